This is an optimization exercise on Yosys and OpenROAD, whose aim is small area, a short achievable clock period and few clock cycles per item, not a production implementation. Where RTL was checked, it was by simulation tests only, not by an equivalence proof against the original. Order is by start time. A run may have started before the one above it ended, and the first run may already hold edits. The series may have gaps, and a smaller design here may also do less where the tests do not look. For runs 2, 4, 6 to 8, 12 to 15, 17 to 19, 21 to 24 and 26, only the layout was checked, not whether the RTL still works.

<file path="flow/config.mk">
export PLATFORM = sky130hd
export DESIGN_NAME = carry_norm
export DESIGN_NICKNAME = carry_norm
export VERILOG_FILES = /design/flow/design.v
export SDC_FILE = /design/flow/constraint.sdc
export NUM_CORES = 4
export LEC_CHECK = 0
export ABC_CLOCK_PERIOD_IN_PS = 60000
export CAP_MARGIN = 20
export CORE_MARGIN = 2
export CORE_UTILIZATION = 40
export SETUP_SLACK_MARGIN = 2
export SLEW_MARGIN = 20
</file>
<file path="flow/constraint.sdc">
create_clock -name core_clock -period 100.0 [get_ports {clk}]
set_input_delay 20.0000 -clock core_clock [delete_from_list [all_inputs] [get_ports {clk}]]
set_output_delay 20.0000 -clock core_clock [all_outputs]
set_load 0.01 [all_outputs]
</file>
<file path="flow/design.v">
module carry_norm (
    input  wire        clk,
    input  wire        rst,
    input  wire        in_valid,
    output wire        in_ready,
    input  wire [63:0] in_data,
    input  wire        in_last,
    output reg         out_valid,
    input  wire        out_ready,
    output reg  [63:0] out_digit,
    output reg         out_last,
    output reg         out_err,
    output reg         out_topovf
);
    wire        f_sign = in_data[63];
    wire [10:0] f_exp  = in_data[62:52];
    wire [51:0] f_frac = in_data[51:0];
    wire [52:0] f_mant = {f_exp != 11'd0, f_frac};
    wire        f_special = (f_exp == 11'd2047);           
    wire        f_big     = (f_exp >= 11'd1075);           
    wire [10:0] lsh       = f_exp - 11'd1075;
    wire [63:0] big_mag   = {11'd0, f_mant} << lsh[5:0];
    wire        big_range = (lsh > 11'd11) ||
                            ((lsh == 11'd11) && !(f_sign && f_frac == 52'd0));
    wire [10:0] rsh_full  = 11'd1075 - f_exp;
    wire [6:0]  rsh       = (rsh_full > 11'd64) ? 7'd64 : rsh_full[6:0];
    wire [116:0] frac_ext = {f_mant, 64'd0} >> rsh;
    wire [52:0] frac_int  = frac_ext[116:64];
    wire        frac_half = frac_ext[63];
    wire        frac_stk  = |frac_ext[62:0];
    wire        round_up  = frac_half & (frac_stk | frac_int[0]);
    wire [63:0] small_mag = {11'd0, frac_int} + {63'd0, round_up};
    wire [63:0] mag       = f_big ? big_mag : small_mag;
    wire [64:0] rounded   = f_sign ? -{1'b0, mag} : {1'b0, mag};
    wire        rint_err  = f_special || (f_big && big_range);
    reg  [63:0] carry;                                    
    wire [64:0] sum       = rounded + {carry[63], carry};
    wire        sum_err   = (sum[64] != sum[63]);
    wire signed [63:0] value = sum[63:0];
    wire signed [63:0] tquot = value / 64'sd100;           
    wire signed [63:0] trem  = value - tquot * 64'sd100;
    wire               neg   = trem[63];
    wire signed [63:0] fquot = neg ? tquot - 64'sd1  : tquot;
    wire signed [63:0] frem  = neg ? trem  + 64'sd100 : trem;
    wire        elem_err  = rint_err || sum_err;
    reg  drop;                   
    assign in_ready = drop || !out_valid || out_ready;
    wire accept = in_valid && in_ready;
    always @(posedge clk) begin
        if (rst) begin
            carry      <= 64'd0;
            drop       <= 1'b0;
            out_valid  <= 1'b0;
            out_digit  <= 64'd0;
            out_last   <= 1'b0;
            out_err    <= 1'b0;
            out_topovf <= 1'b0;
        end else begin
            if (out_valid && out_ready)
                out_valid <= 1'b0;
            if (accept) begin
                if (drop) begin
                    if (in_last)
                        drop <= 1'b0;
                end else begin
                    out_valid  <= 1'b1;
                    out_err    <= elem_err;
                    out_last   <= in_last || elem_err;
                    out_digit  <= in_last ? value : frem;
                    out_topovf <= in_last && !elem_err &&
                                  (value < 64'sd0 || value > 64'sd99);
                    carry      <= (in_last || elem_err) ? 64'd0 : fquot;
                    drop       <= elem_err && !in_last;
                end
            end
        end
    end
endmodule
</file>
<file path="flow/run.sh">
#!/bin/bash
# synth_recipe.tcl (not shown) runs the flow's synth.tcl, then flattens the netlist and writes it again
# the make line also repeats each setting of config.mk as NAME=value (left out here)
make -C /OpenROAD-flow-scripts/flow DESIGN_CONFIG=/design/flow/config.mk WORK_HOME=/design/flow/orfs CLKGATE_MAP_FILE= SYNTH_SCRIPT=/design/flow/synth_recipe.tcl finish
</file>
==> flow_metrics.tcl, run 1 <==
set metrics [dict create \
    grt_overflow 0 \
    start_util_pct 40.4 \
    clk_pin_slew_ns 0.08 \
    routabilityCongestion 1.01 \
    drt-wirelength-per-cell_um 21.1 \
    min_period_ns 92.36 \
    critPathMaxFanout 55 \
    max_stage_delay_ns 0.98 \
    fin_setup_tns_ns 0 \
    cts_root_buffer "clkbuf_16" \
    h-tree-depth 4 \
    synth_compound_area_share_pct 31.6 \
    min_path_type "reg2reg" \
    first_global_vias 50189 \
    grt_max_degree 66 \
    vias 54739 \
    ys_seq_elements 133 \
    slew_headroom_pct 26.5 \
    cp_top_family "compound AO/OA/AOI/OAI gates" \
    wl_um 187000 \
    syn_area_um2 52400 \
    crit_required_ns 100.45 \
    yosysTopAreaCell "ha_1" \
    cts_buffers 17 \
    clock-sinks 133 \
    area_delta_synth_final_pct 6.04 \
    cp_common_cell "a21oi_1" \
    num_io_pins 138 \
    layout.nets 7566 \
    grt_pass1_wl_um 289000 \
    hpwl_um 151000 \
    setup_viol 0 \
    drc_errors 0 \
    die_h_um 366 \
    antenna_found_initial 6 \
    cts_tree "built" \
    yosys.area.top_type_share_pct 8.84 \
    synth.area.mux_share_pct 8.98 \
    synthFlopType "dfxtp_1" \
    syn_area_per_cell_um2 7.33 \
    cts_buffer_depth 2 \
    yosys.area_share.simple_pct 24.2 \
    fmax_mhz 10.8 \
    core_area_um2 130000 \
    die-width_um 366 \
    port_buffers 137 \
    drt_iter0_drc 5204 \
    cp-end-kind "flip-flop" \
    clkLatencyLatePin_ns 0.51 \
    start_kind "input pin" \
    synthTopCellsByArea "ha_1, xnor2_1, mux2i_1" \
    rsz0062_at_grt "false" \
    arrival_ns 92.82 \
    r2r_slack_ns 36.25 \
    vias_per_cell 6.19 \
    syn_inst 7145 \
    die-area_um2 134000 \
    ys_types 209 \
    slowest_stage "o41ai_1" \
    firstDrtPassIters 9 \
    synthArstFlopShare_pct 0 \
    slew_violations 0 \
    syn_nets 7628 \
    hold_violations 0 \
    synth_comb_area_leader "compound AO/OA/AOI/OAI gates" \
    crit_type "in2reg" \
    synth_xor_area_share_pct 11.6 \
    fin_skew_ns 0.0229 \
    synthAdderAreaFrac_pct 11.1 \
    drive_gt1_share_pct 13.6 \
    grt_usage_pct 26.3 \
    path_buf_inv 14 \
    antenna_left 0 \
    run_status "complete, no violations" \
    min_period_over_period_pct 92.4 \
    drv_cap 0 \
    core.rowCount 132 \
    tightest_slew_ns 1.10 \
    synth_edf_count 0 \
    yosys_warnings 1 \
    ys_seq_area_share_pct 5.08 \
]
-- metrics by stage --
stage	hold WS (ns)	cell area, µm²	setup slack (ns)	std cells	utilization [%]
after global routing	0.470	55500	1.97	8839	42.8
after global placement	0.438	54600	6.25	8790	42.1
after detailed placement	0.441	54600	4.84	8791	42.1
after floorplan	0.427	52400	18.95	7145	-
final	0.449	55500	7.64	8839	42.8
after CTS	0.452	55300	5.14	8823	42.6
-- cells by family (layout without fill, tap and decap cells) --
kind of cell	Yosys count	count (layout)
compound gates	2263	2264
buf+inv	781	731
other cells	0	1
flops	133	133
xor+xnor	651	651
fa+ha+maj	442	442
simple gates	2470	2470
mux	405	405
-- cells in the mapped netlist (all sizes together), types with 25 or more instances --
master	instances
mux4	43
ha	370
fa	44
o211ai	83
xor2	200
o21ai	540
and4	25
a211o	27
nor2b	30
o2111ai	33
or3	85
inv	430
clkbuf	194
mux2i	323
a22oi	43
o21bai	78
a21boi	28
nand4	101
xnor2	449
mux2	39
maj3	28
buf	143
nor4	83
nor2	538
a21oi	589
a31oi	108
o21a	50
o22ai	50
a211oi	84
a221oi	26
o31ai	56
or2	74
dfxtp	133
and3	68
nand2b	64
a21o	106
nand2	819
nand3	209
nor3	174
a311oi	29
and2	100
-- worst register-to-register path: cells and delay by family (launching register included) --
family / cells / cell delay (ns)
xor gates and xnor gates: 13 / 4.13
buffers and inverters: 9 / 1.75
and+or+nand+nor: 43 / 11.82
AOI/OAI and AO/OA: 153 / 39.43
muxes: 7 / 2.60
adders and majority gates: 10 / 3.65
DFF: 1 / 0.34
-- per-layer routing --
| metal | GRT usage (%) | up-vias | wire (µm) |
|---|---|---|---|
| li1 | - | 26237 | - |
| met1 | 36.3 | 26114 | 84100 |
| met2 | 42.7 | 2099 | 84400 |
| met3 | 3.17 | 285 | 12700 |
| met4 | 7.80 | 4 | 5450 |
| met5 | 0 | - | 22 |
-- cell usage in the layout (no fill, tap or decap), types with 65 or more instances in the layout --
cell type and count:
a21o_1 81, nor3_1 149, buf_4 131, o21ai_1 176, inv_1 424, nand4_1 98, xor2_1 186, mux2i_1 312
ha_1 369, clkdlybuf4s50_1 133, dfxtp_1 133, xnor2_1 416, nand3_1 200, o211ai_1 65, nand2_1 791, nor2_1 506
o21ai_0 324, o21bai_1 67, a21oi_1 537, nor4_1 78, a31oi_1 92
-- layout make-up --
type | instances | area [µm²]
clock inverters | 10 | 145
inverters | 432 | 1620
well taps | 1742 | 2180
multi-input cells | 6232 | 46100
repair buffers | 267 | 2350
clock buffers | 22 | 484
diodes | 1 | 2.50
flip-flops and latches | 133 | 2660
fillers | 13506 | 74300
-- state kept, by name (all words and copies together) (netlist names) --
name / count
out_digit: 64
out_valid: 1
carry: 64
out_last: 1
drop: 1
out_err: 1
out_topovf: 1
-- final timing paths --
kind,end,from,depth (start not counted)
hold reg to reg,out_digit[29],out_digit[29],2
setup reg to reg,carry[63],carry[10],235
setup / recovery,carry[63],in_data[54],279
hold / removal,out_digit[29],out_digit[29],2
-- what timing repair did --
| action | 4_1_cts | 5_1_grt |
|---|---|---|
| setup buffers | 0 | 12 |
| gates resized for setup | 0 | 25 |
| hold buffers | 0 | 0 |
| endpoints found under the setup margin | 0 | 126 |
Testbench counts, summed over its fixed seeds: cycles 18,522, items 18,514.
Power of run 1 is left out: the tool's default activity adds up to more than one toggle a clock period on the data nets, which glitch-free logic cannot reach.
==> run 2: changes to the inputs <==
==> flow/design.v (replaced) <==
module carry_norm (
    input  wire        clk,
    input  wire        rst,
    input  wire        in_valid,
    output wire        in_ready,
    input  wire [63:0] in_data,
    input  wire        in_last,
    output reg         out_valid,
    input  wire        out_ready,
    output wire [63:0] out_digit,
    output reg         out_last,
    output reg         out_err,
    output reg         out_topovf
);
    reg        v0, v1;
    reg [63:0] x0, x1;
    reg        l0, l1;
    reg        drop;         
    reg        cz;           
    reg [63:0] c;            
    reg [6:0]  dig;          
    reg        full;         
    assign in_ready  = !v1;
    assign out_digit = {c[63:7] & {57{full}}, dig};
    wire adv    = v0 && (drop || !out_valid || out_ready);
    wire accept = in_valid && !v1;
    wire        f_sign = x0[63];
    wire [10:0] f_exp  = x0[62:52];
    wire [52:0] f_mant = {f_exp != 11'd0, x0[51:0]};
    wire        f_special = (f_exp == 11'd2047);
    wire        f_tiny    = (f_exp < 11'd1022);
    wire        f_huge    = (f_exp > 11'd1086);
    wire [10:0] sh_full   = 11'd1086 - f_exp;
    wire [6:0]  sh        = sh_full[6:0];
    wire [127:0] sh_ext   = {f_mant, 75'd0} >> sh;
    wire [63:0] ipart     = f_tiny ? 64'd0 : sh_ext[127:64];
    wire        rbit      = !f_tiny && sh_ext[63];
    wire        stk       = |sh_ext[62:0];
    wire        rup       = rbit & (stk | ipart[0]);
    wire        big_err   = f_huge ||
                            ((f_exp == 11'd1086) && !(f_sign && x0[51:0] == 52'd0));
    wire        rint_err  = f_special || big_err;
    wire [63:0] cin   = cz ? 64'd0 : c;
    wire [65:0] opnd  = {2'b00, ipart} ^ {66{f_sign}};
    wire [65:0] sum   = {{2{cin[63]}}, cin} + opnd + {65'd0, rup ^ f_sign};
    wire        sum_err = (sum[65] != sum[63]) || (sum[64] != sum[63]);
    wire [63:0] value = sum[63:0];
    wire        elem_err = rint_err || sum_err;
    wire        vneg = value[63];
    wire [62:0] u    = value[62:0] ^ {63{vneg}};
    wire [62:0] uq   = u / 63'd100;
    wire [6:0]  ur   = u % 63'd100;
    wire [63:0] fquot = {vneg, uq ^ {63{vneg}}};
    wire [6:0]  frem  = vneg ? 7'd99 - ur : ur;
    wire        topovf = vneg || (value[62:7] != 56'd0) || (value[6:0] > 7'd99);
    always @(posedge clk) begin
        if (rst) begin
            v0         <= 1'b0;
            v1         <= 1'b0;
            drop       <= 1'b0;
            cz         <= 1'b1;
            full       <= 1'b0;
            out_valid  <= 1'b0;
            out_last   <= 1'b0;
            out_err    <= 1'b0;
            out_topovf <= 1'b0;
        end else begin
            if (adv || !v0) begin
                if (v1) begin
                    x0 <= x1; l0 <= l1; v0 <= 1'b1;
                    if (accept) begin
                        x1 <= in_data; l1 <= in_last;
                    end else
                        v1 <= 1'b0;
                end else begin
                    x0 <= in_data; l0 <= in_last; v0 <= accept;
                end
            end else if (accept) begin
                x1 <= in_data; l1 <= in_last; v1 <= 1'b1;
            end
            if (out_valid && out_ready)
                out_valid <= 1'b0;
            if (adv) begin
                if (drop) begin
                    if (l0)
                        drop <= 1'b0;
                end else begin
                    out_valid  <= 1'b1;
                    out_err    <= elem_err;
                    out_last   <= l0 || elem_err;
                    out_topovf <= l0 && !elem_err && topovf;
                    full       <= l0;
                    dig        <= l0 ? value[6:0] : frem;
                    c          <= l0 ? value : fquot;
                    cz         <= l0 || elem_err;
                    drop       <= elem_err && !l0;
                end
            end
        end
    end
endmodule
==> run 2 against run 1 <==
Against the previous run: still clean on timing, DRC and antenna; sequential share of layout area is 11 points higher; fmax is 82% higher; design area is 31% lower; routed wire length is 34% lower; via count is 34% lower; clock skew is 0.0040 ns higher; global-route usage is 0.16 points lower; worst hold slack better by 0.015 ns; register-to-register slack better by 13 ns; non-clock buffer count is 77 lower.
==> flow_metrics.tcl, run 2 <==
set metrics [dict create \
    max_stage_delay_ns 0.97 \
    area_delta_synth_final_pct 8.47 \
    clk_pin_slew_ns 0.07 \
    core_area_um2 88000 \
    h-tree-depth 1 \
    cp_top_family "compound AO/OA/AOI/OAI gates" \
    first_global_vias 33520 \
    slew_headroom_pct 12.0 \
    cp_common_cell "a21oi_1" \
    port_buffers 137 \
    drt-wirelength-per-cell_um 22.0 \
    hpwl_um 96300 \
    firstDrtPassIters 6 \
    r2r_slack_ns 49.21 \
    hold_violations 0 \
    syn_area_per_cell_um2 7.93 \
    final_cell_mix "nand2_1, nor2_1, a21oi_1" \
    num_io_pins 138 \
    synthTopCellsByArea "edfxtp_1, xnor2_1, nand2_1" \
    synth_most_common_cell "nand2_1" \
    synth_edf_count 201 \
    hold_depth 1 \
    min_period_ns 50.79 \
    r2r_end "dig[6]" \
    post_cts_resized 0 \
    core.rowCount 109 \
    tightest_slew_ns 1.31 \
    slew_violations 0 \
    routabilityCongestion 1.01 \
    rr_startpoint "x0[52]" \
    cp-end-kind "flip-flop" \
    die_h_um 301 \
    cts_buffer_depth 3 \
    yosys_warnings 1 \
    ys_seq_area_share_pct 17.6 \
    syn_inst 4458 \
    ys_seq_elements 210 \
    r2r_cells 157 \
    cts_buffers 26 \
    start_util_pct 40.2 \
    reg_top3 "c x64, x0 x64, x1 x64" \
    run_status "complete, no violations" \
    grt_usage_pct 26.2 \
    drv_cap 0 \
    wl_um 123000 \
    ys_types 169 \
    place_ws_ns 50.17 \
    setup_slack_ns 49.21 \
    die-area_um2 90800 \
    post-route-util_pct 43.6 \
    min_path_type "reg2reg" \
    cts_tree "built" \
    path_buf_inv 3 \
    synthFlopType "edfxtp_1" \
    vias_per_cell 6.44 \
    setup_viol 0 \
    crit_type "reg2reg" \
    die-width_um 301 \
    drc_errors 0 \
    critPathMaxFanout 110 \
    netlist_top_cells_count "nand2_1, nor2_1, a21oi_1" \
    hold_path_end "drop" \
    grt_max_degree 111 \
    synthArstFlopShare_pct 0 \
    rsz0062_at_grt "false" \
    grt_pass1_wl_um 194000 \
    hold_start "v0" \
    final_common_cell "nand2_1" \
    layout.nets 4580 \
    drt_iter0_drc 3543 \
    syn_area_um2 35400 \
    antenna_found_initial 1 \
    diodes 0 \
    yosysTopAreaCell "edfxtp_1" \
    antenna_left 0 \
    clock-sinks 210 \
    vias 36247 \
    syn_nets 4597 \
    start_kind "flip-flop" \
    fmax_mhz 19.7 \
    fin_skew_ns 0.0269 \
    fillCellCount 8918 \
    cts_hold_buf 0 \
    clkLatencyLatePin_ns 0.61 \
    slowest_stage "ha_4" \
    cts_setup_buffers 0 \
    fin_setup_tns_ns 0 \
    min_period_over_period_pct 50.8 \
    arrival_ns 51.16 \
    grt_overflow 0 \
    crit_required_ns 100.37 \
    yosys.area.top_type_share_pct 17.1 \
    cts_root_buffer "clkbuf_16" \
    drive_gt1_share_pct 11.8 \
]
-- run 2: how the worst max path moves through the flow --
stage	slack [ns]	start	depth (start not counted)	to
after floorplan	59.46	x0[52]	168	dig[6]
after global placement	50.24	x0[52]	156	dig[6]
after detailed placement	50.17	x0[52]	156	dig[6]
after CTS	50.04	x0[52]	157	dig[6]
after global routing	45.50	x0[52]	156	dig[6]
final	49.21	x0[52]	157	dig[6]
-- run 2: through the flow --
step	instances	hold WS, ns	cell area [µm²]
floorplan	4458	0.425	35400
global placement	5578	0.436	37500
detailed placement	5578	0.456	37500
CTS	5625	0.465	38300
global route	5625	0.479	38300
finish	5625	0.464	38300
-- run 2: cell type report --
type	count	area (µm²)	share of cell area [%]
inverters	40	155	0.405
well taps	1165	1460	3.80
multi-input cells	3973	27900	72.7
clock buffers	28	658	1.72
clock inverters	19	199	0.519
repair buffers	190	1780	4.65
flip-flops and latches	210	6220	16.2
-- run 2: logic make-up after synthesis --
family,synth area share [%]
xor gates and xnor gates,9.83
adders and majority gates,2.98
DFF,17.6
and+or+nand+nor,24.1
AOI/OAI and AO/OA,32.2
muxes,9.36
buffers and inverters,3.96
-- run 2: routing by layer --
metal	global-route usage, %	vias up	wire (µm)
met2	42.3	1460	56200
met5	0	-	12
met1	37.2	17413	55400
li1	-	17187	-
met3	2.14	185	8140
met4	7.45	2	3730
Power of run 2 is left out for the same reason.
==> run 3: changes to the inputs <==
==> flow/design.v (replaced) <==
module carry_norm (
    input  wire        clk,
    input  wire        rst,
    input  wire        in_valid,
    output wire        in_ready,
    input  wire [63:0] in_data,
    input  wire        in_last,
    output reg         out_valid,
    input  wire        out_ready,
    output wire [63:0] out_digit,
    output reg         out_last,
    output reg         out_err,
    output reg         out_topovf
);
    localparam [1:0] S_IDLE = 2'd0, S_RSH = 2'd1, S_ADD = 2'd2, S_DIV = 2'd3;
    reg        v0, v1;
    reg [63:0] x0, x1;
    reg        l0, l1;
    reg        drop;         
    reg        cz;           
    reg [63:0] c;            
    reg [6:0]  dig;          
    reg        full;         
    reg [1:0]  st;           
    reg [6:0]  cnt;          
    reg [3:0]  dly;          
    reg        sgn;          
    reg        rb, stk;      
    reg        cy;           
    reg        vneg;         
    assign in_ready  = !v1;
    assign out_digit = full ? c : {57'd0, dig};
    wire accept = in_valid && !v1;
    wire oslot  = !out_valid || out_ready;      
    wire adv    = v0 && (st == S_IDLE) && (drop || oslot);
    wire        f_sign = x0[63];
    wire [10:0] f_exp  = x0[62:52];
    wire [52:0] f_mant = {f_exp != 11'd0, x0[51:0]};
    wire        f_tiny = (f_exp < 11'd1022);             
    wire        f_bad  = (f_exp == 11'd2047) || (f_exp > 11'd1086) ||
                         ((f_exp == 11'd1086) && !(f_sign && x0[51:0] == 52'd0));
    wire        c_small = cz || (c[63:16] == 48'd0);
    wire        fast   = c_small && (f_tiny || (!f_sign && f_exp <= 11'd1043));
    wire [4:0]  sh5   = 5'd19 - f_exp[4:0];             
    wire [21:0] tsh   = f_mant[52:31] >> sh5;
    wire [20:0] ip    = f_tiny ? 21'd0 : tsh[21:1];
    wire        rbit  = !f_tiny && tsh[0];
    reg  [21:0] smask;
    integer k;
    always @(*)
        for (k = 0; k < 22; k = k + 1)
            smask[k] = (k <= sh5);
    wire        stkf  = (|f_mant[29:0]) || (|(f_mant[51:30] & smask));
    wire        rupf  = rbit & (stkf | ip[0]);
    wire [21:0] fv    = {1'b0, ip} + {6'd0, cz ? 16'd0 : c[15:0]} + {21'd0, rupf};
    wire [15:0] fq    = fv / 22'd100;
    wire [6:0]  fr    = fv % 22'd100;
    wire        ftop  = (fv > 22'd99);
    wire        a_bit  = ((dly == 4'd0) ? x0[0] : 1'b0) ^ sgn;
    wire        b_bit  = cz ? 1'b0 : c[0];
    wire        rup_s  = rb & (stk | x0[0]);
    wire        c_in   = (cnt == 7'd0) ? (rup_s ^ sgn) : cy;
    wire        s_bit  = a_bit ^ b_bit ^ c_in;
    wire        s_cy   = (a_bit & b_bit) | (a_bit & c_in) | (b_bit & c_in);
    wire        s_64   = sgn ^ b_bit ^ s_cy;
    wire        s_ovf  = (s_64 != s_bit);
    wire [63:0] vfin   = {s_bit, c[63:1]};
    wire        vtop   = vfin[63] || (|vfin[62:7]) || (vfin[6:0] > 7'd99);
    wire [7:0]  d_t    = {dig, c[63] ^ vneg};
    wire        d_ge   = (d_t >= 8'd100);
    wire [7:0]  d_r    = d_ge ? d_t - 8'd100 : d_t;
    wire        slow_end_err  = (st == S_ADD) && (cnt == 7'd63) && s_ovf;
    wire        slow_end_last = (st == S_ADD) && (cnt == 7'd63) && !s_ovf && l0;
    wire        slow_end_div  = (st == S_DIV) && (cnt == 7'd63);
    wire        start_slow = adv && !drop && !f_bad && !fast;
    wire        pop = (adv && !start_slow) || slow_end_err || slow_end_last || slow_end_div;
    always @(posedge clk) begin
        if (rst) begin
            v0         <= 1'b0;
            v1         <= 1'b0;
            drop       <= 1'b0;
            cz         <= 1'b1;
            full       <= 1'b0;
            st         <= S_IDLE;
            out_valid  <= 1'b0;
            out_last   <= 1'b0;
            out_err    <= 1'b0;
            out_topovf <= 1'b0;
        end else begin
            if (out_valid && out_ready)
                out_valid <= 1'b0;
            if (adv) begin
                if (drop) begin
                    if (l0)
                        drop <= 1'b0;
                end else if (f_bad) begin
                    out_valid <= 1'b1;
                    out_err   <= 1'b1;
                    out_last  <= 1'b1;
                    full      <= 1'b0;
                    cz        <= 1'b1;
                    drop      <= !l0;
                end else if (fast) begin
                    out_valid  <= 1'b1;
                    out_err    <= 1'b0;
                    out_last   <= l0;
                    out_topovf <= l0 && ftop;
                    full       <= l0;
                    dig        <= l0 ? fv[6:0] : fr;
                    c          <= l0 ? {42'd0, fv} : {48'd0, fq};
                    cz         <= l0;
                end else begin
                    x0[63:52] <= {11'd0, f_exp != 11'd0};
                    sgn       <= f_sign;
                    rb        <= 1'b0;
                    stk       <= 1'b0;
                    full      <= 1'b0;
                    if (f_exp >= 11'd1075) begin
                        st  <= S_ADD;
                        dly <= f_exp[3:0] - 4'd3;             
                        cnt <= 7'd0;
                    end else begin
                        st  <= S_RSH;
                        dly <= 4'd0;
                        cnt <= f_tiny ? 7'd54 : 7'd51 - f_exp[6:0];    
                    end
                end
            end
            case (st)
                S_RSH: begin
                    stk <= stk | rb;
                    rb  <= x0[0];
                    x0  <= {1'b0, x0[63:1]};
                    cnt <= cnt - 7'd1;
                    if (cnt == 7'd1) begin
                        st  <= S_ADD;
                        cnt <= 7'd0;
                    end
                end
                S_ADD: begin
                    if (dly == 4'd0)
                        x0 <= {1'b0, x0[63:1]};
                    else
                        dly <= dly - 4'd1;
                    c   <= vfin;
                    cy  <= s_cy;
                    cnt <= cnt + 7'd1;
                    if (cnt == 7'd63) begin
                        cz   <= 1'b0;
                        vneg <= s_bit;
                        dig  <= 7'd0;
                        st   <= S_DIV;
                        cnt  <= 7'd0;
                        if (s_ovf) begin
                            st        <= S_IDLE;
                            out_valid <= 1'b1;
                            out_err   <= 1'b1;
                            out_last  <= 1'b1;
                            cz        <= 1'b1;
                            drop      <= !l0;
                        end else if (l0) begin
                            st         <= S_IDLE;
                            out_valid  <= 1'b1;
                            out_err    <= 1'b0;
                            out_last   <= 1'b1;
                            out_topovf <= vtop;
                            full       <= 1'b1;
                            cz         <= 1'b1;
                        end
                    end
                end
                S_DIV: begin
                    c   <= {c[62:0], d_ge ^ vneg};
                    dig <= d_r[6:0];
                    cnt <= cnt + 7'd1;
                    if (cnt == 7'd63) begin
                        st         <= S_IDLE;
                        dig        <= vneg ? 7'd99 - d_r[6:0] : d_r[6:0];
                        out_valid  <= 1'b1;
                        out_err    <= 1'b0;
                        out_last   <= 1'b0;
                        out_topovf <= 1'b0;
                    end
                end
                default: ;
            endcase
            if (pop || !v0) begin
                if (v1) begin
                    x0 <= x1; l0 <= l1; v0 <= 1'b1; v1 <= 1'b0;
                end else begin
                    x0 <= in_data; l0 <= in_last; v0 <= accept;
                end
            end else if (accept) begin
                x1 <= in_data; l1 <= in_last; v1 <= 1'b1;
            end
        end
    end
endmodule
--- a/flow/config.mk
+++ b/flow/config.mk
@@ -5,7 +5,7 @@
 export SDC_FILE = /design/flow/constraint.sdc
 export NUM_CORES = 4
 export LEC_CHECK = 0
-export ABC_CLOCK_PERIOD_IN_PS = 60000
+export ABC_AREA = 1
 export CAP_MARGIN = 20
 export CORE_MARGIN = 2
 export CORE_UTILIZATION = 40
==> run 3 against run 2 <==
Against the previous run: worst setup slack better by 28 ns; final cell count is 49% lower; area after synthesis decreased by 52%; clock-buffer cell count increased by 6; design area decreased by 49%; clock skew fell by 0.012 ns; register-to-register slack gained 37 ns; sequential share of layout area is 18 points higher; critical path type is now in2reg; critical endpoint is now x1[33]; largest cell class unchanged.
==> flow_metrics.tcl, run 3 <==
set metrics [dict create \
    run_status "complete, no violations" \
    antenna_left 0 \
    vias_per_cell 5.31 \
    diodes 0 \
    cp-end-kind "flip-flop" \
    hpwl_um 35200 \
    slowest_stage "buf_4" \
    cts_buffers 27 \
    cts_hold_buf 0 \
    grt_max_degree 90 \
    start_kind "input pin" \
    num_io_pins 138 \
    syn_nets 2325 \
    synthTopCellsByArea "edfxtp_1, nand2_1, inv_1" \
    slew_violations 0 \
    cts_tree "built" \
    vias 15234 \
    cts_root_buffer "clkbuf_16" \
    drv_cap 0 \
    grt_overflow 0 \
    drive_gt1_share_pct 11.6 \
    synthArstFlopShare_pct 0 \
    crit_required_ns 100.18 \
    drt_iter0_drc 1059 \
    yosys.area.top_type_share_pct 38.3 \
    syn_inst 2218 \
    min_period_ns 23.12 \
    clkLatencyLatePin_ns 0.55 \
    core.rowCount 75 \
    synthFlopType "edfxtp_1" \
    min_path_type "reg2reg" \
    ys_types 69 \
    port_buffers 137 \
    hold_violations 0 \
    clock-sinks 228 \
    min_period_over_period_pct 23.1 \
    syn_area_per_cell_um2 7.67 \
    hold_depth 2 \
    die_h_um 210 \
    h-tree-depth 1 \
    die-area_um2 44200 \
    start_util_pct 40.5 \
    drc_errors 0 \
    max_stage_delay_ns 0.62 \
    wl_um 46600 \
    clk_pin_slew_ns 0.06 \
    synth_most_common_cell "nand2_1" \
    cp_common_cell "nand2_1" \
    r2r_cells 93 \
    netlist_top_cells_count "nand2_1, inv_1, edfxtp_1" \
    synth_edf_count 217 \
    grt_pass1_wl_um 74800 \
    drt-wirelength-per-cell_um 16.2 \
    yosysTopAreaCell "edfxtp_1" \
    routabilityCongestion 0.918 \
    ys_seq_elements 228 \
    final_common_cell "nand2_1" \
    antenna_found_initial 0 \
    post_cts_resized 0 \
    critPathMaxFanout 49 \
    crit_type "in2reg" \
    slew_headroom_pct 30.8 \
    crit_chain "clkdlybuf4s50_1 > nor2_1 > nand2_1 > nand3_1 > inv_1 > nand2_1 > inv_1 > nand2_1 > nand2_1 > nand2_4 > inv_1 > nand2_1 > nor2_4 > buf_4" \
    setup_viol 0 \
    syn_area_um2 17000 \
    final_cell_mix "nand2_1, inv_1, edfxtp_1" \
    yosys_warnings 1 \
    firstDrtPassIters 5 \
    tightest_slew_ns 1.04 \
    die-width_um 210 \
    cts_buffer_depth 3 \
    first_global_vias 14434 \
    arrival_ns 23.31 \
    ys_seq_area_share_pct 39.6 \
    fin_setup_tns_ns 0 \
    fmax_mhz 43.2 \
    fin_skew_ns 0.0147 \
    area_delta_synth_final_pct 15.8 \
    layout.nets 2422 \
    cts_setup_buffers 0 \
    core_area_um2 41900 \
    reg_top3 "c x64, x0 x64, x1 x64" \
    grt_usage_pct 20.7 \
    rsz0062_at_grt "false" \
    fillCellCount 4186 \
]
[run 3: layout make-up]
class | instances | area, µm² | area share [%]
Timing Repair Buffer | 152 | 1480 | 7.53
Tap cell | 539 | 674 | 3.42
Clock buffer | 34 | 702 | 3.56
Sequential cell | 228 | 6740 | 34.2
Inverter | 353 | 1350 | 6.87
Multi-Input combinational cell | 1553 | 8580 | 43.6
Clock inverter | 10 | 163 | 0.826
[run 3: kinds of logic after synthesis]
family / count (synthesis) / synth area share, %
compound gates: 405 / 14.7
xor+xnor: 44 / 2.31
fa+ha+maj: 38 / 2.93
buf+inv: 437 / 10.2
flops: 228 / 39.6
mux: 8 / 0.471
simple gates: 1058 / 29.8
[run 3: final timing paths]
path / to / slack, ns / startpoint
max: x1[33] / 76.88 / out_ready
min reg2reg: drop / 0.52 / drop
min: drop / 0.52 / drop
max reg2reg: dig[2] / 86.70 / x0[54]
[run 3: metrics by stage]
step / area [µm²] / hold WS (ns) / setup WS, ns / instances / utilization, %
floorplan: 17000 / 0.474 / 75.50 / 2218 / -
global placement: 18800 / 0.475 / 76.42 / 2825 / 44.9
detailed placement: 18800 / 0.483 / 76.31 / 2825 / 44.9
CTS: 19700 / 0.511 / 76.89 / 2869 / 47.0
global route: 19700 / 0.565 / 76.52 / 2869 / 47.0
finish: 19700 / 0.515 / 76.88 / 2869 / 47.0
[run 3: critical path: cells and delay by family]
family	cells	cell delay, ns
and+or+nand+nor	9	1.70
buffers and inverters	5	1.56
[run 3: routing by layer]
metal / track usage [%] / up-vias / share of wire (%)
li1: - / 7675 / -
met1: 27.3 / 7143 / 46
met2: 36.1 / 367 / 48
met3: 2.41 / 49 / 4.4
met4: 4.92 / 0 / 2.0
met5: 0 / - / 0
Testbench counts for the RTL of run 3, summed over its fixed seeds: cycles 18,530, items 18,514.
Power of run 3 is left out for the same reason.
==> run 4: changes to the inputs <==
==> flow/design.v (replaced) <==
module carry_norm (
    input  wire        clk,
    input  wire        rst,
    input  wire        in_valid,
    output reg         in_ready,
    input  wire [63:0] in_data,
    input  wire        in_last,
    output reg         out_valid,
    input  wire        out_ready,
    output wire [63:0] out_digit,
    output reg         out_last,
    output reg         out_err,
    output reg         out_topovf
);
    localparam [1:0] S_IDLE = 2'd0, S_RSH = 2'd1, S_ADD = 2'd2, S_DIV = 2'd3;
    reg        v0;
    reg [63:0] x0;
    reg        l0;
    reg        drop;         
    reg        cz;           
    reg        cbig;         
    reg [15:0] cs;           
    reg [63:0] c;            
    reg [6:0]  odig;         
    reg        ofull;
    reg        sv;           
    reg [6:0]  sdig;
    reg        slast, serr, stop, sfull;
    reg [1:0]  st;           
    reg [6:0]  cnt;          
    reg [3:0]  dly;          
    reg        sgn;          
    reg        rb, stk;      
    reg        cy;           
    reg        vneg;         
    assign out_digit = {c[63:7] & {57{ofull}}, odig};
    wire accept  = in_valid && in_ready;
    wire rd      = out_valid && out_ready;
    wire room    = !(out_valid && sv);                   
    wire qempty  = !out_valid && !sv;
    wire fullpend = (out_valid && ofull) || (sv && sfull);
    function fast_win;                  
        input [63:0] x;
        fast_win = (x[62:52] < 11'd1022) || (!x[63] && x[62:52] <= 11'd1043);
    endfunction
    function is_bad;                    
        input [63:0] x;
        is_bad = (x[62:52] == 11'd2047) || (x[62:52] > 11'd1086) ||
                 ((x[62:52] == 11'd1086) && !(x[63] && x[51:0] == 52'd0));
    endfunction
    function drain_f;
        input        v, idle, dr, rm, fp, cz_, cb, last, win, bad;
        drain_f = v && idle &&
                  (dr || (rm && (bad || (win && (cz_ || !cb) && !(last && fp)))));
    endfunction
    wire        f_sign = x0[63];
    wire [10:0] f_exp  = x0[62:52];
    wire [52:0] f_mant = {f_exp != 11'd0, x0[51:0]};
    wire        f_tiny = (f_exp < 11'd1022);
    wire        f_win  = fast_win(x0);
    wire        f_bad  = is_bad(x0);
    wire        fast   = f_win && (cz || !cbig);
    wire        idle   = (st == S_IDLE);
    wire        drain  = drain_f(v0, idle, drop, room, fullpend, cz, cbig, l0, f_win, f_bad);
    wire        start_slow = v0 && idle && !drop && !f_bad && !fast && qempty;
    wire [4:0]  sh5   = 5'd19 - f_exp[4:0];             
    wire [21:0] tsh   = f_mant[52:31] >> sh5;
    wire [20:0] ip    = f_tiny ? 21'd0 : tsh[21:1];
    wire        rbit  = !f_tiny && tsh[0];
    reg  [21:0] smask;
    integer k;
    always @(*)
        for (k = 0; k < 22; k = k + 1)
            smask[k] = (k <= sh5);
    wire        stkf  = (|f_mant[29:0]) || (|(f_mant[51:30] & smask));
    wire        rupf  = rbit & (stkf | ip[0]);
    wire [15:0] cadd  = cz ? 16'd0 : cs;
    reg  [21:0] fv;
    reg         rc;
    integer j;
    always @(*) begin
        rc = rupf;
        for (j = 0; j < 22; j = j + 1) begin
            fv[j] = (j < 21 ? ip[j] : 1'b0) ^ (j < 16 ? cadd[j] : 1'b0) ^ rc;
            rc    = ((j < 21 ? ip[j] : 1'b0) & (j < 16 ? cadd[j] : 1'b0)) |
                    (((j < 21 ? ip[j] : 1'b0) | (j < 16 ? cadd[j] : 1'b0)) & rc);
        end
    end
    wire [15:0] fq    = fv / 22'd100;
    wire [6:0]  fr    = fv % 22'd100;
    wire        ftop  = (fv[21:7] != 15'd0) || (fv[6:0] > 7'd99);
    wire        a_bit  = ((dly == 4'd0) ? x0[0] : 1'b0) ^ sgn;
    wire        b_bit  = cz ? 1'b0 : cbig ? c[0] : (cnt[6:4] == 3'd0) && cs[cnt[3:0]];
    wire        rup_s  = rb & (stk | x0[0]);
    wire        c_in   = (cnt == 7'd0) ? (rup_s ^ sgn) : cy;
    wire        s_bit  = a_bit ^ b_bit ^ c_in;
    wire        s_cy   = (a_bit & b_bit) | (a_bit & c_in) | (b_bit & c_in);
    wire        s_64   = sgn ^ (cbig & b_bit) ^ s_cy;    
    wire        s_ovf  = (s_64 != s_bit);
    wire [63:0] vfin   = {s_bit, c[63:1]};
    wire        vtop   = vfin[63] || (|vfin[62:7]) || (vfin[6:0] > 7'd99);
    wire [7:0]  d_t    = {cs[6:0], c[63] ^ vneg};
    wire        d_ge   = (d_t >= 8'd100);
    wire [7:0]  d_r    = d_ge ? d_t - 8'd100 : d_t;
    wire [6:0]  d_fin  = vneg ? 7'd99 - d_r[6:0] : d_r[6:0];
    wire        add_end = (st == S_ADD) && (cnt == 7'd63);
    wire        div_end = (st == S_DIV) && (cnt == 7'd63);
    reg         wr;                      
    reg  [6:0]  nd;
    reg         nlast, nerr, ntop, nfull;
    reg         pop;                     
    reg         n_drop, n_cz, n_cbig;
    always @(*) begin
        wr = 1'b0; nd = 7'd0; nlast = 1'b0; nerr = 1'b0; ntop = 1'b0; nfull = 1'b0;
        pop = 1'b0;
        n_drop = drop; n_cz = cz; n_cbig = cbig;
        if (drain) begin
            pop = 1'b1;
            if (drop) begin
                if (l0) n_drop = 1'b0;
            end else if (f_bad) begin
                wr = 1'b1; nerr = 1'b1; nlast = 1'b1;
                n_cz = 1'b1; n_cbig = 1'b0; n_drop = !l0;
            end else begin
                wr = 1'b1; nlast = l0; nfull = l0; ntop = l0 && ftop;
                nd = l0 ? fv[6:0] : fr;
                n_cz = l0; n_cbig = 1'b0;
            end
        end
        if (add_end) begin
            if (s_ovf) begin
                pop = 1'b1; wr = 1'b1; nerr = 1'b1; nlast = 1'b1;
                n_cz = 1'b1; n_cbig = 1'b0; n_drop = !l0;
            end else if (l0) begin
                pop = 1'b1; wr = 1'b1; nlast = 1'b1; nfull = 1'b1; ntop = vtop;
                nd = vfin[6:0];
                n_cz = 1'b1; n_cbig = 1'b0;
            end
        end
        if (div_end) begin
            pop = 1'b1; wr = 1'b1; nd = d_fin;
            n_cz = 1'b0; n_cbig = 1'b1;
        end
    end
    wire n_ov   = (out_valid && !rd) || sv || wr;
    wire n_sv   = (out_valid && !rd && (sv || wr)) || (sv && wr);
    wire n_room = !(n_ov && n_sv);
    wire n_fp   = (out_valid && !rd && ofull) || (sv && sfull) || (wr && nfull);
    wire n_v0   = accept || (v0 && !pop);
    wire [63:0] n_x0 = accept ? in_data : x0;
    wire        n_l0 = accept ? in_last : l0;
    wire n_idle = !(start_slow || (!idle && !(add_end && (s_ovf || l0)) && !div_end));
    wire n_drain = drain_f(n_v0, n_idle, n_drop, n_room, n_fp, n_cz, n_cbig, n_l0,
                           accept ? fast_win(in_data) : f_win,
                           accept ? is_bad(in_data) : f_bad);
    always @(posedge clk) begin
        if (rst) begin
            v0         <= 1'b0;
            in_ready   <= 1'b1;
            drop       <= 1'b0;
            cz         <= 1'b1;
            cbig       <= 1'b0;
            st         <= S_IDLE;
            out_valid  <= 1'b0;
            sv         <= 1'b0;
            ofull      <= 1'b0;
            sfull      <= 1'b0;
        end else begin
            v0       <= n_v0;
            in_ready <= !n_v0 || n_drain;
            drop     <= n_drop;
            cz       <= n_cz;
            cbig     <= n_cbig;
            if (accept) begin
                x0 <= in_data;
                l0 <= in_last;
            end
            if (rd || !out_valid) begin
                if (sv) begin
                    odig <= sdig; out_last <= slast; out_err <= serr;
                    out_topovf <= stop; ofull <= sfull;
                end else begin
                    odig <= nd; out_last <= nlast; out_err <= nerr;
                    out_topovf <= ntop; ofull <= nfull;
                end
            end
            if (wr && (sv || (out_valid && !rd))) begin
                sdig <= nd; slast <= nlast; serr <= nerr; stop <= ntop; sfull <= nfull;
            end
            out_valid <= n_ov;
            sv        <= n_sv;
            if (drain && !drop && !f_bad) begin
                if (l0)
                    c <= {42'd0, fv};
                else
                    cs <= fq;
            end
            if (start_slow) begin
                x0[63:52] <= {11'd0, f_exp != 11'd0};
                sgn       <= f_sign;
                rb        <= 1'b0;
                stk       <= 1'b0;
                cnt       <= 7'd0;
                if (f_exp >= 11'd1075) begin
                    st  <= S_ADD;
                    dly <= f_exp[3:0] - 4'd3;                     
                end else begin
                    st  <= S_RSH;
                    dly <= 4'd0;
                    cnt <= f_tiny ? 7'd54 : 7'd51 - f_exp[6:0];  
                end
            end
            case (st)
                S_RSH: begin
                    stk <= stk | rb;
                    rb  <= x0[0];
                    x0  <= {1'b0, x0[63:1]};
                    cnt <= cnt - 7'd1;
                    if (cnt == 7'd1)
                        st <= S_ADD;
                end
                S_ADD: begin
                    if (dly == 4'd0)
                        x0 <= {1'b0, x0[63:1]};
                    else
                        dly <= dly - 4'd1;
                    c    <= vfin;
                    cy   <= s_cy;
                    cnt  <= cnt + 7'd1;
                    vneg <= s_bit;
                    if (add_end)
                        cs <= 16'd0;
                    if (add_end) begin
                        st  <= (s_ovf || l0) ? S_IDLE : S_DIV;
                        cnt <= 7'd0;
                    end
                end
                S_DIV: begin
                    c   <= {c[62:0], d_ge ^ vneg};
                    cs  <= {9'd0, d_r[6:0]};
                    cnt <= cnt + 7'd1;
                    if (div_end)
                        st <= S_IDLE;
                end
                default: ;
            endcase
        end
    end
endmodule
==> run 4 against run 3 <==
Against the previous run: highest routed layer unchanged; sequential cell count down 36; clock-buffer cell count down 17; largest cell class unchanged; critical endpoint is now out_digit[7]; fmax up 3.7%.
==> flow_metrics.tcl, run 4 <==
set metrics [dict create \
    final_cell_mix "nand2_1, inv_1, o21ai_0" \
    synth_comb_area_leader "simple AND/OR/NAND/NOR gates" \
    grt_max_degree 72 \
    min_period_ns 22.29 \
    firstDrtPassIters 6 \
    post-route-util_pct 46.6 \
    post_cts_resized 0 \
    start_util_pct 40.4 \
    drv_cap 0 \
    h-tree-depth 4 \
    cts_buffer_depth 2 \
    min_period_over_period_pct 22.3 \
    synth.area.mux_share_pct 0.256 \
    final_common_cell "nand2_1" \
    port_buffers 137 \
    setup_slack_ns 77.71 \
    drive_gt1_share_pct 7.96 \
    synthAdderAreaFrac_pct 4.18 \
    critPathMaxFanout 58 \
    crit_type "reg2out" \
    area_delta_synth_final_pct 15.2 \
    yosys_warnings 1 \
    syn_inst 2162 \
    fin_skew_ns 0.0110 \
    hold_depth 2 \
    min_path_type "reg2reg" \
    syn_nets 2273 \
    synth_most_common_cell "nand2_1" \
    hpwl_um 34400 \
    hold_start "sfull" \
    synth_compound_area_share_pct 18.4 \
    grt_usage_pct 22.1 \
    core.rowCount 72 \
    hold_path_end "sfull" \
    run_status "complete, no violations" \
    core_area_um2 38600 \
    wl_um 45300 \
    slowest_stage "dfxtp_2" \
    grt_pass1_wl_um 73400 \
    arrival_ns 2.29 \
    die_h_um 202 \
    first_global_vias 14182 \
    rr_startpoint "x0[54]" \
    ys_types 61 \
    synthArstFlopShare_pct 0 \
    crit_required_ns 80.00 \
    drc_errors 0 \
    slew_headroom_pct 30.0 \
    clock-sinks 192 \
    diodes 0 \
    die-area_um2 40700 \
    ys_seq_elements 192 \
    layout.nets 2359 \
    synth_edf_count 181 \
    start_kind "flip-flop" \
    rsz0062_at_grt "false" \
    die-width_um 202 \
    r2r_end "odig[3]" \
    synth_xor_area_share_pct 1.57 \
    netlist_top_cells_count "nand2_1, inv_1, o21ai_0" \
    reg_top3 "c x64, x0 x64, cs x16" \
    syn_area_um2 15600 \
    vias_per_cell 5.42 \
    antenna_left 0 \
    slew_violations 0 \
    drt_iter0_drc 1174 \
    cp-end-kind "output pin" \
    syn_area_per_cell_um2 7.23 \
    synthFlopType "edfxtp_1" \
    setup_viol 0 \
    antenna_found_initial 0 \
    max_stage_delay_ns 1.00 \
    r2r_slack_ns 81.59 \
    drt-wirelength-per-cell_um 16.3 \
    cts_setup_buffers 0 \
    ys_seq_area_share_pct 36.2 \
    cts_root_buffer "clkbuf_16" \
    grt_overflow 0 \
    yosys.area_share.simple_pct 28.2 \
    cts_tree "built" \
    cts_hold_buf 0 \
    crit_chain "nand2_1 > inv_1 > clkdlybuf4s50_1" \
    tightest_slew_ns 1.05 \
    fin_setup_tns_ns 0 \
    hold_violations 0 \
    cts_buffers 17 \
    synthTopCellsByArea "edfxtp_1, nand2_1, inv_1" \
    r2r_cells 110 \
    place_ws_ns 77.26 \
    clkLatencyLatePin_ns 0.47 \
    yosys.area.top_type_share_pct 34.8 \
    vias 15057 \
    fmax_mhz 44.9 \
    num_io_pins 138 \
    yosysTopAreaCell "edfxtp_1" \
    clk_pin_slew_ns 0.08 \
    routabilityCongestion 0.923 \
]
-- run 4: cell types whose count changed in the layout (fill, tap and decap cells not counted), sizes merged, moves of 17 or more --
| cell | previous run | this run |
|---|---|---|
| edfxtp | 217 | 181 |
| nand2 | 629 | 596 |
| clkbuf | 34 | 17 |
| o22ai | 68 | 123 |
| a31oi | 73 | 12 |
| a22oi | 1 | 19 |
| o221ai | 26 | 6 |
| a21oi | 64 | 47 |
| nor2 | 220 | 150 |
| inv | 344 | 371 |
| o21ai | 122 | 218 |
| nand3 | 124 | 102 |
-- run 4: final cells by class --
type | count | area, µm²
Clock buffer | 17 | 425
Inverter | 371 | 1390
Timing Repair Buffer | 152 | 1480
Fill cell | 3903 | 20700
Sequential cell | 192 | 5660
Multi-Input combinational cell | 1514 | 8240
Clock inverter | 15 | 144
Tap cell | 518 | 648
-- run 4: worst max-delay path, delay by kind of cell (launching register included) --
kind	cells	cell delay, ns
AND/OR/NAND/NOR	1	0.16
flip-flops	1	1.00
buffers and inverters	2	0.62
-- run 4: per-layer routing --
| layer | share of wire [%] | up-vias | GRT usage [%] |
|---|---|---|---|
| met3 | 4.0 | 59 | 2.24 |
| met1 | 46 | 7090 | 29.1 |
| met4 | 2.3 | 0 | 7.09 |
| met5 | 0 | - | 0 |
| li1 | - | 7483 | - |
| met2 | 48 | 425 | 38.1 |
-- run 4: how the worst max path moves through the flow --
stage                      startpoint       endpoint  slack [ns]  cells past startpoint
after CTS                       ofull   out_digit[7]       77.69                      3
final                           ofull   out_digit[7]       77.71                      3
after global placement    in_data[48]       in_ready       77.24                     11
after floorplan                   rst           c[0]       76.17                      2
after global routing            ofull  out_digit[27]       77.54                      3
after detailed placement  in_data[48]       in_ready       77.26                     11
-- run 4: cell families (layout without fill, tap and decap cells) --
kind of cell	after synthesis	count (layout)
multiplexers	4	4
flip-flops	192	192
AO/OA/AOI/OAI	488	488
XOR/XNOR	28	28
buffers and inverters	456	555
AND/OR/NAND/NOR	952	952
adder cells (fa/ha/maj)	42	42
-- run 4: metrics by stage --
stage | cell area (µm²) | hold slack, ns | std cells
after floorplan | 15600 | 0.447 | 2162
after global placement | 17400 | 0.464 | 2747
after detailed placement | 17400 | 0.474 | 2747
after CTS | 18000 | 0.486 | 2779
after global routing | 18000 | 0.502 | 2779
final | 18000 | 0.481 | 2779
Power of run 4 is left out for the same reason.
==> run 5: changes to the inputs <==
--- a/flow/design.v
+++ b/flow/design.v
@@ -23,6 +23,7 @@
     reg [63:0] c;            
     reg [6:0]  odig;         
     reg        ofull;
+    reg        omk1, omk2;   
     reg        sv;           
     reg [6:0]  sdig;
     reg        slast, serr, stop, sfull;
@@ -33,7 +34,8 @@
     reg        rb, stk;      
     reg        cy;           
     reg        vneg;         
-    assign out_digit = {c[63:7] & {57{ofull}}, odig};
+    assign out_digit = {c[63:43] & {21{omk2}}, c[42:22] & {21{omk1}},
+                        c[21:7] & {15{ofull}}, odig};
     wire accept  = in_valid && in_ready;
     wire rd      = out_valid && out_ready;
     wire room    = !(out_valid && sv);                   
@@ -146,13 +148,15 @@
     wire n_sv   = (out_valid && !rd && (sv || wr)) || (sv && wr);
     wire n_room = !(n_ov && n_sv);
     wire n_fp   = (out_valid && !rd && ofull) || (sv && sfull) || (wr && nfull);
-    wire n_v0   = accept || (v0 && !pop);
-    wire [63:0] n_x0 = accept ? in_data : x0;
-    wire        n_l0 = accept ? in_last : l0;
+    wire n_keep = v0 && !pop;            
     wire n_idle = !(start_slow || (!idle && !(add_end && (s_ovf || l0)) && !div_end));
-    wire n_drain = drain_f(n_v0, n_idle, n_drop, n_room, n_fp, n_cz, n_cbig, n_l0,
-                           accept ? fast_win(in_data) : f_win,
-                           accept ? is_bad(in_data) : f_bad);
+    wire in_win    = (in_data[62:52] <= 11'd1043) &&
+                     (!in_data[63] || in_data[62:52] < 11'd1022);
+    wire drain_new = n_idle && (n_drop || (n_room && in_win && (n_cz || !n_cbig) &&
+                                           !(in_last && n_fp)));
+    wire drain_old = drain_f(1'b1, n_idle, n_drop, n_room, n_fp, n_cz, n_cbig, l0,
+                             f_win, f_bad);
+    wire n_ready   = accept ? drain_new : (!n_keep || drain_old);
     always @(posedge clk) begin
         if (rst) begin
             v0         <= 1'b0;
@@ -163,87 +167,87 @@
             st         <= S_IDLE;
             out_valid  <= 1'b0;
             sv         <= 1'b0;
-            ofull      <= 1'b0;
-            sfull      <= 1'b0;
         end else begin
-            v0       <= n_v0;
-            in_ready <= !n_v0 || n_drain;
-            drop     <= n_drop;
-            cz       <= n_cz;
-            cbig     <= n_cbig;
-            if (accept) begin
-                x0 <= in_data;
-                l0 <= in_last;
-            end
-            if (rd || !out_valid) begin
-                if (sv) begin
-                    odig <= sdig; out_last <= slast; out_err <= serr;
-                    out_topovf <= stop; ofull <= sfull;
-                end else begin
-                    odig <= nd; out_last <= nlast; out_err <= nerr;
-                    out_topovf <= ntop; ofull <= nfull;
-                end
-            end
-            if (wr && (sv || (out_valid && !rd))) begin
-                sdig <= nd; slast <= nlast; serr <= nerr; stop <= ntop; sfull <= nfull;
-            end
+            v0        <= accept || n_keep;
+            in_ready  <= n_ready;
+            drop      <= n_drop;
+            cz        <= n_cz;
+            cbig      <= n_cbig;
             out_valid <= n_ov;
             sv        <= n_sv;
-            if (drain && !drop && !f_bad) begin
-                if (l0)
-                    c <= {42'd0, fv};
-                else
-                    cs <= fq;
-            end
-            if (start_slow) begin
-                x0[63:52] <= {11'd0, f_exp != 11'd0};
-                sgn       <= f_sign;
-                rb        <= 1'b0;
-                stk       <= 1'b0;
-                cnt       <= 7'd0;
-                if (f_exp >= 11'd1075) begin
-                    st  <= S_ADD;
-                    dly <= f_exp[3:0] - 4'd3;                     
-                end else begin
-                    st  <= S_RSH;
-                    dly <= 4'd0;
-                    cnt <= f_tiny ? 7'd54 : 7'd51 - f_exp[6:0];  
-                end
-            end
+            if (start_slow)
+                st <= (f_exp >= 11'd1075) ? S_ADD : S_RSH;
             case (st)
-                S_RSH: begin
-                    stk <= stk | rb;
-                    rb  <= x0[0];
-                    x0  <= {1'b0, x0[63:1]};
-                    cnt <= cnt - 7'd1;
-                    if (cnt == 7'd1)
-                        st <= S_ADD;
-                end
-                S_ADD: begin
-                    if (dly == 4'd0)
-                        x0 <= {1'b0, x0[63:1]};
-                    else
-                        dly <= dly - 4'd1;
-                    c    <= vfin;
-                    cy   <= s_cy;
-                    cnt  <= cnt + 7'd1;
-                    vneg <= s_bit;
-                    if (add_end)
-                        cs <= 16'd0;
-                    if (add_end) begin
-                        st  <= (s_ovf || l0) ? S_IDLE : S_DIV;
-                        cnt <= 7'd0;
-                    end
-                end
-                S_DIV: begin
-                    c   <= {c[62:0], d_ge ^ vneg};
-                    cs  <= {9'd0, d_r[6:0]};
-                    cnt <= cnt + 7'd1;
-                    if (div_end)
-                        st <= S_IDLE;
-                end
+                S_RSH: if (cnt == 7'd1) st <= S_ADD;
+                S_ADD: if (add_end) st <= (s_ovf || l0) ? S_IDLE : S_DIV;
+                S_DIV: if (div_end) st <= S_IDLE;
                 default: ;
             endcase
         end
     end
+    always @(posedge clk) begin
+        if (in_ready) begin
+            x0 <= in_data;
+            l0 <= in_last;
+        end
+        if (rd || !out_valid) begin
+            if (sv) begin
+                odig <= sdig; out_last <= slast; out_err <= serr;
+                out_topovf <= stop; ofull <= sfull;
+                omk1 <= sfull && slast; omk2 <= sfull && !serr;
+            end else begin
+                odig <= nd; out_last <= nlast; out_err <= nerr;
+                out_topovf <= ntop; ofull <= nfull;
+                omk1 <= nfull && nlast; omk2 <= nfull && !nerr;
+            end
+        end
+        if (wr && (sv || (out_valid && !rd))) begin
+            sdig <= nd; slast <= nlast; serr <= nerr; stop <= ntop; sfull <= nfull;
+        end
+        if (drain && !drop && !f_bad) begin
+            if (l0)
+                c <= {42'd0, fv};
+            else
+                cs <= fq;
+        end
+        if (start_slow) begin
+            x0[63:52] <= {11'd0, f_exp != 11'd0};
+            sgn       <= f_sign;
+            rb        <= 1'b0;
+            stk       <= 1'b0;
+            cnt       <= 7'd0;
+            if (f_exp >= 11'd1075) begin
+                dly <= f_exp[3:0] - 4'd3;                     
+            end else begin
+                dly <= 4'd0;
+                cnt <= f_tiny ? 7'd54 : 7'd51 - f_exp[6:0];  
+            end
+        end
+        case (st)
+            S_RSH: begin
+                stk <= stk | rb;
+                rb  <= x0[0];
+                x0  <= {1'b0, x0[63:1]};
+                cnt <= cnt - 7'd1;
+            end
+            S_ADD: begin
+                if (dly == 4'd0)
+                    x0 <= {1'b0, x0[63:1]};
+                else
+                    dly <= dly - 4'd1;
+                c    <= vfin;
+                cy   <= s_cy;
+                cnt  <= add_end ? 7'd0 : cnt + 7'd1;
+                vneg <= s_bit;
+                if (add_end)
+                    cs <= 16'd0;
+            end
+            S_DIV: begin
+                c   <= {c[62:0], d_ge ^ vneg};
+                cs  <= {9'd0, d_r[6:0]};
+                cnt <= cnt + 7'd1;
+            end
+            default: ;
+        endcase
+    end
 endmodule
==> run 5 against run 4 <==
Against the previous run: still clean on timing, DRC and antenna; first-iteration DRC count is 28% lower; global-route usage hardly changed; synthesized cell count is 0.56% lower; final cell count is 2.2% lower; routed wire length is 5.6% lower; die area is 3.8% lower; critical path type unchanged; critical endpoint is now out_digit[11]; largest cell class unchanged.
==> flow_metrics.tcl, run 5 <==
set metrics [dict create \
    synthTopCellsByArea "edfxtp_1, dfxtp_1, nand2_1" \
    die-width_um 198 \
    vias 14424 \
    hpwl_um 32500 \
    drt-wirelength-per-cell_um 15.7 \
    drive_gt1_share_pct 8.71 \
    antenna_left 0 \
    final_cell_mix "nand2_1, inv_1, o21ai_0" \
    arrival_ns 1.97 \
    start_util_pct 40.8 \
    diodes 0 \
    run_status "complete, no violations" \
    clk_pin_slew_ns 0.08 \
    wl_um 42800 \
    critPathMaxFanout 16 \
    synth_most_common_cell "nand2_1" \
    firstDrtPassIters 5 \
    core_area_um2 36800 \
    grt_max_degree 99 \
    cts_tree "built" \
    yosysTopAreaCell "edfxtp_1" \
    cts_buffer_depth 2 \
    h-tree-depth 4 \
    synth_edf_count 101 \
    first_global_vias 13911 \
    syn_inst 2150 \
    fillCellCount 3747 \
    tightest_slew_ns 1.08 \
    rsz0062_at_grt "false" \
    slew_violations 0 \
    core.rowCount 70 \
    netlist_top_cells_count "nand2_1, inv_1, o21ai_0" \
    hold_violations 0 \
    clkLatencyLatePin_ns 0.46 \
    grt_overflow 0 \
    port_buffers 137 \
    vias_per_cell 5.31 \
    post_cts_resized 0 \
    yosys_warnings 1 \
    crit_type "reg2out" \
    syn_area_per_cell_um2 6.99 \
    yosys.area.top_type_share_pct 20.2 \
    setup_viol 0 \
    ys_seq_area_share_pct 32.6 \
    fin_setup_tns_ns 0 \
    area_delta_synth_final_pct 15.3 \
    drt_iter0_drc 843 \
    syn_area_um2 15000 \
    fin_skew_ns 0.0173 \
    hold_depth 1 \
    cts_root_buffer "clkbuf_16" \
    reg_top3 "c x64, x0 x64, cs x16" \
    die-area_um2 39100 \
    crit_required_ns 80.00 \
    die_h_um 198 \
    drv_cap 0 \
    layout.nets 2348 \
    min_period_over_period_pct 22.0 \
    synthFlopType "edfxtp_1" \
    syn_nets 2261 \
    ys_types 62 \
    drc_errors 0 \
    fmax_mhz 45.5 \
    clock-sinks 194 \
    grt_usage_pct 22.1 \
    grt_pass1_wl_um 70000 \
    final_common_cell "nand2_1" \
    num_io_pins 138 \
    cts_hold_buf 0 \
    antenna_found_initial 0 \
    synthArstFlopShare_pct 0 \
    min_path_type "reg2reg" \
    slew_headroom_pct 27.5 \
    routabilityCongestion 0.958 \
    r2r_cells 111 \
    ys_seq_elements 194 \
    cts_buffers 17 \
    cts_setup_buffers 0 \
    cp-end-kind "output pin" \
    start_kind "flip-flop" \
    min_period_ns 21.97 \
]
-- run 5: metrics by stage --
stage	setup slack [ns]	instances	hold WS [ns]	util, %	area (µm²)
finish	78.03	2718	0.472	47.1	17300
detailed placement	78.03	2686	0.458	45.6	16800
floorplan	78.75	2150	0.430	-	15000
global placement	78.09	2685	0.450	45.5	16700
CTS	77.97	2718	0.469	47.1	17300
global route	77.86	2718	0.489	47.1	17300
-- run 5: logic make-up (layout without fill, tap and decap cells) --
| family | count (synthesis) | count (layout) | share of synthesized area (%) |
|---|---|---|---|
| simple gates | 927 | 927 | 29.5 |
| flops | 194 | 194 | 32.6 |
| mux | 6 | 6 | 0.400 |
| fa+ha+maj | 42 | 42 | 4.35 |
| buf+inv | 464 | 564 | 11.8 |
| compound gates | 492 | 492 | 19.9 |
| xor+xnor | 25 | 25 | 1.46 |
-- run 5: worst paths after layout --
check | slack (ns) | startpoint | end
worst max-delay path | 78.03 | ofull | out_digit[11]
worst min-delay path | 0.47 | dly[0] | dly[0]
worst max register to register | 80.87 | x0[54] | odig[4]
worst min register to register | 0.47 | dly[0] | dly[0]
-- run 5: critical path: stages (launching register included) --
cell and delay (ns):
edfxtp_1 0.77, nand2_1 0.12, inv_1 0.07, clkdlybuf4s50_1 0.54
-- run 5: layer usage --
metal,up-vias,track usage [%],wire length (µm)
li1,7371,-,-
met1,6665,28.8,19800
met2,334,38.1,20300
met3,54,2.79,1750
met4,0,6.68,909
met5,-,0,0
-- run 5: layout make-up --
cell class | instances | area, µm² | share of cell area (%)
inverter | 382 | 1440 | 8.29
timing repair buffer | 150 | 1490 | 8.59
sequential | 194 | 4890 | 28.2
clock inverter | 14 | 131 | 0.758
clock buffer | 18 | 429 | 2.48
tap | 468 | 586 | 3.38
multi-input combinational | 1492 | 8360 | 48.3
Testbench counts for the RTL of run 5, summed over its fixed seeds: cycles 18,530, items 18,514.
Power of run 5 is left out for the same reason.
==> run 6: changes to the inputs <==
--- a/flow/design.v
+++ b/flow/design.v
@@ -23,7 +23,7 @@
     reg [63:0] c;            
     reg [6:0]  odig;         
     reg        ofull;
-    reg        omk1, omk2;   
+    reg        omk1, omk2, omk3;    
     reg        sv;           
     reg [6:0]  sdig;
     reg        slast, serr, stop, sfull;
@@ -34,8 +34,8 @@
     reg        rb, stk;      
     reg        cy;           
     reg        vneg;         
-    assign out_digit = {c[63:43] & {21{omk2}}, c[42:22] & {21{omk1}},
-                        c[21:7] & {15{ofull}}, odig};
+    assign out_digit = {c[63:50] & {14{omk3}}, c[49:36] & {14{omk2}},
+                        c[35:22] & {14{omk1}}, c[21:7] & {15{ofull}}, odig};
     wire accept  = in_valid && in_ready;
     wire rd      = out_valid && out_ready;
     wire room    = !(out_valid && sv);                   
@@ -195,10 +195,12 @@
                 odig <= sdig; out_last <= slast; out_err <= serr;
                 out_topovf <= stop; ofull <= sfull;
                 omk1 <= sfull && slast; omk2 <= sfull && !serr;
+                omk3 <= sfull && slast && !serr;
             end else begin
                 odig <= nd; out_last <= nlast; out_err <= nerr;
                 out_topovf <= ntop; ofull <= nfull;
                 omk1 <= nfull && nlast; omk2 <= nfull && !nerr;
+                omk3 <= nfull && nlast && !nerr;
             end
         end
         if (wr && (sv || (out_valid && !rd))) begin
--- a/flow/config.mk
+++ b/flow/config.mk
@@ -9,5 +9,6 @@
 export CAP_MARGIN = 20
 export CORE_MARGIN = 2
 export CORE_UTILIZATION = 40
+export CTS_BUF_LIST = sky130_fd_sc_hd__clkbuf_4 sky130_fd_sc_hd__clkbuf_8
 export SETUP_SLACK_MARGIN = 2
 export SLEW_MARGIN = 20
==> run 6 against run 5 <==
Against the previous run: still clean on timing, DRC and antenna; design area fell by 1.2%; core utilization fell by 0.45 points; synthesized cell count fell by 1.2%; via count barely moved; first-iteration DRC count rose by 12%; global-route usage rose by 0.056 points; clock skew rose by 0.0012 ns; worst hold slack improved by 0.0066 ns; area after synthesis fell by 0.52%; largest cell class unchanged.
==> flow_metrics.tcl, run 6 <==
set metrics [dict create \
    run_status "complete, no violations" \
    cts_buffer_depth 2 \
    place_ws_ns 78.03 \
    clock-sinks 195 \
    vias_per_cell 5.35 \
    clk_pin_slew_ns 0.11 \
    antenna_found_initial 0 \
    tightest_slew_ns 1.03 \
    dr_wl_met3_um 1930 \
    cts_setup_buffers 0 \
    arrival_ns 2.00 \
    ys_seq_area_share_pct 33.0 \
    drt_iter0_drc 946 \
    start_kind "flip-flop" \
    wl_um 42600 \
    dr_wl_met2_um 20100 \
    cp-end-kind "output pin" \
    synth_most_common_cell "nand2_1" \
    cts_root_buffer "clkbuf_8" \
    fin_skew_ns 0.0186 \
    first_global_vias 13437 \
    crit_required_ns 80.00 \
    cts_tree "built" \
    syn_nets 2235 \
    crit_type "reg2out" \
    core.rowCount 70 \
    synthFlopType "edfxtp_1" \
    antenna_left 0 \
    die_h_um 197 \
    final_cell_mix "nand2_1, inv_1, o21ai_0" \
    post_cts_resized 0 \
    dr.max_layer_used "met4" \
    grt_max_degree 69 \
    vias 14415 \
    hpwl_um 32700 \
    drc_errors 0 \
    firstDrtPassIters 6 \
    final_common_cell "nand2_1" \
    start_util_pct 40.7 \
    netlist_top_cells_count "nand2_1, inv_1, o21ai_0" \
    grt_overflow 0 \
    ys_types 62 \
    rsz0062_at_grt "false" \
    reg_top3 "c x64, x0 x64, cs x16" \
    cts_hold_buf 0 \
    h-tree-depth 4 \
    port_buffers 137 \
    area_delta_synth_final_pct 14.6 \
    hold_violations 0 \
    ys_seq_elements 195 \
    grt_usage_pct 22.2 \
    syn_area_um2 14900 \
    yosysTopAreaCell "edfxtp_1" \
    setup_slack_ns 78.00 \
    m1WireLength_um 19800 \
    core_area_um2 36700 \
    min_period_over_period_pct 22.0 \
    drive_gt1_share_pct 8.94 \
    setup_viol 0 \
    layout.nets 2324 \
    synth_edf_count 102 \
    grt_pass1_wl_um 69800 \
    die-area_um2 38900 \
    synthArstFlopShare_pct 0 \
    synthTopCellsByArea "edfxtp_1, nand2_1, dfxtp_1" \
    syn_inst 2124 \
    num_io_pins 138 \
    critPathMaxFanout 16 \
    fin_setup_tns_ns 0 \
    min_path_type "reg2reg" \
    slew_headroom_pct 30.9 \
    fmax_mhz 45.5 \
    min_period_ns 22.00 \
    yosys_warnings 1 \
    yosys.area.top_type_share_pct 20.5 \
    clkLatencyLatePin_ns 0.51 \
    slew_violations 0 \
    routabilityCongestion 0.918 \
    syn_area_per_cell_um2 7.04 \
    cts_buffers 17 \
    drv_cap 0 \
    die-width_um 197 \
    drt-wirelength-per-cell_um 15.8 \
    diodes 0 \
]
## run 6: cell types whose count changed in the layout (fill, tap and decap cells not counted), sizes merged, moves of 3 or more
| cell | delta |
|---|---|
| o2111ai | -3 |
| nand3 | -9 |
| nand4 | +12 |
| nor3 | +7 |
| or2 | +3 |
| o31ai | +4 |
| o21bai | +3 |
| o221ai | +4 |
| inv | -17 |
| nor2 | +10 |
| nor4 | -7 |
| o21ai | -33 |
| a21o | -4 |
## run 6: path summary, 6_finish.rpt
path              cells after the start  slack [ns]      endpoint    from
setup / recovery                      3       78.00  out_digit[7]   ofull
hold / removal                        1        0.48        dly[0]  dly[0]
setup reg to reg                    109       80.84       odig[3]  x0[54]
hold reg to reg                       1        0.48        dly[0]  dly[0]
## run 6: final cells by class
cell class / instances / area (µm²)
Fill cell: 3778 / 19600
Inverter: 365 / 1380
Sequential cell: 195 / 4920
Clock inverter: 14 / 150
Timing Repair Buffer: 152 / 1500
Clock buffer: 18 / 241
Multi-Input combinational cell: 1482 / 8340
Tap cell: 468 / 586
## run 6: cell families after synthesis
| group | count (synthesis) | synth area share, % |
|---|---|---|
| AO/OA/AOI/OAI | 461 | 19.0 |
| XOR/XNOR | 27 | 1.58 |
| adder cells (fa/ha/maj) | 42 | 4.37 |
| buffers and inverters | 447 | 11.3 |
| flip-flops | 195 | 33.0 |
| multiplexers | 7 | 0.469 |
| AND/OR/NAND/NOR | 945 | 30.3 |
## run 6: critical path, cell delays in order (launching register included)
cell,delay [ns]
edfxtp_1,0.76
nand2_1,0.13
inv_1,0.07
clkdlybuf4s50_1,0.52
## run 6: routing by layer
metal / global-route usage, % / vias up
met5: 0 / -
met4: 5.79 / 0
met3: 2.99 / 44
met2: 37.6 / 339
met1: 29.7 / 6738
li1: - / 7294
## run 6: through the flow
stage	area (µm²)	hold WS [ns]	utilization, %	instances
global placement	16700	0.446	45.5	2661
detailed placement	16700	0.454	45.6	2662
floorplan	14900	0.430	-	2124
finish	17100	0.478	46.7	2694
CTS	17100	0.473	46.7	2694
global route	17100	0.479	46.7	2694
Power of run 6 is left out for the same reason.
==> run 7: changes to the inputs <==
--- a/flow/design.v
+++ b/flow/design.v
@@ -23,7 +23,8 @@
     reg [63:0] c;            
     reg [6:0]  odig;         
     reg        ofull;
-    reg        omk1, omk2, omk3;    
+    reg        osf1, osf2, osf3;    
+    reg        ssf;                 
     reg        sv;           
     reg [6:0]  sdig;
     reg        slast, serr, stop, sfull;
@@ -34,8 +35,8 @@
     reg        rb, stk;      
     reg        cy;           
     reg        vneg;         
-    assign out_digit = {c[63:50] & {14{omk3}}, c[49:36] & {14{omk2}},
-                        c[35:22] & {14{omk1}}, c[21:7] & {15{ofull}}, odig};
+    assign out_digit = {c[63:50] & {14{osf3}}, c[49:36] & {14{osf2}},
+                        c[35:22] & {14{osf1}}, c[21:7] & {15{ofull}}, odig};
     wire accept  = in_valid && in_ready;
     wire rd      = out_valid && out_ready;
     wire room    = !(out_valid && sv);                   
@@ -101,7 +102,7 @@
     wire        s_ovf  = (s_64 != s_bit);
     wire [63:0] vfin   = {s_bit, c[63:1]};
     wire        vtop   = vfin[63] || (|vfin[62:7]) || (vfin[6:0] > 7'd99);
-    wire [7:0]  d_t    = {cs[6:0], c[63] ^ vneg};
+    wire [7:0]  d_t    = {(cnt == 7'd0) ? 7'd0 : cs[6:0], c[63] ^ vneg};
     wire        d_ge   = (d_t >= 8'd100);
     wire [7:0]  d_r    = d_ge ? d_t - 8'd100 : d_t;
     wire [6:0]  d_fin  = vneg ? 7'd99 - d_r[6:0] : d_r[6:0];
@@ -109,11 +110,12 @@
     wire        div_end = (st == S_DIV) && (cnt == 7'd63);
     reg         wr;                      
     reg  [6:0]  nd;
-    reg         nlast, nerr, ntop, nfull;
+    reg         nlast, nerr, ntop, nfull, nsf;
     reg         pop;                     
     reg         n_drop, n_cz, n_cbig;
     always @(*) begin
         wr = 1'b0; nd = 7'd0; nlast = 1'b0; nerr = 1'b0; ntop = 1'b0; nfull = 1'b0;
+        nsf = 1'b0;
         pop = 1'b0;
         n_drop = drop; n_cz = cz; n_cbig = cbig;
         if (drain) begin
@@ -135,6 +137,7 @@
                 n_cz = 1'b1; n_cbig = 1'b0; n_drop = !l0;
             end else if (l0) begin
                 pop = 1'b1; wr = 1'b1; nlast = 1'b1; nfull = 1'b1; ntop = vtop;
+                nsf = 1'b1;
                 nd = vfin[6:0];
                 n_cz = 1'b1; n_cbig = 1'b0;
             end
@@ -194,21 +197,20 @@
             if (sv) begin
                 odig <= sdig; out_last <= slast; out_err <= serr;
                 out_topovf <= stop; ofull <= sfull;
-                omk1 <= sfull && slast; omk2 <= sfull && !serr;
-                omk3 <= sfull && slast && !serr;
+                osf1 <= ssf; osf2 <= ssf && slast; osf3 <= ssf && !serr;
             end else begin
                 odig <= nd; out_last <= nlast; out_err <= nerr;
                 out_topovf <= ntop; ofull <= nfull;
-                omk1 <= nfull && nlast; omk2 <= nfull && !nerr;
-                omk3 <= nfull && nlast && !nerr;
+                osf1 <= nsf; osf2 <= nsf && nlast; osf3 <= nsf && !nerr;
             end
         end
         if (wr && (sv || (out_valid && !rd))) begin
             sdig <= nd; slast <= nlast; serr <= nerr; stop <= ntop; sfull <= nfull;
+            ssf <= nsf;
         end
         if (drain && !drop && !f_bad) begin
             if (l0)
-                c <= {42'd0, fv};
+                c[21:0] <= fv;
             else
                 cs <= fq;
         end
@@ -241,12 +243,10 @@
                 cy   <= s_cy;
                 cnt  <= add_end ? 7'd0 : cnt + 7'd1;
                 vneg <= s_bit;
-                if (add_end)
-                    cs <= 16'd0;
             end
             S_DIV: begin
                 c   <= {c[62:0], d_ge ^ vneg};
-                cs  <= {9'd0, d_r[6:0]};
+                cs[6:0] <= d_r[6:0];
                 cnt <= cnt + 7'd1;
             end
             default: ;
--- a/flow/config.mk
+++ b/flow/config.mk
@@ -9,6 +9,5 @@
 export CAP_MARGIN = 20
 export CORE_MARGIN = 2
 export CORE_UTILIZATION = 40
-export CTS_BUF_LIST = sky130_fd_sc_hd__clkbuf_4 sky130_fd_sc_hd__clkbuf_8
 export SETUP_SLACK_MARGIN = 2
 export SLEW_MARGIN = 20
==> run 7 against run 6 <==
Against the previous run: clock-buffer cell count is 1 higher; area after synthesis is 0.39% higher; clock skew shrank 0.0046 ns; die area up 0.38%; critical path depth unchanged; synthesized cell count increased by 1.4%; routed wire length shrank 3.3%; global-route usage fell by 0.67 points; sequential cell count up 1.
==> flow_metrics.tcl, run 7 <==
set metrics [dict create \
    run_status "complete, no violations" \
    clock-sinks 196 \
    h-tree-depth 4 \
    antenna_found_initial 0 \
    die-area_um2 39100 \
    layout.nets 2356 \
    arrival_ns 1.98 \
    syn_nets 2264 \
    port_buffers 137 \
    crit_required_ns 80.00 \
    die-width_um 198 \
    cts_hold_buf 0 \
    cts_buffer_depth 2 \
    min_period_over_period_pct 22.0 \
    fmax_mhz 45.5 \
    tightest_slew_ns 1.18 \
    ys_seq_elements 196 \
    slowest_stage "edfxtp_1" \
    core.rowCount 70 \
    syn_inst 2153 \
    die_h_um 198 \
    reg_top3 "c x64, x0 x64, cs x16" \
    syn_area_per_cell_um2 6.97 \
    crit_chain "nand2_1 > inv_1 > clkdlybuf4s50_1" \
    cts_setup_buffers 0 \
    yosys.area.top_type_share_pct 23.8 \
    fin_setup_tns_ns 0 \
    yosys_warnings 1 \
    drive_gt1_share_pct 9.03 \
    clkLatencyLatePin_ns 0.46 \
    yosysTopAreaCell "edfxtp_1" \
    start_kind "flip-flop" \
    netlist_top_cells_count "nand2_1, inv_1, o21ai_0" \
    cts_tree "built" \
    grt_overflow 0 \
    synthTopCellsByArea "edfxtp_1, nand2_1, dfxtp_1" \
    diodes 0 \
    cp-end-kind "output pin" \
    core_area_um2 36800 \
    ys_seq_area_share_pct 34.1 \
    drv_cap 0 \
    area_delta_synth_final_pct 15.9 \
    fillCellCount 3783 \
    grt_usage_pct 21.5 \
    grt_max_degree 91 \
    drt-wirelength-per-cell_um 15.1 \
    setup_viol 0 \
    drt_iter0_drc 926 \
    max_stage_delay_ns 0.79 \
    crit_type "reg2out" \
    post-route-util_pct 47.3 \
    cts_buffers 17 \
    synthArstFlopShare_pct 0 \
    vias_per_cell 5.25 \
    start_util_pct 40.8 \
    final_cell_mix "nand2_1, inv_1, o21ai_0" \
    final_common_cell "nand2_1" \
    firstDrtPassIters 5 \
    synth_most_common_cell "nand2_1" \
    r2r_slack_ns 81.50 \
    drc_errors 0 \
    grt_pass1_wl_um 68100 \
    min_period_ns 21.98 \
    critPathMaxFanout 16 \
    synthFlopType "edfxtp_1" \
    vias 14304 \
    ys_types 61 \
    cts_root_buffer "clkbuf_16" \
    wl_um 41200 \
    fin_skew_ns 0.0140 \
    first_global_vias 13689 \
    hold_violations 0 \
    post_cts_resized 0 \
    antenna_left 0 \
    synth_edf_count 119 \
    whs_ns 0.488 \
    clk_pin_slew_ns 0.08 \
    routabilityCongestion 0.917 \
    slew_headroom_pct 19.4 \
    hpwl_um 31500 \
    num_io_pins 138 \
    slew_violations 0 \
    min_path_type "reg2reg" \
    syn_area_um2 15000 \
    rsz0062_at_grt "false" \
]
[run 7: kinds of logic (layout without fill, tap and decap cells)]
family          count (synthesis)  count (layout)  share of synthesized area [%]
buf+inv                       423             528                           10.9
xor+xnor                       20              20                           1.17
simple gates                 1028            1028                           32.3
compound gates                440             440                           17.0
fa+ha+maj                      42              42                           4.35
flops                         196             196                           34.1
mux                             4               4                          0.267
[run 7: final timing paths]
path         depth (start not counted)   start             to
max                                  3   ofull  out_digit[16]
min                                  1  dly[0]         dly[0]
max reg2reg                        118  x0[54]        odig[3]
min reg2reg                          1  dly[0]         dly[0]
[run 7: metrics by stage]
stage | worst slack [ns] | area, µm² | cells
floorplan | 78.75 | 15000 | 2153
global placement | 78.01 | 16700 | 2694
detailed placement | 77.97 | 16700 | 2694
CTS | 77.99 | 17400 | 2726
global route | 77.88 | 17400 | 2726
finish | 78.02 | 17400 | 2726
[run 7: area by class of cell]
class / count / area (µm²) / area share (%)
clock buffers: 19 / 443 / 2.55
clock inverters: 13 / 211 / 1.22
inverters: 349 / 1310 / 7.55
multi-input cells: 1534 / 8270 / 47.6
flip-flops and latches: 196 / 5110 / 29.4
well taps: 468 / 586 / 3.37
repair buffers: 147 / 1450 / 8.32
[run 7: layer usage]
layer	global-route usage (%)	up-vias	part of all wire (%)
li1	-	7310	-
met3	2.53	57	4.3
met2	37.6	353	48
met1	27.4	6584	45
met4	7.27	0	2.5
met5	0	-	0
[run 7: critical path, delay by kind of cell, from the launching register on]
| family | cells | cell delay (ns) |
|---|---|---|
| flip-flops | 1 | 0.79 |
| buffers and inverters | 2 | 0.61 |
| AND/OR/NAND/NOR | 1 | 0.13 |
Power of run 7 is left out for the same reason.
==> run 8: changes to the inputs <==
--- a/flow/config.mk
+++ b/flow/config.mk
@@ -6,8 +6,8 @@
 export NUM_CORES = 4
 export LEC_CHECK = 0
 export ABC_AREA = 1
-export CAP_MARGIN = 20
+export CAP_MARGIN = 50
 export CORE_MARGIN = 2
 export CORE_UTILIZATION = 40
 export SETUP_SLACK_MARGIN = 2
-export SLEW_MARGIN = 20
+export SLEW_MARGIN = 70
==> run 8 against run 7 <==
Against the previous run: non-clock buffer count up 11; register-to-register slack better by 0.54 ns; worst setup slack better by 0.0090 ns; global-route usage about the same; area after synthesis unchanged; worst hold slack better by 0.0021 ns; critical endpoint is now out_digit[13].
==> flow_metrics.tcl, run 8 <==
set metrics [dict create \
    synthArstFlopShare_pct 0 \
    hpwl_um 31500 \
    setup_viol 0 \
    cts_buffers 17 \
    routabilityCongestion 0.917 \
    drt-wirelength-per-cell_um 15.1 \
    drc_errors 0 \
    synth_edf_count 119 \
    min_period_ns 21.97 \
    cts_setup_buffers 0 \
    syn_inst 2153 \
    vias_per_cell 5.31 \
    area_delta_synth_final_pct 17.0 \
    firstDrtPassIters 5 \
    postPlaceCellArea_um2 16900 \
    clkLatencyLatePin_ns 0.47 \
    num_io_pins 138 \
    hold_path_end "x0[24]" \
    fin_skew_ns 0.0144 \
    synthTopCellsByArea "edfxtp_1, nand2_1, dfxtp_1" \
    post_cts_resized 0 \
    syn_area_per_cell_um2 6.97 \
    yosys_warnings 1 \
    drt_iter0_drc 853 \
    drv_cap 0 \
    reg_top3 "c x64, x0 x64, cs x16" \
    cts_tree "built" \
    grt_pass1_wl_um 67900 \
    slew_violations 0 \
    yosysTopAreaCell "edfxtp_1" \
    antenna_left 0 \
    vias 14544 \
    first_global_vias 13477 \
    multi_input_area_um2 8380 \
    ys_seq_elements 196 \
    wl_um 41300 \
    syn_area_um2 15000 \
    die-area_um2 39100 \
    start_kind "flip-flop" \
    die-width_um 198 \
    slew_headroom_pct 71.3 \
    fin_area_um2 17600 \
    critPathMaxFanout 11 \
    min_path_type "reg2reg" \
    final_cell_mix "nand2_1, inv_1, o21ai_0" \
    syn_nets 2264 \
    h-tree-depth 4 \
    r2r_end "odig[3]" \
    antenna_found_initial 0 \
    drive_gt1_share_pct 10.5 \
    run_status "complete, no violations" \
    clock-sinks 196 \
    clk_pin_slew_ns 0.08 \
    tightest_slew_ns 0.426 \
    fillCellCount 3751 \
    grt_max_degree 91 \
    diodes 0 \
    grt_usage_pct 21.4 \
    hold_violations 0 \
    yosys.area.top_type_share_pct 23.8 \
    grt_overflow 0 \
    core_area_um2 36800 \
    cts_hold_buf 0 \
    synthFlopType "edfxtp_1" \
    crit_required_ns 80.00 \
    layout.nets 2367 \
    netlist_top_cells_count "nand2_1, inv_1, o21ai_0" \
    crit_type "reg2out" \
    cts_buffer_depth 2 \
    ys_types 61 \
    cp-end-kind "output pin" \
    r2r_slack_ns 82.04 \
    ys_seq_area_share_pct 34.1 \
    min_period_over_period_pct 22.0 \
    area.sequential_um2 5120 \
    fin_setup_tns_ns 0 \
    rr_startpoint "x0[54]" \
    start_util_pct 40.8 \
    port_buffers 137 \
    fmax_mhz 45.5 \
    r2r_cells 118 \
    final_common_cell "nand2_1" \
    core.rowCount 70 \
    hold_start "x0[25]" \
    rsz0062_at_grt "false" \
    synth_most_common_cell "nand2_1" \
    hold_depth 2 \
    cts_root_buffer "clkbuf_16" \
    die_h_um 198 \
    arrival_ns 1.97 \
]
-- run 8: changes by cell type in the layout (fill, tap and decap cells not counted), sizes merged --
cell and change:
buf +10, bufinv -4, clkdlybuf4s50 +1, clkinv +6
inv -2
-- run 8: how the worst max path moves through the flow --
| stage | from | to | slack [ns] | cells after the start |
|---|---|---|---|---|
| 6_report | ofull | out_digit[13] | 78.03 | 5 |
| 5_1_grt | ofull | out_digit[13] | 77.92 | 5 |
| 4_1_cts | ofull | out_digit[20] | 78.00 | 5 |
| 3_5_place_dp | out_ready | in_ready | 78.25 | 12 |
| 3_3_place_gp | out_ready | in_ready | 78.01 | 11 |
| 2_1_floorplan | out_ready | in_ready | 78.75 | 11 |
-- run 8: worst max-delay path, stage by stage, from the launching register on --
cell	delay [ns]
edfxtp_1	0.36
buf_2	0.22
buf_2	0.25
nand2_1	0.08
inv_1	0.06
clkdlybuf4s50_1	0.53
-- run 8: cells by family (layout without fill, tap and decap cells) --
group / after synthesis / after routing / synth area share [%]
AO/OA/AOI/OAI: 440 / 440 / 17.0
XOR/XNOR: 20 / 20 / 1.17
adder cells (fa/ha/maj): 42 / 42 / 4.35
buffers and inverters: 423 / 539 / 10.9
flip-flops: 196 / 196 / 34.1
multiplexers: 4 / 4 / 0.267
AND/OR/NAND/NOR: 1028 / 1028 / 32.3
-- run 8: per-stage QoR --
step                      setup slack [ns]  hold WS [ns]  util (%)  cells
after global routing                 77.92         0.515      47.7   2737
final                                78.03         0.490      47.7   2737
after floorplan                      78.75         0.431         -   2153
after detailed placement             78.25         0.473      45.9   2702
after CTS                            78.00         0.492      47.5   2734
after global placement               78.01         0.465      45.5   2694
-- run 8: metal layers --
metal	vias up	global-route usage [%]	routed length [µm]
met4	0	6.13	862
li1	7326	-	-
met2	429	37.8	20300
met5	-	0	0
met1	6730	27.4	18200
met3	59	2.70	1950
-- run 8: cell type report --
type,instances,area share [%]
Sequential cell,196,29.2
Tap cell,468,3.34
Clock inverter,13,0.684
Clock buffer,19,2.58
Multi-Input combinational cell,1534,47.7
Inverter,349,7.58
Timing Repair Buffer,158,8.93
Power of run 8 is left out for the same reason.
==> run 9: changes to the inputs <==
--- a/flow/design.v
+++ b/flow/design.v
@@ -149,17 +149,22 @@
     end
     wire n_ov   = (out_valid && !rd) || sv || wr;
     wire n_sv   = (out_valid && !rd && (sv || wr)) || (sv && wr);
-    wire n_room = !(n_ov && n_sv);
-    wire n_fp   = (out_valid && !rd && ofull) || (sv && sfull) || (wr && nfull);
     wire n_keep = v0 && !pop;            
     wire n_idle = !(start_slow || (!idle && !(add_end && (s_ovf || l0)) && !div_end));
-    wire in_win    = (in_data[62:52] <= 11'd1043) &&
-                     (!in_data[63] || in_data[62:52] < 11'd1022);
-    wire drain_new = n_idle && (n_drop || (n_room && in_win && (n_cz || !n_cbig) &&
-                                           !(in_last && n_fp)));
-    wire drain_old = drain_f(1'b1, n_idle, n_drop, n_room, n_fp, n_cz, n_cbig, l0,
-                             f_win, f_bad);
-    wire n_ready   = accept ? drain_new : (!n_keep || drain_old);
+    wire in_win = (in_data[62:52] <= 11'd1043) &&
+                  (!in_data[63] || in_data[62:52] < 11'd1022);
+    wire room0 = !((out_valid || wr) && (out_valid && (sv || wr)));
+    wire room1 = !((sv || wr) && (sv && wr));
+    wire fp0   = (out_valid && ofull) || (sv && sfull) || (wr && nfull);
+    wire fp1   = (sv && sfull) || (wr && nfull);
+    wire czb   = n_cz || !n_cbig;
+    wire dn0   = n_idle && (n_drop || (room0 && in_win && czb && !(in_last && fp0)));
+    wire dn1   = n_idle && (n_drop || (room1 && in_win && czb && !(in_last && fp1)));
+    wire do0   = !n_keep || drain_f(1'b1, n_idle, n_drop, room0, fp0, n_cz, n_cbig, l0, f_win, f_bad);
+    wire do1   = !n_keep || drain_f(1'b1, n_idle, n_drop, room1, fp1, n_cz, n_cbig, l0, f_win, f_bad);
+    wire r0    = in_ready ? (in_valid ? dn0 : do0) : do0;
+    wire r1    = in_ready ? (in_valid ? dn1 : do1) : do1;
+    wire n_ready = (out_ready && out_valid) ? r1 : r0;
     always @(posedge clk) begin
         if (rst) begin
             v0         <= 1'b0;
--- a/flow/config.mk
+++ b/flow/config.mk
@@ -6,8 +6,8 @@
 export NUM_CORES = 4
 export LEC_CHECK = 0
 export ABC_AREA = 1
-export CAP_MARGIN = 50
+export CAP_MARGIN = 20
 export CORE_MARGIN = 2
 export CORE_UTILIZATION = 40
 export SETUP_SLACK_MARGIN = 2
-export SLEW_MARGIN = 70
+export SLEW_MARGIN = 20
==> run 9 against run 8 <==
Against the previous run: still clean on timing, DRC and antenna; design area about the same; clock-buffer cell count down 1; sequential cell count is the same; clock skew grew 0.0018 ns; critical path type unchanged; highest routed layer unchanged.
==> flow_metrics.tcl, run 9 <==
set metrics [dict create \
    die-area_um2 39400 \
    final_cell_mix "nand2_1, inv_1, o21ai_0" \
    clkLatencyLatePin_ns 0.47 \
    synth_edf_count 119 \
    cts_hold_buf 0 \
    grt_overflow 0 \
    fmax_mhz 45.3 \
    setup_viol 0 \
    grt_max_degree 105 \
    synthFlopType "edfxtp_1" \
    final_common_cell "nand2_1" \
    synthArstFlopShare_pct 0 \
    slew_violations 0 \
    critPathMaxFanout 17 \
    synthTopCellsByArea "edfxtp_1, nand2_1, dfxtp_1" \
    hpwl_um 32000 \
    max_stage_delay_ns 0.84 \
    core.rowCount 71 \
    vias_per_cell 5.24 \
    reg_top3 "c x64, x0 x64, cs x16" \
    cts_root_buffer "clkbuf_16" \
    cts_tree "built" \
    diodes 0 \
    drv_cap 0 \
    min_path_type "reg2reg" \
    syn_area_per_cell_um2 7.15 \
    setup_slack_ns 77.91 \
    start_util_pct 40.4 \
    min_period_over_period_pct 22.1 \
    core_area_um2 37500 \
    place_inst 2701 \
    cts_setup_buffers 0 \
    ys_seq_area_share_pct 33.8 \
    antenna_left 0 \
    num_io_pins 138 \
    layout.nets 2321 \
    crit_required_ns 80.00 \
    h-tree-depth 4 \
    cts_buffers 17 \
    crit_type "reg2out" \
    drive_gt1_share_pct 10.5 \
    die-width_um 199 \
    ys_types 68 \
    hold_violations 0 \
    slew_headroom_pct 27.5 \
    whs_ns 0.474 \
    vias 14320 \
    tightest_slew_ns 1.08 \
    antenna_found_initial 0 \
    wl_um 41700 \
    firstDrtPassIters 6 \
    yosysTopAreaCell "edfxtp_1" \
    synth_most_common_cell "nand2_1" \
    netlist_top_cells_count "nand2_1, inv_1, o21ai_0" \
    start_kind "flip-flop" \
    syn_inst 2116 \
    finalNonFillerCells 2734 \
    clk_pin_slew_ns 0.08 \
    syn_area_um2 15100 \
    syn_nets 2227 \
    die_h_um 199 \
    yosys_warnings 1 \
    cts_buffer_depth 2 \
    routabilityCongestion 0.907 \
    run_status "complete, no violations" \
    rsz0062_at_grt "false" \
    crit_chain "nand2_1 > inv_1 > clkdlybuf4s50_1" \
    clock-sinks 196 \
    grt_usage_pct 21.5 \
    port_buffers 137 \
    post_cts_resized 0 \
    drt_iter0_drc 1075 \
    fin_setup_tns_ns 0 \
    yosys.area.top_type_share_pct 23.6 \
    cp-end-kind "output pin" \
    min_period_ns 22.09 \
    place_ws_ns 78.06 \
    first_global_vias 13505 \
    grt_pass1_wl_um 68300 \
    area_delta_synth_final_pct 15.9 \
    drc_errors 0 \
    drt-wirelength-per-cell_um 15.2 \
    slowest_stage "edfxtp_1" \
    ys_seq_elements 196 \
    arrival_ns 2.09 \
    fin_skew_ns 0.0162 \
]
==> run 9: metrics by stage <==
step                cell area (µm²)  utilization (%)
floorplan                     15100                -
global placement              17000             45.2
detailed placement            17000             45.2
CTS                           17500             46.8
global route                  17500             46.8
finish                        17500             46.8
==> run 9: routing by layer <==
metal  wire [µm]  global-route usage [%]
met1       18600                    27.3
met2       20300                    37.6
met3        1780                    2.80
met4         995                    7.13
met5           0                       0
==> run 9: final cells by class <==
class | instances | area [µm²]
fill | 3898 | 19900
tap | 511 | 639
inverter | 340 | 1290
clock buffer | 18 | 439
clock inverter | 14 | 141
timing repair buffer | 151 | 1480
sequential | 196 | 5110
multi-input combinational | 1504 | 8440
==> run 9: path summary, 6_finish.rpt <==
check              start           end  slack (ns)  cells past startpoint
setup reg to reg  x0[54]       odig[3]       82.35                    111
setup / recovery   ofull  out_digit[7]       77.91                      3
hold reg to reg   dly[0]        dly[0]        0.47                      1
hold / removal    dly[0]        dly[0]        0.47                      1
==> run 9: cell families (layout without fill, tap and decap cells) <==
group           count (synthesis)  after routing  share of synthesized area, %
compound gates                455            455                          17.8
flops                         196            196                          33.8
fa+ha+maj                      42             42                          4.31
xor+xnor                       20             20                          1.16
mux                             5              5                         0.331
buf+inv                       416            523                          10.5
simple gates                  982            982                          32.1
==> run 9: critical path: cells and delay by family (launching register included) <==
kind	cells	cell delay (ns)
buffers and inverters	2	0.60
and+or+nand+nor	1	0.19
DFF	1	0.84
Testbench counts for the RTL of run 9, summed over its fixed seeds: cycles 18,530, items 18,514.
Power of run 9 is left out for the same reason.
==> run 10: changes to the inputs <==
==> flow/flow/run.sh (new file) <==
#!/bin/bash
# The standard layout, with a plain small buffer (buf_1) on each port
# instead of the flow's default port buffer. Everything else is unchanged.
set -euo pipefail
bash standard.sh "BUFFER_PORTS_ARGS=-buffer_cell sky130_fd_sc_hd__buf_1" finish > standard.log 2>&1
==> flow/standard.sh (new file) <==
#!/bin/bash
# synth_recipe.tcl (not shown) runs the flow's synth.tcl, then flattens the netlist and writes it again
# the make line also repeats each setting of config.mk as NAME=value (left out here)
make -C /OpenROAD-flow-scripts/flow DESIGN_CONFIG=/design/flow/config.mk WORK_HOME=/design/flow/orfs CLKGATE_MAP_FILE= SYNTH_SCRIPT=/design/flow/synth_recipe.tcl "${@:-finish}"
removed: flow/run.sh
==> run 10 against run 9 <==
Against the previous run: synthesized cell count stayed put; register-to-register slack worse by 0.55 ns; still clean; largest cell class unchanged; core utilization shrank 2.3 points; clock-buffer cell count is 2 higher.
==> flow_metrics.tcl, run 10 <==
set metrics [dict create \
    grt_max_degree 64 \
    startpoint "ofull" \
    die-area_um2 39400 \
    drt_iter0_drc 980 \
    run_status "complete, no violations" \
    drive_gt1_share_pct 10.5 \
    clock-sinks 196 \
    vias 14203 \
    core.rowCount 71 \
    antenna_left 0 \
    slew_headroom_pct 29.9 \
    start_util_pct 40.4 \
    yosys_warnings 1 \
    cts_root_buffer "clkbuf_16" \
    synthArstFlopShare_pct 0 \
    vias_per_cell 5.20 \
    crit_type "reg2out" \
    grt_pass1_wl_um 68100 \
    min_period_over_period_pct 21.7 \
    yosys.area.top_type_share_pct 23.6 \
    r2r_cells 108 \
    drv_cap 0 \
    r2r_slack_ns 81.80 \
    cp-end-kind "output pin" \
    reg_top3 "c x64, x0 x64, cs x16" \
    wl_um 41300 \
    hold_violations 0 \
    cts_buffer_depth 2 \
    tightest_slew_ns 1.05 \
    synthTopCellsByArea "edfxtp_1, nand2_1, dfxtp_1" \
    syn_nets 2227 \
    endpoint "out_digit[7]" \
    die-width_um 199 \
    diodes 0 \
    start_kind "flip-flop" \
    final_cell_mix "nand2_1, inv_1, o21ai_0" \
    port_buffers 137 \
    final_common_cell "nand2_1" \
    setup_viol 0 \
    drt-wirelength-per-cell_um 15.1 \
    core_area_um2 37500 \
    ys_types 68 \
    area_delta_synth_final_pct 10.2 \
    grt_usage_pct 21.5 \
    rr_startpoint "x0[53]" \
    slew_violations 0 \
    firstDrtPassIters 7 \
    synthFlopType "edfxtp_1" \
    syn_inst 2116 \
    h-tree-depth 4 \
    arrival_ns 1.72 \
    layout.nets 2318 \
    critPathMaxFanout 17 \
    yosysTopAreaCell "edfxtp_1" \
    min_period_ns 21.72 \
    netlist_top_cells_count "nand2_1, inv_1, o21ai_0" \
    post_cts_resized 0 \
    syn_area_per_cell_um2 7.15 \
    multi_input_area_um2 8440 \
    ys_seq_elements 196 \
    cts_buffers 17 \
    grt_overflow 0 \
    r2r_end "odig[3]" \
    min_path_type "reg2reg" \
    routabilityCongestion 0.889 \
    num_io_pins 138 \
    area.sequential_um2 5110 \
    crit_chain "nand2_1 > inv_1 > buf_1" \
    clk_pin_slew_ns 0.08 \
    cts_tree "built" \
    first_global_vias 13519 \
    max_stage_delay_ns 0.85 \
    synth_most_common_cell "nand2_1" \
    slowest_stage "edfxtp_1" \
    drc_errors 0 \
    die_h_um 199 \
    synth_edf_count 119 \
    cts_hold_buf 0 \
    rsz0062_at_grt "false" \
    ys_seq_area_share_pct 33.8 \
    fmax_mhz 46.0 \
    syn_area_um2 15100 \
    hpwl_um 31600 \
    fin_setup_tns_ns 0 \
    antenna_found_initial 0 \
    fin_skew_ns 0.0162 \
    cts_setup_buffers 0 \
    clkLatencyLatePin_ns 0.47 \
    fillCellCount 3894 \
    crit_required_ns 80.00 \
]
-- run 10: cell types whose count changed in the layout (fill, tap and decap cells not counted), moves of 2 or more --
cell | previous run | this run
buf_1 | 0 | 137
clkdlybuf4s50_1 | 137 | 0
buf_4 | 13 | 11
clkbuf_16 | 17 | 19
clkinv_1 | 8 | 6
clkinv_2 | 0 | 2
inv_4 | 6 | 4
-- run 10: routing by layer --
layer / routed length (µm) / vias to the layer above / GRT usage [%] / share of wire (%)
met5: 0 / - / 0 / 0
met3: 1730 / 72 / 3.46 / 4.2
met2: 19700 / 339 / 37.1 / 48
li1: - / 7211 / - / -
met4: 1100 / 0 / 7.24 / 2.7
met1: 18800 / 6581 / 27.4 / 45
-- run 10: through the flow --
| stage | cells | hold WS (ns) | area, µm² | setup WS [ns] | utilization [%] |
|---|---|---|---|---|---|
| after floorplan | 2116 | 0.430 | 15100 | 78.83 | - |
| after global placement | 2699 | 0.451 | 16100 | 78.44 | 42.9 |
| after detailed placement | 2699 | 0.456 | 16100 | 78.38 | 42.9 |
| after CTS | 2731 | 0.472 | 16700 | 78.23 | 44.5 |
| after global routing | 2731 | 0.486 | 16700 | 78.16 | 44.5 |
| final | 2731 | 0.476 | 16700 | 78.28 | 44.5 |
-- run 10: how the worst min path moves through the flow --
stage / startpoint / to / cells after the start
CTS: dly[0] / dly[0] / 1
global placement: dly[0] / dly[0] / 1
finish: dly[0] / dly[0] / 1
global route: dly[0] / dly[0] / 1
detailed placement: dly[0] / dly[0] / 1
floorplan: x0[63] / sgn / 0
-- run 10: cell families after synthesis --
| logic type | share of synthesized area, % |
|---|---|
| simple gates | 32.1 |
| compound gates | 17.8 |
| buf+inv | 10.5 |
| flops | 33.8 |
| fa+ha+maj | 4.31 |
| xor+xnor | 1.16 |
| mux | 0.331 |
-- run 10: area by class of cell --
class	instances	area share, %
multi-input combinational	1504	50.6
sequential	196	30.7
inverter	340	7.73
tap	511	3.83
timing repair buffer	148	3.58
clock buffer	20	2.93
clock inverter	12	0.653
-- run 10: critical path, delay by kind of cell, from the launching register on --
| kind | cells | cell delay, ns |
|---|---|---|
| simple gates | 1 | 0.16 |
| buf+inv | 2 | 0.25 |
| flops | 1 | 0.85 |
Power of run 10 is left out for the same reason.
==> run 11: changes to the inputs <==
--- a/flow/config.mk
+++ b/flow/config.mk
@@ -9,5 +9,6 @@
 export CAP_MARGIN = 20
 export CORE_MARGIN = 2
 export CORE_UTILIZATION = 40
+export CTS_CLUSTER_SIZE = 30
 export SETUP_SLACK_MARGIN = 2
 export SLEW_MARGIN = 20
==> run 11 against run 10 <==
Against the previous run: synthesized cell count stayed put; final cell count unchanged; core utilization stayed put; register-to-register slack about the same; design area is the same; sequential cell count is the same; sequential share of layout area unchanged; worst hold slack is the same; routed wire length unchanged; clock skew stayed put; global-route usage unchanged; worst setup slack unchanged; critical path type unchanged.
==> flow_metrics.tcl, run 11 <==
set metrics [dict create \
    synth_most_common_cell "nand2_1" \
    reg_top3 "c x64, x0 x64, cs x16" \
    ys_types 68 \
    routabilityCongestion 0.889 \
    yosys_warnings 1 \
    clock-sinks 196 \
    start_util_pct 40.4 \
    setup_viol 0 \
    fin_skew_ns 0.0162 \
    diodes 0 \
    crit_required_ns 80.00 \
    min_period_over_period_pct 21.7 \
    drt-wirelength-per-cell_um 15.1 \
    min_period_ns 21.72 \
    h-tree-depth 4 \
    ys_seq_elements 196 \
    start_kind "flip-flop" \
    fmax_mhz 46.0 \
    netlist_top_cells_count "nand2_1, inv_1, o21ai_0" \
    area_delta_synth_final_pct 10.2 \
    syn_nets 2227 \
    die_h_um 199 \
    core.rowCount 71 \
    antenna_found_initial 0 \
    drt_iter0_drc 980 \
    synthTopCellsByArea "edfxtp_1, nand2_1, dfxtp_1" \
    min_path_type "reg2reg" \
    antenna_left 0 \
    run_status "complete, no violations" \
    cts_buffer_depth 2 \
    slowest_stage "edfxtp_1" \
    synth_edf_count 119 \
    fin_setup_tns_ns 0 \
    hpwl_um 31600 \
    cts_tree "built" \
    firstDrtPassIters 7 \
    synthFlopType "edfxtp_1" \
    synthArstFlopShare_pct 0 \
    core_area_um2 37500 \
    syn_area_um2 15100 \
    critPathMaxFanout 17 \
    r2r_cells 108 \
    grt_overflow 0 \
    final_cell_mix "nand2_1, inv_1, o21ai_0" \
    clk_pin_slew_ns 0.08 \
    cts_buffers 17 \
    slew_violations 0 \
    grt_usage_pct 21.5 \
    hold_depth 1 \
    syn_area_per_cell_um2 7.15 \
    cts_hold_buf 0 \
    drc_errors 0 \
    first_global_vias 13519 \
    syn_inst 2116 \
    layout.nets 2318 \
    port_buffers 137 \
    cp-end-kind "output pin" \
    crit_chain "nand2_1 > inv_1 > buf_1" \
    vias_per_cell 5.20 \
    grt_pass1_wl_um 68100 \
    crit_type "reg2out" \
    die-area_um2 39400 \
    post-route-util_pct 44.5 \
    cts_setup_buffers 0 \
    tightest_slew_ns 1.05 \
    wl_um 41300 \
    grt_max_degree 64 \
    cts_root_buffer "clkbuf_16" \
    ys_seq_area_share_pct 33.8 \
    num_io_pins 138 \
    drv_cap 0 \
    slew_headroom_pct 29.9 \
    hold_violations 0 \
    final_common_cell "nand2_1" \
    yosys.area.top_type_share_pct 23.6 \
    vias 14203 \
    max_stage_delay_ns 0.85 \
    post_cts_resized 0 \
    drive_gt1_share_pct 10.5 \
    yosysTopAreaCell "edfxtp_1" \
    die-width_um 199 \
    clkLatencyLatePin_ns 0.47 \
    rsz0062_at_grt "false" \
    arrival_ns 1.72 \
]
==> run 11: cell counts in the layout (fill, tap and decap cells not counted) <==
No cell type changed its count.
==> run 11: critical path, delay by kind of cell (launching register included) <==
kind          cells  cell delay (ns)
simple gates      1             0.16
flops             1             0.85
buf+inv           2             0.25
==> run 11: worst paths after layout <==
kind	from	end	slack [ns]
max	ofull	out_digit[7]	78.28
min	dly[0]	dly[0]	0.48
max reg2reg	x0[53]	odig[3]	81.80
min reg2reg	dly[0]	dly[0]	0.48
==> run 11: layout make-up <==
cell class | count | area [µm²]
tap | 511 | 639
sequential | 196 | 5110
clock inverter | 12 | 109
timing repair buffer | 148 | 597
fill | 3894 | 20800
inverter | 340 | 1290
multi-input combinational | 1504 | 8440
clock buffer | 20 | 489
==> run 11: routing by layer <==
metal	global-route usage (%)	up-vias	wire, µm
met5	0	-	0
met4	7.24	0	1100
met3	3.46	72	1730
met2	37.1	339	19700
met1	27.4	6581	18800
li1	-	7211	-
==> run 11: cells by family (layout without fill, tap and decap cells) <==
kind of cell / Yosys count / in the layout / share of synthesized area (%)
AOI/OAI and AO/OA: 455 / 455 / 17.8
xor gates and xnor gates: 20 / 20 / 1.16
adders and majority gates: 42 / 42 / 4.31
buffers and inverters: 416 / 520 / 10.5
DFF: 196 / 196 / 33.8
muxes: 5 / 5 / 0.331
and+or+nand+nor: 982 / 982 / 32.1
==> run 11: metrics by stage <==
| stage | worst slack (ns) | instances | hold WS, ns | area [µm²] |
|---|---|---|---|---|
| 6_report | 78.28 | 2731 | 0.476 | 16700 |
| 3_3_place_gp | 78.44 | 2699 | 0.451 | 16100 |
| 4_1_cts | 78.23 | 2731 | 0.472 | 16700 |
| 3_5_place_dp | 78.38 | 2699 | 0.456 | 16100 |
| 2_1_floorplan | 78.83 | 2116 | 0.430 | 15100 |
| 5_1_grt | 78.16 | 2731 | 0.486 | 16700 |
Power of run 11 is left out for the same reason.
==> run 12: changes to the inputs <==
--- a/flow/design.v
+++ b/flow/design.v
@@ -23,7 +23,8 @@
     reg [63:0] c;            
     reg [6:0]  odig;         
     reg        ofull;
-    reg        osf1, osf2, osf3;    
+    reg        ofl1, ofl2, ofl3;
+    reg        osf1, osf2, osf3, osf4, osf5, osf6;
     reg        ssf;                 
     reg        sv;           
     reg [6:0]  sdig;
@@ -35,8 +36,11 @@
     reg        rb, stk;      
     reg        cy;           
     reg        vneg;         
-    assign out_digit = {c[63:50] & {14{osf3}}, c[49:36] & {14{osf2}},
-                        c[35:22] & {14{osf1}}, c[21:7] & {15{ofull}}, odig};
+    assign out_digit = {c[63:57] & {7{osf6}}, c[56:50] & {7{osf5}},
+                        c[49:43] & {7{osf4}}, c[42:36] & {7{osf3}},
+                        c[35:29] & {7{osf2}}, c[28:22] & {7{osf1}},
+                        c[21:18] & {4{ofl3}}, c[17:14] & {4{ofl2}},
+                        c[13:11] & {3{ofl1}}, c[10:7] & {4{ofull}}, odig};
     wire accept  = in_valid && in_ready;
     wire rd      = out_valid && out_ready;
     wire room    = !(out_valid && sv);                   
@@ -203,10 +207,18 @@
                 odig <= sdig; out_last <= slast; out_err <= serr;
                 out_topovf <= stop; ofull <= sfull;
                 osf1 <= ssf; osf2 <= ssf && slast; osf3 <= ssf && !serr;
+                osf4 <= ssf && (slast || stop); osf5 <= ssf && slast && !serr;
+                osf6 <= ssf && !(serr && stop);
+                ofl1 <= slast && !serr; ofl2 <= sfull && (slast || stop);
+                ofl3 <= (sfull || serr) && !serr;
             end else begin
                 odig <= nd; out_last <= nlast; out_err <= nerr;
                 out_topovf <= ntop; ofull <= nfull;
                 osf1 <= nsf; osf2 <= nsf && nlast; osf3 <= nsf && !nerr;
+                osf4 <= nsf && (nlast || ntop); osf5 <= nsf && nlast && !nerr;
+                osf6 <= nsf && !(nerr && ntop);
+                ofl1 <= nlast && !nerr; ofl2 <= nfull && (nlast || ntop);
+                ofl3 <= (nfull || nerr) && !nerr;
             end
         end
         if (wr && (sv || (out_valid && !rd))) begin
--- a/flow/config.mk
+++ b/flow/config.mk
@@ -9,6 +9,6 @@
 export CAP_MARGIN = 20
 export CORE_MARGIN = 2
 export CORE_UTILIZATION = 40
-export CTS_CLUSTER_SIZE = 30
+export CTS_BUF_LIST = sky130_fd_sc_hd__clkbuf_8
 export SETUP_SLACK_MARGIN = 2
 export SLEW_MARGIN = 20
==> run 12 against run 11 <==
Against the previous run: clock-buffer cell count rose by 26; design area up 0.86%; area after synthesis is 0.60% lower; global-route usage increased by 0.48 points; worst hold slack got worse by 0.033 ns; critical path type unchanged; largest cell class unchanged; die area decreased by 0.59%; register-to-register slack worse by 1.3 ns.
==> flow_metrics.tcl, run 12 <==
set metrics [dict create \
    slew_violations 0 \
    start_kind "flip-flop" \
    firstDrtPassIters 5 \
    h-tree-depth 2 \
    drt_iter0_drc 967 \
    final_common_cell "nand2_1" \
    fillCellCount 3893 \
    place_ws_ns 78.23 \
    ys_types 68 \
    synth_most_common_cell "nand2_1" \
    grt_overflow 0 \
    die_h_um 198 \
    grt_pass1_wl_um 69800 \
    area_delta_synth_final_pct 11.8 \
    crit_chain "buf_1" \
    fin_skew_ns 0.0173 \
    tightest_slew_ns 1.09 \
    cts_hold_buf 0 \
    clock-sinks 202 \
    cts_tree "built" \
    drt-wirelength-per-cell_um 15.7 \
    min_path_type "reg2reg" \
    antenna_left 0 \
    layout.nets 2350 \
    slowest_stage "dfxtp_1" \
    wl_um 43000 \
    syn_inst 2121 \
    core.rowCount 71 \
    place_inst 2670 \
    antenna_found_initial 0 \
    clkLatencyLatePin_ns 0.57 \
    grt_usage_pct 22.0 \
    synth_edf_count 125 \
    cp_top_family "flip-flops" \
    yosys.area.top_type_share_pct 24.9 \
    rsz0062_at_grt "false" \
    reg_top3 "c x64, x0 x64, cs x16" \
    vias_per_cell 5.27 \
    ys_seq_area_share_pct 35.2 \
    first_global_vias 13643 \
    hpwl_um 32600 \
    post-route-util_pct 45.1 \
    cts_setup_buffers 0 \
    drc_errors 0 \
    final_cell_mix "nand2_1, inv_1, o21ai_0" \
    syn_area_per_cell_um2 7.09 \
    drive_gt1_share_pct 9.11 \
    drv_cap 0 \
    run_status "complete, no violations" \
    core_area_um2 37300 \
    slew_headroom_pct 26.5 \
    critPathMaxFanout 25 \
    synthFlopType "edfxtp_1" \
    yosysTopAreaCell "edfxtp_1" \
    min_period_ns 21.63 \
    die-width_um 198 \
    num_io_pins 138 \
    post_cts_resized 0 \
    hold_violations 0 \
    min_period_over_period_pct 21.6 \
    cts_buffers 41 \
    yosys_warnings 1 \
    setup_viol 0 \
    grt_max_degree 100 \
    netlist_top_cells_count "nand2_1, inv_1, o21ai_0" \
    cp-end-kind "output pin" \
    diodes 0 \
    fmax_mhz 46.2 \
    max_stage_delay_ns 0.85 \
    ys_seq_elements 202 \
    vias 14483 \
    clk_pin_slew_ns 0.06 \
    fin_setup_tns_ns 0 \
    die-area_um2 39200 \
    finalNonFillerCells 2746 \
    start_util_pct 40.3 \
    crit_type "reg2out" \
    port_buffers 137 \
    crit_required_ns 80.00 \
    path_buf_inv 1 \
    synthArstFlopShare_pct 0 \
    routabilityCongestion 0.913 \
    arrival_ns 1.63 \
    syn_area_um2 15000 \
    synthTopCellsByArea "edfxtp_1, nand2_1, dfxtp_1" \
    setup_slack_ns 78.37 \
    syn_nets 2232 \
    cts_buffer_depth 3 \
    cts_root_buffer "clkbuf_8" \
]
[run 12: logic make-up (layout without fill, tap and decap cells)]
family,count (synthesis),count (layout),synth area share (%)
AOI/OAI and AO/OA,471,471,18.6
adders and majority gates,42,42,4.34
DFF,202,202,35.2
buffers and inverters,415,566,10.5
and+or+nand+nor,964,964,29.8
xor gates and xnor gates,21,21,1.22
muxes,6,6,0.399
[run 12: layer usage]
| metal | wire length, µm | up-vias | track usage, % |
|---|---|---|---|
| li1 | - | 7337 | - |
| met1 | 19400 | 6674 | 28.5 |
| met2 | 19900 | 399 | 37.1 |
| met3 | 2240 | 73 | 3.32 |
| met4 | 1390 | 0 | 8.13 |
| met5 | 0 | - | 0 |
[run 12: worst paths after layout]
kind	cells after the start	start	slack (ns)	to
min reg2reg	0	x0[63]	0.44	sgn
max	1	in_ready	78.37	in_ready
max reg2reg	112	x0[54]	80.55	odig[3]
min	0	x0[63]	0.44	sgn
[run 12: metrics by stage]
| stage | hold slack (ns) | area (µm²) |
|---|---|---|
| 4_1_cts | 0.447 | 16800 |
| 2_1_floorplan | 0.408 | 15000 |
| 6_report | 0.443 | 16800 |
| 3_5_place_dp | 0.425 | 16000 |
| 3_3_place_gp | 0.420 | 16000 |
| 5_1_grt | 0.455 | 16800 |
[run 12: worst register-to-register path: cells and delay by family, from the launching register on]
| kind | cells | cell delay (ns) |
|---|---|---|
| flip-flops | 1 | 0.96 |
| AND/OR/NAND/NOR | 73 | 7.54 |
| adder cells (fa/ha/maj) | 21 | 7.64 |
| AO/OA/AOI/OAI | 8 | 1.47 |
| buffers and inverters | 10 | 1.56 |
[run 12: layout make-up]
cell class	instances	area, µm²	share of cell area [%]
clock buffers	46	633	3.76
clock inverters	30	220	1.31
inverters	343	1290	7.68
multi-input cells	1504	8200	48.7
flip-flops and latches	202	5300	31.5
well taps	474	593	3.53
repair buffers	147	589	3.50
Power of run 12 is left out for the same reason.
==> run 13: changes to the inputs <==
--- a/flow/design.v
+++ b/flow/design.v
@@ -23,7 +23,7 @@
     reg [63:0] c;            
     reg [6:0]  odig;         
     reg        ofull;
-    reg        ofl1, ofl2, ofl3;
+    reg        ofl1, ofl2, ofl3, ofl4;
     reg        osf1, osf2, osf3, osf4, osf5, osf6;
     reg        ssf;                 
     reg        sv;           
@@ -40,7 +40,7 @@
                         c[49:43] & {7{osf4}}, c[42:36] & {7{osf3}},
                         c[35:29] & {7{osf2}}, c[28:22] & {7{osf1}},
                         c[21:18] & {4{ofl3}}, c[17:14] & {4{ofl2}},
-                        c[13:11] & {3{ofl1}}, c[10:7] & {4{ofull}}, odig};
+                        c[13:11] & {3{ofl1}}, c[10:7] & {4{ofl4}}, odig};
     wire accept  = in_valid && in_ready;
     wire rd      = out_valid && out_ready;
     wire room    = !(out_valid && sv);                   
@@ -198,7 +198,7 @@
         end
     end
     always @(posedge clk) begin
-        if (in_ready) begin
+        if (!v0 || drain) begin
             x0 <= in_data;
             l0 <= in_last;
         end
@@ -211,6 +211,7 @@
                 osf6 <= ssf && !(serr && stop);
                 ofl1 <= slast && !serr; ofl2 <= sfull && (slast || stop);
                 ofl3 <= (sfull || serr) && !serr;
+                ofl4 <= sfull && !(serr && slast);
             end else begin
                 odig <= nd; out_last <= nlast; out_err <= nerr;
                 out_topovf <= ntop; ofull <= nfull;
@@ -219,6 +220,7 @@
                 osf6 <= nsf && !(nerr && ntop);
                 ofl1 <= nlast && !nerr; ofl2 <= nfull && (nlast || ntop);
                 ofl3 <= (nfull || nerr) && !nerr;
+                ofl4 <= nfull && !(nerr && nlast);
             end
         end
         if (wr && (sv || (out_valid && !rd))) begin
--- a/flow/config.mk
+++ b/flow/config.mk
@@ -9,6 +9,5 @@
 export CAP_MARGIN = 20
 export CORE_MARGIN = 2
 export CORE_UTILIZATION = 40
-export CTS_BUF_LIST = sky130_fd_sc_hd__clkbuf_8
 export SETUP_SLACK_MARGIN = 2
 export SLEW_MARGIN = 20
==> run 13 against run 12 <==
Against the previous run: still clean on timing, DRC and antenna; via count is 2.0% higher; first-iteration DRC count is 9.4% higher; sequential cell count is 1 higher; fmax grew 1.1%; core utilization is 0.33 points higher; sequential share of layout area shrank 0.28 points; worst hold slack gained 0.038 ns; final cell count rose by 2.0%; design area is 1.5% higher; clock-buffer cell count down 10; die area increased by 1.4%; highest routed layer unchanged.
==> flow_metrics.tcl, run 13 <==
set metrics [dict create \
    ys_seq_area_share_pct 34.9 \
    core_area_um2 37600 \
    wl_um 44800 \
    grt_max_degree 68 \
    layout.nets 2382 \
    synth_comb_area_leader "simple AND/OR/NAND/NOR gates" \
    postPlaceCellArea_um2 16200 \
    synth_most_common_cell "nand2_1" \
    grt_overflow 0 \
    hold_violations 0 \
    min_period_ns 21.40 \
    vias_per_cell 5.28 \
    diodes 0 \
    synth.area.mux_share_pct 0.262 \
    fin_area_um2 17100 \
    cts_tree "built" \
    num_io_pins 138 \
    arrival_ns 1.40 \
    port_buffers 137 \
    crit_type "reg2out" \
    min_period_over_period_pct 21.4 \
    grt_pass1_wl_um 71500 \
    min_path_type "reg2reg" \
    synth_xor_area_share_pct 1.09 \
    cts_root_buffer "clkbuf_16" \
    syn_area_um2 15300 \
    fillCellCount 3913 \
    synthFlopType "edfxtp_1" \
    crit_chain "nand2_1 > inv_1 > buf_1" \
    h-tree-depth 1 \
    synth_compound_area_share_pct 16.9 \
    start_kind "flip-flop" \
    final_common_cell "nand2_1" \
    clkLatencyLatePin_ns 0.55 \
    ys_seq_elements 203 \
    vias 14779 \
    yosys.area_share.simple_pct 32.9 \
    final_cell_mix "nand2_1, inv_1, o21ai_0" \
    grt_usage_pct 22.3 \
    synthArstFlopShare_pct 0 \
    clk_pin_slew_ns 0.06 \
    max_stage_delay_ns 0.51 \
    syn_area_per_cell_um2 7.04 \
    syn_inst 2166 \
    synth_edf_count 126 \
    cts_hold_buf 0 \
    antenna_found_initial 0 \
    drive_gt1_share_pct 9.00 \
    yosys_warnings 1 \
    core.rowCount 71 \
    fin_skew_ns 0.0140 \
    start_util_pct 40.6 \
    drc_errors 0 \
    fin_setup_tns_ns 0 \
    synthTopCellsByArea "edfxtp_1, nand2_1, dfxtp_1" \
    finalNonFillerCells 2800 \
    cts_setup_buffers 0 \
    tightest_slew_ns 1.05 \
    reg_top3 "c x64, x0 x64, cs x16" \
    slew_violations 0 \
    drv_cap 0 \
    cts_buffers 25 \
    place_inst 2754 \
    area_delta_synth_final_pct 11.9 \
    ys_types 61 \
    critPathMaxFanout 4 \
    cts_buffer_depth 3 \
    setup_viol 0 \
    syn_nets 2277 \
    post_cts_resized 0 \
    netlist_top_cells_count "nand2_1, inv_1, o21ai_0" \
    cp-end-kind "output pin" \
    drt_iter0_drc 1058 \
    first_global_vias 13810 \
    rsz0062_at_grt "false" \
    yosys.area.top_type_share_pct 24.8 \
    die_h_um 199 \
    slew_headroom_pct 30.2 \
    clock-sinks 203 \
    post-route-util_pct 45.4 \
    die-area_um2 39700 \
    synthAdderAreaFrac_pct 4.28 \
    antenna_left 0 \
    yosysTopAreaCell "edfxtp_1" \
    fmax_mhz 46.7 \
    run_status "complete, no violations" \
    die-width_um 199 \
    crit_required_ns 80.00 \
    routabilityCongestion 0.914 \
    firstDrtPassIters 6 \
    hpwl_um 34000 \
    drt-wirelength-per-cell_um 16.0 \
    slowest_stage "edfxtp_1" \
]
==> run 13: path summary, 6_finish.rpt <==
| path | start | to | slack (ns) | cells after the start |
|---|---|---|---|---|
| setup reg to reg | x0[55] | odig[3] | 82.06 | 113 |
| hold / removal | dly[0] | dly[0] | 0.48 | 1 |
| setup / recovery | ofl4 | out_digit[10] | 78.60 | 3 |
| hold reg to reg | dly[0] | dly[0] | 0.48 | 1 |
==> run 13: final cells by class <==
type / count / area (µm²) / share of cell area, %
flip-flops and latches: 203 / 5330 / 31.2
clock inverters: 9 / 51.3 / 0.301
clock buffers: 36 / 769 / 4.51
inverters: 320 / 1210 / 7.07
repair buffers: 149 / 602 / 3.53
well taps: 511 / 639 / 3.75
multi-input cells: 1572 / 8470 / 49.6
==> run 13: cells by family (layout without fill, tap and decap cells) <==
family                     after synthesis  after routing
muxes                                    4              4
and+or+nand+nor                       1061           1061
AOI/OAI and AO/OA                      446            446
xor gates and xnor gates                19             19
buffers and inverters                  391            514
adders and majority gates               42             42
DFF                                    203            203
==> run 13: worst max-delay path: cells and delay by family, from the launching register on <==
kind                   cells  cell delay, ns
DFF                        1            0.51
and+or+nand+nor            1            0.13
buffers and inverters      2            0.21
==> run 13: routing by layer <==
layer  up-vias  wire length, µm  GRT usage, %  share of wire (%)
met5         -                0             0                  0
met3        70             2100          2.31                4.7
met2       429            21000          38.0                 47
met1      6849            20400          29.8                 46
li1       7431                -             -                  -
met4         0             1290          6.72                2.9
==> run 13: metrics by stage <==
stage          setup slack [ns]  hold WS [ns]
4_1_cts                   78.53         0.469
6_report                  78.60         0.481
3_5_place_dp              78.16         0.459
2_1_floorplan             78.67         0.430
3_3_place_gp              78.27         0.448
5_1_grt                   78.50         0.500
Power of run 13 is left out for the same reason.
==> run 14: changes to the inputs <==
--- a/flow/design.v
+++ b/flow/design.v
@@ -23,9 +23,9 @@
     reg [63:0] c;            
     reg [6:0]  odig;         
     reg        ofull;
-    reg        ofl1, ofl2, ofl3, ofl4;
-    reg        osf1, osf2, osf3, osf4, osf5, osf6;
+    reg        osf1, osf2, osf3;    
     reg        ssf;                 
+    reg        ofm;                 
     reg        sv;           
     reg [6:0]  sdig;
     reg        slast, serr, stop, sfull;
@@ -36,11 +36,8 @@
     reg        rb, stk;      
     reg        cy;           
     reg        vneg;         
-    assign out_digit = {c[63:57] & {7{osf6}}, c[56:50] & {7{osf5}},
-                        c[49:43] & {7{osf4}}, c[42:36] & {7{osf3}},
-                        c[35:29] & {7{osf2}}, c[28:22] & {7{osf1}},
-                        c[21:18] & {4{ofl3}}, c[17:14] & {4{ofl2}},
-                        c[13:11] & {3{ofl1}}, c[10:7] & {4{ofl4}}, odig};
+    assign out_digit = {c[63:50] & {14{osf3}}, c[49:36] & {14{osf2}},
+                        c[35:22] & {14{osf1}}, c[21:7] & {15{ofm}}, odig};
     wire accept  = in_valid && in_ready;
     wire rd      = out_valid && out_ready;
     wire room    = !(out_valid && sv);                   
@@ -207,20 +204,12 @@
                 odig <= sdig; out_last <= slast; out_err <= serr;
                 out_topovf <= stop; ofull <= sfull;
                 osf1 <= ssf; osf2 <= ssf && slast; osf3 <= ssf && !serr;
-                osf4 <= ssf && (slast || stop); osf5 <= ssf && slast && !serr;
-                osf6 <= ssf && !(serr && stop);
-                ofl1 <= slast && !serr; ofl2 <= sfull && (slast || stop);
-                ofl3 <= (sfull || serr) && !serr;
-                ofl4 <= sfull && !(serr && slast);
+                ofm <= sfull && !serr;
             end else begin
                 odig <= nd; out_last <= nlast; out_err <= nerr;
                 out_topovf <= ntop; ofull <= nfull;
                 osf1 <= nsf; osf2 <= nsf && nlast; osf3 <= nsf && !nerr;
-                osf4 <= nsf && (nlast || ntop); osf5 <= nsf && nlast && !nerr;
-                osf6 <= nsf && !(nerr && ntop);
-                ofl1 <= nlast && !nerr; ofl2 <= nfull && (nlast || ntop);
-                ofl3 <= (nfull || nerr) && !nerr;
-                ofl4 <= nfull && !(nerr && nlast);
+                ofm <= nfull && !nerr;
             end
         end
         if (wr && (sv || (out_valid && !rd))) begin
--- a/flow/config.mk
+++ b/flow/config.mk
@@ -8,6 +8,6 @@
 export ABC_AREA = 1
 export CAP_MARGIN = 20
 export CORE_MARGIN = 2
-export CORE_UTILIZATION = 40
+export CORE_UTILIZATION = 60
 export SETUP_SLACK_MARGIN = 2
 export SLEW_MARGIN = 20
==> run 14 against run 13 <==
Against the previous run: fmax shrank 0.61%; die area fell by 33%; area after synthesis decreased by 1.1%; final cell count fell by 9.8%; largest cell class unchanged; highest routed layer unchanged.
==> flow_metrics.tcl, run 14 <==
set metrics [dict create \
    ys_seq_area_share_pct 34.1 \
    cts_buffers 17 \
    num_io_pins 138 \
    firstDrtPassIters 6 \
    die_h_um 163 \
    clk_pin_slew_ns 0.08 \
    yosysTopAreaCell "edfxtp_1" \
    syn_area_per_cell_um2 7.22 \
    core_area_um2 25000 \
    die-width_um 163 \
    cts_tree "built" \
    start_kind "flip-flop" \
    synth_edf_count 120 \
    arrival_ns 1.53 \
    layout.nets 2294 \
    tightest_slew_ns 0.926 \
    hold_violations 0 \
    hpwl_um 31000 \
    routabilityCongestion 0.933 \
    yosys.area.top_type_share_pct 23.9 \
    h-tree-depth 4 \
    crit_required_ns 80.00 \
    core.rowCount 58 \
    min_period_ns 21.53 \
    fmax_mhz 46.5 \
    synthTopCellsByArea "edfxtp_1, nand2_1, dfxtp_1" \
    synth_most_common_cell "nand2_1" \
    drt-wirelength-per-cell_um 16.2 \
    grt_usage_pct 31.2 \
    die-area_um2 26400 \
    syn_nets 2200 \
    wl_um 40900 \
    setup_viol 0 \
    cts_root_buffer "clkbuf_16" \
    final_cell_mix "nand2_1, inv_1, o21ai_0" \
    ys_types 73 \
    drv_cap 0 \
    syn_area_um2 15100 \
    vias 14417 \
    drc_errors 0 \
    syn_inst 2089 \
    first_global_vias 13383 \
    slew_headroom_pct 38.3 \
    fin_skew_ns 0.0185 \
    antenna_found_initial 0 \
    area_delta_synth_final_pct 8.54 \
    start_util_pct 60.4 \
    clkLatencyLatePin_ns 0.45 \
    vias_per_cell 5.71 \
    drive_gt1_share_pct 10.9 \
    grt_max_degree 69 \
    yosys_warnings 1 \
    cts_hold_buf 0 \
    diodes 0 \
    synthArstFlopShare_pct 0 \
    drt_iter0_drc 1215 \
    reg_top3 "c x64, x0 x64, cs x16" \
    slew_violations 0 \
    grt_overflow 0 \
    run_status "complete, no violations" \
    cts_buffer_depth 2 \
    critPathMaxFanout 15 \
    crit_type "reg2out" \
    fin_setup_tns_ns 0 \
    post_cts_resized 0 \
    netlist_top_cells_count "nand2_1, inv_1, o21ai_0" \
    rsz0062_at_grt "false" \
    grt_pass1_wl_um 67100 \
    antenna_left 0 \
    min_period_over_period_pct 21.5 \
    final_common_cell "nand2_1" \
    cts_setup_buffers 0 \
    port_buffers 137 \
    min_path_type "reg2reg" \
    cp-end-kind "output pin" \
    synthFlopType "edfxtp_1" \
    ys_seq_elements 197 \
    clock-sinks 197 \
]
## run 14: cell types whose count changed after synthesis, sizes merged, moves of 6 or more
cell / delta
clkbuf: -6
o21ai: -17
edfxtp: -6
nor2: -18
a31oi: -10
buf: +9
o22ai: +12
a21oi: -13
nand3: -15
nand2: -38
## run 14: critical path: stages, from the launching register on
cell	delay, ns
edfxtp_1	0.74
nand2_1	0.13
inv_1	0.08
buf_1	0.14
## run 14: path summary, 6_finish.rpt
kind	startpoint	to	slack (ns)	depth (start not counted)
hold / removal	dly[0]	dly[0]	0.46	1
setup reg to reg	x0[54]	odig[3]	81.02	115
setup / recovery	ofm	out_digit[7]	78.47	3
hold reg to reg	dly[0]	dly[0]	0.46	1
## run 14: layout make-up
type                    count  area (µm²)
repair buffers            149         604
flip-flops and latches    197        5140
clock inverters            15         189
multi-input cells        1496        8350
well taps                 330         413
fillers                  2297        8590
inverters                 322        1240
clock buffers              17         425
## run 14: per-layer routing
| layer | vias up | GRT usage, % | routed length, µm |
|---|---|---|---|
| li1 | 7176 | - | - |
| met5 | - | 0 | 0 |
| met2 | 494 | 52.6 | 19300 |
| met3 | 57 | 4.18 | 2500 |
| met1 | 6690 | 42.2 | 18300 |
| met4 | 0 | 8.85 | 850 |
## run 14: logic make-up after synthesis
logic type	synth area share (%)
compound gates	17.1
xor+xnor	1.51
fa+ha+maj	4.33
buf+inv	10.6
flops	34.1
mux	0.332
simple gates	32.0
## run 14: metrics by stage
| step | std cells | util [%] | instance area (µm²) | setup WS, ns | hold WS (ns) |
|---|---|---|---|---|---|
| floorplan | 2089 | - | 15100 | 78.73 | 0.432 |
| global placement | 2494 | 63.1 | 15800 | 78.37 | 0.451 |
| detailed placement | 2494 | 63.1 | 15800 | 78.38 | 0.454 |
| CTS | 2526 | 65.6 | 16400 | 78.48 | 0.463 |
| global route | 2526 | 65.6 | 16400 | 78.38 | 0.518 |
| finish | 2526 | 65.6 | 16400 | 78.47 | 0.462 |
Power of run 14 is left out for the same reason.
==> run 15: changes to the inputs <==
--- a/flow/config.mk
+++ b/flow/config.mk
@@ -8,6 +8,6 @@
 export ABC_AREA = 1
 export CAP_MARGIN = 20
 export CORE_MARGIN = 2
-export CORE_UTILIZATION = 60
+export CORE_UTILIZATION = 40
 export SETUP_SLACK_MARGIN = 2
 export SLEW_MARGIN = 20
==> run 15 against run 14 <==
Against the previous run: still clean; fmax hardly changed; sequential share of layout area is 0.37 points lower; area after synthesis unchanged; critical path depth unchanged; die area up 49%; first-iteration DRC count fell by 23%; routed wire length increased by 2.5%; via count down 1.5%.
==> flow_metrics.tcl, run 15 <==
set metrics [dict create \
    netlist_top_cells_count "nand2_1, inv_1, o21ai_0" \
    hpwl_um 32400 \
    drive_gt1_share_pct 11.0 \
    die-width_um 198 \
    post_cts_resized 0 \
    firstDrtPassIters 5 \
    layout.nets 2295 \
    area.sequential_um2 5140 \
    cts_hold_buf 0 \
    grt_max_degree 69 \
    r2r_cells 110 \
    fin_skew_ns 0.0162 \
    multi_input_area_um2 8360 \
    clk_pin_slew_ns 0.08 \
    syn_inst 2089 \
    ys_types 73 \
    slew_violations 0 \
    synth_most_common_cell "nand2_1" \
    clock-sinks 197 \
    slew_headroom_pct 29.0 \
    crit_type "reg2out" \
    synthFlopType "edfxtp_1" \
    min_period_ns 21.53 \
    cts_buffers 17 \
    reg_top3 "c x64, x0 x64, cs x16" \
    crit_chain "nand2_1 > inv_1 > buf_1" \
    cts_root_buffer "clkbuf_16" \
    drt_iter0_drc 938 \
    h-tree-depth 4 \
    setup_viol 0 \
    worst-path-stages 3 \
    synthArstFlopShare_pct 0 \
    ys_seq_area_share_pct 34.1 \
    drv_cap 0 \
    port_buffers 137 \
    area_delta_synth_final_pct 9.84 \
    slowest_stage "edfxtp_1" \
    antenna_left 0 \
    critPathMaxFanout 15 \
    die_h_um 198 \
    core.rowCount 71 \
    syn_area_um2 15100 \
    yosys_warnings 1 \
    first_global_vias 13707 \
    core_area_um2 37400 \
    diodes 0 \
    num_io_pins 138 \
    die-area_um2 39300 \
    routabilityCongestion 0.919 \
    run_status "complete, no violations" \
    max_stage_delay_ns 0.71 \
    synthTopCellsByArea "edfxtp_1, nand2_1, dfxtp_1" \
    rsz0062_at_grt "false" \
    hold_violations 0 \
    yosys.area.top_type_share_pct 23.9 \
    wl_um 42000 \
    fmax_mhz 46.5 \
    min_period_over_period_pct 21.5 \
    syn_nets 2200 \
    crit_required_ns 80.00 \
    synth_edf_count 120 \
    vias_per_cell 5.24 \
    antenna_found_initial 0 \
    drt-wirelength-per-cell_um 15.5 \
    final_common_cell "nand2_1" \
    grt_pass1_wl_um 69400 \
    start_util_pct 40.3 \
    final_cell_mix "nand2_1, inv_1, o21ai_0" \
    grt_usage_pct 21.8 \
    fillCellCount 3834 \
    clkLatencyLatePin_ns 0.46 \
    min_path_type "reg2reg" \
    cp-end-kind "output pin" \
    hold_depth 1 \
    cts_setup_buffers 0 \
    cts_tree "built" \
    fin_setup_tns_ns 0 \
    vias 14200 \
    tightest_slew_ns 1.05 \
    cp_top_family "flip-flops" \
    arrival_ns 1.53 \
    drc_errors 0 \
    yosysTopAreaCell "edfxtp_1" \
    syn_area_per_cell_um2 7.22 \
    path_buf_inv 2 \
    ys_seq_elements 197 \
    start_kind "flip-flop" \
    cts_buffer_depth 2 \
    grt_overflow 0 \
]
run 15: changes by cell type in the layout (fill, tap and decap cells not counted), sizes merged:
cell / change
buf: +1
clkinv: -1
inv: -1
clkinvlp: +2
run 15: path summary, 6_finish.rpt:
| check | startpoint | to | slack (ns) |
|---|---|---|---|
| setup / recovery | ofm | out_digit[7] | 78.47 |
| hold / removal | dly[0] | dly[0] | 0.47 |
| setup reg to reg | x0[54] | odig[3] | 81.03 |
| hold reg to reg | dly[0] | dly[0] | 0.47 |
run 15: cell type report:
class / instances / share of cell area (%)
clock buffer: 17 / 2.57
clock inverter: 15 / 0.883
inverter: 322 / 7.51
multi-input combinational: 1496 / 50.4
sequential: 197 / 31.0
tap: 511 / 3.86
timing repair buffer: 150 / 3.69
run 15: cells by family (layout without fill, tap and decap cells):
family | count (synthesis) | count (layout) | synth area share [%]
simple gates | 992 | 992 | 32.0
compound gates | 431 | 431 | 17.1
mux | 5 | 5 | 0.332
buf+inv | 396 | 504 | 10.6
fa+ha+maj | 42 | 42 | 4.33
flops | 197 | 197 | 34.1
xor+xnor | 26 | 26 | 1.51
run 15: layer usage:
layer	vias to the layer above	routed length, µm	track usage, %
met5	-	0	0
met4	0	754	5.96
met3	43	1870	2.79
met2	385	20400	38.0
met1	6606	19000	28.4
li1	7166	-	-
run 15: worst register-to-register path, delay by kind of cell (launching register included):
family                   cells  cell delay, ns
AO/OA/AOI/OAI                4            0.58
adder cells (fa/ha/maj)     21            7.90
buffers and inverters        4            1.22
flip-flops                   1            0.32
AND/OR/NAND/NOR             81            8.72
run 15: through the flow:
| stage | util (%) | setup slack, ns | instances | cell area, µm² | hold slack, ns |
|---|---|---|---|---|---|
| finish | 44.3 | 78.47 | 2708 | 16600 | 0.467 |
| global route | 44.3 | 78.32 | 2708 | 16600 | 0.487 |
| CTS | 44.3 | 78.41 | 2708 | 16600 | 0.466 |
| detailed placement | 42.8 | 78.28 | 2676 | 16000 | 0.455 |
| global placement | 42.8 | 78.35 | 2676 | 16000 | 0.449 |
| floorplan | - | 78.73 | 2089 | 15100 | 0.432 |
Power of run 15 is left out for the same reason.
==> run 16: changes to the inputs <==
--- a/flow/design.v
+++ b/flow/design.v
@@ -25,7 +25,6 @@
     reg        ofull;
     reg        osf1, osf2, osf3;    
     reg        ssf;                 
-    reg        ofm;                 
     reg        sv;           
     reg [6:0]  sdig;
     reg        slast, serr, stop, sfull;
@@ -37,7 +36,7 @@
     reg        cy;           
     reg        vneg;         
     assign out_digit = {c[63:50] & {14{osf3}}, c[49:36] & {14{osf2}},
-                        c[35:22] & {14{osf1}}, c[21:7] & {15{ofm}}, odig};
+                        c[35:22] & {14{osf1}}, c[21:7] & {15{ofull}}, odig};
     wire accept  = in_valid && in_ready;
     wire rd      = out_valid && out_ready;
     wire room    = !(out_valid && sv);                   
@@ -204,12 +203,10 @@
                 odig <= sdig; out_last <= slast; out_err <= serr;
                 out_topovf <= stop; ofull <= sfull;
                 osf1 <= ssf; osf2 <= ssf && slast; osf3 <= ssf && !serr;
-                ofm <= sfull && !serr;
             end else begin
                 odig <= nd; out_last <= nlast; out_err <= nerr;
                 out_topovf <= ntop; ofull <= nfull;
                 osf1 <= nsf; osf2 <= nsf && nlast; osf3 <= nsf && !nerr;
-                ofm <= nfull && !nerr;
             end
         end
         if (wr && (sv || (out_valid && !rd))) begin
==> run 16 against run 15 <==
Against the previous run: final cell count hardly changed; critical path type unchanged; critical endpoint unchanged; core utilization increased by 0.22 points; via count grew 1.8%; register-to-register slack improved by 1.2 ns; largest cell class unchanged; worst setup slack worse by 0.14 ns; critical path depth stayed put; worst hold slack lost 0.0040 ns; clock-buffer cell count is 2 higher; routed wire length fell by 1.1%; global-route usage fell by 0.082 points; clock skew decreased by 0.0025 ns.
==> flow_metrics.tcl, run 16 <==
set metrics [dict create \
    fin_area_um2 16300 \
    ys_seq_elements 196 \
    yosys_warnings 1 \
    min_path_type "reg2reg" \
    synthAdderAreaFrac_pct 4.41 \
    run_status "complete, no violations" \
    reg_top3 "c x64, x0 x64, cs x16" \
    slew_headroom_pct 40.8 \
    synth_comb_area_leader "simple AND/OR/NAND/NOR gates" \
    crit_required_ns 80.00 \
    netlist_top_cells_count "nand2_1, inv_1, o21ai_0" \
    core_area_um2 36500 \
    firstDrtPassIters 5 \
    antenna_found_initial 0 \
    synth_most_common_cell "nand2_1" \
    final_common_cell "nand2_1" \
    cts_tree "built" \
    start_kind "flip-flop" \
    synthArstFlopShare_pct 0 \
    drc_errors 0 \
    slew_violations 0 \
    routabilityCongestion 0.951 \
    drive_gt1_share_pct 7.73 \
    wl_um 41500 \
    arrival_ns 1.67 \
    grt_pass1_wl_um 68700 \
    synth.area.mux_share_pct 0.338 \
    fin_skew_ns 0.0137 \
    grt_overflow 0 \
    place_inst 2675 \
    vias 14460 \
    cts_buffer_depth 2 \
    setup_viol 0 \
    min_period_ns 21.67 \
    ys_types 57 \
    grt_max_degree 67 \
    hpwl_um 31200 \
    syn_area_um2 14800 \
    drt_iter0_drc 1265 \
    finalNonFillerCells 2707 \
    cts_setup_buffers 0 \
    die-area_um2 38500 \
    synth_edf_count 119 \
    cts_hold_buf 0 \
    syn_nets 2248 \
    die-width_um 196 \
    synthFlopType "edfxtp_1" \
    layout.nets 2337 \
    cts_root_buffer "clkbuf_16" \
    clkLatencyLatePin_ns 0.47 \
    max_stage_delay_ns 0.80 \
    synthTopCellsByArea "edfxtp_1, nand2_1, dfxtp_1" \
    cp-end-kind "output pin" \
    port_buffers 137 \
    yosysTopAreaCell "edfxtp_1" \
    first_global_vias 13611 \
    synth_compound_area_share_pct 17.0 \
    tightest_slew_ns 0.886 \
    syn_inst 2137 \
    critPathMaxFanout 16 \
    postPlaceCellArea_um2 15700 \
    whs_ns 0.463 \
    min_period_over_period_pct 21.7 \
    clock-sinks 196 \
    start_util_pct 40.5 \
    drt-wirelength-per-cell_um 15.3 \
    syn_area_per_cell_um2 6.92 \
    fin_setup_tns_ns 0 \
    vias_per_cell 5.34 \
    num_io_pins 138 \
    area_delta_synth_final_pct 9.91 \
    yosys.area.top_type_share_pct 24.2 \
    synth_xor_area_share_pct 1.18 \
    fmax_mhz 46.2 \
    drv_cap 0 \
    h-tree-depth 4 \
    slowest_stage "edfxtp_1" \
    ys_seq_area_share_pct 34.6 \
    hold_violations 0 \
    crit_type "reg2out" \
    core.rowCount 70 \
    antenna_left 0 \
    post_cts_resized 0 \
    die_h_um 196 \
    grt_usage_pct 21.7 \
    yosys.area_share.simple_pct 32.5 \
    final_cell_mix "nand2_1, inv_1, o21ai_0" \
    cts_buffers 17 \
    rsz0062_at_grt "false" \
    clk_pin_slew_ns 0.08 \
    crit_chain "nand2_1 > inv_1 > buf_1" \
    diodes 0 \
]
-- run 16: cell count changes after synthesis, moves of 11 or more --
cell | before | now
clkbuf_1 | 53 | 67
inv_1 | 293 | 281
nand2_1 | 459 | 535
nand2_2 | 78 | 43
nand3_1 | 111 | 134
nor2_1 | 188 | 209
nor2_4 | 12 | 1
o21ai_0 | 231 | 244
o22ai_1 | 55 | 43
-- run 16: cell families (layout without fill, tap and decap cells) --
group                    Yosys count  after routing
AND/OR/NAND/NOR                 1055           1055
buffers and inverters            384            486
adder cells (fa/ha/maj)           42             42
XOR/XNOR                          20             20
AO/OA/AOI/OAI                    435            435
multiplexers                       5              5
flip-flops                       196            196
-- run 16: layer usage --
| layer | part of all wire (%) | vias to the layer above | track usage, % |
|---|---|---|---|
| li1 | - | 7301 | - |
| met5 | 0 | - | 0 |
| met3 | 4.5 | 53 | 3.08 |
| met2 | 48 | 378 | 36.9 |
| met1 | 46 | 6728 | 29.0 |
| met4 | 1.7 | 0 | 6.03 |
-- run 16: cell type report --
type	count	area, µm²
repair buffers	151	619
multi-input cells	1557	8210
fillers	3777	20300
clock inverters	13	138
flip-flops and latches	196	5110
inverters	303	1140
clock buffers	19	458
well taps	468	586
-- run 16: metrics by stage --
stage                     util [%]  setup slack [ns]
after detailed placement      42.9             78.06
after CTS                     44.5             78.29
after global routing          44.5             78.20
after floorplan                  -             78.57
after global placement        42.9             78.12
final                         44.5             78.33
-- run 16: worst paths after layout --
kind,startpoint,end,slack [ns],cells after the start
max,ofull,out_digit[7],78.33,3
min,dly[0],dly[0],0.46,1
max reg2reg,x0[54],odig[5],82.18,110
min reg2reg,dly[0],dly[0],0.46,1
-- run 16: critical path, delay by kind of cell (launching register included) --
family / cells / cell delay, ns
simple gates: 1 / 0.13
flops: 1 / 0.80
buf+inv: 2 / 0.27
Testbench counts for the RTL of run 16, summed over its fixed seeds: cycles 18,530, items 18,514.
Power of run 16 is left out for the same reason.
==> run 17: changes to the inputs <==
--- a/flow/design.v
+++ b/flow/design.v
@@ -25,6 +25,7 @@
     reg        ofull;
     reg        osf1, osf2, osf3;    
     reg        ssf;                 
+    reg        ofm;                 
     reg        sv;           
     reg [6:0]  sdig;
     reg        slast, serr, stop, sfull;
@@ -36,7 +37,7 @@
     reg        cy;           
     reg        vneg;         
     assign out_digit = {c[63:50] & {14{osf3}}, c[49:36] & {14{osf2}},
-                        c[35:22] & {14{osf1}}, c[21:7] & {15{ofull}}, odig};
+                        c[35:22] & {14{osf1}}, c[21:7] & {15{ofm}}, odig};
     wire accept  = in_valid && in_ready;
     wire rd      = out_valid && out_ready;
     wire room    = !(out_valid && sv);                   
@@ -151,20 +152,21 @@
     wire n_sv   = (out_valid && !rd && (sv || wr)) || (sv && wr);
     wire n_keep = v0 && !pop;            
     wire n_idle = !(start_slow || (!idle && !(add_end && (s_ovf || l0)) && !div_end));
-    wire in_win = (in_data[62:52] <= 11'd1043) &&
-                  (!in_data[63] || in_data[62:52] < 11'd1022);
+    wire [10:0] ie  = in_data[62:52];
+    wire in_win = in_data[63] ? (!ie[10] && !(&ie[9:3]))
+                              : (!ie[10] || (!(|ie[9:5]) && (!ie[4] || !(|ie[3:2]))));
+    wire rd_n  = out_ready && out_valid;
     wire room0 = !((out_valid || wr) && (out_valid && (sv || wr)));
     wire room1 = !((sv || wr) && (sv && wr));
     wire fp0   = (out_valid && ofull) || (sv && sfull) || (wr && nfull);
     wire fp1   = (sv && sfull) || (wr && nfull);
+    wire n_room = rd_n ? room1 : room0;
+    wire n_fp   = rd_n ? fp1 : fp0;
     wire czb   = n_cz || !n_cbig;
-    wire dn0   = n_idle && (n_drop || (room0 && in_win && czb && !(in_last && fp0)));
-    wire dn1   = n_idle && (n_drop || (room1 && in_win && czb && !(in_last && fp1)));
-    wire do0   = !n_keep || drain_f(1'b1, n_idle, n_drop, room0, fp0, n_cz, n_cbig, l0, f_win, f_bad);
-    wire do1   = !n_keep || drain_f(1'b1, n_idle, n_drop, room1, fp1, n_cz, n_cbig, l0, f_win, f_bad);
-    wire r0    = in_ready ? (in_valid ? dn0 : do0) : do0;
-    wire r1    = in_ready ? (in_valid ? dn1 : do1) : do1;
-    wire n_ready = (out_ready && out_valid) ? r1 : r0;
+    wire p_new = n_idle && (n_drop || (n_room && czb && !(in_last && n_fp)));
+    wire q_new = n_idle && n_drop;
+    wire r_old = !n_keep || drain_f(1'b1, n_idle, n_drop, n_room, n_fp, n_cz, n_cbig, l0, f_win, f_bad);
+    wire n_ready = (in_valid && in_ready) ? (in_win ? p_new : q_new) : r_old;
     always @(posedge clk) begin
         if (rst) begin
             v0         <= 1'b0;
@@ -203,10 +205,12 @@
                 odig <= sdig; out_last <= slast; out_err <= serr;
                 out_topovf <= stop; ofull <= sfull;
                 osf1 <= ssf; osf2 <= ssf && slast; osf3 <= ssf && !serr;
+                ofm <= sfull && !serr;
             end else begin
                 odig <= nd; out_last <= nlast; out_err <= nerr;
                 out_topovf <= ntop; ofull <= nfull;
                 osf1 <= nsf; osf2 <= nsf && nlast; osf3 <= nsf && !nerr;
+                ofm <= nfull && !nerr;
             end
         end
         if (wr && (sv || (out_valid && !rd))) begin
==> run 17 against run 16 <==
Against the previous run: largest cell class unchanged; core utilization grew 0.29 points; clock-buffer cell count shrank 2; global-route usage shrank 0.18 points; non-clock buffer count shrank 1; highest routed layer unchanged.
==> flow_metrics.tcl, run 17 <==
set metrics [dict create \
    crit_required_ns 80.00 \
    ys_seq_elements 197 \
    reg_top3 "c x64, x0 x64, cs x16" \
    antenna_left 0 \
    syn_area_um2 15300 \
    routabilityCongestion 0.930 \
    drc_errors 0 \
    min_path_type "reg2reg" \
    cts_buffer_depth 2 \
    start_kind "flip-flop" \
    rsz0062_at_grt "false" \
    hold_depth 1 \
    hold_start "dly[0]" \
    yosys_warnings 1 \
    arrival_ns 1.68 \
    min_period_ns 21.68 \
    r2r_cells 113 \
    post_cts_resized 0 \
    cts_hold_buf 0 \
    rr_startpoint "x0[53]" \
    firstDrtPassIters 5 \
    cts_buffers 17 \
    fin_setup_tns_ns 0 \
    synthFlopType "edfxtp_1" \
    grt_max_degree 67 \
    post-route-util_pct 44.8 \
    tightest_slew_ns 0.915 \
    grt_usage_pct 21.6 \
    core.rowCount 71 \
    diodes 0 \
    final_cell_mix "nand2_1, inv_1, o21ai_0" \
    first_global_vias 13452 \
    die-width_um 200 \
    cts_tree "built" \
    r2r_end "odig[3]" \
    grt_pass1_wl_um 68700 \
    die_h_um 200 \
    cts_root_buffer "clkbuf_16" \
    netlist_top_cells_count "nand2_1, inv_1, o21ai_0" \
    r2r_slack_ns 81.84 \
    clkLatencyLatePin_ns 0.46 \
    area.sequential_um2 5140 \
    slew_headroom_pct 38.9 \
    final_common_cell "nand2_1" \
    clk_pin_slew_ns 0.08 \
    ys_seq_area_share_pct 33.6 \
    slew_violations 0 \
    drt_iter0_drc 840 \
    syn_area_per_cell_um2 7.14 \
    yosys.area.top_type_share_pct 23.5 \
    multi_input_area_um2 8620 \
    vias_per_cell 5.25 \
    port_buffers 137 \
    syn_nets 2256 \
    grt_overflow 0 \
    area_delta_synth_final_pct 10.2 \
    cp-end-kind "output pin" \
    hold_violations 0 \
    synth_most_common_cell "nand2_1" \
    min_period_over_period_pct 21.7 \
    hpwl_um 32800 \
    fin_skew_ns 0.0131 \
    die-area_um2 39900 \
    synthArstFlopShare_pct 0 \
    cts_setup_buffers 0 \
    synth_edf_count 120 \
    critPathMaxFanout 15 \
    syn_inst 2145 \
    hold_path_end "dly[0]" \
    ys_types 63 \
    wl_um 42600 \
    synthTopCellsByArea "edfxtp_1, nand2_1, dfxtp_1" \
    clock-sinks 197 \
    layout.nets 2350 \
    fillCellCount 3984 \
    drt-wirelength-per-cell_um 15.4 \
    crit_type "reg2out" \
    fmax_mhz 46.1 \
    run_status "complete, no violations" \
    setup_viol 0 \
    drv_cap 0 \
    num_io_pins 138 \
    core_area_um2 37700 \
    vias 14518 \
    start_util_pct 40.7 \
    yosysTopAreaCell "edfxtp_1" \
    antenna_found_initial 0 \
    drive_gt1_share_pct 11.3 \
    h-tree-depth 4 \
]
## run 17: changes by cell type in the layout (fill, tap and decap cells not counted), sizes merged, moves of 4 or more
cell     before  now
o21ai       251  271
nor2        224  205
inv         300  323
nand2       599  591
o22ai        43   54
nor3         11   21
o32ai        10    1
clkinv       15   11
nand3       146  141
o2111ai       1    6
## run 17: how the worst max path moves through the flow
stage,start,to,slack [ns],cells past startpoint
2_1_floorplan,out_ready,sdig[0],78.88,5
5_1_grt,ofm,out_digit[7],78.28,3
4_1_cts,ofm,out_digit[7],78.33,3
3_5_place_dp,out_ready,sv,78.54,8
3_3_place_gp,out_ready,sdig[4],78.58,6
6_report,ofm,out_digit[7],78.32,3
## run 17: cell type report
| type | count | share of cell area (%) |
|---|---|---|
| timing repair buffer | 150 | 3.62 |
| tap | 511 | 3.79 |
| inverter | 326 | 7.39 |
| multi-input combinational | 1547 | 51.1 |
| clock buffer | 17 | 2.52 |
| clock inverter | 15 | 1.13 |
| sequential | 197 | 30.5 |
## run 17: critical path, stage by stage (launching register included)
cell and delay, ns:
edfxtp_1 0.78, nand2_1 0.21, inv_1 0.09, buf_1 0.15
## run 17: stage by stage
step / hold slack (ns) / setup slack [ns] / instances / instance area [µm²]
global route: 0.520 / 78.28 / 2763 / 16900
floorplan: 0.432 / 78.88 / 2145 / 15300
detailed placement: 0.464 / 78.54 / 2731 / 16300
finish: 0.476 / 78.32 / 2763 / 16900
CTS: 0.476 / 78.33 / 2763 / 16900
global placement: 0.448 / 78.58 / 2731 / 16300
## run 17: metal layers
layer	track usage [%]	vias to the layer above	share of wire, %
met2	37.1	333	48
met4	5.60	0	1.9
met3	3.16	39	4.3
li1	-	7330	-
met5	0	-	0
met1	28.3	6816	46
## run 17: kinds of logic (layout without fill, tap and decap cells)
| kind of cell | count (synthesis) | in the layout | synth area share [%] |
|---|---|---|---|
| multiplexers | 6 | 6 | 0.392 |
| AO/OA/AOI/OAI | 454 | 454 | 17.1 |
| buffers and inverters | 401 | 508 | 10.2 |
| flip-flops | 197 | 197 | 33.6 |
| XOR/XNOR | 18 | 18 | 1.03 |
| AND/OR/NAND/NOR | 1027 | 1027 | 33.4 |
| adder cells (fa/ha/maj) | 42 | 42 | 4.26 |
Power of run 17 is left out for the same reason.
==> run 18: changes to the inputs <==
--- a/flow/design.v
+++ b/flow/design.v
@@ -19,7 +19,6 @@
     reg        drop;         
     reg        cz;           
     reg        cbig;         
-    reg [15:0] cs;           
     reg [63:0] c;            
     reg [6:0]  odig;         
     reg        ofull;
@@ -43,6 +42,7 @@
     wire room    = !(out_valid && sv);                   
     wire qempty  = !out_valid && !sv;
     wire fullpend = (out_valid && ofull) || (sv && sfull);
+    wire sfpend   = (out_valid && osf2) || (sv && ssf);
     function fast_win;                  
         input [63:0] x;
         fast_win = (x[62:52] < 11'd1022) || (!x[63] && x[62:52] <= 11'd1043);
@@ -53,9 +53,9 @@
                  ((x[62:52] == 11'd1086) && !(x[63] && x[51:0] == 52'd0));
     endfunction
     function drain_f;
-        input        v, idle, dr, rm, fp, cz_, cb, last, win, bad;
+        input        v, idle, dr, rm, fp, sfp, cz_, cb, last, win, bad;
         drain_f = v && idle &&
-                  (dr || (rm && (bad || (win && (cz_ || !cb) && !(last && fp)))));
+                  (dr || (rm && (bad || (win && (cz_ || !cb) && !(last ? fp : sfp)))));
     endfunction
     wire        f_sign = x0[63];
     wire [10:0] f_exp  = x0[62:52];
@@ -65,7 +65,7 @@
     wire        f_bad  = is_bad(x0);
     wire        fast   = f_win && (cz || !cbig);
     wire        idle   = (st == S_IDLE);
-    wire        drain  = drain_f(v0, idle, drop, room, fullpend, cz, cbig, l0, f_win, f_bad);
+    wire        drain  = drain_f(v0, idle, drop, room, fullpend, sfpend, cz, cbig, l0, f_win, f_bad);
     wire        start_slow = v0 && idle && !drop && !f_bad && !fast && qempty;
     wire [4:0]  sh5   = 5'd19 - f_exp[4:0];             
     wire [21:0] tsh   = f_mant[52:31] >> sh5;
@@ -78,7 +78,7 @@
             smask[k] = (k <= sh5);
     wire        stkf  = (|f_mant[29:0]) || (|(f_mant[51:30] & smask));
     wire        rupf  = rbit & (stkf | ip[0]);
-    wire [15:0] cadd  = cz ? 16'd0 : cs;
+    wire [15:0] cadd  = cz ? 16'd0 : c[63:48];
     reg  [21:0] fv;
     reg         rc;
     integer j;
@@ -94,7 +94,7 @@
     wire [6:0]  fr    = fv % 22'd100;
     wire        ftop  = (fv[21:7] != 15'd0) || (fv[6:0] > 7'd99);
     wire        a_bit  = ((dly == 4'd0) ? x0[0] : 1'b0) ^ sgn;
-    wire        b_bit  = cz ? 1'b0 : cbig ? c[0] : (cnt[6:4] == 3'd0) && cs[cnt[3:0]];
+    wire        b_bit  = cz ? 1'b0 : cbig ? c[0] : (cnt[6:4] == 3'd0) && c[48];
     wire        rup_s  = rb & (stk | x0[0]);
     wire        c_in   = (cnt == 7'd0) ? (rup_s ^ sgn) : cy;
     wire        s_bit  = a_bit ^ b_bit ^ c_in;
@@ -103,7 +103,7 @@
     wire        s_ovf  = (s_64 != s_bit);
     wire [63:0] vfin   = {s_bit, c[63:1]};
     wire        vtop   = vfin[63] || (|vfin[62:7]) || (vfin[6:0] > 7'd99);
-    wire [7:0]  d_t    = {(cnt == 7'd0) ? 7'd0 : cs[6:0], c[63] ^ vneg};
+    wire [7:0]  d_t    = {(cnt == 7'd0) ? 7'd0 : odig, c[63] ^ vneg};    
     wire        d_ge   = (d_t >= 8'd100);
     wire [7:0]  d_r    = d_ge ? d_t - 8'd100 : d_t;
     wire [6:0]  d_fin  = vneg ? 7'd99 - d_r[6:0] : d_r[6:0];
@@ -162,10 +162,13 @@
     wire fp1   = (sv && sfull) || (wr && nfull);
     wire n_room = rd_n ? room1 : room0;
     wire n_fp   = rd_n ? fp1 : fp0;
+    wire sfp0  = (out_valid && osf2) || (sv && ssf) || (wr && nsf);
+    wire sfp1  = (sv && ssf) || (wr && nsf);
+    wire n_sfp = rd_n ? sfp1 : sfp0;
     wire czb   = n_cz || !n_cbig;
-    wire p_new = n_idle && (n_drop || (n_room && czb && !(in_last && n_fp)));
+    wire p_new = n_idle && (n_drop || (n_room && czb && !(in_last ? n_fp : n_sfp)));
     wire q_new = n_idle && n_drop;
-    wire r_old = !n_keep || drain_f(1'b1, n_idle, n_drop, n_room, n_fp, n_cz, n_cbig, l0, f_win, f_bad);
+    wire r_old = !n_keep || drain_f(1'b1, n_idle, n_drop, n_room, n_fp, n_sfp, n_cz, n_cbig, l0, f_win, f_bad);
     wire n_ready = (in_valid && in_ready) ? (in_win ? p_new : q_new) : r_old;
     always @(posedge clk) begin
         if (rst) begin
@@ -221,7 +224,7 @@
             if (l0)
                 c[21:0] <= fv;
             else
-                cs <= fq;
+                c[63:48] <= fq;
         end
         if (start_slow) begin
             x0[63:52] <= {11'd0, f_exp != 11'd0};
@@ -255,7 +258,8 @@
             end
             S_DIV: begin
                 c   <= {c[62:0], d_ge ^ vneg};
-                cs[6:0] <= d_r[6:0];
+                if (!div_end)
+                    odig <= d_r[6:0];
                 cnt <= cnt + 7'd1;
             end
             default: ;
==> run 18 against run 17 <==
Against the previous run: routed wire length is 1.4% higher; via count rose by 0.89%; non-clock buffer count rose by 2; global-route usage is 0.79 points higher; register-to-register slack got worse by 0.38 ns; critical path depth did not move; sequential cell count down 16; sequential share of layout area down 2.1 points; highest routed layer unchanged.
==> flow_metrics.tcl, run 18 <==
set metrics [dict create \
    clk_pin_slew_ns 0.07 \
    h-tree-depth 4 \
    tightest_slew_ns 0.971 \
    fin_setup_tns_ns 0 \
    die-area_um2 38300 \
    syn_area_um2 14700 \
    yosys.area.top_type_share_pct 19.8 \
    r2r_end "odig[2]" \
    routabilityCongestion 0.929 \
    num_io_pins 138 \
    grt_max_degree 68 \
    antenna_left 0 \
    hpwl_um 32800 \
    syn_area_per_cell_um2 6.90 \
    synthFlopType "edfxtp_1" \
    layout.nets 2339 \
    core_area_um2 36400 \
    vias 14647 \
    ys_types 65 \
    synth_edf_count 97 \
    first_global_vias 13547 \
    fmax_mhz 46.2 \
    yosys_warnings 1 \
    fillCellCount 3832 \
    final_cell_mix "nand2_1, inv_1, o21ai_0" \
    diodes 0 \
    cts_buffers 17 \
    ys_seq_elements 181 \
    rsz0062_at_grt "false" \
    critPathMaxFanout 15 \
    die-width_um 196 \
    firstDrtPassIters 6 \
    drive_gt1_share_pct 10.3 \
    syn_inst 2133 \
    slew_headroom_pct 35.3 \
    vias_per_cell 5.41 \
    drv_cap 0 \
    slew_violations 0 \
    synthTopCellsByArea "edfxtp_1, nand2_1, dfxtp_1" \
    clock-sinks 181 \
    cts_hold_buf 0 \
    cts_root_buffer "clkbuf_16" \
    grt_usage_pct 22.4 \
    start_util_pct 40.4 \
    core.rowCount 70 \
    area_delta_synth_final_pct 10.0 \
    min_period_over_period_pct 21.6 \
    cts_tree "built" \
    cp-end-kind "output pin" \
    cts_setup_buffers 0 \
    synthArstFlopShare_pct 0 \
    grt_overflow 0 \
    crit_required_ns 80.00 \
    hold_path_end "dly[0]" \
    crit_type "reg2out" \
    reg_top3 "c x64, x0 x64" \
    drt_iter0_drc 1274 \
    synth_most_common_cell "nand2_1" \
    antenna_found_initial 0 \
    arrival_ns 1.65 \
    rr_startpoint "x0[54]" \
    fin_skew_ns 0.0224 \
    r2r_slack_ns 81.46 \
    run_status "complete, no violations" \
    syn_nets 2244 \
    die_h_um 196 \
    grt_pass1_wl_um 69500 \
    drt-wirelength-per-cell_um 15.9 \
    cts_buffer_depth 2 \
    ys_seq_area_share_pct 31.2 \
    port_buffers 137 \
    final_common_cell "nand2_1" \
    post_cts_resized 0 \
    min_period_ns 21.65 \
    hold_depth 1 \
    r2r_cells 108 \
    yosysTopAreaCell "edfxtp_1" \
    wl_um 43200 \
    min_path_type "reg2reg" \
    hold_start "dly[0]" \
    clkLatencyLatePin_ns 0.46 \
    setup_viol 0 \
    hold_violations 0 \
    netlist_top_cells_count "nand2_1, inv_1, o21ai_0" \
    start_kind "flip-flop" \
    drc_errors 0 \
]
[run 18: cell count changes after synthesis, moves of 7 or more]
cell      delta
o21ai_0     -34
edfxtp_1    -23
o221ai_1    +23
nor2_1      +18
a21oi_1     +14
nand2_4     -10
nand3_1     -10
o21ai_1     +10
nand3_2      +9
nand2_2      -8
dfxtp_1      +7
nand4_1      +7
nor3_1       -7
o22ai_1      -7
[run 18: layer usage]
layer / routed length [µm] / share of wire [%] / vias up / track usage, %
li1: - / - / 7322 / -
met1: 19900 / 46 / 6828 / 30.1
met2: 19900 / 46 / 435 / 36.9
met3: 2230 / 5.2 / 62 / 3.30
met4: 1150 / 2.7 / 0 / 7.52
met5: 0 / 0 / - / 0
[run 18: kinds of logic after synthesis]
family | share of synthesized area [%]
simple gates | 33.5
compound gates | 18.5
buf+inv | 10.8
flops | 31.2
fa+ha+maj | 4.44
xor+xnor | 1.19
mux | 0.417
[run 18: worst max-delay path by stage]
stage,from,end,slack (ns),depth (start not counted)
CTS,out_ready,stop,78.01,4
floorplan,in_data[59],in_ready,78.22,7
finish,ofm,out_digit[7],78.35,3
global route,out_ready,stop,78.16,4
detailed placement,out_ready,sdig[2],77.55,4
global placement,out_ready,sdig[2],77.64,4
[run 18: area by class of cell]
| class | count | area (µm²) | share of cell area [%] |
|---|---|---|---|
| Clock buffer | 22 | 517 | 3.19 |
| Clock inverter | 10 | 65.1 | 0.402 |
| Inverter | 330 | 1250 | 7.74 |
| Multi-Input combinational cell | 1546 | 8540 | 52.8 |
| Sequential cell | 181 | 4590 | 28.4 |
| Tap cell | 468 | 586 | 3.62 |
| Timing Repair Buffer | 152 | 627 | 3.87 |
[run 18: per-stage QoR]
stage | instance area [µm²] | hold WS, ns | util [%] | std cells | setup slack [ns]
2_1_floorplan | 14700 | 0.425 | - | 2133 | 78.22
3_3_place_gp | 15600 | 0.441 | 42.8 | 2677 | 77.64
3_5_place_dp | 15600 | 0.452 | 42.8 | 2677 | 77.55
4_1_cts | 16200 | 0.461 | 44.4 | 2709 | 78.01
5_1_grt | 16200 | 0.478 | 44.4 | 2709 | 78.16
6_report | 16200 | 0.469 | 44.4 | 2709 | 78.35
[run 18: worst max-delay path, cell delays in order, from the launching register on]
cell      delay (ns)
edfxtp_1        0.75
nand2_1         0.22
inv_1           0.08
buf_1           0.15
Power of run 18 is left out for the same reason.
==> run 19: changes to the inputs <==
--- a/flow/design.v
+++ b/flow/design.v
@@ -152,24 +152,22 @@
     wire n_sv   = (out_valid && !rd && (sv || wr)) || (sv && wr);
     wire n_keep = v0 && !pop;            
     wire n_idle = !(start_slow || (!idle && !(add_end && (s_ovf || l0)) && !div_end));
-    wire [10:0] ie  = in_data[62:52];
-    wire in_win = in_data[63] ? (!ie[10] && !(&ie[9:3]))
-                              : (!ie[10] || (!(|ie[9:5]) && (!ie[4] || !(|ie[3:2]))));
-    wire rd_n  = out_ready && out_valid;
+    wire in_win = (in_data[62:52] <= 11'd1043) &&
+                  (!in_data[63] || in_data[62:52] < 11'd1022);
     wire room0 = !((out_valid || wr) && (out_valid && (sv || wr)));
     wire room1 = !((sv || wr) && (sv && wr));
     wire fp0   = (out_valid && ofull) || (sv && sfull) || (wr && nfull);
     wire fp1   = (sv && sfull) || (wr && nfull);
-    wire n_room = rd_n ? room1 : room0;
-    wire n_fp   = rd_n ? fp1 : fp0;
+    wire czb   = n_cz || !n_cbig;
     wire sfp0  = (out_valid && osf2) || (sv && ssf) || (wr && nsf);
     wire sfp1  = (sv && ssf) || (wr && nsf);
-    wire n_sfp = rd_n ? sfp1 : sfp0;
-    wire czb   = n_cz || !n_cbig;
-    wire p_new = n_idle && (n_drop || (n_room && czb && !(in_last ? n_fp : n_sfp)));
-    wire q_new = n_idle && n_drop;
-    wire r_old = !n_keep || drain_f(1'b1, n_idle, n_drop, n_room, n_fp, n_sfp, n_cz, n_cbig, l0, f_win, f_bad);
-    wire n_ready = (in_valid && in_ready) ? (in_win ? p_new : q_new) : r_old;
+    wire dn0   = n_idle && (n_drop || (room0 && in_win && czb && !(in_last ? fp0 : sfp0)));
+    wire dn1   = n_idle && (n_drop || (room1 && in_win && czb && !(in_last ? fp1 : sfp1)));
+    wire do0   = !n_keep || drain_f(1'b1, n_idle, n_drop, room0, fp0, sfp0, n_cz, n_cbig, l0, f_win, f_bad);
+    wire do1   = !n_keep || drain_f(1'b1, n_idle, n_drop, room1, fp1, sfp1, n_cz, n_cbig, l0, f_win, f_bad);
+    wire r0    = in_ready ? (in_valid ? dn0 : do0) : do0;
+    wire r1    = in_ready ? (in_valid ? dn1 : do1) : do1;
+    wire n_ready = (out_ready && out_valid) ? r1 : r0;
     always @(posedge clk) begin
         if (rst) begin
             v0         <= 1'b0;
==> run 19 against run 18 <==
Against the previous run: critical path depth increased by 1; area after synthesis decreased by 0.82%; fmax is 0.86% lower; worst setup slack lost 0.19 ns; non-clock buffer count rose by 2; via count rose by 0.60%; first-iteration DRC count down 0.86%; worst hold slack worse by 0.023 ns; core utilization up 0.70 points; highest routed layer unchanged.
==> flow_metrics.tcl, run 19 <==
set metrics [dict create \
    min_period_over_period_pct 21.8 \
    area.sequential_um2 4590 \
    clk_pin_slew_ns 0.07 \
    drt-wirelength-per-cell_um 15.9 \
    r2r_end "odig[2]" \
    synth_edf_count 97 \
    grt_max_degree 67 \
    first_global_vias 13829 \
    r2r_cells 109 \
    drive_gt1_share_pct 9.69 \
    hpwl_um 33000 \
    cp_top_family "compound AO/OA/AOI/OAI gates" \
    antenna_left 0 \
    syn_area_um2 14600 \
    hold_violations 0 \
    fmax_mhz 45.8 \
    fillCellCount 3749 \
    syn_nets 2263 \
    path_buf_inv 2 \
    layout.nets 2357 \
    fin_skew_ns 0.0205 \
    cts_root_buffer "clkbuf_16" \
    cts_tree "built" \
    slew_headroom_pct 41.6 \
    grt_pass1_wl_um 70600 \
    slowest_stage "a21oi_2" \
    grt_usage_pct 22.7 \
    h-tree-depth 4 \
    cts_setup_buffers 0 \
    arrival_ns 21.92 \
    setup_viol 0 \
    ys_types 62 \
    cp-end-kind "flip-flop" \
    start_kind "input pin" \
    slew_violations 0 \
    grt_overflow 0 \
    final_common_cell "nand2_1" \
    cts_buffer_depth 2 \
    diodes 0 \
    yosys_warnings 1 \
    synthArstFlopShare_pct 0 \
    crit_chain "buf_1 > nor2_1 > clkinv_1 > a21oi_2" \
    clkLatencyLatePin_ns 0.45 \
    drv_cap 0 \
    start_util_pct 40.8 \
    antenna_found_initial 0 \
    yosys.area.top_type_share_pct 20.0 \
    num_io_pins 138 \
    r2r_slack_ns 82.41 \
    min_period_ns 21.84 \
    vias_per_cell 5.42 \
    die-area_um2 38000 \
    hold_start "x0[63]" \
    crit_required_ns 100.08 \
    firstDrtPassIters 6 \
    max_stage_delay_ns 0.74 \
    area_delta_synth_final_pct 10.5 \
    core.rowCount 69 \
    hold_path_end "sgn" \
    hold_depth 0 \
    rr_startpoint "x0[54]" \
    final_cell_mix "nand2_1, inv_1, o21ai_0" \
    core_area_um2 35700 \
    yosysTopAreaCell "edfxtp_1" \
    critPathMaxFanout 17 \
    routabilityCongestion 0.972 \
    ys_seq_elements 181 \
    post_cts_resized 0 \
    die_h_um 195 \
    port_buffers 137 \
    crit_type "in2reg" \
    drc_errors 0 \
    syn_inst 2152 \
    synthTopCellsByArea "edfxtp_1, nand2_1, dfxtp_1" \
    rsz0062_at_grt "false" \
    ys_seq_area_share_pct 31.5 \
    min_path_type "reg2reg" \
    synth_most_common_cell "nand2_1" \
    drt_iter0_drc 1263 \
    run_status "complete, no violations" \
    die-width_um 195 \
    tightest_slew_ns 0.870 \
    netlist_top_cells_count "nand2_1, inv_1, o21ai_0" \
    fin_setup_tns_ns 0 \
    reg_top3 "c x64, x0 x64" \
    syn_area_per_cell_um2 6.78 \
    multi_input_area_um2 8450 \
    clock-sinks 181 \
    vias 14735 \
    cts_buffers 17 \
    wl_um 43300 \
    post-route-util_pct 45.1 \
    whs_ns 0.447 \
    synthFlopType "edfxtp_1" \
    cts_hold_buf 0 \
]
[run 19: cell count changes in the layout (fill, tap and decap cells not counted), moves of 8 or more]
cell     previous run  this run
nand3_2            21        12
nand2_4            37        23
nor3_1             14        22
nand2_1           482       508
nand3_1           117       138
[run 19: worst max path at each step]
stage	from	endpoint	slack (ns)	depth (start not counted)
3_5_place_dp	out_ready	slast	77.31	4
3_3_place_gp	out_ready	sdig[1]	77.44	4
5_1_grt	out_ready	slast	77.93	4
2_1_floorplan	out_ready	sdig[0]	78.05	3
6_report	out_ready	ssf	78.16	4
4_1_cts	out_ready	slast	77.79	4
[run 19: cell type report]
class	count	area share [%]
multi-input combinational	1557	52.4
sequential	181	28.5
tap	461	3.58
inverter	335	7.80
timing repair buffer	154	3.98
clock buffer	18	2.72
clock inverter	14	1.03
[run 19: layer usage]
metal  share of wire (%)  GRT usage [%]  up-vias  wire length, µm
li1                    -              -     7345                -
met1                  46           31.1     6825            20000
met2                  45           36.9      485            19600
met3                 6.0           3.33       80             2620
met4                 2.6           7.15        0             1120
met5                   0              0        -                0
[run 19: through the flow]
step	worst slack [ns]	instance area [µm²]	std cells
final	78.16	16100	2720
after global routing	77.93	16100	2720
after CTS	77.79	16100	2720
after detailed placement	77.31	15500	2688
after global placement	77.44	15500	2688
after floorplan	78.05	14600	2152
[run 19: kinds of logic after synthesis]
group,synth area share [%]
buf+inv,10.7
compound gates,17.7
fa+ha+maj,4.48
flops,31.5
simple gates,34.0
xor+xnor,1.26
mux,0.343
Power of run 19 is left out for the same reason.
==> run 20: changes to the inputs <==
--- a/flow/design.v
+++ b/flow/design.v
@@ -24,7 +24,7 @@
     reg        ofull;
     reg        osf1, osf2, osf3;    
     reg        ssf;                 
-    reg        ofm;                 
+    reg        ofm, ofm2;           
     reg        sv;           
     reg [6:0]  sdig;
     reg        slast, serr, stop, sfull;
@@ -36,7 +36,8 @@
     reg        cy;           
     reg        vneg;         
     assign out_digit = {c[63:50] & {14{osf3}}, c[49:36] & {14{osf2}},
-                        c[35:22] & {14{osf1}}, c[21:7] & {15{ofm}}, odig};
+                        c[35:22] & {14{osf1}}, c[21:15] & {7{ofm}},
+                        c[14:7] & {8{ofm2}}, odig};
     wire accept  = in_valid && in_ready;
     wire rd      = out_valid && out_ready;
     wire room    = !(out_valid && sv);                   
@@ -152,22 +153,24 @@
     wire n_sv   = (out_valid && !rd && (sv || wr)) || (sv && wr);
     wire n_keep = v0 && !pop;            
     wire n_idle = !(start_slow || (!idle && !(add_end && (s_ovf || l0)) && !div_end));
-    wire in_win = (in_data[62:52] <= 11'd1043) &&
-                  (!in_data[63] || in_data[62:52] < 11'd1022);
+    wire [10:0] ie  = in_data[62:52];
+    wire in_win = in_data[63] ? (!ie[10] && !(&ie[9:3]))
+                              : (!ie[10] || (!(|ie[9:5]) && (!ie[4] || !(|ie[3:2]))));
+    wire rd_n  = out_ready && out_valid;
     wire room0 = !((out_valid || wr) && (out_valid && (sv || wr)));
     wire room1 = !((sv || wr) && (sv && wr));
     wire fp0   = (out_valid && ofull) || (sv && sfull) || (wr && nfull);
     wire fp1   = (sv && sfull) || (wr && nfull);
-    wire czb   = n_cz || !n_cbig;
+    wire n_room = rd_n ? room1 : room0;
+    wire n_fp   = rd_n ? fp1 : fp0;
     wire sfp0  = (out_valid && osf2) || (sv && ssf) || (wr && nsf);
     wire sfp1  = (sv && ssf) || (wr && nsf);
-    wire dn0   = n_idle && (n_drop || (room0 && in_win && czb && !(in_last ? fp0 : sfp0)));
-    wire dn1   = n_idle && (n_drop || (room1 && in_win && czb && !(in_last ? fp1 : sfp1)));
-    wire do0   = !n_keep || drain_f(1'b1, n_idle, n_drop, room0, fp0, sfp0, n_cz, n_cbig, l0, f_win, f_bad);
-    wire do1   = !n_keep || drain_f(1'b1, n_idle, n_drop, room1, fp1, sfp1, n_cz, n_cbig, l0, f_win, f_bad);
-    wire r0    = in_ready ? (in_valid ? dn0 : do0) : do0;
-    wire r1    = in_ready ? (in_valid ? dn1 : do1) : do1;
-    wire n_ready = (out_ready && out_valid) ? r1 : r0;
+    wire n_sfp = rd_n ? sfp1 : sfp0;
+    wire czb   = n_cz || !n_cbig;
+    wire p_new = n_idle && (n_drop || (n_room && czb && !(in_last ? n_fp : n_sfp)));
+    wire q_new = n_idle && n_drop;
+    wire r_old = !n_keep || drain_f(1'b1, n_idle, n_drop, n_room, n_fp, n_sfp, n_cz, n_cbig, l0, f_win, f_bad);
+    wire n_ready = (in_valid && in_ready) ? (in_win ? p_new : q_new) : r_old;
     always @(posedge clk) begin
         if (rst) begin
             v0         <= 1'b0;
@@ -206,15 +209,15 @@
                 odig <= sdig; out_last <= slast; out_err <= serr;
                 out_topovf <= stop; ofull <= sfull;
                 osf1 <= ssf; osf2 <= ssf && slast; osf3 <= ssf && !serr;
-                ofm <= sfull && !serr;
+                ofm <= sfull && !serr; ofm2 <= sfull && (slast || stop);
             end else begin
                 odig <= nd; out_last <= nlast; out_err <= nerr;
                 out_topovf <= ntop; ofull <= nfull;
                 osf1 <= nsf; osf2 <= nsf && nlast; osf3 <= nsf && !nerr;
-                ofm <= nfull && !nerr;
-            end
-        end
-        if (wr && (sv || (out_valid && !rd))) begin
+                ofm <= nfull && !nerr; ofm2 <= nfull && (nlast || ntop);
+            end
+        end
+        if (wr) begin
             sdig <= nd; slast <= nlast; serr <= nerr; stop <= ntop; sfull <= nfull;
             ssf <= nsf;
         end
==> run 20 against run 19 <==
Against the previous run: final cell count is 1.9% lower; sequential share of layout area is 0.49 points higher; clock skew is 0.0040 ns lower; clock-buffer cell count is 3 higher; core utilization is 0.25 points lower; via count is 2.1% lower; critical path type unchanged; critical endpoint is now in_ready; highest routed layer unchanged.
==> flow_metrics.tcl, run 20 <==
set metrics [dict create \
    tightest_slew_ns 0.787 \
    routabilityCongestion 0.936 \
    grt_overflow 0 \
    run_status "complete, no violations" \
    area_delta_synth_final_pct 10.4 \
    final_common_cell "nand2_1" \
    diodes 0 \
    cp-end-kind "flip-flop" \
    final_cell_mix "nand2_1, inv_1, o21ai_0" \
    yosys.area_share.simple_pct 32.4 \
    max_stage_delay_ns 0.51 \
    synth_most_common_cell "nand2_1" \
    slew_headroom_pct 47.5 \
    yosysTopAreaCell "edfxtp_1" \
    min_path_type "reg2reg" \
    slowest_stage "a221oi_1" \
    rsz0062_at_grt "false" \
    crit_chain "buf_1 > or4_1 > or3_1 > a221oi_1 > a32o_1 > o21ai_0 > a221o_1 > nand2_1" \
    post_cts_resized 0 \
    clkLatencyLatePin_ns 0.45 \
    start_util_pct 40.7 \
    synth_xor_area_share_pct 1.27 \
    start_kind "input pin" \
    die-width_um 194 \
    firstDrtPassIters 5 \
    slew_violations 0 \
    grt_pass1_wl_um 69700 \
    synthTopCellsByArea "edfxtp_1, nand2_1, dfxtp_1" \
    die-area_um2 37700 \
    drt-wirelength-per-cell_um 16.2 \
    vias 14429 \
    r2r_cells 102 \
    yosys.area.top_type_share_pct 20.3 \
    crit_type "in2reg" \
    first_global_vias 13217 \
    min_period_over_period_pct 21.7 \
    ys_types 69 \
    hold_violations 0 \
    syn_area_per_cell_um2 6.89 \
    num_io_pins 138 \
    synthFlopType "edfxtp_1" \
    clock-sinks 182 \
    port_buffers 137 \
    core_area_um2 35600 \
    h-tree-depth 4 \
    clk_pin_slew_ns 0.08 \
    cts_root_buffer "clkbuf_16" \
    crit_required_ns 100.40 \
    postPlaceCellArea_um2 15400 \
    fin_area_um2 16000 \
    r2r_end "odig[2]" \
    r2r_slack_ns 81.70 \
    netlist_top_cells_count "nand2_1, inv_1, o21ai_0" \
    grt_usage_pct 22.5 \
    rr_startpoint "x0[53]" \
    drt_iter0_drc 1102 \
    synth.area.mux_share_pct 0.484 \
    syn_inst 2099 \
    place_ws_ns 77.85 \
    layout.nets 2305 \
    critPathMaxFanout 3 \
    syn_nets 2210 \
    hold_depth 0 \
    hold_path_end "sgn" \
    syn_area_um2 14500 \
    cts_buffer_depth 2 \
    drive_gt1_share_pct 9.52 \
    reg_top3 "c x64, x0 x64" \
    hpwl_um 32800 \
    core.rowCount 69 \
    arrival_ns 22.10 \
    fin_setup_tns_ns 0 \
    cts_hold_buf 0 \
    synthArstFlopShare_pct 0 \
    cts_setup_buffers 0 \
    drv_cap 0 \
    synth_comb_area_leader "simple AND/OR/NAND/NOR gates" \
    cts_tree "built" \
    vias_per_cell 5.41 \
    fmax_mhz 46.1 \
    synth_compound_area_share_pct 18.8 \
    antenna_found_initial 0 \
    fillCellCount 3710 \
    grt_max_degree 68 \
    wl_um 43200 \
    setup_slack_ns 78.30 \
    synthAdderAreaFrac_pct 4.52 \
    post-route-util_pct 44.9 \
    die_h_um 194 \
    yosys_warnings 1 \
    cts_buffers 17 \
    setup_viol 0 \
    antenna_left 0 \
    min_period_ns 21.70 \
    drc_errors 0 \
    ys_seq_area_share_pct 32.0 \
    hold_start "x0[63]" \
    ys_seq_elements 182 \
    synth_edf_count 98 \
    fin_skew_ns 0.0165 \
]
-- run 20: cell count changes after synthesis, sizes merged, moves of 5 or more --
cell and change:
o21ai +5, inv -10, o22ai +7, nand3b +5
o32ai -6, nor2 -22, nand4 -6, nand3 -11
nand2 -24, o211ai +9, nor3 -9
-- run 20: worst max-delay path: cells and delay by family --
kind                   cells  cell delay (ns)
buffers and inverters      1             0.09
AND/OR/NAND/NOR            3             0.86
AO/OA/AOI/OAI              4             1.15
-- run 20: cells by family after synthesis --
family,Yosys count
AO/OA/AOI/OAI,457
XOR/XNOR,21
adder cells (fa/ha/maj),42
buffers and inverters,402
flip-flops,182
multiplexers,7
AND/OR/NAND/NOR,988
-- run 20: how the worst max path moves through the flow --
stage / startpoint / endpoint / slack [ns]
2_1_floorplan: in_data[59] / in_ready / 78.34
3_3_place_gp: in_data[59] / in_ready / 77.87
3_5_place_dp: in_data[59] / in_ready / 77.85
4_1_cts: in_data[59] / in_ready / 78.32
5_1_grt: in_data[59] / in_ready / 78.14
6_report: in_data[59] / in_ready / 78.30
-- run 20: per-stage QoR --
step           hold WS (ns)  std cells
2_1_floorplan         0.425       2099
3_3_place_gp          0.438       2636
3_5_place_dp          0.442       2636
4_1_cts               0.457       2668
5_1_grt               0.478       2668
6_report              0.455       2668
-- run 20: final cells by class --
class | count | area (µm²) | area share (%)
multi-input cells | 1515 | 8320 | 52.1
flip-flops and latches | 182 | 4620 | 29.0
inverters | 327 | 1230 | 7.70
repair buffers | 151 | 619 | 3.88
well taps | 461 | 577 | 3.61
clock buffers | 21 | 493 | 3.09
clock inverters | 11 | 97.6 | 0.611
-- run 20: metal layers --
metal	track usage (%)	share of wire [%]	vias up
li1	-	-	7206
met1	31.4	46	6650
met2	35.8	45	500
met3	2.92	5.9	73
met4	7.97	3.1	0
met5	0	0	-
Testbench counts for the RTL of run 20, summed over its fixed seeds: cycles 18,530, items 18,514.
Power of run 20 is left out for the same reason.
==> run 21: changes to the inputs <==
--- a/flow/design.v
+++ b/flow/design.v
@@ -2,7 +2,7 @@
     input  wire        clk,
     input  wire        rst,
     input  wire        in_valid,
-    output reg         in_ready,
+    output wire        in_ready,
     input  wire [63:0] in_data,
     input  wire        in_last,
     output reg         out_valid,
@@ -38,6 +38,8 @@
     assign out_digit = {c[63:50] & {14{osf3}}, c[49:36] & {14{osf2}},
                         c[35:22] & {14{osf1}}, c[21:15] & {7{ofm}},
                         c[14:7] & {8{ofm2}}, odig};
+    reg  rdy_a, rdy_b;       
+    assign in_ready = rdy_a || rdy_b;
     wire accept  = in_valid && in_ready;
     wire rd      = out_valid && out_ready;
     wire room    = !(out_valid && sv);                   
@@ -170,11 +172,13 @@
     wire p_new = n_idle && (n_drop || (n_room && czb && !(in_last ? n_fp : n_sfp)));
     wire q_new = n_idle && n_drop;
     wire r_old = !n_keep || drain_f(1'b1, n_idle, n_drop, n_room, n_fp, n_sfp, n_cz, n_cbig, l0, f_win, f_bad);
-    wire n_ready = (in_valid && in_ready) ? (in_win ? p_new : q_new) : r_old;
+    wire n_rdy_a = accept && in_win && p_new;
+    wire n_rdy_b = accept ? q_new : r_old;
     always @(posedge clk) begin
         if (rst) begin
             v0         <= 1'b0;
-            in_ready   <= 1'b1;
+            rdy_a      <= 1'b0;
+            rdy_b      <= 1'b1;
             drop       <= 1'b0;
             cz         <= 1'b1;
             cbig       <= 1'b0;
@@ -183,7 +187,8 @@
             sv         <= 1'b0;
         end else begin
             v0        <= accept || n_keep;
-            in_ready  <= n_ready;
+            rdy_a     <= n_rdy_a;
+            rdy_b     <= n_rdy_b;
             drop      <= n_drop;
             cz        <= n_cz;
             cbig      <= n_cbig;
==> run 21 against run 20 <==
Against the previous run: worst setup slack better by 0.099 ns; via count up 0.32%; die area down 0.13%; design area down 0.64%; register-to-register slack worse by 1.2 ns; worst hold slack better by 0.0053 ns; area after synthesis down 0.14%; first-iteration DRC count up 16%; clock skew about the same; critical path depth down 5; highest routed layer unchanged.
==> flow_metrics.tcl, run 21 <==
set metrics [dict create \
    cts_buffer_depth 2 \
    drive_gt1_share_pct 8.51 \
    ys_seq_elements 183 \
    grt_max_degree 70 \
    ys_seq_area_share_pct 32.2 \
    place_ws_ns 78.47 \
    core.rowCount 69 \
    start_kind "flip-flop" \
    grt_pass1_wl_um 70800 \
    rsz0062_at_grt "false" \
    slew_violations 0 \
    die-area_um2 37600 \
    dr.max_layer_used "met4" \
    drt_iter0_drc 1280 \
    vias_per_cell 5.40 \
    antenna_found_initial 0 \
    min_path_type "reg2reg" \
    synth_edf_count 98 \
    reg_top3 "c x64, x0 x64" \
    clkLatencyLatePin_ns 0.46 \
    synthTopCellsByArea "edfxtp_1, nand2_1, dfxtp_1" \
    crit_required_ns 80.00 \
    diodes 0 \
    yosysTopAreaCell "edfxtp_1" \
    cts_buffers 17 \
    core_area_um2 35600 \
    antenna_left 0 \
    clock-sinks 183 \
    layout.nets 2320 \
    drc_errors 0 \
    yosys_warnings 1 \
    syn_inst 2115 \
    die_h_um 194 \
    fin_setup_tns_ns 0 \
    dr_wl_met2_um 20100 \
    whs_ns 0.461 \
    fmax_mhz 46.3 \
    area_delta_synth_final_pct 9.81 \
    fin_skew_ns 0.0161 \
    start_util_pct 40.6 \
    yosys.area.top_type_share_pct 20.4 \
    clk_pin_slew_ns 0.08 \
    syn_area_per_cell_um2 6.83 \
    final_common_cell "nand2_1" \
    final_cell_mix "nand2_1, inv_1, o21ai_0" \
    synth_most_common_cell "nand2_1" \
    firstDrtPassIters 5 \
    post_cts_resized 0 \
    syn_area_um2 14400 \
    cts_tree "built" \
    synthFlopType "edfxtp_1" \
    routabilityCongestion 0.930 \
    min_period_over_period_pct 21.6 \
    synthArstFlopShare_pct 0 \
    critPathMaxFanout 14 \
    grt_usage_pct 23.0 \
    crit_type "reg2out" \
    drt-wirelength-per-cell_um 16.4 \
    m1WireLength_um 20600 \
    h-tree-depth 4 \
    port_buffers 137 \
    grt_overflow 0 \
    cts_hold_buf 0 \
    drv_cap 0 \
    cts_setup_buffers 0 \
    setup_slack_ns 78.40 \
    setup_viol 0 \
    tightest_slew_ns 1.03 \
    slew_headroom_pct 31.4 \
    min_period_ns 21.60 \
    ys_types 64 \
    post-route-util_pct 44.6 \
    cp-end-kind "output pin" \
    dr_wl_met3_um 2410 \
    arrival_ns 1.60 \
    hold_violations 0 \
    run_status "complete, no violations" \
    die-width_um 194 \
    netlist_top_cells_count "nand2_1, inv_1, o21ai_0" \
    wl_um 44000 \
    first_global_vias 13689 \
    hpwl_um 33200 \
    fillCellCount 3745 \
    syn_nets 2226 \
    vias 14475 \
    num_io_pins 138 \
    cts_root_buffer "clkbuf_16" \
]
run 21: cell count changes after synthesis, moves of 7 or more:
cell / before / now
o21ai_0: 225 / 238
nand2_1: 486 / 507
nor3_1: 12 / 19
nand2_2: 53 / 60
inv_2: 27 / 18
nand2_4: 26 / 19
inv_1: 291 / 282
run 21: cells by family after synthesis:
kind of cell	count (synthesis)	share of synthesized area [%]
compound gates	467	18.8
flops	183	32.2
fa+ha+maj	42	4.52
buf+inv	391	10.8
mux	4	0.277
simple gates	1007	32.2
xor+xnor	21	1.27
run 21: metal layers:
layer / vias to the layer above / global-route usage (%)
met2: 441 / 37.9
li1: 7260 / -
met1: 6731 / 31.3
met3: 43 / 3.46
met5: - / 0
met4: 0 / 6.96
run 21: layout make-up:
class / instances / area (µm²) / area share, %
Multi-Input combinational cell: 1541 / 8260 / 52.1
Sequential cell: 183 / 4640 / 29.3
Inverter: 313 / 1190 / 7.48
Clock inverter: 12 / 105 / 0.663
Tap cell: 461 / 577 / 3.64
Timing Repair Buffer: 153 / 634 / 4.00
Clock buffer: 20 / 458 / 2.89
run 21: path summary, 6_finish.rpt:
check                             from             to  slack [ns]  cells after the start
worst max-delay path              osf3  out_digit[63]       78.40                      3
worst min-delay path            dly[0]         dly[0]        0.46                      1
worst max register to register  x0[55]        odig[4]       80.55                    112
worst min register to register  dly[0]         dly[0]        0.46                      1
run 21: stage by stage:
stage | cells | area, µm²
after floorplan | 2115 | 14400
after global placement | 2651 | 15300
after detailed placement | 2651 | 15300
after CTS | 2683 | 15900
after global routing | 2683 | 15900
final | 2683 | 15900
run 21: critical path, cell delays in order, from the launching register on:
cell and delay, ns:
edfxtp_1 0.75, nand2_1 0.16, inv_1 0.08, buf_1 0.15
Power of run 21 is left out for the same reason.
==> run 22: changes to the inputs <==
--- a/flow/design.v
+++ b/flow/design.v
@@ -35,6 +35,7 @@
     reg        rb, stk;      
     reg        cy;           
     reg        vneg;         
+    reg        vhi;          
     assign out_digit = {c[63:50] & {14{osf3}}, c[49:36] & {14{osf2}},
                         c[35:22] & {14{osf1}}, c[21:15] & {7{ofm}},
                         c[14:7] & {8{ofm2}}, odig};
@@ -105,7 +106,7 @@
     wire        s_64   = sgn ^ (cbig & b_bit) ^ s_cy;    
     wire        s_ovf  = (s_64 != s_bit);
     wire [63:0] vfin   = {s_bit, c[63:1]};
-    wire        vtop   = vfin[63] || (|vfin[62:7]) || (vfin[6:0] > 7'd99);
+    wire        vtop   = vfin[63] || vhi || (vfin[6:0] > 7'd99);
     wire [7:0]  d_t    = {(cnt == 7'd0) ? 7'd0 : odig, c[63] ^ vneg};    
     wire        d_ge   = (d_t >= 8'd100);
     wire [7:0]  d_r    = d_ge ? d_t - 8'd100 : d_t;
@@ -261,6 +262,8 @@
                 cy   <= s_cy;
                 cnt  <= add_end ? 7'd0 : cnt + 7'd1;
                 vneg <= s_bit;
+                vhi  <= (cnt == 7'd0) ? 1'b0 :
+                        vhi || (s_bit && ((cnt[5:3] != 3'd0) || (cnt[2:0] == 3'd7)) && (cnt != 7'd63));
             end
             S_DIV: begin
                 c   <= {c[62:0], d_ge ^ vneg};
==> run 22 against run 21 <==
Against the previous run: sequential share of layout area increased by 0.087 points; area after synthesis decreased by 0.63%; synthesized cell count unchanged; die area decreased by 0.62%; via count decreased by 0.12%; core utilization increased by 0.26 points; final cell count increased by 0.19%; critical path depth unchanged; register-to-register slack improved by 0.77 ns; worst hold slack improved by 0.014 ns; worst setup slack improved by 0.072 ns; clock skew decreased by 0.0031 ns; critical path type unchanged.
==> flow_metrics.tcl, run 22 <==
set metrics [dict create \
    core_area_um2 35500 \
    reg_top3 "c x64, x0 x64" \
    cts_root_buffer "clkbuf_16" \
    min_path_type "reg2reg" \
    ys_seq_area_share_pct 32.6 \
    dr_wl_met3_um 2370 \
    synth_most_common_cell "nand2_1" \
    min_period_ns 21.53 \
    m1WireLength_um 20000 \
    post_cts_resized 0 \
    arrival_ns 1.53 \
    grt_usage_pct 22.7 \
    syn_area_um2 14400 \
    cts_tree "built" \
    crit_required_ns 80.00 \
    port_buffers 137 \
    synthFlopType "edfxtp_1" \
    antenna_found_initial 0 \
    vias_per_cell 5.38 \
    netlist_top_cells_count "nand2_1, inv_1, o21ai_0" \
    fin_setup_tns_ns 0 \
    critPathMaxFanout 15 \
    drt-wirelength-per-cell_um 16.1 \
    diodes 0 \
    cts_buffers 17 \
    syn_inst 2115 \
    grt_overflow 0 \
    routabilityCongestion 0.925 \
    die_h_um 193 \
    layout.nets 2326 \
    clock-sinks 184 \
    dr_wl_met2_um 19800 \
    slew_headroom_pct 48.2 \
    drt_iter0_drc 1127 \
    yosys_warnings 1 \
    synthTopCellsByArea "edfxtp_1, nand2_1, dfxtp_1" \
    cts_setup_buffers 0 \
    rsz0062_at_grt "false" \
    tightest_slew_ns 0.770 \
    yosys.area.top_type_share_pct 20.7 \
    fmax_mhz 46.4 \
    fillCellCount 3719 \
    min_period_over_period_pct 21.5 \
    antenna_left 0 \
    syn_area_per_cell_um2 6.79 \
    final_cell_mix "nand2_1, inv_1, o21ai_0" \
    die-width_um 193 \
    r2r_cells 107 \
    ys_seq_elements 184 \
    yosysTopAreaCell "edfxtp_1" \
    cp-end-kind "output pin" \
    cts_hold_buf 0 \
    start_util_pct 40.4 \
    h-tree-depth 4 \
    hold_depth 1 \
    hpwl_um 32500 \
    hold_violations 0 \
    fin_skew_ns 0.0130 \
    start_kind "flip-flop" \
    core.rowCount 69 \
    num_io_pins 138 \
    dr.max_layer_used "met4" \
    run_status "complete, no violations" \
    ys_types 55 \
    grt_max_degree 69 \
    post-route-util_pct 44.9 \
    die-area_um2 37400 \
    syn_nets 2227 \
    grt_pass1_wl_um 69500 \
    clk_pin_slew_ns 0.08 \
    drive_gt1_share_pct 8.53 \
    vias 14457 \
    setup_viol 0 \
    synthArstFlopShare_pct 0 \
    clkLatencyLatePin_ns 0.46 \
    synth_edf_count 99 \
    wl_um 43200 \
    drc_errors 0 \
    firstDrtPassIters 5 \
    slew_violations 0 \
    cts_buffer_depth 2 \
    final_common_cell "nand2_1" \
    crit_type "reg2out" \
    first_global_vias 13408 \
    area_delta_synth_final_pct 10.9 \
    drv_cap 0 \
]
[run 22: changes by cell type in the layout (fill, tap and decap cells not counted), moves of 6 or more]
cell,before,now
nand2_1,506,518
nor4_1,25,13
inv_1,282,292
o21ai_0,238,246
nor3_1,19,12
o211ai_1,9,16
a31oi_1,13,7
nand2_2,61,55
o221ai_1,26,20
[run 22: area by class of cell]
class	count	area, µm²	area share [%]
Clock buffer	17	425	2.67
Clock inverter	15	195	1.23
Inverter	325	1220	7.67
Multi-Input combinational cell	1533	8180	51.4
Sequential cell	184	4670	29.4
Tap cell	461	577	3.62
Timing Repair Buffer	153	642	4.03
[run 22: worst max-delay path, stage by stage, from the launching register on]
cell,delay (ns)
edfxtp_1,0.71
nand2_1,0.14
inv_1,0.07
buf_1,0.15
[run 22: final timing paths]
kind,slack [ns],endpoint,startpoint
setup / recovery,78.47,out_digit[49],osf2
hold / removal,0.47,dly[0],dly[0]
setup reg to reg,81.32,odig[4],x0[54]
hold reg to reg,0.47,dly[0],dly[0]
[run 22: cell families after synthesis]
family                   synth area share, %
AND/OR/NAND/NOR                         31.7
AO/OA/AOI/OAI                           18.8
buffers and inverters                   10.5
flip-flops                              32.6
adder cells (fa/ha/maj)                 4.64
XOR/XNOR                                1.34
multiplexers                           0.418
[run 22: metrics by stage]
step	worst slack [ns]	instances	instance area [µm²]	hold slack, ns
finish	78.47	2688	15900	0.475
global route	78.33	2688	15900	0.489
CTS	78.45	2687	15900	0.480
detailed placement	78.33	2655	15300	0.468
global placement	78.46	2655	15300	0.454
floorplan	78.92	2115	14400	0.430
[run 22: routing by layer]
metal | global-route usage [%] | up-vias
met5 | 0 | -
li1 | - | 7235
met4 | 6.62 | 0
met3 | 3.50 | 57
met2 | 37.0 | 438
met1 | 31.1 | 6727
Power of run 22 is left out for the same reason.
==> run 23: changes to the inputs <==
--- a/flow/design.v
+++ b/flow/design.v
@@ -23,6 +23,7 @@
     reg [6:0]  odig;         
     reg        ofull;
     reg        osf1, osf2, osf3;    
+    reg        osf4, osf5, osf6;
     reg        ssf;                 
     reg        ofm, ofm2;           
     reg        sv;           
@@ -36,8 +37,9 @@
     reg        cy;           
     reg        vneg;         
     reg        vhi;          
-    assign out_digit = {c[63:50] & {14{osf3}}, c[49:36] & {14{osf2}},
-                        c[35:22] & {14{osf1}}, c[21:15] & {7{ofm}},
+    assign out_digit = {c[63:57] & {7{osf6}}, c[56:50] & {7{osf5}},
+                        c[49:43] & {7{osf4}}, c[42:36] & {7{osf3}},
+                        c[35:29] & {7{osf2}}, c[28:22] & {7{osf1}}, c[21:15] & {7{ofm}},
                         c[14:7] & {8{ofm2}}, odig};
     reg  rdy_a, rdy_b;       
     assign in_ready = rdy_a || rdy_b;
@@ -215,11 +217,15 @@
                 odig <= sdig; out_last <= slast; out_err <= serr;
                 out_topovf <= stop; ofull <= sfull;
                 osf1 <= ssf; osf2 <= ssf && slast; osf3 <= ssf && !serr;
+                osf4 <= ssf && (slast || stop); osf5 <= ssf && slast && !serr;
+                osf6 <= ssf && !(serr && stop);
                 ofm <= sfull && !serr; ofm2 <= sfull && (slast || stop);
             end else begin
                 odig <= nd; out_last <= nlast; out_err <= nerr;
                 out_topovf <= ntop; ofull <= nfull;
                 osf1 <= nsf; osf2 <= nsf && nlast; osf3 <= nsf && !nerr;
+                osf4 <= nsf && (nlast || ntop); osf5 <= nsf && nlast && !nerr;
+                osf6 <= nsf && !(nerr && ntop);
                 ofm <= nfull && !nerr; ofm2 <= nfull && (nlast || ntop);
             end
         end
==> run 23 against run 22 <==
Against the previous run: design area rose by 0.93%; core utilization rose by 0.088 points; first-iteration DRC count rose by 3.8%; routed wire length fell by 1.3%; clock skew rose by 0.0033 ns.
==> flow_metrics.tcl, run 23 <==
set metrics [dict create \
    run_status "complete, no violations" \
    rr_startpoint "x0[54]" \
    first_global_vias 13305 \
    die_h_um 195 \
    cts_hold_buf 0 \
    grt_usage_pct 22.3 \
    setup_viol 0 \
    yosysTopAreaCell "edfxtp_1" \
    hold_start "dly[0]" \
    core_area_um2 35700 \
    finalNonFillerCells 2677 \
    ys_types 63 \
    min_period_over_period_pct 21.4 \
    ys_seq_elements 187 \
    hold_violations 0 \
    syn_inst 2107 \
    netlist_top_cells_count "nand2_1, inv_1, o21ai_0" \
    hold_path_end "dly[0]" \
    diodes 0 \
    die-area_um2 38000 \
    synthArstFlopShare_pct 0 \
    r2r_cells 113 \
    routabilityCongestion 0.896 \
    clock-sinks 187 \
    vias 14287 \
    setup_slack_ns 78.61 \
    fin_skew_ns 0.0163 \
    grt_max_degree 68 \
    slew_headroom_pct 48.6 \
    max_stage_delay_ns 0.56 \
    yosys_warnings 1 \
    drc_errors 0 \
    drt-wirelength-per-cell_um 15.9 \
    vias_per_cell 5.34 \
    area_delta_synth_final_pct 10.1 \
    syn_area_per_cell_um2 6.93 \
    antenna_left 0 \
    synthFlopType "edfxtp_1" \
    cts_tree "built" \
    place_inst 2645 \
    post_cts_resized 0 \
    cts_setup_buffers 0 \
    cts_buffers 17 \
    syn_nets 2219 \
    r2r_end "odig[3]" \
    antenna_found_initial 0 \
    h-tree-depth 4 \
    synth_edf_count 102 \
    drt_iter0_drc 1170 \
    r2r_slack_ns 81.97 \
    layout.nets 2315 \
    synth_most_common_cell "nand2_1" \
    tightest_slew_ns 0.766 \
    place_ws_ns 78.29 \
    syn_area_um2 14600 \
    firstDrtPassIters 5 \
    min_period_ns 21.39 \
    port_buffers 137 \
    grt_pass1_wl_um 69300 \
    drv_cap 0 \
    crit_required_ns 80.00 \
    rsz0062_at_grt "false" \
    synthTopCellsByArea "edfxtp_1, nand2_1, dfxtp_1" \
    fin_setup_tns_ns 0 \
    cts_buffer_depth 2 \
    grt_overflow 0 \
    wl_um 42600 \
    start_util_pct 40.8 \
    post-route-util_pct 44.9 \
    reg_top3 "c x64, x0 x64" \
    crit_type "reg2out" \
    clk_pin_slew_ns 0.08 \
    cts_root_buffer "clkbuf_16" \
    ys_seq_area_share_pct 32.7 \
    slowest_stage "edfxtp_1" \
    slew_violations 0 \
    start_kind "flip-flop" \
    num_io_pins 138 \
    drive_gt1_share_pct 9.84 \
    cp-end-kind "output pin" \
    final_common_cell "nand2_1" \
    final_cell_mix "nand2_1, inv_1, o21ai_0" \
    arrival_ns 1.39 \
    min_path_type "reg2reg" \
    critPathMaxFanout 7 \
    fmax_mhz 46.8 \
    crit_chain "nand2_1 > inv_1 > buf_1" \
    hold_depth 1 \
    hpwl_um 32700 \
    core.rowCount 69 \
    die-width_um 195 \
    yosys.area.top_type_share_pct 21.0 \
    clkLatencyLatePin_ns 0.45 \
]
==> run 23: how the worst max path moves through the flow <==
stage	from	end	slack, ns	cells after the start
6_report	osf6	out_digit[62]	78.61	3
3_3_place_gp	out_ready	odig[0]	78.41	6
3_5_place_dp	out_ready	odig[1]	78.29	6
4_1_cts	osf5	out_digit[50]	78.59	3
5_1_grt	osf5	out_digit[53]	78.49	3
2_1_floorplan	out_ready	odig[0]	78.87	5
==> run 23: per-layer routing <==
metal / wire, µm / track usage (%) / vias up
li1: - / - / 7210
met1: 20000 / 31.2 / 6602
met2: 19700 / 37.0 / 428
met3: 2200 / 2.54 / 47
met4: 760 / 4.86 / 0
met5: 0 / 0 / -
==> run 23: layout make-up <==
| cell class | instances | area [µm²] |
|---|---|---|
| fill | 3761 | 19700 |
| tap | 461 | 577 |
| inverter | 321 | 1210 |
| sequential | 187 | 4760 |
| clock inverter | 15 | 149 |
| timing repair buffer | 154 | 642 |
| multi-input combinational | 1522 | 8300 |
| clock buffer | 17 | 425 |
==> run 23: worst max-delay path: cells and delay by family, from the launching register on <==
kind,cells,cell delay (ns)
DFF,1,0.56
and+or+nand+nor,1,0.16
buffers and inverters,2,0.22
==> run 23: kinds of logic (layout without fill, tap and decap cells) <==
kind of cell / count (synthesis) / count (layout) / share of synthesized area (%)
xor gates and xnor gates: 21 / 21 / 1.26
muxes: 3 / 3 / 0.206
DFF: 187 / 187 / 32.7
adders and majority gates: 43 / 43 / 4.56
and+or+nand+nor: 977 / 977 / 31.7
buffers and inverters: 398 / 507 / 10.6
AOI/OAI and AO/OA: 478 / 478 / 19.1
==> run 23: through the flow <==
| stage | instance area [µm²] | hold slack, ns |
|---|---|---|
| 2_1_floorplan | 14600 | 0.432 |
| 3_3_place_gp | 15500 | 0.447 |
| 3_5_place_dp | 15500 | 0.456 |
| 4_1_cts | 16100 | 0.468 |
| 5_1_grt | 16100 | 0.479 |
| 6_report | 16100 | 0.465 |
Power of run 23 is left out for the same reason.
==> run 24: changes to the inputs <==
--- a/flow/design.v
+++ b/flow/design.v
@@ -73,10 +73,10 @@
     wire        idle   = (st == S_IDLE);
     wire        drain  = drain_f(v0, idle, drop, room, fullpend, sfpend, cz, cbig, l0, f_win, f_bad);
     wire        start_slow = v0 && idle && !drop && !f_bad && !fast && qempty;
-    wire [4:0]  sh5   = 5'd19 - f_exp[4:0];             
+    wire [4:0]  sh5   = f_tiny ? 5'd31 : 5'd19 - f_exp[4:0];
     wire [21:0] tsh   = f_mant[52:31] >> sh5;
-    wire [20:0] ip    = f_tiny ? 21'd0 : tsh[21:1];
-    wire        rbit  = !f_tiny && tsh[0];
+    wire [20:0] ip    = tsh[21:1];
+    wire        rbit  = tsh[0];
     reg  [21:0] smask;
     integer k;
     always @(*)
==> run 24 against run 23 <==
Against the previous run: global-route usage is 0.21 points lower; non-clock buffer count is 5 lower; final cell count hardly changed; synthesized cell count is 0.14% higher; worst setup slack worse by 0.017 ns; first-iteration DRC count is 2.6% higher; design area is 0.68% lower; register-to-register slack better by 0.16 ns; fmax hardly changed; clock-buffer cell count stayed put; critical endpoint is now out_digit[50]; highest routed layer unchanged.
==> flow_metrics.tcl, run 24 <==
set metrics [dict create \
    crit_type "reg2out" \
    core.rowCount 69 \
    grt_max_degree 68 \
    wl_um 42400 \
    min_period_over_period_pct 21.4 \
    arrival_ns 1.40 \
    reg_top3 "c x64, x0 x64" \
    hold_path_end "sgn" \
    clk_pin_slew_ns 0.08 \
    syn_nets 2216 \
    drc_errors 0 \
    fin_skew_ns 0.0158 \
    r2r_end "odig[6]" \
    area.sequential_um2 4760 \
    grt_pass1_wl_um 68800 \
    die-area_um2 37700 \
    slew_headroom_pct 38.0 \
    grt_usage_pct 22.1 \
    min_path_type "reg2reg" \
    clkLatencyLatePin_ns 0.45 \
    yosys_warnings 1 \
    h-tree-depth 4 \
    setup_viol 0 \
    layout.nets 2310 \
    cts_buffer_depth 2 \
    port_buffers 137 \
    crit_required_ns 80.00 \
    place_ws_ns 78.31 \
    startpoint "osf5" \
    netlist_top_cells_count "nand2_1, inv_1, o21ai_0" \
    finalNonFillerCells 2678 \
    slowest_stage "edfxtp_1" \
    hold_depth 0 \
    cp_top_family "flip-flops" \
    die_h_um 194 \
    grt_overflow 0 \
    cts_setup_buffers 0 \
    path_buf_inv 2 \
    drive_gt1_share_pct 8.75 \
    run_status "complete, no violations" \
    hpwl_um 32500 \
    vias_per_cell 5.35 \
    start_util_pct 40.6 \
    drt_iter0_drc 1200 \
    post-route-util_pct 44.9 \
    ys_types 64 \
    synth_edf_count 102 \
    slew_violations 0 \
    cts_root_buffer "clkbuf_16" \
    syn_inst 2110 \
    syn_area_per_cell_um2 6.85 \
    antenna_found_initial 0 \
    fin_setup_tns_ns 0 \
    synthFlopType "edfxtp_1" \
    drt-wirelength-per-cell_um 15.8 \
    hold_violations 0 \
    post_cts_resized 0 \
    final_cell_mix "nand2_1, inv_1, o21ai_0" \
    hold_start "x0[63]" \
    rsz0062_at_grt "false" \
    synthTopCellsByArea "edfxtp_1, nand2_1, dfxtp_1" \
    max_stage_delay_ns 0.57 \
    r2r_slack_ns 82.13 \
    yosys.area.top_type_share_pct 21.2 \
    area_delta_synth_final_pct 10.4 \
    diodes 0 \
    crit_chain "nand2_1 > inv_1 > buf_1" \
    start_kind "flip-flop" \
    cts_tree "built" \
    rr_startpoint "x0[53]" \
    synthArstFlopShare_pct 0 \
    critPathMaxFanout 7 \
    synth_most_common_cell "nand2_1" \
    ys_seq_elements 187 \
    setup_slack_ns 78.60 \
    cts_buffers 17 \
    fillCellCount 3699 \
    die-width_um 194 \
    r2r_cells 110 \
    yosysTopAreaCell "edfxtp_1" \
    vias 14315 \
    routabilityCongestion 0.892 \
    clock-sinks 187 \
    drv_cap 0 \
    syn_area_um2 14500 \
    cts_hold_buf 0 \
    firstDrtPassIters 5 \
    multi_input_area_um2 8080 \
    min_period_ns 21.40 \
    first_global_vias 13400 \
    fmax_mhz 46.7 \
    core_area_um2 35600 \
    place_inst 2646 \
    cp-end-kind "output pin" \
    tightest_slew_ns 0.923 \
    num_io_pins 138 \
    antenna_left 0 \
    ys_seq_area_share_pct 33.0 \
    final_common_cell "nand2_1" \
]
[run 24: final cells by class]
type / count / area share, %
Clock buffer: 17 / 2.67
Sequential cell: 187 / 29.9
Inverter: 355 / 8.38
Tap cell: 461 / 3.62
Multi-Input combinational cell: 1494 / 50.6
Clock inverter: 15 / 1.05
Timing Repair Buffer: 149 / 3.79
[run 24: worst reg2reg max path: cells and delay by family, from the launching register on]
kind / cells / cell delay (ns)
AO/OA/AOI/OAI: 8 / 2.07
adder cells (fa/ha/maj): 20 / 6.28
buffers and inverters: 8 / 0.54
flip-flops: 1 / 0.51
AND/OR/NAND/NOR: 74 / 8.44
[run 24: per-layer routing]
metal / GRT usage [%] / vias up / wire length (µm)
li1: - / 7201 / -
met1: 30.6 / 6592 / 19700
met2: 35.8 / 464 / 19400
met3: 2.89 / 58 / 2290
met4: 6.62 / 0 / 1000
met5: 0 / - / 0
[run 24: worst max path at each step]
| stage | end | slack (ns) | depth (start not counted) |
|---|---|---|---|
| 2_1_floorplan | odig[0] | 78.88 | 5 |
| 3_3_place_gp | odig[1] | 78.35 | 6 |
| 6_report | out_digit[50] | 78.60 | 3 |
| 3_5_place_dp | odig[0] | 78.31 | 6 |
| 5_1_grt | odig[1] | 78.49 | 6 |
| 4_1_cts | out_digit[50] | 78.57 | 3 |
[run 24: cell families after synthesis]
kind of cell | after synthesis | share of synthesized area, %
fa+ha+maj | 37 | 4.09
simple gates | 982 | 31.6
buf+inv | 429 | 11.2
mux | 2 | 0.138
flops | 187 | 33.0
xor+xnor | 19 | 1.15
compound gates | 454 | 18.8
[run 24: per-stage QoR]
stage	hold slack (ns)	cell area (µm²)
floorplan	0.408	14500
global placement	0.417	15400
detailed placement	0.426	15400
CTS	0.445	16000
global route	0.449	16000
finish	0.452	16000
Power of run 24 is left out for the same reason.
==> run 25: changes to the inputs <==
--- a/flow/design.v
+++ b/flow/design.v
@@ -23,7 +23,6 @@
     reg [6:0]  odig;         
     reg        ofull;
     reg        osf1, osf2, osf3;    
-    reg        osf4, osf5, osf6;
     reg        ssf;                 
     reg        ofm, ofm2;           
     reg        sv;           
@@ -37,9 +36,8 @@
     reg        cy;           
     reg        vneg;         
     reg        vhi;          
-    assign out_digit = {c[63:57] & {7{osf6}}, c[56:50] & {7{osf5}},
-                        c[49:43] & {7{osf4}}, c[42:36] & {7{osf3}},
-                        c[35:29] & {7{osf2}}, c[28:22] & {7{osf1}}, c[21:15] & {7{ofm}},
+    assign out_digit = {c[63:50] & {14{osf3}}, c[49:36] & {14{osf2}},
+                        c[35:22] & {14{osf1}}, c[21:15] & {7{ofm}},
                         c[14:7] & {8{ofm2}}, odig};
     reg  rdy_a, rdy_b;       
     assign in_ready = rdy_a || rdy_b;
@@ -217,15 +215,11 @@
                 odig <= sdig; out_last <= slast; out_err <= serr;
                 out_topovf <= stop; ofull <= sfull;
                 osf1 <= ssf; osf2 <= ssf && slast; osf3 <= ssf && !serr;
-                osf4 <= ssf && (slast || stop); osf5 <= ssf && slast && !serr;
-                osf6 <= ssf && !(serr && stop);
                 ofm <= sfull && !serr; ofm2 <= sfull && (slast || stop);
             end else begin
                 odig <= nd; out_last <= nlast; out_err <= nerr;
                 out_topovf <= ntop; ofull <= nfull;
                 osf1 <= nsf; osf2 <= nsf && nlast; osf3 <= nsf && !nerr;
-                osf4 <= nsf && (nlast || ntop); osf5 <= nsf && nlast && !nerr;
-                osf6 <= nsf && !(nerr && ntop);
                 ofm <= nfull && !nerr; ofm2 <= nfull && (nlast || ntop);
             end
         end
==> run 25 against run 24 <==
Against the previous run: still clean; worst setup slack worse by 0.15 ns; fmax is 0.69% lower; sequential share of layout area is 0.14 points lower; clock skew is 0.0022 ns lower; core utilization is 0.31 points lower.
==> flow_metrics.tcl, run 25 <==
set metrics [dict create \
    cts_buffer_depth 2 \
    multi_input_area_um2 8010 \
    grt_pass1_wl_um 66700 \
    min_period_ns 21.55 \
    drive_gt1_share_pct 8.95 \
    fin_skew_ns 0.0137 \
    slew_headroom_pct 42.4 \
    fmax_mhz 46.4 \
    core_area_um2 35300 \
    clkLatencyLatePin_ns 0.47 \
    run_status "complete, no violations" \
    antenna_left 0 \
    cp-end-kind "output pin" \
    syn_nets 2173 \
    hpwl_um 31400 \
    ys_seq_elements 184 \
    final_cell_mix "nand2_1, inv_1, o21ai_0" \
    core.rowCount 69 \
    diodes 0 \
    clock-sinks 184 \
    grt_max_degree 68 \
    wl_um 41600 \
    cts_root_buffer "clkbuf_16" \
    drt-wirelength-per-cell_um 15.8 \
    area_delta_synth_final_pct 10.7 \
    min_period_over_period_pct 21.6 \
    postPlaceCellArea_um2 15100 \
    place_inst 2607 \
    h-tree-depth 4 \
    synth_edf_count 99 \
    start_util_pct 40.2 \
    port_buffers 137 \
    syn_inst 2067 \
    die-width_um 192 \
    yosys_warnings 1 \
    hold_violations 0 \
    cts_buffers 17 \
    cts_tree "built" \
    crit_type "reg2out" \
    first_global_vias 12731 \
    fin_area_um2 15700 \
    drt_iter0_drc 1245 \
    cts_setup_buffers 0 \
    slew_violations 0 \
    ys_types 61 \
    ys_seq_area_share_pct 32.9 \
    routabilityCongestion 0.891 \
    min_path_type "reg2reg" \
    setup_viol 0 \
    grt_overflow 0 \
    die_h_um 192 \
    hold_depth 1 \
    area.sequential_um2 4670 \
    synthArstFlopShare_pct 0 \
    finalNonFillerCells 2639 \
    start_kind "flip-flop" \
    reg_top3 "c x64, x0 x64" \
    cts_hold_buf 0 \
    synth_most_common_cell "nand2_1" \
    vias_per_cell 5.31 \
    fillCellCount 3685 \
    num_io_pins 138 \
    synthTopCellsByArea "edfxtp_1, nand2_1, dfxtp_1" \
    yosys.area.top_type_share_pct 20.9 \
    syn_area_per_cell_um2 6.87 \
    syn_area_um2 14200 \
    firstDrtPassIters 6 \
    fin_setup_tns_ns 0 \
    layout.nets 2271 \
    tightest_slew_ns 0.842 \
    post_cts_resized 0 \
    rsz0062_at_grt "false" \
    yosysTopAreaCell "edfxtp_1" \
    drc_errors 0 \
    final_common_cell "nand2_1" \
    critPathMaxFanout 14 \
    r2r_cells 109 \
    die-area_um2 37000 \
    drv_cap 0 \
    synthFlopType "edfxtp_1" \
    clk_pin_slew_ns 0.08 \
    arrival_ns 1.55 \
    antenna_found_initial 0 \
    crit_required_ns 80.00 \
    grt_usage_pct 22.6 \
    netlist_top_cells_count "nand2_1, inv_1, o21ai_0" \
    vias 14011 \
]
[run 25: changes by cell type in the layout (fill, tap and decap cells not counted), moves of 7 or more]
cell and change:
o32ai_1 -8, o21ai_1 +9, nand2_1 -33, inv_1 -22, o21ai_0 +17, nand4_1 -7
[run 25: logic make-up (layout without fill, tap and decap cells)]
group,Yosys count,in the layout,share of synthesized area (%)
buf+inv,407,518,10.8
simple gates,942,942,31.3
flops,184,184,32.9
mux,2,2,0.141
compound gates,471,471,19.3
fa+ha+maj,37,37,4.16
xor+xnor,24,24,1.48
[run 25: critical path: stages (launching register included)]
cell and delay [ns]:
edfxtp_1 0.71, nand2_1 0.14, inv_1 0.09, buf_1 0.15
[run 25: per-stage QoR]
stage / utilization [%] / setup slack (ns) / hold WS (ns)
3_5_place_dp: 42.9 / 78.35 / 0.454
5_1_grt: 44.5 / 78.30 / 0.495
3_3_place_gp: 42.8 / 78.46 / 0.449
2_1_floorplan: - / 78.92 / 0.425
6_report: 44.5 / 78.45 / 0.465
4_1_cts: 44.5 / 78.39 / 0.466
[run 25: path summary, 6_finish.rpt]
kind / startpoint / end / slack [ns]
max: osf3 / out_digit[50] / 78.45
max reg2reg: x0[54] / sdig[3] / 82.44
min: dly[0] / dly[0] / 0.46
min reg2reg: dly[0] / dly[0] / 0.46
[run 25: layer usage]
metal / GRT usage, % / share of wire (%) / vias up
li1: - / - / 7068
met1: 31.7 / 47 / 6505
met2: 36.6 / 46 / 397
met3: 2.71 / 5.5 / 41
met4: 6.55 / 1.6 / 0
met5: 0 / 0 / -
[run 25: layout make-up]
type | instances | area share, %
clock buffers | 21 | 3.02
clock inverters | 11 | 0.692
inverters | 336 | 8.02
multi-input cells | 1476 | 50.9
flip-flops and latches | 184 | 29.7
well taps | 461 | 3.67
repair buffers | 150 | 3.94
Testbench counts for the RTL of run 25, summed over its fixed seeds: cycles 18,530, items 18,514.
Power of run 25 is left out for the same reason.
==> run 26: changes to the inputs <==
--- a/flow/design.v
+++ b/flow/design.v
@@ -198,7 +198,7 @@
             if (start_slow)
                 st <= (f_exp >= 11'd1075) ? S_ADD : S_RSH;
             case (st)
-                S_RSH: if (cnt == 7'd1) st <= S_ADD;
+                S_RSH: if (cnt == 7'd127) st <= S_ADD;
                 S_ADD: if (add_end) st <= (s_ovf || l0) ? S_IDLE : S_DIV;
                 S_DIV: if (div_end) st <= S_IDLE;
                 default: ;
@@ -234,7 +234,7 @@
                 c[63:48] <= fq;
         end
         if (start_slow) begin
-            x0[63:52] <= {11'd0, f_exp != 11'd0};
+            x0[52]    <= (f_exp != 11'd0);           
             sgn       <= f_sign;
             rb        <= 1'b0;
             stk       <= 1'b0;
@@ -243,19 +243,19 @@
                 dly <= f_exp[3:0] - 4'd3;                     
             end else begin
                 dly <= 4'd0;
-                cnt <= f_tiny ? 7'd54 : 7'd51 - f_exp[6:0];  
+                cnt <= f_tiny ? 7'd74 : f_exp[6:0] + 7'd77;
             end
         end
         case (st)
             S_RSH: begin
                 stk <= stk | rb;
                 rb  <= x0[0];
-                x0  <= {1'b0, x0[63:1]};
-                cnt <= cnt - 7'd1;
+                x0  <= {12'd0, x0[52:1]};            
+                cnt <= cnt + 7'd1;
             end
             S_ADD: begin
                 if (dly == 4'd0)
-                    x0 <= {1'b0, x0[63:1]};
+                    x0 <= {12'd0, x0[52:1]};
                 else
                     dly <= dly - 4'd1;
                 c    <= vfin;
==> run 26 against run 25 <==
Against the previous run: routed wire length decreased by 2.5%; design area is 0.16% lower; synthesized cell count down 3.1%; critical path depth is the same; highest routed layer unchanged; fmax shrank 0.53%; non-clock buffer count stayed put; clock skew down 0.00079 ns; still clean; global-route usage decreased by 0.42 points; sequential cell count unchanged; register-to-register slack got worse by 0.79 ns.
==> flow_metrics.tcl, run 26 <==
set metrics [dict create \
    clock-sinks 184 \
    syn_inst 2002 \
    syn_nets 2107 \
    path_buf_inv 2 \
    syn_area_um2 14100 \
    grt_max_degree 65 \
    hold_start "dly[0]" \
    slew_violations 0 \
    place_inst 2538 \
    die-width_um 192 \
    cts_hold_buf 0 \
    final_common_cell "nand2_1" \
    hold_depth 1 \
    slowest_stage "edfxtp_1" \
    drc_errors 0 \
    synthArstFlopShare_pct 0 \
    drt_iter0_drc 908 \
    max_stage_delay_ns 0.83 \
    min_period_ns 21.67 \
    cts_tree "built" \
    yosys_warnings 1 \
    synth_most_common_cell "nand2_1" \
    clk_pin_slew_ns 0.08 \
    reg_top3 "c x64, x0 x64" \
    grt_pass1_wl_um 65800 \
    hold_path_end "dly[0]" \
    firstDrtPassIters 5 \
    synthTopCellsByArea "edfxtp_1, dfxtp_1, nand2_1" \
    layout.nets 2208 \
    first_global_vias 13025 \
    place_ws_ns 78.36 \
    cp-end-kind "output pin" \
    drv_cap 0 \
    final_cell_mix "nand2_1, inv_1, o21ai_0" \
    start_kind "flip-flop" \
    antenna_left 0 \
    grt_overflow 0 \
    antenna_found_initial 0 \
    setup_viol 0 \
    critPathMaxFanout 14 \
    drt-wirelength-per-cell_um 15.8 \
    core_area_um2 34700 \
    h-tree-depth 4 \
    arrival_ns 1.67 \
    diodes 0 \
    cts_buffer_depth 2 \
    hpwl_um 31100 \
    cts_root_buffer "clkbuf_16" \
    synth_edf_count 99 \
    drive_gt1_share_pct 10.3 \
    vias 13522 \
    fmax_mhz 46.1 \
    r2r_cells 116 \
    post-route-util_pct 45.2 \
    cts_setup_buffers 0 \
    slew_headroom_pct 27.5 \
    run_status "complete, no violations" \
    crit_type "reg2out" \
    r2r_slack_ns 81.65 \
    port_buffers 137 \
    crit_chain "nand2_1 > inv_1 > buf_1" \
    syn_area_per_cell_um2 7.07 \
    tightest_slew_ns 1.08 \
    fin_skew_ns 0.0129 \
    area_delta_synth_final_pct 11.0 \
    netlist_top_cells_count "nand2_1, inv_1, o21ai_0" \
    start_util_pct 40.8 \
    finalNonFillerCells 2571 \
    die-area_um2 36900 \
    num_io_pins 138 \
    yosys.area.top_type_share_pct 21.0 \
    core.rowCount 68 \
    die_h_um 192 \
    ys_seq_area_share_pct 33.0 \
    rsz0062_at_grt "false" \
    yosysTopAreaCell "edfxtp_1" \
    post_cts_resized 0 \
    clkLatencyLatePin_ns 0.45 \
    grt_usage_pct 22.2 \
    setup_slack_ns 78.33 \
    cp_top_family "flip-flops" \
    crit_required_ns 80.00 \
    rr_startpoint "x0[54]" \
    ys_seq_elements 184 \
    min_path_type "reg2reg" \
    hold_violations 0 \
    cts_buffers 17 \
    min_period_over_period_pct 21.7 \
    synthFlopType "edfxtp_1" \
    fin_setup_tns_ns 0 \
    vias_per_cell 5.26 \
    wl_um 40600 \
    r2r_end "sdig[3]" \
    ys_types 69 \
    routabilityCongestion 0.943 \
]
==> run 26: cells by family (layout without fill, tap and decap cells) <==
| group | Yosys count | count (layout) | share of synthesized area (%) |
|---|---|---|---|
| mux | 2 | 2 | 0.142 |
| xor+xnor | 24 | 24 | 1.49 |
| compound gates | 453 | 453 | 19.3 |
| flops | 184 | 184 | 33.0 |
| simple gates | 880 | 880 | 30.3 |
| fa+ha+maj | 36 | 36 | 4.09 |
| buf+inv | 423 | 537 | 11.6 |
==> run 26: per-layer routing <==
metal / global-route usage [%] / vias to the layer above / part of all wire, %
met1: 29.3 / 6269 / 46
li1: - / 6868 / -
met4: 6.40 / 0 / 2.0
met3: 2.61 / 44 / 4.7
met5: 0 / - / 0
met2: 38.2 / 341 / 48
==> run 26: area by class of cell <==
| cell class | count | area [µm²] |
|---|---|---|
| fillers | 3606 | 19000 |
| multi-input cells | 1395 | 7860 |
| flip-flops and latches | 184 | 4670 |
| inverters | 355 | 1340 |
| repair buffers | 150 | 632 |
| well taps | 455 | 569 |
| clock buffers | 18 | 450 |
| clock inverters | 14 | 176 |
==> run 26: worst max path at each step <==
stage	start	endpoint	cells after the start
after floorplan	out_ready	odig[0]	5
after global placement	out_ready	odig[0]	6
after detailed placement	out_ready	odig[0]	6
after CTS	osf3	out_digit[63]	3
after global routing	osf3	out_digit[63]	3
final	osf3	out_digit[63]	3
==> run 26: per-stage QoR <==
step | instance area [µm²] | hold slack (ns)
4_1_cts | 15700 | 0.468
5_1_grt | 15700 | 0.498
3_3_place_gp | 15000 | 0.447
3_5_place_dp | 15000 | 0.458
6_report | 15700 | 0.473
2_1_floorplan | 14100 | 0.432
==> run 26: worst register-to-register path: cells and delay by family (launching register included) <==
| family | cells | cell delay, ns |
|---|---|---|
| AOI/OAI and AO/OA | 5 | 0.43 |
| adders and majority gates | 21 | 6.67 |
| buffers and inverters | 10 | 1.44 |
| DFF | 1 | 0.58 |
| and+or+nand+nor | 80 | 8.97 |
Power of run 26 is left out for the same reason.
==> run 27: changes to the inputs <==
--- a/flow/design.v
+++ b/flow/design.v
@@ -21,7 +21,6 @@
     reg        cbig;         
     reg [63:0] c;            
     reg [6:0]  odig;         
-    reg        ofull;
     reg        osf1, osf2, osf3;    
     reg        ssf;                 
     reg        ofm, ofm2;           
@@ -45,7 +44,7 @@
     wire rd      = out_valid && out_ready;
     wire room    = !(out_valid && sv);                   
     wire qempty  = !out_valid && !sv;
-    wire fullpend = (out_valid && ofull) || (sv && sfull);
+    wire fullpend = (out_valid && ofm) || (sv && sfull);
     wire sfpend   = (out_valid && osf2) || (sv && ssf);
     function fast_win;                  
         input [63:0] x;
@@ -162,7 +161,7 @@
     wire rd_n  = out_ready && out_valid;
     wire room0 = !((out_valid || wr) && (out_valid && (sv || wr)));
     wire room1 = !((sv || wr) && (sv && wr));
-    wire fp0   = (out_valid && ofull) || (sv && sfull) || (wr && nfull);
+    wire fp0   = (out_valid && ofm) || (sv && sfull) || (wr && nfull);
     wire fp1   = (sv && sfull) || (wr && nfull);
     wire n_room = rd_n ? room1 : room0;
     wire n_fp   = rd_n ? fp1 : fp0;
@@ -213,12 +212,12 @@
         if (rd || !out_valid) begin
             if (sv) begin
                 odig <= sdig; out_last <= slast; out_err <= serr;
-                out_topovf <= stop; ofull <= sfull;
+                out_topovf <= stop;
                 osf1 <= ssf; osf2 <= ssf && slast; osf3 <= ssf && !serr;
                 ofm <= sfull && !serr; ofm2 <= sfull && (slast || stop);
             end else begin
                 odig <= nd; out_last <= nlast; out_err <= nerr;
-                out_topovf <= ntop; ofull <= nfull;
+                out_topovf <= ntop;
                 osf1 <= nsf; osf2 <= nsf && nlast; osf3 <= nsf && !nerr;
                 ofm <= nfull && !nerr; ofm2 <= nfull && (nlast || ntop);
             end
==> run 27 against run 26 <==
Against the previous run: still clean; worst setup slack improved by 0.14 ns; non-clock buffer count decreased by 2; area after synthesis decreased by 0.18%; first-iteration DRC count increased by 24%; clock-buffer cell count decreased by 1; core utilization about the same; clock skew about the same.
==> flow_metrics.tcl, run 27 <==
set metrics [dict create \
    reg_top3 "c x64, x0 x64" \
    diodes 0 \
    cp-end-kind "output pin" \
    clkLatencyLatePin_ns 0.45 \
    r2r_end "odig[3]" \
    final_cell_mix "nand2_1, inv_1, o21ai_0" \
    clk_pin_slew_ns 0.08 \
    area_delta_synth_final_pct 10.8 \
    first_global_vias 12884 \
    hold_violations 0 \
    critPathMaxFanout 15 \
    die-width_um 192 \
    start_kind "flip-flop" \
    firstDrtPassIters 5 \
    run_status "complete, no violations" \
    num_io_pins 138 \
    yosysTopAreaCell "edfxtp_1" \
    rr_startpoint "x0[54]" \
    synth_edf_count 98 \
    crit_required_ns 80.00 \
    wl_um 41100 \
    drv_cap 0 \
    ys_types 59 \
    fin_setup_tns_ns 0 \
    ys_seq_elements 183 \
    cts_hold_buf 0 \
    endpoint "out_digit[48]" \
    arrival_ns 1.53 \
    grt_max_degree 65 \
    yosys.area.top_type_share_pct 20.8 \
    synthTopCellsByArea "edfxtp_1, nand2_1, dfxtp_1" \
    final_common_cell "nand2_1" \
    core.rowCount 68 \
    layout.nets 2249 \
    drc_errors 0 \
    h-tree-depth 4 \
    r2r_slack_ns 82.26 \
    core_area_um2 34600 \
    hpwl_um 31600 \
    min_period_ns 21.53 \
    vias 13829 \
    netlist_top_cells_count "nand2_1, inv_1, o21ai_0" \
    rsz0062_at_grt "false" \
    post_cts_resized 0 \
    startpoint "osf2" \
    drt-wirelength-per-cell_um 15.7 \
    fmax_mhz 46.4 \
    ys_seq_area_share_pct 32.9 \
    setup_viol 0 \
    place_ws_ns 78.30 \
    slew_headroom_pct 31.1 \
    port_buffers 137 \
    setup_slack_ns 78.47 \
    min_period_over_period_pct 21.5 \
    grt_pass1_wl_um 66200 \
    routabilityCongestion 0.933 \
    antenna_found_initial 0 \
    synth_most_common_cell "nand2_1" \
    start_util_pct 40.8 \
    cts_buffers 17 \
    fin_skew_ns 0.0129 \
    antenna_left 0 \
    grt_overflow 0 \
    synthArstFlopShare_pct 0 \
    cts_buffer_depth 2 \
    synthFlopType "edfxtp_1" \
    syn_area_per_cell_um2 6.90 \
    slew_violations 0 \
    cts_root_buffer "clkbuf_16" \
    r2r_cells 107 \
    syn_nets 2151 \
    cts_setup_buffers 0 \
    yosys_warnings 1 \
    drive_gt1_share_pct 9.18 \
    crit_type "reg2out" \
    tightest_slew_ns 1.03 \
    grt_usage_pct 22.5 \
    die-area_um2 36800 \
    vias_per_cell 5.29 \
    die_h_um 192 \
    drt_iter0_drc 1124 \
    syn_inst 2046 \
    min_path_type "reg2reg" \
    cts_tree "built" \
    syn_area_um2 14100 \
    clock-sinks 183 \
]
[run 27: cell types whose count changed in the layout (fill, tap and decap cells not counted), sizes merged, moves of 4 or more]
cell / change
a22oi: -5
nand2: +37
inv: +8
o2111ai: -4
a31oi: +4
nand4: +7
nor3: +4
o221ai: +4
xor2: +6
o21ai: -7
[run 27: kinds of logic (layout without fill, tap and decap cells)]
family,after synthesis,count (layout),synth area share [%]
adders and majority gates,36,36,4.09
and+or+nand+nor,924,924,30.9
buffers and inverters,429,540,11.5
DFF,183,183,32.9
AOI/OAI and AO/OA,446,446,18.8
muxes,1,1,0.0709
xor gates and xnor gates,27,27,1.67
[run 27: routing by layer]
layer | wire length, µm | vias to the layer above | global-route usage (%)
met2 | 19300 | 389 | 37.6
met3 | 2030 | 47 | 3.05
met5 | 0 | - | 0
met4 | 729 | 0 | 5.65
li1 | - | 7002 | -
met1 | 19000 | 6391 | 30.5
[run 27: final cells by class]
class	instances	area, µm²
Clock inverter	15	173
Multi-Input combinational cell	1434	7890
Sequential cell	183	4640
Fill cell	3592	19000
Tap cell	455	569
Inverter	360	1350
Clock buffer	17	425
Timing Repair Buffer	148	597
[run 27: worst min path at each step]
stage          depth (start not counted)    from      to
2_1_floorplan                          0  x0[63]     sgn
3_3_place_gp                           0  x0[63]     sgn
3_5_place_dp                           0  x0[63]     sgn
4_1_cts                                0  x0[63]     sgn
5_1_grt                                0  x0[63]     sgn
6_report                               1  dly[0]  dly[0]
[run 27: critical path, cell delays in order (launching register included)]
cell and delay, ns:
edfxtp_1 0.71, nand2_1 0.13, inv_1 0.09, buf_1 0.15
[run 27: per-stage QoR]
step                      utilization [%]  area (µm²)  hold slack [ns]  std cells
after floorplan                         -       14100            0.430       2046
after global placement               43.5       15000            0.446       2580
after detailed placement             43.5       15000            0.448       2580
after CTS                            45.2       15600            0.467       2612
after global routing                 45.2       15600            0.490       2612
final                                45.2       15600            0.466       2612
Testbench counts for the RTL of run 27, summed over its fixed seeds: cycles 18,530, items 18,514.
Power of run 27 is left out for the same reason.
==> run 28: changes to the inputs <==
--- a/flow/design.v
+++ b/flow/design.v
@@ -22,6 +22,7 @@
     reg [63:0] c;            
     reg [6:0]  odig;         
     reg        osf1, osf2, osf3;    
+    reg        osf4, osf5, osf6;    
     reg        ssf;                 
     reg        ofm, ofm2;           
     reg        sv;           
@@ -35,8 +36,9 @@
     reg        cy;           
     reg        vneg;         
     reg        vhi;          
-    assign out_digit = {c[63:50] & {14{osf3}}, c[49:36] & {14{osf2}},
-                        c[35:22] & {14{osf1}}, c[21:15] & {7{ofm}},
+    assign out_digit = {c[63:57] & {7{osf6}}, c[56:50] & {7{osf5}},
+                        c[49:43] & {7{osf4}}, c[42:36] & {7{osf3}},
+                        c[35:29] & {7{osf2}}, c[28:22] & {7{osf1}}, c[21:15] & {7{ofm}},
                         c[14:7] & {8{ofm2}}, odig};
     reg  rdy_a, rdy_b;       
     assign in_ready = rdy_a || rdy_b;
@@ -214,11 +216,15 @@
                 odig <= sdig; out_last <= slast; out_err <= serr;
                 out_topovf <= stop;
                 osf1 <= ssf; osf2 <= ssf && slast; osf3 <= ssf && !serr;
+                osf4 <= ssf && (slast || stop); osf5 <= ssf && slast && !serr;
+                osf6 <= ssf && !(serr && stop);
                 ofm <= sfull && !serr; ofm2 <= sfull && (slast || stop);
             end else begin
                 odig <= nd; out_last <= nlast; out_err <= nerr;
                 out_topovf <= ntop;
                 osf1 <= nsf; osf2 <= nsf && nlast; osf3 <= nsf && !nerr;
+                osf4 <= nsf && (nlast || ntop); osf5 <= nsf && nlast && !nerr;
+                osf6 <= nsf && !(nerr && ntop);
                 ofm <= nfull && !nerr; ofm2 <= nfull && (nlast || ntop);
             end
         end
==> run 28 against run 27 <==
Against the previous run: worst hold slack improved by 0.011 ns; sequential share of layout area rose by 0.56 points; area after synthesis barely moved; non-clock buffer count rose by 3; clock skew barely moved; still clean on timing, DRC and antenna; highest routed layer unchanged; core utilization barely moved; critical endpoint is now out_digit[17]; design area barely moved; synthesized cell count fell by 1.0%; critical path depth did not move.
==> flow_metrics.tcl, run 28 <==
set metrics [dict create \
    run_status "complete, no violations" \
    crit_type "reg2out" \
    synthTopCellsByArea "edfxtp_1, nand2_1, dfxtp_1" \
    grt_usage_pct 22.3 \
    netlist_top_cells_count "nand2_1, inv_1, o21ai_0" \
    rsz0062_at_grt "false" \
    hold_path_end "dly[0]" \
    yosys.area.top_type_share_pct 21.5 \
    h-tree-depth 4 \
    fin_skew_ns 0.0129 \
    syn_inst 2025 \
    r2r_cells 117 \
    yosysTopAreaCell "edfxtp_1" \
    synthFlopType "edfxtp_1" \
    clk_pin_slew_ns 0.07 \
    slew_headroom_pct 43.9 \
    min_period_over_period_pct 21.3 \
    setup_slack_ns 78.65 \
    grt_overflow 0 \
    wl_um 40800 \
    post-route-util_pct 45.2 \
    diodes 0 \
    layout.nets 2238 \
    routabilityCongestion 0.934 \
    clkLatencyLatePin_ns 0.43 \
    slew_violations 0 \
    crit_required_ns 80.00 \
    ys_seq_area_share_pct 33.5 \
    synthArstFlopShare_pct 0 \
    grt_max_degree 71 \
    cts_buffers 17 \
    syn_area_per_cell_um2 6.97 \
    grt_pass1_wl_um 65600 \
    final_cell_mix "nand2_1, inv_1, o21ai_0" \
    hold_violations 0 \
    drt-wirelength-per-cell_um 15.7 \
    yosys_warnings 1 \
    fin_setup_tns_ns 0 \
    antenna_found_initial 0 \
    drt_iter0_drc 1062 \
    fmax_mhz 46.8 \
    whs_ns 0.477 \
    port_buffers 137 \
    critPathMaxFanout 8 \
    hpwl_um 31700 \
    clock-sinks 186 \
    vias_per_cell 5.26 \
    hold_depth 1 \
    syn_area_um2 14100 \
    r2r_end "sdig[3]" \
    synth_edf_count 101 \
    first_global_vias 12613 \
    syn_nets 2130 \
    rr_startpoint "x0[54]" \
    cts_root_buffer "clkbuf_16" \
    cts_setup_buffers 0 \
    setup_viol 0 \
    post_cts_resized 0 \
    area_delta_synth_final_pct 10.9 \
    die_h_um 192 \
    drv_cap 0 \
    cp-end-kind "output pin" \
    cts_hold_buf 0 \
    core.rowCount 68 \
    hold_start "dly[0]" \
    min_path_type "reg2reg" \
    final_common_cell "nand2_1" \
    tightest_slew_ns 0.838 \
    start_kind "flip-flop" \
    die-area_um2 36800 \
    firstDrtPassIters 6 \
    synth_most_common_cell "nand2_1" \
    reg_top3 "c x64, x0 x64" \
    arrival_ns 1.35 \
    num_io_pins 138 \
    drc_errors 0 \
    min_period_ns 21.35 \
    cts_tree "built" \
    cts_buffer_depth 2 \
    ys_seq_elements 186 \
    drive_gt1_share_pct 9.60 \
    start_util_pct 40.8 \
    place_ws_ns 78.36 \
    fillCellCount 3614 \
    vias 13687 \
    core_area_um2 34600 \
    r2r_slack_ns 82.60 \
    antenna_left 0 \
    ys_types 58 \
    die-width_um 192 \
]
[run 28: routing by layer]
| layer | vias to the layer above | track usage [%] | share of wire (%) | routed length [µm] |
|---|---|---|---|---|
| li1 | 6912 | - | - | - |
| met1 | 6304 | 31.0 | 47 | 19400 |
| met2 | 424 | 36.1 | 46 | 18600 |
| met3 | 47 | 3.07 | 5.1 | 2090 |
| met4 | 0 | 5.83 | 1.9 | 773 |
| met5 | - | 0 | 0 | 0 |
[run 28: logic make-up after synthesis]
kind of cell | synth area share (%)
flip-flops | 33.5
buffers and inverters | 12.0
XOR/XNOR | 1.36
multiplexers | 0.142
AND/OR/NAND/NOR | 30.2
AO/OA/AOI/OAI | 18.7
adder cells (fa/ha/maj) | 4.09
[run 28: area by class of cell]
class / instances / area, µm² / share of cell area [%]
repair buffers: 151 / 627 / 4.00
flip-flops and latches: 186 / 4730 / 30.2
clock buffers: 21 / 472 / 3.01
multi-input cells: 1406 / 7720 / 49.3
clock inverters: 10 / 108 / 0.687
well taps: 455 / 569 / 3.64
inverters: 371 / 1420 / 9.07
[run 28: worst max-delay path by stage]
stage                     startpoint       endpoint  cells past startpoint
after floorplan            out_ready        odig[0]                      5
after global placement     out_ready        odig[1]                      6
after detailed placement   out_ready        odig[0]                      6
after CTS                        ofm  out_digit[17]                      3
after global routing             ofm  out_digit[17]                      3
final                            ofm  out_digit[17]                      3
[run 28: worst max-delay path, stage by stage (launching register included)]
cell and delay, ns:
edfxtp_1 0.59, nand2_1 0.12, inv_1 0.07, buf_1 0.14
[run 28: metrics by stage]
step	instances	cell area [µm²]
final	2600	15700
after floorplan	2025	14100
after global placement	2568	15100
after global routing	2600	15700
after detailed placement	2568	15100
after CTS	2599	15600
Testbench counts for the RTL of run 28, summed over its fixed seeds: cycles 18,530, items 18,514.
Power of run 28 is left out for the same reason.

what the ideal ports hide:
In the flow no input, the clock included, has a driving cell. The finished layouts below were timed again as built, in two steps. Step 1 sets driving cells, clkbuf_16 on the clock port and buf_2 on the other inputs (assumed; they add their load-dependent delay and slew). Step 2, shift: input delay + t, output delay - t, t = (earliest + latest rising clock arrival at the registers) / 2. This alone moves slack from input paths to output paths. a / b / c = no drivers / after step 1 / after step 2; a / b = the first two.
run	shift t [ns]	setup WS [ns]	worst setup path at the end
run 1	0.561	7.638 / 7.628 / 7.067	input to register
run 2	0.652	49.210 / 49.210 / 49.210	register to register
run 3	0.599	76.878 / 76.903 / 76.304	input to register
run 4	0.510	77.711 / 77.661 / 77.348	input to register
run 5	0.508	78.025 / 77.974 / 78.049	input to register
run 6	0.550	78.004 / 77.959 / 77.983	input to register
run 7	0.502	78.018 / 77.967 / 78.001	input to register
run 8	0.512	78.027 / 77.976 / 78.278	input to register
run 9	0.507	77.913 / 77.863 / 78.011	input to register
run 10	0.506	78.275 / 78.226 / 78.353	input to register
run 11	0.506	78.275 / 78.226 / 78.353	input to register
run 12	0.605	78.369 / 78.320 / 78.261	input to register
run 13	0.594	78.604 / 78.550 / 78.257	input to register
run 14	0.492	78.472 / 78.423 / 78.368	input to register
run 15	0.502	78.473 / 78.424 / 78.297	input to register
run 16	0.516	78.332 / 78.280 / 77.995	input to register
run 17	0.500	78.323 / 78.274 / 78.540	input to register
run 18	0.504	78.351 / 78.298 / 77.879	input to register
run 19	0.491	78.162 / 78.189 / 77.697	input to register
run 20	0.493	78.297 / 78.325 / 77.832	input to register
run 21	0.502	78.395 / 78.347 / 78.410	input to register
run 22	0.506	78.468 / 78.417 / 78.360	input to register
run 23	0.494	78.613 / 78.561 / 78.286	input to register
run 24	0.491	78.596 / 78.543 / 78.248	input to register
run 25	0.511	78.447 / 78.395 / 78.322	input to register
run 26	0.494	78.331 / 78.278 / 78.317	input to register
run 27	0.494	78.468 / 78.419 / 78.254	input to register
run 28	0.477	78.652 / 78.602 / 78.310	input to register
After both steps every run listed still meets setup and hold. For run 3, which loses most, drivers alone change the setup slack by +0.025 ns; drivers and shift together by -0.574 ns.
